Background: an optimization exercise with open tools, aiming at small area. Do not read the settings as production practice. Only simulation tests tie the RTL to the original design; equivalence was not proved. Runs are listed by start time; runs that overlapped did not see each other's results, and the first one shown may already differ from the original design. Not every run is shown, and edits may drop behaviour that the tests do not exercise. Power and IR drop assume default switching activity.

[config.mk]
export PLATFORM = sky130hd
export DESIGN_NAME = btqc
export DESIGN_NICKNAME = btqc
export VERILOG_FILES = /design/flow/design.v
export SDC_FILE = /design/flow/constraint.sdc
export NUM_CORES = 4
export LEC_CHECK = 0
export CAP_MARGIN = 20
export CORE_MARGIN = 2
export CORE_UTILIZATION = 40
export SLEW_MARGIN = 20
[constraint.sdc]
create_clock -name core_clock -period 10.0 [get_ports {clk}]
set_input_delay 2.0000 -clock core_clock [delete_from_list [all_inputs] [get_ports {clk}]]
set_output_delay 2.0000 -clock core_clock [all_outputs]
set_load 0.01 [all_outputs]
[design.v]
module btqc (
    input  wire         clk,
    input  wire         rst,           
    input  wire         cmd_valid,
    output wire         cmd_ready,
    input  wire [127:0] cmd_data,
    output wire         resp_valid,
    output reg  [31:0]  resp_data,
    output reg          ev_valid,
    output reg  [3:0]   ev_kind,
    output reg  [31:0]  ev_data,
    input  wire         ev_ack,
    input  wire [15:0]  ev_rdata
);
    localparam QDEPTH = 16;
    localparam OP_INIT   = 8'h01, OP_SETCFG = 8'h02, OP_ENQ   = 8'h03,
               OP_CLRQ   = 8'h04, OP_QSIZE  = 8'h05, OP_QBYTES = 8'h06,
               OP_QOVF   = 8'h07, OP_FLUSH  = 8'h08, OP_XFER  = 8'h09,
               OP_FILL   = 8'h0A, OP_COPY   = 8'h0B, OP_SWCOPY = 8'h0C;
    localparam EV_CW32 = 4'd1, EV_CW16 = 4'd2, EV_DW16 = 4'd3, EV_WAIT = 4'd4,
               EV_GETSTEP = 4'd5, EV_SETSTEP = 4'd6, EV_TAKEN = 4'd7,
               EV_HALT = 4'd8, EV_RESUME = 4'd9, EV_SRCRD = 4'd10,
               EV_PEND = 4'd11;
    localparam S_IDLE       = 5'd0,
               S_DEC        = 5'd1,
               S_ENQ_STORE  = 5'd2,
               S_ENQ_PEND   = 5'd3,
               S_ENQ_BUDGET = 5'd4,
               S_FL_WAIT    = 5'd5,
               S_FL_GETSTEP = 5'd6,
               S_FL_SLOT    = 5'd7,
               S_FL_BATCHEND= 5'd8,
               S_FL_SETSTEP = 5'd9,
               S_X_WAIT     = 5'd10,
               S_X_GETSTEP  = 5'd11,
               S_X_SETSTEP  = 5'd12,
               S_X_SWLOAD   = 5'd13,
               S_W1         = 5'd14,
               S_W2         = 5'd15,
               S_W3         = 5'd16,
               S_SUFFIX     = 5'd17,
               S_TAKEN      = 5'd18,
               S_HALT       = 5'd19,
               S_W4         = 5'd20,
               S_FILLDATA   = 5'd21,
               S_RESUME     = 5'd22,
               S_SW_SETSTEP = 5'd23,
               S_SW_TRIG    = 5'd24,
               S_SW_RD      = 5'd25,
               S_SW_WR      = 5'd26,
               S_UNIT_DONE  = 5'd27,
               S_DONE       = 5'd28;
    reg [4:0] state;
    reg [15:0] cap;
    reg [15:0] qcount;
    reg [15:0] ovfidx;
    reg [31:0] qbytes;
    reg [31:0] budget;
    reg        cfg_autoflush;
    reg        cfg_ignover;
    reg        cfg_hwdis;        
    reg        cfg_perbatch;     
    reg [127:0] qstore [0:QDEPTH-1];    
    reg [127:0] pkt;
    wire [7:0]  p_op   = pkt[127:120];
    wire [23:0] p_src  = pkt[119:96];
    wire [15:0] p_dst  = pkt[95:80];
    wire [15:0] p_len  = pkt[79:64];
    wire [15:0] p_step = pkt[63:48];
    wire [7:0]  p_val  = pkt[47:40];
    wire [1:0]  p_cls  = pkt[33:32];
    wire [31:0] p_aux  = pkt[31:0];
    reg [127:0] wf_mask;
    reg         wf_known;
    always @* begin
        wf_known = 1'b1;
        case (p_op)
            OP_INIT:   wf_mask = 128'hFFFFFFFF_FFFF0000_FFFFFFFF_00000000;
            OP_SETCFG: wf_mask = 128'hFFFFFFFF_FFFFFFFF_FFFFFFFF_FFFFFFF0;
            OP_ENQ:    wf_mask = 128'hFF000001_00000000_0000FFFC_FFFFFFFF;
            OP_CLRQ, OP_QSIZE, OP_QBYTES, OP_QOVF, OP_FLUSH:
                       wf_mask = 128'hFFFFFFFF_FFFFFFFF_FFFFFFFF_FFFFFFFF;
            OP_XFER:   wf_mask = 128'hFF000001_00000000_0000FFFC_FFFFFFFF;
            OP_FILL:   wf_mask = 128'hFFFFFFFF_00000000_000000FF_FFFFFFFF;
            OP_COPY:   wf_mask = 128'hFFFF0000_00000000_0000FFFF_FFFFFFFF;
            OP_SWCOPY: wf_mask = 128'hFF000001_FFFF0000_0000FFFF_00000000;
            default: begin
                wf_mask  = 128'hFF000000_00000000_00000000_00000000;
                wf_known = 1'b0;
            end
        endcase
    end
    wire cls_bad   = ((p_op == OP_ENQ) || (p_op == OP_XFER)) && (p_cls == 2'd3);
    wire wellformed = wf_known && ((pkt & wf_mask) == {p_op, 120'd0}) && !cls_bad;
    wire [17:0] rem_b   = 18'h20000 - {1'b0, p_src[16:0]};
    wire [16:0] rem_w   = rem_b[17:1];
    wire        crosses   = {1'b0, p_len} > rem_w;
    wire [15:0] low_len = rem_w[15:0];
    wire [15:0] hi_len  = p_len - low_len;
    wire [24:0] hi_src  = {1'b0, p_src} + {7'd0, rem_b};
    wire [15:0] hi_dst  = p_dst + low_len;
    reg [24:0] cs_src;
    reg [15:0] cs_dst;
    reg [15:0] cs_len;
    reg [15:0] cs_step;       
    reg        seg_second;    
    reg [15:0] eff_step;
    reg        taken;
    reg        batchopen;
    reg [15:0] fi;
    reg [15:0] replay_cnt;
    reg [15:0] savstep;
    reg [31:0] sw_trig;
    reg [23:0] sw_a;
    reg [15:0] sw_n;
    reg [15:0] sw_step;
    reg [15:0] sw_data;
    wire [4:0] effcap = (cap > QDEPTH) ? 5'd16 : cap[4:0];
    reg [15:0] fill_adj;
    always @* begin
        if (p_len == 16'd0)
            fill_adj = 16'd0;
        else if (p_dst[0])
            fill_adj = (p_len < 16'd3) ? 16'd1 : p_len - 16'd2;
        else
            fill_adj = (p_len < 16'd2) ? 16'd1 : p_len - 16'd1;
    end
    wire [24:0] pk_src  = (p_op == OP_COPY) ? {8'd0, p_src[15:0], 1'b0} : cs_src;
    wire [15:0] pk_len  = (p_op == OP_FILL) ? fill_adj :
                          (p_op == OP_COPY) ? p_len : cs_len;
    wire [15:0] pk_step = (p_op == OP_ENQ) ? cs_step : eff_step;
    wire [31:0] pk_w1 = 32'h94009300 | {8'h00, pk_len[15:8], 8'h00, pk_len[7:0]};
    wire [31:0] pk_w2 = {8'h96, pk_src[16:9], 16'h8F00} + {16'h0000, pk_step};
    wire [31:0] pk_w3 = {8'h97, 1'b0, pk_src[23:17], 8'h95, pk_src[8:1]};
    reg [31:0] trig_cls;
    always @* begin
        case (p_cls)
            2'd1:    trig_cls = {2'b11, cs_dst[13:0], 8'h00, 6'b100000, cs_dst[15:14]};
            2'd2:    trig_cls = {2'b01, cs_dst[13:0], 8'h00, 6'b100100, cs_dst[15:14]};
            default: trig_cls = {2'b01, cs_dst[13:0], 8'h00, 6'b100000, cs_dst[15:14]};
        endcase
    end
    wire [31:0] fill_trig = {2'b01, p_dst[13:0], 8'h00, 6'b100000, p_dst[15:14]};
    wire [31:0] copy_trig = {2'b00, p_dst[13:0], 8'h00, 6'b110000, p_dst[15:14]};
    wire [31:0] pk_w4 = (p_op == OP_FILL) ? fill_trig :
                        (p_op == OP_COPY) ? copy_trig : trig_cls;
    wire [127:0] slot   = qstore[fi[3:0]];
    wire [31:0]  out_w1 = (p_op == OP_FLUSH) ? slot[127:96] : pk_w1;
    wire [31:0]  out_w2 = (p_op == OP_FLUSH) ? slot[95:64]  : pk_w2;
    wire [31:0]  out_w3 = (p_op == OP_FLUSH) ? slot[63:32]  : pk_w3;
    wire [31:0]  out_w4 = (p_op == OP_FLUSH) ? slot[31:0]   : pk_w4;
    wire flush_batch = (p_op == OP_FLUSH) && cfg_perbatch;
    always @* begin
        ev_valid = 1'b0;
        ev_kind  = 4'd0;
        ev_data  = 32'd0;
        case (state)
            S_ENQ_PEND:   begin ev_valid = 1'b1; ev_kind = EV_PEND; end
            S_FL_WAIT,
            S_X_WAIT:     begin ev_valid = 1'b1; ev_kind = EV_WAIT; end
            S_FL_GETSTEP,
            S_X_GETSTEP:  begin ev_valid = 1'b1; ev_kind = EV_GETSTEP; end
            S_FL_BATCHEND: begin
                ev_valid = batchopen && !taken;
                ev_kind  = EV_RESUME;
            end
            S_FL_SETSTEP: begin ev_valid = 1'b1; ev_kind = EV_SETSTEP; ev_data = {16'd0, savstep}; end
            S_X_SETSTEP:  begin ev_valid = 1'b1; ev_kind = EV_SETSTEP; ev_data = {16'd0, eff_step}; end
            S_W1:         begin ev_valid = 1'b1; ev_kind = EV_CW32; ev_data = out_w1; end
            S_W2:         begin ev_valid = 1'b1; ev_kind = EV_CW32; ev_data = out_w2; end
            S_W3:         begin ev_valid = 1'b1; ev_kind = EV_CW32; ev_data = out_w3; end
            S_SUFFIX:     begin
                ev_valid = 1'b1; ev_kind = EV_CW16;
                ev_data  = (p_op == OP_FILL) ? 32'h00009780 : 32'h000097C0;
            end
            S_TAKEN:      begin ev_valid = 1'b1; ev_kind = EV_TAKEN; end
            S_HALT:       begin ev_valid = 1'b1; ev_kind = EV_HALT; end
            S_W4:         begin ev_valid = 1'b1; ev_kind = EV_CW32; ev_data = out_w4; end
            S_FILLDATA:   begin ev_valid = 1'b1; ev_kind = EV_DW16; ev_data = {16'd0, p_val, p_val}; end
            S_RESUME:     begin ev_valid = 1'b1; ev_kind = EV_RESUME; end
            S_SW_SETSTEP: begin ev_valid = 1'b1; ev_kind = EV_SETSTEP; ev_data = {16'd0, sw_step}; end
            S_SW_TRIG:    begin ev_valid = 1'b1; ev_kind = EV_CW32; ev_data = sw_trig; end
            S_SW_RD:      begin ev_valid = 1'b1; ev_kind = EV_SRCRD; ev_data = {8'd0, sw_a}; end
            S_SW_WR:      begin ev_valid = 1'b1; ev_kind = EV_DW16; ev_data = {16'd0, sw_data}; end
            default: ;
        endcase
    end
    wire ev_fire = ev_valid && ev_ack;
    assign cmd_ready  = (state == S_IDLE);
    assign resp_valid = (state == S_DONE);
    wire [4:0] trig_start = (flush_batch && batchopen) ? S_HALT : S_TAKEN;
    wire [31:0] qbytes_add  = qbytes + {15'd0, cs_len, 1'b0};
    wire        over_budget = (budget != 32'd0) && (qbytes > budget);
    always @(posedge clk) begin
        if (state == S_ENQ_STORE)
            qstore[qcount[3:0]] <= {pk_w1, pk_w2, pk_w3, pk_w4};
    end
    always @(posedge clk) begin
        if (rst) begin
            state         <= S_IDLE;
            cap           <= 16'd0;
            qcount        <= 16'd0;
            ovfidx        <= 16'd0;
            qbytes        <= 32'd0;
            budget        <= 32'd0;
            cfg_autoflush <= 1'b0;
            cfg_ignover   <= 1'b0;
            cfg_hwdis     <= 1'b0;
            cfg_perbatch  <= 1'b0;
            resp_data     <= 32'd0;
        end else begin
            case (state)
            S_IDLE: begin
                if (cmd_valid) begin
                    pkt   <= cmd_data;
                    state <= S_DEC;
                end
            end
            S_DEC: begin
                if (!wellformed) begin
                    resp_data <= 32'd0;
                    state     <= S_DONE;
                end else begin
                    case (p_op)
                    OP_INIT: begin
                        cap       <= p_len;
                        budget    <= p_aux;
                        qcount    <= 16'd0;
                        ovfidx    <= 16'd0;
                        qbytes    <= 32'd0;
                        resp_data <= 32'd1;
                        state     <= S_DONE;
                    end
                    OP_SETCFG: begin
                        cfg_autoflush <= p_aux[0];
                        cfg_ignover   <= p_aux[1];
                        cfg_hwdis     <= p_aux[2];
                        cfg_perbatch  <= p_aux[3];
                        resp_data     <= 32'd1;
                        state         <= S_DONE;
                    end
                    OP_CLRQ: begin
                        qcount    <= 16'd0;
                        ovfidx    <= 16'd0;
                        qbytes    <= 32'd0;
                        resp_data <= 32'd1;
                        state     <= S_DONE;
                    end
                    OP_QSIZE: begin
                        resp_data <= {16'd0, qcount};
                        state     <= S_DONE;
                    end
                    OP_QBYTES: begin
                        resp_data <= qbytes;
                        state     <= S_DONE;
                    end
                    OP_QOVF: begin
                        resp_data <= {16'd0, ovfidx};
                        state     <= S_DONE;
                    end
                    OP_ENQ: begin
                        if (qcount >= {11'd0, effcap}) begin
                            resp_data <= 32'd0;                  
                            state     <= S_DONE;
                        end else if (crosses && ({1'b0, qcount} + 17'd2 > {12'd0, effcap})) begin
                            resp_data <= 32'd0;                  
                            state     <= S_DONE;
                        end else begin
                            if (crosses) begin
                                cs_src     <= hi_src;
                                cs_dst     <= hi_dst;
                                cs_len     <= hi_len;
                                seg_second <= 1'b1;
                            end else begin
                                cs_src     <= {1'b0, p_src};
                                cs_dst     <= p_dst;
                                cs_len     <= p_len;
                                seg_second <= 1'b0;
                            end
                            cs_step <= p_step;
                            state   <= S_ENQ_STORE;
                        end
                    end
                    OP_FLUSH: begin
                        replay_cnt <= (ovfidx != 16'd0 && cfg_ignover) ? ovfidx : qcount;
                        fi         <= 16'd0;
                        batchopen  <= 1'b0;
                        state      <= S_FL_WAIT;
                    end
                    OP_XFER: begin
                        if (crosses) begin
                            cs_src     <= hi_src;
                            cs_dst     <= hi_dst;
                            cs_len     <= hi_len;
                            cs_step    <= 16'hFFFF;              
                            seg_second <= 1'b1;
                        end else begin
                            cs_src     <= {1'b0, p_src};
                            cs_dst     <= p_dst;
                            cs_len     <= p_len;
                            cs_step    <= p_step;
                            seg_second <= 1'b0;
                        end
                        state <= S_X_WAIT;
                    end
                    OP_FILL, OP_COPY: begin
                        cs_step    <= p_step;
                        seg_second <= 1'b0;
                        state      <= S_X_WAIT;
                    end
                    OP_SWCOPY: begin
                        sw_trig <= p_aux;
                        sw_a    <= p_src;
                        sw_n    <= p_len;
                        sw_step <= p_step;
                        state   <= S_SW_SETSTEP;
                    end
                    default: begin
                        resp_data <= 32'd0;
                        state     <= S_DONE;
                    end
                    endcase
                end
            end
            S_ENQ_STORE: begin
                qcount <= qcount + 16'd1;
                qbytes <= qbytes_add;
                if (cfg_autoflush && qbytes_add != 32'd0)
                    state <= S_ENQ_PEND;
                else
                    state <= S_ENQ_BUDGET;
            end
            S_ENQ_PEND: begin
                if (ev_fire) state <= S_ENQ_BUDGET;
            end
            S_ENQ_BUDGET: begin
                if (over_budget && ovfidx == 16'd0)
                    ovfidx <= qcount - 16'd1;
                if (seg_second) begin
                    cs_src     <= {1'b0, p_src};
                    cs_dst     <= p_dst;
                    cs_len     <= low_len;
                    seg_second <= 1'b0;
                    state      <= S_ENQ_STORE;
                end else begin
                    resp_data <= {31'd0, !(over_budget && cfg_ignover)};
                    state     <= S_DONE;
                end
            end
            S_FL_WAIT: begin
                if (ev_fire) state <= S_FL_GETSTEP;
            end
            S_FL_GETSTEP: begin
                if (ev_fire) begin
                    savstep <= ev_rdata;
                    state   <= S_FL_SLOT;
                end
            end
            S_FL_SLOT: begin
                if (fi == replay_cnt) begin
                    state <= (!cfg_hwdis && cfg_perbatch) ? S_FL_BATCHEND : S_FL_SETSTEP;
                end else if (!cfg_hwdis) begin
                    state <= S_W1;
                end else begin
                    sw_trig <= slot[31:0];
                    sw_a    <= {slot[54:48], slot[87:80], slot[39:32], 1'b0};
                    sw_n    <= {slot[119:112], slot[103:96]};
                    sw_step <= {8'd0, slot[71:64]};
                    state   <= S_SW_SETSTEP;
                end
            end
            S_FL_BATCHEND: begin
                if (!(batchopen && !taken) || ev_fire) begin
                    batchopen <= 1'b0;
                    state     <= S_FL_SETSTEP;
                end
            end
            S_FL_SETSTEP: begin
                if (ev_fire) begin
                    qcount    <= 16'd0;
                    ovfidx    <= 16'd0;
                    qbytes    <= 32'd0;
                    resp_data <= 32'd1;
                    state     <= S_DONE;
                end
            end
            S_X_WAIT: begin
                if (ev_fire) begin
                    if (p_op == OP_FILL) begin
                        eff_step <= cs_step;
                        state    <= (cs_step != 16'hFFFF) ? S_X_SETSTEP : S_W1;
                    end else if (cs_step == 16'hFFFF) begin
                        state <= S_X_GETSTEP;
                    end else begin
                        eff_step <= cs_step;
                        state    <= (p_op == OP_XFER && cfg_hwdis) ? S_X_SWLOAD : S_X_SETSTEP;
                    end
                end
            end
            S_X_GETSTEP: begin
                if (ev_fire) begin
                    eff_step <= ev_rdata;
                    state    <= (p_op == OP_XFER && cfg_hwdis) ? S_X_SWLOAD : S_W1;
                end
            end
            S_X_SETSTEP: begin
                if (ev_fire) state <= S_W1;
            end
            S_X_SWLOAD: begin
                sw_trig <= trig_cls;
                sw_a    <= cs_src[23:0];
                sw_n    <= cs_len;
                sw_step <= eff_step;
                state   <= S_SW_SETSTEP;
            end
            S_W1: begin
                if (ev_fire) state <= (p_op == OP_FILL) ? S_SUFFIX : S_W2;
            end
            S_W2: begin
                if (ev_fire) state <= S_W3;
            end
            S_W3: begin
                if (ev_fire) state <= (p_op == OP_COPY) ? S_SUFFIX : trig_start;
            end
            S_SUFFIX: begin
                if (ev_fire) state <= S_TAKEN;
            end
            S_TAKEN: begin
                if (ev_fire) begin
                    taken <= ev_rdata[0];
                    if (flush_batch) batchopen <= 1'b1;
                    state <= S_HALT;
                end
            end
            S_HALT: begin
                if (ev_fire) state <= S_W4;
            end
            S_W4: begin
                if (ev_fire) begin
                    if (p_op == OP_FILL)
                        state <= S_FILLDATA;
                    else if (flush_batch || taken)
                        state <= S_UNIT_DONE;
                    else
                        state <= S_RESUME;
                end
            end
            S_FILLDATA: begin
                if (ev_fire) state <= taken ? S_UNIT_DONE : S_RESUME;
            end
            S_RESUME: begin
                if (ev_fire) state <= S_UNIT_DONE;
            end
            S_SW_SETSTEP: begin
                if (ev_fire) state <= S_SW_TRIG;
            end
            S_SW_TRIG: begin
                if (ev_fire) state <= (sw_n != 16'd0) ? S_SW_RD : S_UNIT_DONE;
            end
            S_SW_RD: begin
                if (ev_fire) begin
                    sw_data <= ev_rdata;
                    state   <= S_SW_WR;
                end
            end
            S_SW_WR: begin
                if (ev_fire) begin
                    sw_a  <= sw_a + 24'd2;
                    sw_n  <= sw_n - 16'd1;
                    state <= (sw_n == 16'd1) ? S_UNIT_DONE : S_SW_RD;
                end
            end
            S_UNIT_DONE: begin
                if (p_op == OP_FLUSH) begin
                    fi    <= fi + 16'd1;
                    state <= S_FL_SLOT;
                end else if (p_op == OP_XFER && seg_second) begin
                    cs_src     <= {1'b0, p_src};
                    cs_dst     <= p_dst;
                    cs_len     <= low_len;
                    cs_step    <= p_step;
                    seg_second <= 1'b0;
                    state      <= S_X_WAIT;
                end else begin
                    resp_data <= 32'd1;
                    state     <= S_DONE;
                end
            end
            S_DONE: begin
                state <= S_IDLE;
            end
            default: state <= S_IDLE;
            endcase
        end
    end
endmodule
[run.sh]
#!/bin/bash
# synth_recipe.tcl (not shown) runs the flow's synth.tcl, then flattens the netlist and writes it again
# the make line also repeats each setting of config.mk as NAME=value (left out here)
make -C /OpenROAD-flow-scripts/flow DESIGN_CONFIG=/design/flow/config.mk WORK_HOME=/design/flow/orfs CLKGATE_MAP_FILE= SYNTH_SCRIPT=/design/flow/synth_recipe.tcl finish
==> results of run 1 <==
[metrics by stage]
step | utilization (%) | area, um^2
floorplan | - | 78600
global placement | 43.2 | 84300
detailed placement | 43.2 | 84300
CTS | 46.4 | 90600
global route | 46.5 | 90700
finish | 46.5 | 90700
[flip-flops by register name (all words and copies together), names as in the netlist, 24 cells and up, named ones only]
register   flops
budget        32
cs_src        24
pkt          128
qbytes        31
qstore      1216
resp_data     32
sw_a          24
sw_trig       32
[power by group]
part | switching (uW) | internal, uW | leakage, uW | total, uW
clock network | 3040 | 3990 | 0.00298 | 7030
registers | 290 | 8320 | 0.0158 | 8610
logic | 1750 | 834 | 0.0113 | 2590
total | 5080 | 13100 | 0.0301 | 18200
[cell type report]
type	instances	area share (%)
flip-flops and latches	1754	56.3
multi-input cells	3070	29.0
clock buffers	226	5.40
repair buffers	357	3.72
diodes	7	0.0193
well taps	2624	3.62
inverters	112	0.469
clock inverters	121	1.48
[path summary, 6_finish.rpt]
kind | start | endpoint | slack (ns) | cells after the start
max reg2reg | pkt[96]$_DFFE_PP_ | cs_src[7]$_DFFE_PP_ | 3.55 | 18
min reg2reg | resp_data[17]$_SDFFE_PP0P_ | resp_data[17]$_SDFFE_PP0P_ | 0.47 | 2
min | resp_data[17]$_SDFFE_PP0P_ | resp_data[17]$_SDFFE_PP0P_ | 0.47 | 2
max | pkt[124]$_DFFE_PP_ | ev_data[18] | 1.57 | 12
[cell usage in the layout, fill, tap and decap left out, types with 38 or more instances in the layout]
cell type	n
nand2_1	429
o21ai_0	180
or3_1	52
mux2i_1	119
nand3_1	113
a22oi_1	84
a21oi_1	212
clkbuf_16	188
inv_1	109
nor2_1	308
ha_1	128
mux2_2	52
edfxtp_1	1587
xnor2_1	116
nor3_1	68
dfxtp_1	163
clkdlybuf4s50_1	217
buf_4	127
clkinv_1	38
xor2_1	81
and3_1	41
nor4_1	68
mux4_2	380
[cells by family (layout without fill, tap and decap cells)]
family                     count (synthesis)  count (layout)
DFF                                     1754            1754
and+or+nand+nor                         1315            1315
AOI/OAI and AO/OA                        869             869
muxes                                    552             552
buffers and inverters                    423             816
xor gates and xnor gates                 202             202
adders and majority gates                132             132
other                                      0               7
[layer usage]
layer | share of wire (%) | GRT usage, % | wire [um] | up-vias
met5 | 0.030 | 0 | 80 | -
met4 | 5.1 | 11.7 | 13400 | 10
met3 | 8.5 | 5.04 | 22300 | 583
met2 | 48 | 41.9 | 126000 | 2684
met1 | 38 | 33.7 | 101000 | 26300
li1 | - | - | - | 21200
[critical path: stages (launching register included)]
cell	delay [ns]
edfxtp_1	0.36
or4_1	0.74
nor4_4	0.22
buf_4	0.40
clkinv_1	0.67
nand2_1	0.47
buf_4	0.41
nand2_1	0.09
nand2_1	0.44
a221o_1	0.24
a21oi_1	0.06
o22ai_1	0.75
clkdlybuf4s50_1	0.70
==> results.py, run 1 <==
metrics = {
    "run_status": {
        "status": "timing/DRC/antenna clean",
    },
    "sta": {
        "final.min_clock_period_ns": 8.43,
        "finalMaxSlewViolations": 0,
        "grt_setup_unrepaired": "no",
        "setup_viol": 0,
        "clock.fmax_mhz": 119,
        "holdWs_ns": 0.471,
        "fin_tns_setup_ns": 0,
        "fin_crit_sh_pct": 84.3,
        "hold_violations": 0,
        "skew_ns": 0.0901,
        "postLayoutSetupSlackWorst_ns": 1.57,
        "slew_headroom_pct": 23.8,
        "max_slew.worst_pin.slew_ns": 1.14,
    },
    "clocking": {
        "worst_skew_pair.late_latency_ns": 0.86,
        "clkTransAtPathRegs_ns": 0.06,
        "ctsHoldBuffers": 0,
        "cts_buffers": 187,
        "cts_tree": "done",
        "cts_resized": 0,
        "post-cts-setup-buffer-count": 0,
        "cts.sinks": 1754,
        "htreeDepth": 4,
        "ctsRootBufferMaster": "clkbuf_16",
        "cts_max_path_buffers": 3,
    },
    "floorplan": {
        "die_x_um": 447,
        "io_pins": 219,
        "dieArea_um2": 200000,
        "num_rows": 162,
        "core_area_um2": 195000,
        "fp.dieH_um": 447,
        "start_util_pct": 40.3,
    },
    "yosys": {
        "yosysTopAreaCell": "edfxtp_1",
        "synthTopCellsByArea": "edfxtp_1, mux4_2, dfxtp_1",
        "async_flop_share_pct": 0,
        "ys_seq_area_share_pct": 64.9,
        "yosysWarnings": 1,
        "synth_comb_area_leader": "multiplexers",
        "synthCells": 5247,
        "synth.top_cell.area_share_pct": 60.7,
        "synth-edff-count": 1587,
        "yosys.area_share.xor_xnor_pct": 2.25,
        "yosysMostFrequentCell": "edfxtp_1",
        "synthMuxAreaShare_pct": 13.2,
        "ys_ff_latch": 1754,
        "synth-simple-area-share_pct": 8.02,
        "synth.distinct_cells": 95,
        "synth-main-ff-cell": "edfxtp_1",
        "synth-adder-area-share_pct": 2.13,
        "synth_commonest_cells": "edfxtp_1, nand2_1, mux4_2",
        "synth_compound_area_share_pct": 7.40,
        "syn-cell-area_um2": 78600,
        "syn_area_per_cell_um2": 15.0,
    },
    "place": {
        "gp_congestion": 0.938,
        "dp_slack_ns": 2.45,
        "portBuffers": 218,
        "dp.final_hpwl_mm": 170,
        "placedCellCount": 7915,
    },
    "power": {
        "leakagePower_uw": 0.0301,
        "cellPowerDensity_nw_per_um2": 201,
        "vdd_drop_max_mv": 0.171,
        "finalPower_uw": 18200,
    },
    "finish": {
        "multi_input_area_um2": 26300,
        "regArea_um2": 51000,
        "synthToLayoutAreaGrowth_pct": 15.4,
        "fin_nets": 5761,
        "nFillCells": 17000,
        "drive_gt1_share_pct": 17.0,
        "fin_cells": 8271,
    },
    "hold_path": {
        "hold_class": "register to register",
    },
    "route": {
        "drtIter0Drc": 7447,
        "drc": 0,
        "first_pass_iters": 7,
        "wl_per_cell_um": 31.7,
        "ant_nets": 0,
        "vias": 50800,
        "routed_wl_mm": 263,
        "vias_per_cell": 6.14,
    },
    "setup_path": {
        "path_class": "register to primary output",
        "worst-path-max-fanout": 25,
        "cp-end-kind": "primary output",
        "critPathLaunchType": "register",
        "cp.required_ns": 8.00,
        "cp_data_arrival_time_ns": 6.43,
    },
    "global_route": {
        "grt_max_degree": 102,
        "grt_pass1_vias": 48400,
        "grt_pass1_wl_mm": 366,
        "grt_antenna_before_repair": 13,
        "gr-total-overflow": 0,
        "grt.total_usage_pct": 25.9,
    },
    "job": {
        "drv_cap": 0,
    },
}
==> run 2: changes to the inputs <==
==> design.v (replaced) <==
module btqc (
    input  wire         clk,
    input  wire         rst,           
    input  wire         cmd_valid,
    output wire         cmd_ready,
    input  wire [127:0] cmd_data,
    output wire         resp_valid,
    output reg  [31:0]  resp_data,
    output wire         ev_valid,
    output wire [3:0]   ev_kind,
    output reg  [31:0]  ev_data,
    input  wire         ev_ack,
    input  wire [15:0]  ev_rdata
);
    localparam OP_INIT   = 8'h01, OP_SETCFG = 8'h02, OP_ENQ   = 8'h03,
               OP_CLRQ   = 8'h04, OP_QSIZE  = 8'h05, OP_QBYTES = 8'h06,
               OP_QOVF   = 8'h07, OP_FLUSH  = 8'h08, OP_XFER  = 8'h09,
               OP_FILL   = 8'h0A, OP_COPY   = 8'h0B, OP_SWCOPY = 8'h0C;
    localparam [5:0] S_IDLE    = 6'b00_0000,
                     S_RESP    = 6'b01_0000,
                     S_ENQ     = 6'b10_0000,
                     S_SLOT    = 6'b11_0000,
                     S_W1      = 6'b00_0001,    
                     S_W2      = 6'b01_0001,
                     S_W3      = 6'b10_0001,
                     S_W4      = 6'b11_0001,
                     S_SUFFIX  = 6'b00_0010,    
                     S_DW16    = 6'b00_0011,    
                     S_WAIT    = 6'b00_0100,    
                     S_GETSTEP = 6'b00_0101,    
                     S_SETSTEP = 6'b00_0110,    
                     S_SETSTEPF= 6'b01_0110,    
                     S_TAKEN   = 6'b00_0111,    
                     S_HALT    = 6'b00_1000,    
                     S_RESUME  = 6'b00_1001,    
                     S_RESUMEB = 6'b01_1001,    
                     S_SRCRD   = 6'b00_1010,    
                     S_PEND    = 6'b00_1011;    
    reg [5:0] state;
    assign ev_kind  = state[3:0];
    assign ev_valid = |state[3:0];
    wire   ev_fire  = ev_valid && ev_ack;
    reg [4:0]  effcap;         
    reg [4:0]  qcount;
    reg [3:0]  ovfidx;
    reg [19:0] qb;             
    reg        bok;            
    reg [19:0] bh;             
    reg        cfg_autoflush, cfg_ignover, cfg_hwdis, cfg_perbatch;
    localparam RW = 73;
    reg [16*RW-1:0] ring;
    reg [3:0]       ph;
    wire [RW-1:0]   rout = ring[16*RW-1:15*RW];
    reg [22:0] ps;             
    reg [15:0] pd;             
    reg [15:0] pl;             
    reg [15:0] pst;            
    reg [1:0]  pc;             
    reg [15:0] xr;             
    reg [15:0] kr;             
    reg        f_fl, f_xf, f_fill, f_copy, f_swc;
    reg        hs;             
    reg        two;            
    reg        e2;             
    reg        usex;           
    reg        swm;            
    reg        taken, batchopen;
    reg [4:0]  fi;
    reg        rbit;
    reg [1:0]  rsel;
    reg [1:0]  wcnt;           
    reg [3:0]  wq;             
    wire        acc    = cmd_valid && cmd_ready;
    wire [7:0]  c_op   = cmd_data[127:120];
    wire [23:0] c_src  = cmd_data[119:96];
    wire [15:0] c_dst  = cmd_data[95:80];
    wire [15:0] c_len  = cmd_data[79:64];
    wire [15:0] c_step = cmd_data[63:48];
    wire [7:0]  c_val  = cmd_data[47:40];
    wire [1:0]  c_cls  = cmd_data[33:32];
    wire [31:0] c_aux  = cmd_data[31:0];
    reg [127:0] wf_mask;
    reg         wf_known;
    always @* begin
        wf_known = 1'b1;
        case (c_op)
            OP_INIT:   wf_mask = 128'hFFFFFFFF_FFFF0000_FFFFFFFF_00000000;
            OP_SETCFG: wf_mask = 128'hFFFFFFFF_FFFFFFFF_FFFFFFFF_FFFFFFF0;
            OP_ENQ:    wf_mask = 128'hFF000001_00000000_0000FFFC_FFFFFFFF;
            OP_CLRQ, OP_QSIZE, OP_QBYTES, OP_QOVF, OP_FLUSH:
                       wf_mask = 128'hFFFFFFFF_FFFFFFFF_FFFFFFFF_FFFFFFFF;
            OP_XFER:   wf_mask = 128'hFF000001_00000000_0000FFFC_FFFFFFFF;
            OP_FILL:   wf_mask = 128'hFFFFFFFF_00000000_000000FF_FFFFFFFF;
            OP_COPY:   wf_mask = 128'hFFFF0000_00000000_0000FFFF_FFFFFFFF;
            OP_SWCOPY: wf_mask = 128'hFF000001_FFFF0000_0000FFFF_00000000;
            default: begin
                wf_mask  = 128'hFF000000_00000000_00000000_00000000;
                wf_known = 1'b0;
            end
        endcase
    end
    wire c_cls_bad = ((c_op == OP_ENQ) || (c_op == OP_XFER)) && (c_cls == 2'd3);
    wire c_ok      = wf_known && ((cmd_data & wf_mask) == {c_op, 120'd0}) && !c_cls_bad;
    wire        c_isfill = (c_op == OP_FILL);
    wire [15:0] c_opnd   = c_isfill ? {15'h7FFF, ~c_dst[0]} : c_src[16:1];
    wire [16:0] c_sum    = {1'b0, c_len} + {1'b0, c_opnd};
    wire        c_over   = c_sum[16] && (c_sum[15:0] != 16'd0);
    wire        c_cross  = c_over && ((c_op == OP_ENQ) || (c_op == OP_XFER));
    wire [15:0] c_plen   = (c_cross || (c_isfill && c_over)) ? c_sum[15:0] :
                           (c_isfill ? {15'd0, |c_len} : c_len);
    wire [5:0]  q_plus2  = {1'b0, qcount} + 6'd2;
    wire        enq_full = (qcount >= effcap) || (c_cross && (q_plus2 > {1'b0, effcap}));
    wire [6:0]  ps_hi1  = ps[22:16] + 7'd1;
    wire [22:0] ss      = hs ? {ps_hi1, 16'd0} : ps;           
    wire [15:0] sd      = hs ? (pd - ps[15:0]) : pd;           
    wire [15:0] remw    = 16'd0 - ps[15:0];                    
    wire [15:0] estep   = usex ? xr : pst;
    wire [31:0] w1 = {8'h94, pl[15:8], 8'h93, pl[7:0]};
    wire [31:0] w2 = {8'h96, ss[15:8], 16'h8F00} + {16'd0, estep};
    wire [31:0] w3 = {8'h97, 1'b0, ss[22:16], 8'h95, ss[7:0]};
    wire [31:0] trig = f_swc ? {xr, pd} :
                       {~pc[1] & pc[0], ~(pc[1] & pc[0]), sd[13:0], 8'h00,
                        1'b1, pc[1] & pc[0], 1'b0, pc[1] & ~pc[0], 2'b00, sd[15:14]};
    wire [6:0]  ahi     = hs ? ps_hi1 : ps[22:16];
    wire [15:0] stepout = (state == S_SETSTEPF || usex) ? xr :
                          {f_fl ? 8'h00 : pst[15:8], pst[7:0]};
    always @* begin
        case (state)
            S_W1:      ev_data = w1;
            S_W2:      ev_data = w2;
            S_W3:      ev_data = w3;
            S_W4:      ev_data = trig;
            S_SUFFIX:  ev_data = {16'd0, 8'h97, f_fill ? 8'h80 : 8'hC0};
            S_DW16:    ev_data = {16'd0, f_fl ? pst : xr};
            S_SRCRD:   ev_data = {8'd0, ahi, kr, 1'b0};
            default:   ev_data = {16'd0, stepout};
        endcase
    end
    assign cmd_ready  = (state == S_IDLE) && (wcnt == 2'd0);
    assign resp_valid = (state == S_RESP);
    always @* begin
        case (rsel)
            2'd0: resp_data = {31'd0, rbit};
            2'd1: resp_data = {27'd0, qcount};
            2'd2: resp_data = {11'd0, qb, 1'b0};
            default: resp_data = {28'd0, ovfidx};
        endcase
    end
    wire [15:0] elen   = e2 ? remw : pl;
    wire [19:0] qb_new = qb + {4'd0, elen};
    wire        eover  = bok && (qb_new > bh);
    wire        epend  = cfg_autoflush && (qb_new != 20'd0);
    wire [4:0]  nflush  = (ovfidx != 4'd0 && cfg_ignover) ? {1'b0, ovfidx} : qcount;
    wire        fl_done = (fi == nflush);
    wire        fl_hit  = (ph == fi[3:0]);
    wire        rwr   = (wcnt != 2'd0) && (ph == wq);
    wire [RW-1:0] rin = {pc, pst, pl, sd, ss};
    always @(posedge clk) begin
        ring <= {ring[15*RW-1:0], rwr ? rin : rout};
    end
    wire unit_end = ev_fire && (
        (state == S_W4 && (swm ? (pl == 16'd0) :
                           (!f_fill && ((f_fl && cfg_perbatch) || taken)))) ||
        (state == S_DW16 && (swm ? (pl == 16'd1) : taken)) ||
        (state == S_RESUME));
    always @(posedge clk) begin
        if (rst) begin
            state         <= S_IDLE;
            effcap        <= 5'd0;
            qcount        <= 5'd0;
            ovfidx        <= 4'd0;
            qb            <= 20'd0;
            bok           <= 1'b0;
            cfg_autoflush <= 1'b0;
            cfg_ignover   <= 1'b0;
            cfg_hwdis     <= 1'b0;
            cfg_perbatch  <= 1'b0;
            wcnt          <= 2'd0;
            ph            <= 4'd0;
        end else begin
            ph <= ph + 4'd1;
            if (rwr) begin
                wq   <= wq + 4'd1;
                wcnt <= wcnt - 2'd1;
                if (hs) begin
                    hs <= 1'b0;
                    pl <= remw;
                end
            end
            case (state)
            S_IDLE: begin
                if (acc) begin
                    ps     <= (c_op == OP_COPY) ? {7'd0, c_src[15:0]} : c_src[23:1];
                    pd     <= (c_op == OP_SWCOPY) ? c_aux[15:0] : c_dst;
                    pl     <= c_plen;
                    pst    <= c_step;
                    pc     <= {c_cls[1] | (c_op == OP_COPY), c_cls[0] | (c_op == OP_COPY)};
                    xr     <= (c_op == OP_SWCOPY) ? c_aux[31:16] : {c_val, c_val};
                    f_fl   <= (c_op == OP_FLUSH);
                    f_xf   <= (c_op == OP_XFER);
                    f_fill <= c_isfill;
                    f_copy <= (c_op == OP_COPY);
                    f_swc  <= (c_op == OP_SWCOPY);
                    hs     <= c_cross;
                    two    <= c_cross;
                    e2     <= 1'b0;
                    usex   <= 1'b0;
                    swm    <= (c_op == OP_SWCOPY);
                    fi     <= 5'd0;
                    batchopen <= 1'b0;
                    rsel   <= 2'd0;
                    rbit   <= 1'b1;
                    if (!c_ok) begin
                        rbit  <= 1'b0;
                        state <= S_RESP;
                    end else begin
                        case (c_op)
                        OP_INIT: begin
                            effcap <= (c_len > 16'd16) ? 5'd16 : c_len[4:0];
                            bok    <= (c_aux != 32'd0) && (c_aux[31:21] == 11'd0);
                            bh     <= c_aux[20:1];
                            qcount <= 5'd0;
                            ovfidx <= 4'd0;
                            qb     <= 20'd0;
                            state  <= S_RESP;
                        end
                        OP_SETCFG: begin
                            cfg_autoflush <= c_aux[0];
                            cfg_ignover   <= c_aux[1];
                            cfg_hwdis     <= c_aux[2];
                            cfg_perbatch  <= c_aux[3];
                            state         <= S_RESP;
                        end
                        OP_CLRQ: begin
                            qcount <= 5'd0;
                            ovfidx <= 4'd0;
                            qb     <= 20'd0;
                            state  <= S_RESP;
                        end
                        OP_QSIZE: begin
                            rsel  <= 2'd1;
                            state <= S_RESP;
                        end
                        OP_QBYTES: begin
                            rsel  <= 2'd2;
                            state <= S_RESP;
                        end
                        OP_QOVF: begin
                            rsel  <= 2'd3;
                            state <= S_RESP;
                        end
                        OP_ENQ: begin
                            if (enq_full) begin
                                rbit  <= 1'b0;
                                state <= S_RESP;
                            end else begin
                                wq    <= qcount[3:0];
                                wcnt  <= {c_cross, ~c_cross};
                                state <= S_ENQ;
                            end
                        end
                        OP_SWCOPY: state <= S_SETSTEP;
                        default:   state <= S_WAIT;     
                        endcase
                    end
                end
            end
            S_RESP: state <= S_IDLE;
            S_ENQ: begin
                qcount <= qcount + 5'd1;
                qb     <= qb_new;
                if (eover && ovfidx == 4'd0)
                    ovfidx <= qcount[3:0];
                rbit <= !(eover && cfg_ignover);
                if (epend)
                    state <= S_PEND;
                else if (two && !e2) begin
                    e2    <= 1'b1;
                    state <= S_ENQ;
                end else
                    state <= S_RESP;
            end
            S_PEND: begin
                if (ev_fire) begin
                    if (two && !e2) begin
                        e2    <= 1'b1;
                        state <= S_ENQ;
                    end else
                        state <= S_RESP;
                end
            end
            S_WAIT: begin
                if (ev_fire) begin
                    if (f_fl)
                        state <= S_GETSTEP;
                    else if (f_fill)
                        state <= (pst != 16'hFFFF) ? S_SETSTEP : S_W1;
                    else if (hs || pst == 16'hFFFF)
                        state <= S_GETSTEP;
                    else begin
                        swm   <= f_xf && cfg_hwdis;
                        state <= S_SETSTEP;
                    end
                end
            end
            S_GETSTEP: begin
                if (ev_fire) begin
                    xr <= ev_rdata;
                    if (f_fl)
                        state <= S_SLOT;
                    else begin
                        usex <= 1'b1;
                        if (f_xf && cfg_hwdis) begin
                            swm   <= 1'b1;
                            state <= S_SETSTEP;
                        end else
                            state <= S_W1;
                    end
                end
            end
            S_SETSTEP: begin
                if (swm)
                    kr <= hs ? 16'd0 : {f_fl ? w2[23:16] : ps[15:8], ps[7:0]};
                if (ev_fire) state <= swm ? S_W4 : S_W1;
            end
            S_W1: begin
                if (ev_fire) state <= f_fill ? S_SUFFIX : S_W2;
            end
            S_W2: begin
                if (ev_fire) state <= S_W3;
            end
            S_W3: begin
                if (ev_fire)
                    state <= f_copy ? S_SUFFIX :
                             (f_fl && cfg_perbatch && batchopen) ? S_HALT : S_TAKEN;
            end
            S_SUFFIX: begin
                if (ev_fire) state <= S_TAKEN;
            end
            S_TAKEN: begin
                if (ev_fire) begin
                    taken <= ev_rdata[0];
                    if (f_fl && cfg_perbatch) batchopen <= 1'b1;
                    state <= S_HALT;
                end
            end
            S_HALT: begin
                if (ev_fire) state <= S_W4;
            end
            S_W4: begin
                if (ev_fire) begin
                    if (swm)
                        state <= S_SRCRD;
                    else if (f_fill)
                        state <= S_DW16;
                    else
                        state <= S_RESUME;
                end
            end
            S_DW16: begin
                if (ev_fire) begin
                    if (swm) begin
                        kr <= kr + 16'd1;
                        if (kr == 16'hFFFF && !hs) ps[22:16] <= ps_hi1;
                        pl <= pl - 16'd1;
                        state <= S_SRCRD;
                    end else
                        state <= S_RESUME;
                end
            end
            S_SRCRD: begin
                if (ev_fire) begin
                    if (f_fl) pst <= ev_rdata;
                    else      xr  <= ev_rdata;
                    state <= S_DW16;
                end
            end
            S_RESUMEB: begin
                if (ev_fire) state <= S_SETSTEPF;
            end
            S_SETSTEPF: begin
                if (ev_fire) begin
                    qcount <= 5'd0;
                    ovfidx <= 4'd0;
                    qb     <= 20'd0;
                    state  <= S_RESP;
                end
            end
            default: ;
            endcase
            if (unit_end) begin
                if (f_fl)
                    state <= S_SLOT;
                else if (hs) begin
                    hs    <= 1'b0;
                    pl    <= remw;
                    usex  <= 1'b0;
                    swm   <= 1'b0;
                    state <= S_WAIT;
                end else
                    state <= S_RESP;
            end
            if ((state == S_SLOT) || (unit_end && f_fl) ||
                (state == S_GETSTEP && f_fl && ev_fire)) begin
                if (fl_done)
                    state <= (batchopen && !taken) ? S_RESUMEB : S_SETSTEPF;
                else if (fl_hit) begin
                    {pc, pst, pl, pd, ps} <= rout;
                    fi    <= fi + 5'd1;
                    swm   <= cfg_hwdis;
                    state <= cfg_hwdis ? S_SETSTEP : S_W1;
                end else
                    state <= S_SLOT;
            end
        end
    end
endmodule
==> run 2 against run 1 <==
Cell count down 35%; worst setup slack gained 0.97 ns; register-to-register slack got worse by 0.17 ns; global-route usage fell by 3.5 points; sequential share of layout area increased by 0.50 points; total power shrank 23%; critical path depth rose by 3; count of clock-buffer cells in the layout fell by 50; design area is 44% lower; sequential cell count shrank 386; synthesized cell count decreased by 31%; largest cell class unchanged; largest power group unchanged; highest routed layer unchanged.
==> results.py, run 2 <==
metrics = {
    "run_status": {
        "status": "timing/DRC/antenna clean",
    },
    "yosys": {
        "ys_seq_area_share_pct": 67.4,
        "synth-edff-count": 149,
        "synth.top_cell.area_share_pct": 57.0,
        "synth-main-ff-cell": "dfxtp_1",
        "ys_ff_latch": 1368,
        "yosysWarnings": 1,
        "synth.distinct_cells": 102,
        "yosysTopAreaCell": "dfxtp_1",
        "synthCells": 3631,
        "async_flop_share_pct": 0,
        "syn_area_per_cell_um2": 11.8,
        "synth_commonest_cells": "dfxtp_1, nand2_1, a21oi_1",
        "syn-cell-area_um2": 42800,
        "synthTopCellsByArea": "dfxtp_1, edfxtp_1, nand2_1",
        "yosysMostFrequentCell": "dfxtp_1",
    },
    "route": {
        "ant_nets": 0,
        "wl_per_cell_um": 23.3,
        "drc": 0,
        "drtIter0Drc": 2842,
        "routed_wl_mm": 125,
        "first_pass_iters": 9,
        "vias_per_cell": 5.30,
        "vias": 28500,
    },
    "finish": {
        "synthToLayoutAreaGrowth_pct": 18.8,
        "fin_nets": 4109,
        "drive_gt1_share_pct": 9.10,
        "mostFrequentLayoutCells": "dfxtp_1, nand2_1, clkdlybuf4s50_1",
        "nFillCells": 9577,
        "mostFrequentLayoutCell": "dfxtp_1",
        "largest_register_ffs": 1168,
    },
    "sta": {
        "clock.fmax_mhz": 134,
        "fin_crit_sh_pct": 74.6,
        "final.min_clock_period_ns": 7.46,
        "grt_setup_unrepaired": "no",
        "postLayoutSetupSlackWorst_ns": 2.54,
        "setup_viol": 0,
        "max_slew.worst_pin.slew_ns": 1.20,
        "slew_headroom_pct": 19.3,
        "finalMaxSlewViolations": 0,
        "hold_violations": 0,
        "fin_tns_setup_ns": 0,
        "skew_ns": 0.0480,
    },
    "setup_path": {
        "path_class": "register to primary output",
        "crit_slowest_cell": "clkdlybuf4s50_1",
        "path_buf_inv": 3,
        "timing.critical_path.mode_cell": "inv_1",
        "slowest_delay_ns": 0.64,
        "worstPathCellList": "inv_1 > ha_1 > inv_1 > fa_1 > a21oi_1 > o21ai_0 > a2111oi_0 > or4_1 > nand3_1 > a41oi_1 > xnor2_1 > mux2i_1 > o2111ai_1 > a21boi_0 > clkdlybuf4s50_1",
        "cp-end-kind": "primary output",
        "cp.required_ns": 8.00,
        "crit_family": "compound AO/OA/AOI/OAI gates",
        "worst-path-max-fanout": 3,
        "critPathLaunchType": "register",
        "cp_data_arrival_time_ns": 5.46,
    },
    "clocking": {
        "cts_resized": 0,
        "post-cts-setup-buffer-count": 0,
        "htreeDepth": 4,
        "cts_buffers": 132,
        "ctsRootBufferMaster": "clkbuf_16",
        "cts_tree": "done",
        "cts_max_path_buffers": 3,
        "worst_skew_pair.late_latency_ns": 0.77,
        "clkTransAtPathRegs_ns": 0.06,
        "ctsHoldBuffers": 0,
        "cts.sinks": 1368,
    },
    "place": {
        "portBuffers": 207,
        "dp_slack_ns": 2.50,
        "dp.final_hpwl_mm": 92.2,
        "gp_congestion": 0.986,
    },
    "floorplan": {
        "core_area_um2": 107000,
        "dieArea_um2": 110000,
        "num_rows": 120,
        "io_pins": 219,
        "die_x_um": 331,
        "start_util_pct": 40.2,
        "fp.dieH_um": 331,
    },
    "global_route": {
        "grt_max_degree": 70,
        "grt.total_usage_pct": 22.3,
        "grt_antenna_before_repair": 6,
        "grt_pass1_wl_mm": 181,
        "grt_pass1_vias": 27000,
        "gr-total-overflow": 0,
    },
    "hold_path": {
        "hold_class": "register to register",
    },
    "power": {
        "cellPowerDensity_nw_per_um2": 277,
        "leakagePower_uw": 0.0197,
        "vdd_drop_max_mv": 0.188,
    },
    "job": {
        "drv_cap": 0,
    },
}
-- run 2: cell count changes in the layout (fill, tap and decap cells not counted), moves of 35 or more --
cell | previous run | this run
clkbuf_16 | 188 | 135
nor2_1 | 308 | 198
xnor2_1 | 116 | 77
a22oi_1 | 84 | 34
mux4_2 | 380 | 0
nand2_1 | 429 | 313
xor2_1 | 81 | 40
or3_1 | 52 | 15
edfxtp_1 | 1587 | 149
mux2i_1 | 119 | 64
dfxtp_1 | 163 | 1219
buf_4 | 127 | 38
clkinv_1 | 38 | 3
-- run 2: worst register-to-register path, cell delays in order (launching register included) --
cell	delay, ns
edfxtp_1	0.48
nor4_1	0.80
nand2_1	0.16
nor4_1	0.38
xnor2_1	0.34
mux2_2	0.40
ha_1	0.23
a21oi_1	0.21
nand2_1	0.08
a211o_1	0.33
a31o_2	0.26
a21oi_1	0.17
xor2_1	0.44
inv_1	0.23
ha_1	0.35
a21o_1	0.17
a21oi_1	0.13
nor2b_1	0.06
o21ai_0	0.15
nand2b_1	0.07
a221oi_1	0.30
a211o_1	0.17
nand2_1	0.14
a21oi_1	0.30
a21o_1	0.12
-- run 2: metrics by stage --
step	instance area (um^2)	hold slack, ns	util, %	instances	total power [uW]
final	50900	0.300	47.7	5376	14100
after global routing	50900	0.296	47.7	5369	14600
after CTS	50900	0.290	47.7	5369	14100
after detailed placement	46300	0.312	43.4	5133	9070
after global placement	46300	0.310	43.4	5133	9060
after floorplan	42900	0.310	-	3641	7810
-- run 2: worst paths after layout --
path / start / end / slack [ns] / cells past startpoint
worst min register to register: ring[1030]$_DFF_P_ / ring[1103]$_DFF_P_ / 0.30 / 0
worst max register to register: ps[2]$_DFFE_PN_ / rbit$_DFFE_PP_ / 3.38 / 24
worst max-delay path: pd[0]$_DFFE_PN_ / ev_data[0] / 2.54 / 15
worst min-delay path: ring[1030]$_DFF_P_ / ring[1103]$_DFF_P_ / 0.30 / 0
-- run 2: layout make-up --
cell class	count	area, um^2	share of cell area (%)
Sequential cell	1368	28900	56.8
Tap cell	1403	1760	3.45
Inverter	94	355	0.698
Clock inverter	60	867	1.70
Multi-Input combinational cell	2023	13000	25.5
Antenna cell	7	17.5	0.0344
Clock buffer	176	3680	7.24
Timing Repair Buffer	245	2350	4.62
-- run 2: report_power, final --
| group | switching (uW) | internal [uW] | leakage (uW) |
|---|---|---|---|
| logic | 1830 | 1030 | 0.00625 |
| registers | 409 | 5800 | 0.0112 |
| clock network | 2170 | 2870 | 0.00221 |
-- run 2: layer usage --
layer	routed length, um	global-route usage [%]	vias to the layer above
met5	35	0	-
li1	-	-	13200
met1	58200	32.2	13700
met2	51900	32.3	1270
met4	3800	7.56	6
met3	11300	5.76	229
-- run 2: logic make-up (layout without fill, tap and decap cells) --
logic type / count (synthesis) / after routing / share of synthesized area, %
AOI/OAI and AO/OA: 755 / 755 / 11.3
xor gates and xnor gates: 117 / 117 / 2.39
adders and majority gates: 97 / 97 / 2.89
buffers and inverters: 250 / 575 / 2.51
DFF: 1368 / 1368 / 67.4
muxes: 127 / 127 / 3.15
other: 1 / 18 / 0.00876
and+or+nand+nor: 916 / 916 / 10.3
==> run 3: changes to the inputs <==
--- a/design.v
+++ b/design.v
@@ -20,6 +20,7 @@
                      S_RESP    = 6'b01_0000,
                      S_ENQ     = 6'b10_0000,
                      S_SLOT    = 6'b11_0000,
+                     S_PREP    = 6'b11_0000,    
                      S_W1      = 6'b00_0001,    
                      S_W2      = 6'b01_0001,
                      S_W3      = 6'b10_0001,
@@ -58,18 +59,39 @@
     reg [1:0]  pc;             
     reg [15:0] xr;             
     reg [15:0] kr;             
-    reg        f_fl, f_xf, f_fill, f_copy, f_swc;
+    reg        f_fl, f_xf, f_fill, f_copy, f_swc, f_enq;
     reg        hs;             
     reg        two;            
     reg        e2;             
     reg        usex;           
     reg        swm;            
     reg        taken, batchopen;
-    reg [4:0]  fi;
     reg        rbit;
     reg [1:0]  rsel;
     reg [1:0]  wcnt;           
-    reg [3:0]  wq;             
+    reg [4:0]  wq;             
+    function [24:0] addf;
+        input [23:0] a, b;
+        input        ci;
+        integer i;
+        reg c;
+        begin
+            c = ci;
+            for (i = 0; i < 24; i = i + 1) begin
+                addf[i] = a[i] ^ b[i] ^ c;
+                c = (a[i] & b[i]) | (c & (a[i] ^ b[i]));
+            end
+            addf[24] = c;
+        end
+    endfunction
+    function gtf;
+        input [23:0] a, b;
+        reg [24:0] d;
+        begin
+            d   = addf(b, ~a, 1'b1);     
+            gtf = !d[24];
+        end
+    endfunction
     wire        acc    = cmd_valid && cmd_ready;
     wire [7:0]  c_op   = cmd_data[127:120];
     wire [23:0] c_src  = cmd_data[119:96];
@@ -101,22 +123,28 @@
     end
     wire c_cls_bad = ((c_op == OP_ENQ) || (c_op == OP_XFER)) && (c_cls == 2'd3);
     wire c_ok      = wf_known && ((cmd_data & wf_mask) == {c_op, 120'd0}) && !c_cls_bad;
-    wire        c_isfill = (c_op == OP_FILL);
-    wire [15:0] c_opnd   = c_isfill ? {15'h7FFF, ~c_dst[0]} : c_src[16:1];
-    wire [16:0] c_sum    = {1'b0, c_len} + {1'b0, c_opnd};
-    wire        c_over   = c_sum[16] && (c_sum[15:0] != 16'd0);
-    wire        c_cross  = c_over && ((c_op == OP_ENQ) || (c_op == OP_XFER));
-    wire [15:0] c_plen   = (c_cross || (c_isfill && c_over)) ? c_sum[15:0] :
-                           (c_isfill ? {15'd0, |c_len} : c_len);
-    wire [5:0]  q_plus2  = {1'b0, qcount} + 6'd2;
-    wire        enq_full = (qcount >= effcap) || (c_cross && (q_plus2 > {1'b0, effcap}));
-    wire [6:0]  ps_hi1  = ps[22:16] + 7'd1;
+    wire [15:0] p_opnd   = f_fill ? {15'h7FFF, ~pd[0]} : ps[15:0];
+    wire [24:0] p_sum_f  = addf({8'd0, pl}, {8'd0, p_opnd}, 1'b0);
+    wire [16:0] p_sum    = p_sum_f[16:0];
+    wire        p_over   = p_sum[16] && (p_sum[15:0] != 16'd0);
+    wire        p_cross  = p_over && (f_enq || f_xf);
+    wire [15:0] p_plen   = (p_cross || (f_fill && p_over)) ? p_sum[15:0] :
+                           (f_fill ? {15'd0, |pl} : pl);
+    wire [24:0] qcnt_inc = addf({19'd0, qcount}, 24'd0, 1'b1);
+    wire        enq_full = !gtf({19'd0, effcap}, {19'd0, qcount}) ||
+                           (p_cross && !gtf({19'd0, effcap}, qcnt_inc[23:0]));
+    wire [24:0] ps_hi1_f = addf({17'd0, ps[22:16]}, 24'd0, 1'b1);
+    wire [6:0]  ps_hi1  = ps_hi1_f[6:0];
     wire [22:0] ss      = hs ? {ps_hi1, 16'd0} : ps;           
-    wire [15:0] sd      = hs ? (pd - ps[15:0]) : pd;           
-    wire [15:0] remw    = 16'd0 - ps[15:0];                    
+    wire [24:0] hid_f   = addf({8'd0, pd}, {8'd0, ~ps[15:0]}, 1'b1);
+    wire [15:0] sd      = hs ? hid_f[15:0] : pd;               
+    wire [24:0] remw_f  = addf({8'd0, ~ps[15:0]}, 24'd0, 1'b1);
+    wire [15:0] remw    = remw_f[15:0];                        
     wire [15:0] estep   = usex ? xr : pst;
     wire [31:0] w1 = {8'h94, pl[15:8], 8'h93, pl[7:0]};
-    wire [31:0] w2 = {8'h96, ss[15:8], 16'h8F00} + {16'd0, estep};
+    wire [24:0] w2_f = addf({16'd0, estep[15:8]}, {16'd0, 8'h8F}, 1'b0);       
+    wire [24:0] w2_g = addf({8'd0, 8'h96, ss[15:8]}, 24'd0, w2_f[8]);
+    wire [31:0] w2 = {w2_g[15:0], w2_f[7:0], estep[7:0]};
     wire [31:0] w3 = {8'h97, 1'b0, ss[22:16], 8'h95, ss[7:0]};
     wire [31:0] trig = f_swc ? {xr, pd} :
                        {~pc[1] & pc[0], ~(pc[1] & pc[0]), sd[13:0], 8'h00,
@@ -124,16 +152,24 @@
     wire [6:0]  ahi     = hs ? ps_hi1 : ps[22:16];
     wire [15:0] stepout = (state == S_SETSTEPF || usex) ? xr :
                           {f_fl ? 8'h00 : pst[15:8], pst[7:0]};
+    reg [31:0] cw;
     always @* begin
-        case (state)
-            S_W1:      ev_data = w1;
-            S_W2:      ev_data = w2;
-            S_W3:      ev_data = w3;
-            S_W4:      ev_data = trig;
-            S_SUFFIX:  ev_data = {16'd0, 8'h97, f_fill ? 8'h80 : 8'hC0};
-            S_DW16:    ev_data = {16'd0, f_fl ? pst : xr};
-            S_SRCRD:   ev_data = {8'd0, ahi, kr, 1'b0};
-            default:   ev_data = {16'd0, stepout};
+        case (state[5:4])
+            2'd0:    cw = w1;
+            2'd1:    cw = w2;
+            2'd2:    cw = w3;
+            default: cw = trig;
+        endcase
+    end
+    always @* begin
+        ev_data[31:24] = cw[31:24];
+        ev_data[23:16] = (state[3:0] == S_SRCRD[3:0]) ? {ahi, kr[15]} : cw[23:16];
+        case (state[3:0])
+            4'd1:    ev_data[15:0] = cw[15:0];
+            4'd2:    ev_data[15:0] = {8'h97, f_fill ? 8'h80 : 8'hC0};
+            4'd3:    ev_data[15:0] = f_fl ? pst : xr;
+            4'd10:   ev_data[15:0] = {kr[14:0], 1'b0};
+            default: ev_data[15:0] = stepout;
         endcase
     end
     assign cmd_ready  = (state == S_IDLE) && (wcnt == 2'd0);
@@ -147,17 +183,22 @@
         endcase
     end
     wire [15:0] elen   = e2 ? remw : pl;
-    wire [19:0] qb_new = qb + {4'd0, elen};
-    wire        eover  = bok && (qb_new > bh);
+    wire [24:0] qb_f   = addf({4'd0, qb}, {8'd0, elen}, 1'b0);
+    wire [19:0] qb_new = qb_f[19:0];
+    wire        eover  = bok && gtf({4'd0, qb_new}, {4'd0, bh});
     wire        epend  = cfg_autoflush && (qb_new != 20'd0);
     wire [4:0]  nflush  = (ovfidx != 4'd0 && cfg_ignover) ? {1'b0, ovfidx} : qcount;
-    wire        fl_done = (fi == nflush);
-    wire        fl_hit  = (ph == fi[3:0]);
-    wire        rwr   = (wcnt != 2'd0) && (ph == wq);
+    wire        fl_done = (wq == nflush);
+    wire        fl_hit  = (ph == wq[3:0]);
+    wire        rwr   = (wcnt != 2'd0) && (ph == wq[3:0]);
     wire [RW-1:0] rin = {pc, pst, pl, sd, ss};
     always @(posedge clk) begin
         ring <= {ring[15*RW-1:0], rwr ? rin : rout};
     end
+    wire [24:0] ph_inc = addf({20'd0, ph}, 24'd0, 1'b1);
+    wire [24:0] wq_inc = addf({19'd0, wq}, 24'd0, 1'b1);
+    wire [24:0] kr_inc = addf({8'd0, kr}, 24'd0, 1'b1);
+    wire [24:0] pl_dec = addf({8'd0, pl}, 24'hFFFFFF, 1'b0);
     wire unit_end = ev_fire && (
         (state == S_W4 && (swm ? (pl == 16'd0) :
                            (!f_fill && ((f_fl && cfg_perbatch) || taken)))) ||
@@ -178,10 +219,10 @@
             wcnt          <= 2'd0;
             ph            <= 4'd0;
         end else begin
-            ph <= ph + 4'd1;
+            ph <= ph_inc[3:0];
             if (rwr) begin
-                wq   <= wq + 4'd1;
-                wcnt <= wcnt - 2'd1;
+                wq   <= wq_inc[4:0];
+                wcnt <= {wcnt[1] & wcnt[0], ~wcnt[0]};
                 if (hs) begin
                     hs <= 1'b0;
                     pl <= remw;
@@ -192,21 +233,21 @@
                 if (acc) begin
                     ps     <= (c_op == OP_COPY) ? {7'd0, c_src[15:0]} : c_src[23:1];
                     pd     <= (c_op == OP_SWCOPY) ? c_aux[15:0] : c_dst;
-                    pl     <= c_plen;
+                    pl     <= c_len;
                     pst    <= c_step;
                     pc     <= {c_cls[1] | (c_op == OP_COPY), c_cls[0] | (c_op == OP_COPY)};
                     xr     <= (c_op == OP_SWCOPY) ? c_aux[31:16] : {c_val, c_val};
                     f_fl   <= (c_op == OP_FLUSH);
                     f_xf   <= (c_op == OP_XFER);
-                    f_fill <= c_isfill;
+                    f_fill <= (c_op == OP_FILL);
+                    f_enq  <= (c_op == OP_ENQ);
                     f_copy <= (c_op == OP_COPY);
                     f_swc  <= (c_op == OP_SWCOPY);
-                    hs     <= c_cross;
-                    two    <= c_cross;
+                    hs     <= 1'b0;
                     e2     <= 1'b0;
                     usex   <= 1'b0;
                     swm    <= (c_op == OP_SWCOPY);
-                    fi     <= 5'd0;
+                    wq     <= 5'd0;
                     batchopen <= 1'b0;
                     rsel   <= 2'd0;
                     rbit   <= 1'b1;
@@ -216,7 +257,7 @@
                     end else begin
                         case (c_op)
                         OP_INIT: begin
-                            effcap <= (c_len > 16'd16) ? 5'd16 : c_len[4:0];
+                            effcap <= ((|c_len[15:5]) || (c_len[4] && (|c_len[3:0]))) ? 5'd16 : c_len[4:0];
                             bok    <= (c_aux != 32'd0) && (c_aux[31:21] == 11'd0);
                             bh     <= c_aux[20:1];
                             qcount <= 5'd0;
@@ -249,25 +290,33 @@
                             rsel  <= 2'd3;
                             state <= S_RESP;
                         end
-                        OP_ENQ: begin
-                            if (enq_full) begin
-                                rbit  <= 1'b0;
-                                state <= S_RESP;
-                            end else begin
-                                wq    <= qcount[3:0];
-                                wcnt  <= {c_cross, ~c_cross};
-                                state <= S_ENQ;
-                            end
-                        end
                         OP_SWCOPY: state <= S_SETSTEP;
-                        default:   state <= S_WAIT;     
+                        OP_FLUSH:  state <= S_WAIT;
+                        default:   state <= S_PREP;     
                         endcase
                     end
                 end
             end
             S_RESP: state <= S_IDLE;
+            S_PREP: begin
+                if (!f_fl) begin
+                    pl  <= p_plen;
+                    hs  <= p_cross;
+                    two <= p_cross;
+                    if (!f_enq)
+                        state <= S_WAIT;
+                    else if (enq_full) begin
+                        rbit  <= 1'b0;
+                        state <= S_RESP;
+                    end else begin
+                        wq    <= qcount;
+                        wcnt  <= {p_cross, ~p_cross};
+                        state <= S_ENQ;
+                    end
+                end
+            end
             S_ENQ: begin
-                qcount <= qcount + 5'd1;
+                qcount <= qcnt_inc[4:0];
                 qb     <= qb_new;
                 if (eover && ovfidx == 4'd0)
                     ovfidx <= qcount[3:0];
@@ -360,9 +409,9 @@
             S_DW16: begin
                 if (ev_fire) begin
                     if (swm) begin
-                        kr <= kr + 16'd1;
+                        kr <= kr_inc[15:0];
                         if (kr == 16'hFFFF && !hs) ps[22:16] <= ps_hi1;
-                        pl <= pl - 16'd1;
+                        pl <= pl_dec[15:0];
                         state <= S_SRCRD;
                     end else
                         state <= S_RESUME;
@@ -400,13 +449,13 @@
                 end else
                     state <= S_RESP;
             end
-            if ((state == S_SLOT) || (unit_end && f_fl) ||
+            if ((state == S_SLOT && f_fl) || (unit_end && f_fl) ||
                 (state == S_GETSTEP && f_fl && ev_fire)) begin
                 if (fl_done)
                     state <= (batchopen && !taken) ? S_RESUMEB : S_SETSTEPF;
                 else if (fl_hit) begin
                     {pc, pst, pl, pd, ps} <= rout;
-                    fi    <= fi + 5'd1;
+                    wq    <= wq_inc[4:0];
                     swm   <= cfg_hwdis;
                     state <= cfg_hwdis ? S_SETSTEP : S_W1;
                 end else
--- a/config.mk
+++ b/config.mk
@@ -8,4 +8,7 @@
 export CAP_MARGIN = 20
 export CORE_MARGIN = 2
 export CORE_UTILIZATION = 40
+export CTS_BUF_LIST = sky130_fd_sc_hd__clkbuf_16
+export CTS_CLUSTER_DIAMETER = 100
+export CTS_CLUSTER_SIZE = 25
 export SLEW_MARGIN = 20
==> run 3 against run 2 <==
Maximum frequency shrank 24%; critical endpoint is now ev_data[1]; combinational power grew 15%; highest routed layer unchanged; sequential share of layout area grew 4.5 points; non-clock buffer count grew 21.
==> results.py, run 3 <==
metrics = {
    "hold_path": {
        "hp-start": "ring[92]$_DFF_P_",
        "hold_class": "register to register",
        "holdPathStages": 0,
        "min_to": "ring[165]$_DFF_P_",
    },
    "finish": {
        "final_core_util_pct": 46.0,
        "fin_nets": 3855,
        "synthToLayoutAreaGrowth_pct": 13.7,
        "nFillCells": 9445,
        "drive_gt1_share_pct": 7.23,
        "antenna_cells": 0,
        "mostFrequentLayoutCells": "dfxtp_1, nand2_1, o21ai_0",
        "largest_register_ffs": 1168,
        "fin_area_um2": 47000,
        "mostFrequentLayoutCell": "dfxtp_1",
    },
    "route": {
        "first_pass_iters": 6,
        "wl_per_cell_um": 23.5,
        "routed_wl_mm": 116,
        "wl_met3_mm": 8.84,
        "routed.top_layer": "met5",
        "wl_met1_mm": 52.1,
        "vias_per_cell": 5.23,
        "wl_met2_mm": 49.9,
        "drc": 0,
        "drtIter0Drc": 2616,
        "ant_nets": 0,
        "vias": 25900,
    },
    "sta": {
        "holdWs_ns": 0.309,
        "fin_crit_sh_pct": 97.7,
        "finalMaxSlewViolations": 0,
        "skew_ns": 0.0510,
        "postLayoutSetupSlackWorst_ns": 0.231,
        "grt_setup_unrepaired": "no",
        "clock.fmax_mhz": 102,
        "slew_headroom_pct": 28.4,
        "max_slew.worst_pin.slew_ns": 1.06,
        "fin_tns_setup_ns": 0,
        "setup_viol": 0,
        "final.min_clock_period_ns": 9.77,
        "hold_violations": 0,
    },
    "setup_path": {
        "worst_r2r_endpoint": "state[4]$_SDFFE_PP0P_",
        "crit_slowest_cell": "edfxtp_1",
        "cp-end-kind": "primary output",
        "path_class": "register to primary output",
        "critPathLaunchType": "register",
        "cp_data_arrival_time_ns": 7.77,
        "worst-path-max-fanout": 7,
        "cp.required_ns": 8.00,
        "r2r_cells": 30,
        "rrSetupSlack_ns": 0.29,
        "slowest_delay_ns": 0.41,
        "r2r-start": "ps[0]$_DFFE_PN_",
    },
    "floorplan": {
        "start_util_pct": 40.5,
        "num_rows": 117,
        "core_area_um2": 102000,
        "fp.dieH_um": 325,
        "io_pins": 219,
        "die_x_um": 325,
        "dieArea_um2": 106000,
    },
    "place": {
        "dp.final_hpwl_mm": 86.7,
        "dp_slack_ns": -0.0641,
        "placed_cell_area_um2": 44900,
        "gp_congestion": 0.989,
        "portBuffers": 207,
    },
    "global_route": {
        "grt.total_usage_pct": 21.5,
        "grt_max_degree": 76,
        "grt_pass1_vias": 24300,
        "grt_pass1_wl_mm": 166,
        "grt_antenna_before_repair": 3,
        "gr-total-overflow": 0,
    },
    "power": {
        "cellPowerDensity_nw_per_um2": 268,
        "leakagePower_uw": 0.0184,
        "vdd_drop_max_mv": 0.157,
    },
    "run_status": {
        "status": "timing/DRC/antenna clean",
    },
    "yosys": {
        "synthMuxAreaShare_pct": 2.62,
        "synth-adder-area-share_pct": 5.64,
        "async_flop_share_pct": 0,
        "synth_compound_area_share_pct": 10.2,
        "synth_comb_area_leader": "compound AO/OA/AOI/OAI gates",
        "synth.top_cell.area_share_pct": 59.0,
        "syn-cell-area_um2": 41300,
        "synth-main-ff-cell": "dfxtp_1",
        "synth_commonest_cells": "dfxtp_1, nand2_1, o21ai_0",
        "syn_area_per_cell_um2": 12.3,
        "synthCells": 3370,
        "synth-edff-count": 146,
        "ys_seq_area_share_pct": 69.6,
        "yosysTopAreaCell": "dfxtp_1",
        "synth-simple-area-share_pct": 8.69,
        "yosysMostFrequentCell": "dfxtp_1",
        "yosysWarnings": 1,
        "yosys.area_share.xor_xnor_pct": 0.424,
        "synth.distinct_cells": 86,
        "ys_ff_latch": 1365,
        "synthTopCellsByArea": "dfxtp_1, edfxtp_1, nand2_1",
    },
    "job": {
        "drv_cap": 0,
    },
    "clocking": {
        "cts.sinks": 1365,
        "clkTransAtPathRegs_ns": 0.09,
        "cts_buffers": 68,
        "cts_max_path_buffers": 3,
        "htreeDepth": 3,
        "ctsRootBufferMaster": "clkbuf_16",
        "worst_skew_pair.late_latency_ns": 0.69,
        "ctsHoldBuffers": 0,
        "cts_tree": "done",
    },
}
[run 3: layout make-up]
| type | count | area, um^2 | area share [%] |
|---|---|---|---|
| clock inverters | 36 | 313 | 0.665 |
| multi-input cells | 1739 | 11600 | 24.6 |
| repair buffers | 266 | 2510 | 5.33 |
| clock buffers | 69 | 1730 | 3.67 |
| well taps | 1368 | 1710 | 3.64 |
| inverters | 107 | 403 | 0.857 |
| flip-flops and latches | 1365 | 28800 | 61.2 |
[run 3: metal layers]
layer	vias to the layer above	global-route usage, %
li1	12000	-
met1	12600	30.3
met2	1076	32.4
met3	223	4.10
met4	2	9.01
met5	-	0
[run 3: how the worst max path moves through the flow]
stage / from / endpoint / cells after the start
after floorplan: ps[0]$_DFFE_PN_ / state[4]$_SDFFE_PP0P_ / 31
after detailed placement: ps[0]$_DFFE_PN_ / state[4]$_SDFFE_PP0P_ / 30
after CTS: ps[0]$_DFFE_PN_ / state[4]$_SDFFE_PP0P_ / 30
after global placement: ps[0]$_DFFE_PN_ / state[4]$_SDFFE_PP0P_ / 30
after global routing: ps[0]$_DFFE_PN_ / ev_data[1] / 28
final: ps[0]$_DFFE_PN_ / ev_data[1] / 28
[run 3: cells by family after synthesis]
| logic type | after synthesis |
|---|---|
| xor gates and xnor gates | 20 |
| other | 1 |
| AOI/OAI and AO/OA | 663 |
| buffers and inverters | 276 |
| and+or+nand+nor | 782 |
| DFF | 1365 |
| adders and majority gates | 160 |
| muxes | 103 |
[run 3: repair_timing]
action | 4_1_cts | 5_1_grt
setup buffers | 0 | 1
pin swaps | 1 | 4
endpoints found under the setup margin | 4 | 6
cloned | 0 | 0
gates resized for setup | 10 | 15
[run 3: metrics by stage]
| step | instances | power [uW] |
|---|---|---|
| after CTS | 4948 | 12600 |
| final | 4950 | 12600 |
| after global placement | 4843 | 9550 |
| after detailed placement | 4843 | 9580 |
| after floorplan | 3380 | 8030 |
| after global routing | 4950 | 13200 |
[run 3: worst max-delay path: cells and delay by family, from the launching register on]
kind                       cells  cell delay [ns]
adders and majority gates     15             4.67
xor gates and xnor gates       2             0.35
DFF                            1             0.41
buffers and inverters          7             0.81
and+or+nand+nor                1             0.10
muxes                          1             0.10
AOI/OAI and AO/OA              2             0.62
[run 3: power by group]
| group | switching, uW | leakage [uW] | internal, uW |
|---|---|---|---|
| clock network | 1720 | 0.00107 | 1300 |
| registers | 431 | 0.0112 | 5830 |
| logic | 2060 | 0.00609 | 1250 |
==> run 4: changes to the inputs <==
--- a/design.v
+++ b/design.v
@@ -136,8 +136,8 @@
     wire [24:0] ps_hi1_f = addf({17'd0, ps[22:16]}, 24'd0, 1'b1);
     wire [6:0]  ps_hi1  = ps_hi1_f[6:0];
     wire [22:0] ss      = hs ? {ps_hi1, 16'd0} : ps;           
-    wire [24:0] hid_f   = addf({8'd0, pd}, {8'd0, ~ps[15:0]}, 1'b1);
-    wire [15:0] sd      = hs ? hid_f[15:0] : pd;               
+    wire [24:0] pdadj_f = addf({8'd0, pd}, {8'd0, hs ? ps[15:0] : ~ps[15:0]}, !hs);
+    wire [15:0] sd      = pd;
     wire [24:0] remw_f  = addf({8'd0, ~ps[15:0]}, 24'd0, 1'b1);
     wire [15:0] remw    = remw_f[15:0];                        
     wire [15:0] estep   = usex ? xr : pst;
@@ -226,6 +226,7 @@
                 if (hs) begin
                     hs <= 1'b0;
                     pl <= remw;
+                    pd <= pdadj_f[15:0];
                 end
             end
             case (state)
@@ -301,6 +302,7 @@
             S_PREP: begin
                 if (!f_fl) begin
                     pl  <= p_plen;
+                    if (p_cross) pd <= pdadj_f[15:0];
                     hs  <= p_cross;
                     two <= p_cross;
                     if (!f_enq)
@@ -443,6 +445,7 @@
                 else if (hs) begin
                     hs    <= 1'b0;
                     pl    <= remw;
+                    pd    <= pdadj_f[15:0];
                     usex  <= 1'b0;
                     swm   <= 1'b0;
                     state <= S_WAIT;
==> run 4 against run 3 <==
Cell count rose by 1.1%; non-clock buffer count fell by 1; critical path depth rose by 3; utilization barely moved; highest routed layer unchanged; clock power barely moved; via count rose by 0.59%; register-to-register slack improved by 0.11 ns; design area rose by 1.3%.
==> results.py, run 4 <==
metrics = {
    "setup_path": {
        "timing.critical_path.mode_cell": "fa_1",
        "critPathLaunchType": "register",
        "cp-end-kind": "register",
        "cp.required_ns": 10.60,
        "slowest_delay_ns": 0.45,
        "cp_data_arrival_time_ns": 10.20,
        "path_buf_inv": 2,
        "crit_family": "adder cells",
        "crit_slowest_cell": "fa_1",
        "worst-path-max-fanout": 3,
        "path_class": "register to register",
    },
    "power": {
        "power.net_switching_uw": 3720,
        "power_frac_comb_pct": 23.5,
        "cellPowerDensity_nw_per_um2": 250,
        "vdd_drop_max_mv": 0.149,
        "intPower_uw": 8170,
        "clockPowerShare_pct": 25.6,
        "switching_share_pct": 31.3,
        "leakagePower_uw": 0.0191,
        "p_seq_share_pct": 50.9,
    },
    "finish": {
        "synthToLayoutAreaGrowth_pct": 13.7,
        "drive_gt1_share_pct": 6.41,
        "fin_cells": 5005,
        "mostFrequentLayoutCell": "dfxtp_1",
        "fin_nets": 3912,
        "largest_register_ffs": 1168,
        "mostFrequentLayoutCells": "dfxtp_1, nand2_1, clkdlybuf4s50_1",
    },
    "place": {
        "portBuffers": 207,
        "gp_congestion": 0.943,
        "dp.final_hpwl_mm": 82.2,
        "placedCellCount": 4897,
    },
    "global_route": {
        "grt_pass1_wl_mm": 165,
        "grt_pass1_vias": 24300,
        "grt_max_degree": 72,
        "gr-total-overflow": 0,
        "grt.total_usage_pct": 20.6,
        "grt_antenna_before_repair": 9,
    },
    "job": {
        "drv_cap": 0,
    },
    "floorplan": {
        "dieArea_um2": 107000,
        "fp.dieH_um": 328,
        "start_util_pct": 40.4,
        "io_pins": 219,
        "core_area_um2": 104000,
        "die_x_um": 328,
        "num_rows": 118,
    },
    "sta": {
        "fin_tns_setup_ns": 0,
        "skew_ns": 0.0414,
        "fin_crit_sh_pct": 96.0,
        "finalMaxSlewViolations": 0,
        "grt_setup_unrepaired": "no",
        "setup_viol": 0,
        "slew_headroom_pct": 22.9,
        "hold_violations": 0,
        "clock.fmax_mhz": 104,
        "final.min_clock_period_ns": 9.60,
        "max_slew.worst_pin.slew_ns": 1.14,
    },
    "yosys": {
        "synthCells": 3413,
        "synth-main-ff-cell": "dfxtp_1",
        "syn_area_per_cell_um2": 12.3,
        "ys_seq_area_share_pct": 68.7,
        "synth.distinct_cells": 91,
        "synth-edff-count": 146,
        "synth_commonest_cells": "dfxtp_1, nand2_1, o21ai_0",
        "synth.top_cell.area_share_pct": 58.3,
        "async_flop_share_pct": 0,
        "synthTopCellsByArea": "dfxtp_1, edfxtp_1, ha_1",
        "yosysTopAreaCell": "dfxtp_1",
        "yosysMostFrequentCell": "dfxtp_1",
        "ys_ff_latch": 1365,
        "yosysWarnings": 1,
        "syn-cell-area_um2": 41900,
    },
    "clocking": {
        "cts_max_path_buffers": 3,
        "htreeDepth": 3,
        "ctsHoldBuffers": 0,
        "cts_buffers": 68,
        "ctsRootBufferMaster": "clkbuf_16",
        "cts_tree": "done",
        "worst_skew_pair.late_latency_ns": 0.67,
        "clkTransAtPathRegs_ns": 0.10,
        "cts.sinks": 1365,
    },
    "route": {
        "drc": 0,
        "routed_wl_mm": 113,
        "vias_per_cell": 5.20,
        "vias": 26000,
        "first_pass_iters": 8,
        "drtIter0Drc": 2755,
        "wl_per_cell_um": 22.5,
        "ant_nets": 0,
    },
    "hold_path": {
        "hold_class": "register to register",
    },
    "run_status": {
        "status": "timing/DRC/antenna clean",
    },
}
-- run 4: cells by family after synthesis --
| kind of cell | share of synthesized area, % |
|---|---|
| flip-flops | 68.7 |
| multiplexers | 3.40 |
| buffers and inverters | 2.76 |
| other | 0.00895 |
| AND/OR/NAND/NOR | 9.06 |
| XOR/XNOR | 0.418 |
| adder cells (fa/ha/maj) | 6.02 |
| AO/OA/AOI/OAI | 9.60 |
-- run 4: cell type report --
| class | instances | area [um^2] |
|---|---|---|
| fillers | 9449 | 56000 |
| flip-flops and latches | 1365 | 28800 |
| multi-input cells | 1773 | 12100 |
| repair buffers | 265 | 2500 |
| clock buffers | 70 | 1750 |
| well taps | 1380 | 1730 |
| inverters | 116 | 438 |
| clock inverters | 30 | 300 |
| diodes | 6 | 15.0 |
-- run 4: worst reg2reg max path, delay by kind of cell, from the launching register on --
family                   cells  cell delay [ns]
AND/OR/NAND/NOR              3             0.50
buffers and inverters        2             0.25
AO/OA/AOI/OAI                7             1.03
flip-flops                   1             0.39
adder cells (fa/ha/maj)     19             7.38
-- run 4: final timing paths --
path	from	to	slack, ns	depth (start not counted)
worst min-delay path	ring[1077]$_DFF_P_	ring[1150]$_DFF_P_	0.30	0
worst max-delay path	ps[0]$_DFFE_PN_	state[4]$_SDFFE_PP0P_	0.40	31
worst min register to register	ring[1077]$_DFF_P_	ring[1150]$_DFF_P_	0.30	0
worst max register to register	ps[0]$_DFFE_PN_	state[4]$_SDFFE_PP0P_	0.40	31
-- run 4: power groups by stage --
| stage | Sequential (uW) | Combinational, uW | Clock, uW |
|---|---|---|---|
| 2_1_floorplan | 6020 | 1660 | 0 |
| 3_3_place_gp | 6160 | 2720 | 0 |
| 3_5_place_dp | 6160 | 2720 | 0 |
| 4_1_cts | 6040 | 2740 | 3140 |
| 5_1_grt | 6060 | 3020 | 3340 |
| 6_report | 6050 | 2790 | 3050 |
-- run 4: timing repair --
action                     4_1_cts  5_1_grt
setup endpoints to repair        0       22
gates resized for setup          0       11
setup buffers                    0        1
-- run 4: per-stage QoR --
step                      hold slack [ns]  setup slack (ns)  area [um^2]  utilization (%)  total power [uW]
after floorplan                     0.310             0.390        41900                -              7670
after global placement              0.310             0.340        45500             43.9              8880
after detailed placement            0.312             0.290        45500             43.9              8880
after CTS                           0.314             0.230        47600             45.9             11900
after global routing                0.318           0.00348        47600             45.9             12400
final                               0.304             0.397        47600             46.0             11900
-- run 4: per-layer routing --
metal  wire [um]  track usage, %  vias up  share of wire [%]
li1            -               -    12200                  -
met1       51500            29.5    12600                 46
met2       48300            30.7     1022                 43
met3        8870            4.66      190                7.9
met4        3960            7.04        8                3.5
met5          49               0        -              0.044
==> run 5: changes to the inputs <==
--- a/design.v
+++ b/design.v
@@ -136,8 +136,8 @@
     wire [24:0] ps_hi1_f = addf({17'd0, ps[22:16]}, 24'd0, 1'b1);
     wire [6:0]  ps_hi1  = ps_hi1_f[6:0];
     wire [22:0] ss      = hs ? {ps_hi1, 16'd0} : ps;           
-    wire [24:0] pdadj_f = addf({8'd0, pd}, {8'd0, hs ? ps[15:0] : ~ps[15:0]}, !hs);
-    wire [15:0] sd      = pd;
+    wire [24:0] hid_f   = addf({8'd0, pd}, {8'd0, ~ps[15:0]}, 1'b1);
+    wire [15:0] sd      = hs ? hid_f[15:0] : pd;               
     wire [24:0] remw_f  = addf({8'd0, ~ps[15:0]}, 24'd0, 1'b1);
     wire [15:0] remw    = remw_f[15:0];                        
     wire [15:0] estep   = usex ? xr : pst;
@@ -226,7 +226,6 @@
                 if (hs) begin
                     hs <= 1'b0;
                     pl <= remw;
-                    pd <= pdadj_f[15:0];
                 end
             end
             case (state)
@@ -302,7 +301,6 @@
             S_PREP: begin
                 if (!f_fl) begin
                     pl  <= p_plen;
-                    if (p_cross) pd <= pdadj_f[15:0];
                     hs  <= p_cross;
                     two <= p_cross;
                     if (!f_enq)
@@ -445,7 +443,6 @@
                 else if (hs) begin
                     hs    <= 1'b0;
                     pl    <= remw;
-                    pd    <= pdadj_f[15:0];
                     usex  <= 1'b0;
                     swm   <= 1'b0;
                     state <= S_WAIT;
==> flow/run.sh (new file) <==
#!/bin/bash
# The standard ORFS layout (standard.sh), with two changes:
#  - the input and output port buffers are the smallest buffer cell (buf_1)
#  - clock tree: clkbuf_16 leaf clusters of up to 25 sinks, no dummy loads
# The whole make output goes to standard.log; ORFS keeps each step's log
# under orfs/logs/.
set -euo pipefail
export BUFFER_PORTS_ARGS="-buffer_cell sky130_fd_sc_hd__buf_1"
export CTS_ARGS="-sink_clustering_enable -repair_clock_nets -buf_list sky130_fd_sc_hd__clkbuf_16 -sink_clustering_size 25 -sink_clustering_max_diameter 100 -dont_use_dummy_load"
bash standard.sh > standard.log 2>&1
==> standard.sh (new file) <==
#!/bin/bash
# synth_recipe.tcl (not shown) runs the flow's synth.tcl, then flattens the netlist and writes it again
# the make line also repeats each setting of config.mk as NAME=value (left out here)
make -C /OpenROAD-flow-scripts/flow DESIGN_CONFIG=/design/flow/config.mk WORK_HOME=/design/flow/orfs CLKGATE_MAP_FILE= SYNTH_SCRIPT=/design/flow/synth_recipe.tcl "${@:-finish}"
--- a/config.mk
+++ b/config.mk
@@ -8,7 +8,4 @@
 export CAP_MARGIN = 20
 export CORE_MARGIN = 2
 export CORE_UTILIZATION = 40
-export CTS_BUF_LIST = sky130_fd_sc_hd__clkbuf_16
-export CTS_CLUSTER_DIAMETER = 100
-export CTS_CLUSTER_SIZE = 25
 export SLEW_MARGIN = 20
removed: run.sh
==> run 5 against run 4 <==
Non-clock buffer count down 6; routed wire length up 3.2%; register-to-register slack worse by 0.05 ns; maximum frequency down 1.2%; area after synthesis down 1.3%; cell count down 1.9%; sequential power up 3.6%.
==> results.py, run 5 <==
metrics = {
    "clocking": {
        "htreeDepth": 3,
        "ctsRootBufferMaster": "clkbuf_16",
        "clkTransAtPathRegs_ns": 0.10,
        "cts_tree": "done",
        "post-cts-setup-buffer-count": 0,
        "cts_max_path_buffers": 3,
        "cts.sinks": 1365,
        "worst_skew_pair.late_latency_ns": 0.67,
        "cts_buffers": 68,
    },
    "floorplan": {
        "fp.dieH_um": 325,
        "io_pins": 219,
        "start_util_pct": 40.5,
        "dieArea_um2": 106000,
        "die_x_um": 325,
        "num_rows": 117,
        "core_area_um2": 102000,
    },
    "setup_path": {
        "worst-path-max-fanout": 8,
        "slowest_delay_ns": 0.43,
        "r2r-start": "ps[0]$_DFFE_PN_",
        "timing.critical_path.mode_cell": "fa_1",
        "r2r_cells": 30,
        "rrSetupSlack_ns": 0.35,
        "cp.required_ns": 8.00,
        "crit_slowest_cell": "edfxtp_1",
        "worst_r2r_endpoint": "state[4]$_SDFFE_PP0P_",
        "cp-end-kind": "primary output",
        "critPathLaunchType": "register",
        "cp_data_arrival_time_ns": 7.72,
        "path_class": "register to primary output",
    },
    "yosys": {
        "synthCells": 3370,
        "ys_seq_area_share_pct": 69.6,
        "syn_area_per_cell_um2": 12.3,
        "async_flop_share_pct": 0,
        "ys_ff_latch": 1365,
        "syn-cell-area_um2": 41300,
        "yosysMostFrequentCell": "dfxtp_1",
        "yosysWarnings": 1,
        "synth.distinct_cells": 86,
        "synth-edff-count": 146,
        "synthTopCellsByArea": "dfxtp_1, edfxtp_1, nand2_1",
        "synth-main-ff-cell": "dfxtp_1",
        "synth.top_cell.area_share_pct": 59.0,
        "synth_commonest_cells": "dfxtp_1, nand2_1, o21ai_0",
        "yosysTopAreaCell": "dfxtp_1",
    },
    "route": {
        "wl_met1_mm": 52.6,
        "wl_per_cell_um": 23.7,
        "routed_wl_mm": 116,
        "routed.top_layer": "met5",
        "wl_met2_mm": 50.1,
        "drc": 0,
        "vias": 25800,
        "wl_met3_mm": 8.16,
        "ant_nets": 0,
        "drtIter0Drc": 2498,
        "first_pass_iters": 7,
        "vias_per_cell": 5.26,
    },
    "place": {
        "placedCellCount": 4838,
        "gp_congestion": 0.996,
        "dp.final_hpwl_mm": 87.1,
        "placed_cell_area_um2": 43600,
        "portBuffers": 207,
    },
    "job": {
        "drv_cap": 0,
    },
    "hold_path": {
        "hp-start": "ring[312]$_DFF_P_",
        "min_to": "ring[385]$_DFF_P_",
        "holdPathStages": 0,
        "hold_class": "register to register",
    },
    "finish": {
        "mostFrequentLayoutCell": "dfxtp_1",
        "largest_register_ffs": 1168,
        "synthToLayoutAreaGrowth_pct": 9.70,
        "nFillCells": 9606,
        "mostFrequentLayoutCells": "dfxtp_1, nand2_1, o21ai_0",
        "fin_area_um2": 45300,
        "drive_gt1_share_pct": 6.73,
        "fin_cells": 4908,
        "fin_nets": 3848,
    },
    "power": {
        "p_seq_share_pct": 51.2,
        "switching_share_pct": 33.5,
        "vdd_drop_max_mv": 0.136,
        "power_frac_comb_pct": 25.9,
        "leakagePower_uw": 0.0176,
        "power.net_switching_uw": 4100,
        "clockPowerShare_pct": 23.0,
        "cellPowerDensity_nw_per_um2": 270,
        "intPower_uw": 8150,
    },
    "sta": {
        "hold_violations": 0,
        "final.min_clock_period_ns": 9.72,
        "skew_ns": 0.0625,
        "finalMaxSlewViolations": 0,
        "slew_headroom_pct": 27.6,
        "clock.fmax_mhz": 103,
        "grt_setup_unrepaired": "no",
        "max_slew.worst_pin.slew_ns": 1.07,
        "setup_viol": 0,
        "fin_crit_sh_pct": 97.2,
    },
    "global_route": {
        "grt_antenna_before_repair": 10,
        "grt_max_degree": 76,
        "gr-total-overflow": 0,
        "grt.total_usage_pct": 21.5,
        "grt_pass1_vias": 24400,
        "grt_pass1_wl_mm": 166,
    },
    "run_status": {
        "status": "timing/DRC/antenna clean",
    },
}
-- run 5: changes by cell type after synthesis, moves of 19 or more --
cell,change
o21ai_0,+47
nand3_1,-22
nor2_1,+23
mux2i_1,-43
a21oi_1,+38
nand2b_1,-19
-- run 5: per-stage QoR --
| stage | total power (uW) | hold slack (ns) | util, % | TNS [ns] | setup WS, ns |
|---|---|---|---|---|---|
| 2_1_floorplan | 8030 | 0.310 | - | 0 | 0.425 |
| 3_5_place_dp | 9430 | 0.312 | 42.6 | -0.193 | -0.145 |
| 5_1_grt | 12800 | 0.289 | 44.4 | 0 | 0.0149 |
| 6_report | 12200 | 0.288 | 44.4 | 0 | 0.276 |
| 3_3_place_gp | 9400 | 0.310 | 42.6 | 0 | 0.0841 |
| 4_1_cts | 12200 | 0.291 | 44.3 | 0 | 0.0301 |
-- run 5: logic make-up (layout without fill, tap and decap cells) --
logic type               after synthesis  after routing  share of synthesized area (%)
flip-flops                          1365           1365                           69.6
AND/OR/NAND/NOR                      782            782                           8.69
AO/OA/AOI/OAI                        663            663                           10.2
buffers and inverters                276            434                           2.79
adder cells (fa/ha/maj)              160            160                           5.64
multiplexers                         103            103                           2.62
XOR/XNOR                              20             20                          0.424
other                                  1             13                        0.00907
-- run 5: worst max-delay path by stage --
stage                         start               endpoint  slack (ns)  depth (start not counted)
floorplan           ps[0]$_DFFE_PN_  state[4]$_SDFFE_PP0P_        0.43                         31
global placement    ps[0]$_DFFE_PN_  state[4]$_SDFFE_PP0P_        0.08                         30
detailed placement  ps[0]$_DFFE_PN_  state[0]$_SDFFE_PP0P_       -0.14                         30
CTS                 ps[0]$_DFFE_PN_  state[0]$_SDFFE_PP0P_        0.03                         30
global route        ps[0]$_DFFE_PN_             ev_data[1]        0.01                         27
finish              ps[0]$_DFFE_PN_             ev_data[1]        0.28                         27
-- run 5: power groups by stage --
stage,logic [uW],registers (uW),clock network [uW]
floorplan,1890,6140,0
global placement,3030,6370,0
detailed placement,3060,6370,0
CTS,3080,6250,2890
global route,3410,6270,3080
finish,3170,6270,2810
-- run 5: worst max-delay path: cells and delay by family, from the launching register on --
kind / cells / cell delay (ns)
compound gates: 2 / 0.65
xor+xnor: 2 / 0.34
fa+ha+maj: 15 / 4.77
buf+inv: 6 / 0.67
flops: 1 / 0.43
mux: 1 / 0.13
simple gates: 1 / 0.11
-- run 5: area by class of cell --
type	count	area (um^2)	share of cell area, %
clock buffer	68	1700	3.75
multi-input combinational	1739	11600	25.5
timing repair buffer	259	1170	2.59
tap	1368	1710	3.77
sequential	1365	28800	63.5
antenna	2	5.00	0.0110
inverter	107	403	0.888
-- run 5: routing by layer --
metal,track usage (%),vias to the layer above
met3,4.11,236
met5,0,-
met2,32.7,1019
met1,30.0,12600
li1,-,11900
met4,8.78,14
-- run 5: timing repair --
item	CTS	global route
setup endpoints to repair	2	5
pin swaps	0	4
gates resized for setup	3	17
hold buffers	0	0
==> run 6: changes to the inputs <==
==> flow/run.sh (replaced) <==
#!/bin/bash
# The standard ORFS layout (standard.sh), with two changes:
#  - the input and output port buffers are the smallest buffer cell (buf_1)
#  - clock tree: clkbuf_8 leaf clusters of up to 20 sinks, no dummy loads
# The whole make output goes to standard.log; ORFS keeps each step's log
# under orfs/logs/.
set -euo pipefail
export BUFFER_PORTS_ARGS="-buffer_cell sky130_fd_sc_hd__buf_1"
export CTS_ARGS="-sink_clustering_enable -repair_clock_nets -buf_list sky130_fd_sc_hd__clkbuf_8 -sink_clustering_size 20 -sink_clustering_max_diameter 60 -dont_use_dummy_load"
bash standard.sh > standard.log 2>&1
==> run 6 against run 5 <==
Still clean on timing, DRC and antenna; clock skew grew 0.037 ns; utilization is 0.33 points lower; combinational power about the same; register-to-register slack worse by 0.07 ns; via count hardly changed; routed wire length is 0.33% higher; die area unchanged; first-iteration DRC count up 1.0%; worst setup slack gained 0.0037 ns; critical path depth grew 3; count of clock-buffer cells in the layout up 30; critical endpoint is now state[4]$_SDFFE_PP0P_; highest routed layer unchanged.
==> results.py, run 6 <==
metrics = {
    "route": {
        "first_pass_iters": 6,
        "vias_per_cell": 5.22,
        "drc": 0,
        "ant_nets": 0,
        "routed_wl_mm": 117,
        "vias": 25800,
        "drtIter0Drc": 2523,
        "wl_per_cell_um": 23.6,
    },
    "sta": {
        "holdWs_ns": 0.254,
        "clock.fmax_mhz": 103,
        "fin_tns_setup_ns": 0,
        "postLayoutSetupSlackWorst_ns": 0.280,
        "grt_setup_unrepaired": "no",
        "hold_violations": 0,
        "finalMaxSlewViolations": 0,
        "fin_crit_sh_pct": 97.2,
        "slew_headroom_pct": 29.8,
        "skew_ns": 0.0995,
        "max_slew.worst_pin.slew_ns": 1.05,
        "final.min_clock_period_ns": 9.72,
        "setup_viol": 0,
    },
    "clocking": {
        "worst_skew_pair.late_latency_ns": 0.81,
        "ctsRootBufferMaster": "clkbuf_8",
        "cts_max_path_buffers": 3,
        "cts_buffers": 98,
        "cts.sinks": 1365,
        "clkTransAtPathRegs_ns": 0.11,
        "cts_tree": "done",
        "ctsHoldBuffers": 0,
        "htreeDepth": 3,
    },
    "yosys": {
        "synthCells": 3370,
        "yosysTopAreaCell": "dfxtp_1",
        "synthTopCellsByArea": "dfxtp_1, edfxtp_1, nand2_1",
        "synth_commonest_cells": "dfxtp_1, nand2_1, o21ai_0",
        "ys_seq_area_share_pct": 69.6,
        "synth.top_cell.area_share_pct": 59.0,
        "synth-main-ff-cell": "dfxtp_1",
        "synth-edff-count": 146,
        "syn-cell-area_um2": 41300,
        "synth.distinct_cells": 86,
        "syn_area_per_cell_um2": 12.3,
        "ys_ff_latch": 1365,
        "yosysWarnings": 1,
        "yosysMostFrequentCell": "dfxtp_1",
        "async_flop_share_pct": 0,
    },
    "setup_path": {
        "worst_r2r_endpoint": "state[4]$_SDFFE_PP0P_",
        "critPathLaunchType": "register",
        "path_class": "register to register",
        "rrSetupSlack_ns": 0.28,
        "timing.critical_path.mode_cell": "fa_1",
        "cp_data_arrival_time_ns": 10.41,
        "cp-end-kind": "register",
        "cp.required_ns": 10.69,
        "r2r-start": "ps[0]$_DFFE_PN_",
        "crit_slowest_cell": "fa_1",
        "r2r_cells": 30,
        "worst-path-max-fanout": 3,
        "slowest_delay_ns": 0.44,
    },
    "floorplan": {
        "core_area_um2": 102000,
        "dieArea_um2": 106000,
        "num_rows": 117,
        "fp.dieH_um": 325,
        "start_util_pct": 40.5,
        "die_x_um": 325,
        "io_pins": 219,
    },
    "finish": {
        "nFillCells": 9643,
        "synthToLayoutAreaGrowth_pct": 8.87,
        "mostFrequentLayoutCells": "dfxtp_1, nand2_1, o21ai_0",
        "mostFrequentLayoutCell": "dfxtp_1",
        "fin_nets": 3878,
        "drive_gt1_share_pct": 7.54,
        "largest_register_ffs": 1168,
    },
    "global_route": {
        "grt_pass1_wl_mm": 167,
        "grt_max_degree": 76,
        "grt_pass1_vias": 24600,
        "grt.total_usage_pct": 21.5,
        "gr-total-overflow": 0,
        "grt_antenna_before_repair": 12,
    },
    "hold_path": {
        "hp-start": "ring[126]$_DFF_P_",
        "holdPathStages": 0,
        "hold_class": "register to register",
        "min_to": "ring[199]$_DFF_P_",
    },
    "place": {
        "dp.final_hpwl_mm": 87.1,
        "gp_congestion": 0.996,
        "dp_slack_ns": -0.145,
        "portBuffers": 207,
    },
    "power": {
        "cellPowerDensity_nw_per_um2": 264,
        "leakagePower_uw": 0.0174,
        "vdd_drop_max_mv": 0.115,
    },
    "job": {
        "drv_cap": 0,
    },
    "run_status": {
        "status": "timing/DRC/antenna clean",
    },
}
[run 6: cell counts after synthesis]
Identical to the previous run, type by type.
[run 6: report_power, final]
part | total [uW] | internal [uW] | switching (uW)
Sequential | 6270 | 5840 | 437
Clock | 2450 | 876 | 1570
Combinational | 3170 | 1100 | 2070
Total | 11900 | 7810 | 4080
[run 6: per-layer routing]
layer  vias to the layer above  wire (um)  share of wire (%)  global-route usage, %
met2                      1028      50100                 43                   32.7
met5                         -         79              0.068                      0
met1                     12500      52200                 45                   29.7
met4                        12       5500                4.7                   9.19
li1                      12000          -                  -                      -
met3                       269       8830                7.6                   4.60
[run 6: area by class of cell]
cell class	instances	area, um^2	area share (%)
Antenna cell	6	15.0	0.0334
Inverter	107	403	0.895
Tap cell	1368	1710	3.80
Clock buffer	98	1350	3.00
Multi-Input combinational cell	1739	11600	25.7
Timing Repair Buffer	259	1170	2.61
Sequential cell	1365	28800	64.0
[run 6: stage by stage]
step                      cell area (um^2)  utilization [%]  power [uW]  std cells
after floorplan                      41400                -        8030       3380
after global placement               43600             42.6        9400       4838
after detailed placement             43600             42.6        9430       4838
after CTS                            44900             44.0       11900       4936
after global routing                 45000             44.0       12400       4940
final                                45000             44.0       11900       4942
[run 6: how the worst max path moves through the flow]
stage	start	to	slack, ns
floorplan	ps[0]$_DFFE_PN_	state[4]$_SDFFE_PP0P_	0.43
global placement	ps[0]$_DFFE_PN_	state[4]$_SDFFE_PP0P_	0.08
detailed placement	ps[0]$_DFFE_PN_	state[0]$_SDFFE_PP0P_	-0.14
CTS	ps[0]$_DFFE_PN_	ev_data[1]	0.008
global route	ps[0]$_DFFE_PN_	state[4]$_SDFFE_PP0P_	0.0008
finish	ps[0]$_DFFE_PN_	state[4]$_SDFFE_PP0P_	0.28
[run 6: repair_timing]
item	in CTS	in global routing
setup endpoints to repair	3	5
hold endpoints to repair	0	0
pin swaps	0	4
gates resized for setup	3	18
setup buffers	0	0
[run 6: cells by family after synthesis]
family / Yosys count / share of synthesized area [%]
other: 1 / 0.00907
DFF: 1365 / 69.6
xor gates and xnor gates: 20 / 0.424
AOI/OAI and AO/OA: 663 / 10.2
and+or+nand+nor: 782 / 8.69
adders and majority gates: 160 / 5.64
buffers and inverters: 276 / 2.79
muxes: 103 / 2.62
[run 6: critical path, delay by kind of cell, from the launching register on]
kind / cells / cell delay, ns
adders and majority gates: 19 / 7.18
AOI/OAI and AO/OA: 5 / 0.83
and+or+nand+nor: 5 / 1.15
buffers and inverters: 1 / 0.10
DFF: 1 / 0.41
==> run 7: changes to the inputs <==
==> flow/run.sh (replaced) <==
#!/bin/bash
# The standard ORFS layout (standard.sh), with three changes:
#  - synthesis is ORFS's own synthesis script (standard.sh synth), but ABC
#    maps the logic with an area-only script (flow/abc_area.script: dch +
#    amap, no buffering or sizing); flip-flops are mapped before ABC runs,
#    so the registers are those of the standard synthesis
#  - the input and output port buffers are the smallest buffer cell (buf_1)
#  - clock tree: clkbuf_8 leaf clusters of up to 20 sinks, no dummy loads
# Each make run's whole output goes to its own log (synth.log, standard.log);
# ORFS keeps each step's log under orfs/logs/.
set -euo pipefail
rm -rf scripts_area
cp -r "$FLOW_HOME/scripts" scripts_area
cp flow/abc_area.script scripts_area/abc_speed.script
export BUFFER_PORTS_ARGS="-buffer_cell sky130_fd_sc_hd__buf_1"
export CTS_ARGS="-sink_clustering_enable -repair_clock_nets -buf_list sky130_fd_sc_hd__clkbuf_8 -sink_clustering_size 20 -sink_clustering_max_diameter 60 -dont_use_dummy_load"
bash standard.sh SCRIPTS_DIR="$PWD/scripts_area" synth > synth.log 2>&1
bash standard.sh > standard.log 2>&1
==> flow/abc_area.script (new file) <==
strash
dch -f
amap
strash
dch -f
amap
topo
stime -c
==> run 7 against run 6 <==
Maximum frequency rose by 0.66%; utilization rose by 0.57 points; area after synthesis fell by 3.0%; routed wire length rose by 2.1%; sequential cell count did not move; critical path depth fell by 2; clock skew barely moved; sequential share of layout area rose by 0.75 points; critical endpoint is now ev_data[1].
==> results.py, run 7 <==
metrics = {
    "yosys": {
        "synth_compound_area_share_pct": 12.1,
        "yosysTopAreaCell": "dfxtp_1",
        "synth-adder-area-share_pct": 5.82,
        "async_flop_share_pct": 0,
        "ys_seq_area_share_pct": 71.8,
        "yosys.area_share.xor_xnor_pct": 0.0218,
        "synth-main-ff-cell": "dfxtp_1",
        "yosysMostFrequentCell": "dfxtp_1",
        "synth_commonest_cells": "dfxtp_1, nor2_1, clkinv_1",
        "synthCells": 3194,
        "synthMuxAreaShare_pct": 0,
        "synth.distinct_cells": 49,
        "yosysWarnings": 1,
        "synthTopCellsByArea": "dfxtp_1, edfxtp_1, ha_1",
        "ys_ff_latch": 1365,
        "synth.top_cell.area_share_pct": 60.9,
        "synth_comb_area_leader": "compound AO/OA/AOI/OAI gates",
        "synth-edff-count": 146,
        "syn_area_per_cell_um2": 12.5,
        "synth-simple-area-share_pct": 7.19,
        "syn-cell-area_um2": 40100,
    },
    "global_route": {
        "grt_max_degree": 67,
        "grt_pass1_vias": 24500,
        "grt.total_usage_pct": 22.7,
        "grt_antenna_before_repair": 19,
        "gr-total-overflow": 0,
        "grt_pass1_wl_mm": 170,
    },
    "sta": {
        "holdWs_ns": 0.257,
        "grt_setup_unrepaired": "no",
        "fin_crit_sh_pct": 96.6,
        "slew_headroom_pct": 22.5,
        "fin_tns_setup_ns": 0,
        "hold_violations": 0,
        "setup_viol": 0,
        "finalMaxSlewViolations": 0,
        "max_slew.worst_pin.slew_ns": 1.16,
        "clock.fmax_mhz": 104,
        "final.min_clock_period_ns": 9.66,
        "skew_ns": 0.0991,
    },
    "floorplan": {
        "dieArea_um2": 103000,
        "die_x_um": 321,
        "num_rows": 116,
        "fp.dieH_um": 321,
        "io_pins": 219,
        "core_area_um2": 99700,
        "start_util_pct": 40.2,
    },
    "setup_path": {
        "slowest_delay_ns": 0.40,
        "crit_slowest_cell": "fa_1",
        "cp-end-kind": "primary output",
        "cp_data_arrival_time_ns": 7.66,
        "cp-startpoint": "ps[0]$_DFFE_PN_",
        "critPathLaunchType": "register",
        "timing.critical_path.mode_cell": "fa_1",
        "path_class": "register to primary output",
        "r2r-start": "ps[0]$_DFFE_PN_",
        "cp.required_ns": 8.00,
        "worst-path-max-fanout": 4,
    },
    "place": {
        "dp.final_hpwl_mm": 88.9,
        "gp_congestion": 0.985,
        "placedCellCount": 4756,
        "portBuffers": 207,
    },
    "finish": {
        "synthToLayoutAreaGrowth_pct": 11.0,
        "drive_gt1_share_pct": 5.84,
        "mostFrequentLayoutCells": "dfxtp_1, nor2_1, clkinv_1",
        "fin_cells": 4866,
        "final_core_util_pct": 44.6,
        "largest_register_ffs": 1168,
        "mostFrequentLayoutCell": "dfxtp_1",
        "fin_nets": 3873,
    },
    "route": {
        "first_pass_iters": 9,
        "drtIter0Drc": 3198,
        "vias_per_cell": 5.38,
        "routed_wl_mm": 119,
        "vias": 26200,
        "drc": 0,
        "ant_nets": 0,
        "wl_per_cell_um": 24.5,
    },
    "clocking": {
        "cts_tree": "done",
        "cts.sinks": 1365,
        "htreeDepth": 3,
        "cts_max_path_buffers": 3,
        "worst_skew_pair.late_latency_ns": 0.79,
        "clkTransAtPathRegs_ns": 0.10,
        "ctsHoldBuffers": 0,
        "cts_buffers": 98,
        "ctsRootBufferMaster": "clkbuf_8",
    },
    "job": {
        "drv_cap": 0,
    },
    "power": {
        "power_frac_comb_pct": 25.1,
        "intPower_uw": 7640,
        "power.net_switching_uw": 3730,
        "leakagePower_uw": 0.0166,
        "vdd_drop_max_mv": 0.138,
        "finalPower_uw": 11400,
        "p_seq_share_pct": 53.5,
        "cellPowerDensity_nw_per_um2": 256,
        "clockPowerShare_pct": 21.5,
        "switching_share_pct": 32.8,
    },
    "run_status": {
        "status": "timing/DRC/antenna clean",
    },
    "hold_path": {
        "hold_class": "register to register",
        "hp-start": "ring[41]$_DFF_P_",
    },
}
-- run 7: cell types whose count changed after synthesis, moves of 33 or more --
cell,before,now
a21oi_1,175,113
clkbuf_1,118,0
clkinv_1,2,295
inv_1,103,0
mux2_2,42,0
mux2i_1,61,0
nand2_1,398,140
nor2_1,139,310
nor2b_1,13,46
o21ai_0,207,88
o22a_1,2,38
o22ai_1,25,198
-- run 7: cell type report --
cell class                      instances  area, um^2
Antenna cell                            5        12.5
Tap cell                             1298        1620
Multi-Input combinational cell       1529       10300
Fill cell                            9250       55200
Clock buffer                           98        1350
Sequential cell                      1365       28800
Inverter                              295        1110
Timing Repair Buffer                  276        1310
-- run 7: power groups by stage --
stage | logic [uW] | clock network, uW | registers [uW]
6_report | 2850 | 2440 | 6080
4_1_cts | 2740 | 2530 | 6070
3_5_place_dp | 2730 | 0 | 6190
2_1_floorplan | 1590 | 0 | 6090
5_1_grt | 3040 | 2710 | 6100
3_3_place_gp | 2730 | 0 | 6190
-- run 7: path summary, 6_finish.rpt --
path	to	slack (ns)	depth (start not counted)
setup / recovery	ev_data[1]	0.34	28
hold / removal	ring[114]$_DFF_P_	0.26	0
setup reg to reg	state[0]$_SDFFE_PP0P_	0.39	30
hold reg to reg	ring[114]$_DFF_P_	0.26	0
-- run 7: metal layers --
metal / track usage [%] / vias to the layer above / share of wire, %
li1: - / 11900 / -
met1: 32.6 / 12700 / 45
met2: 33.3 / 1303 / 42
met3: 5.73 / 278 / 9.1
met4: 7.81 / 20 / 3.8
met5: 0 / - / 0.097
-- run 7: per-stage QoR --
stage / setup WS (ns) / instance area [um^2]
after floorplan: 0.365 / 40100
after global placement: 0.165 / 43000
after detailed placement: 0.0852 / 43000
after CTS: 0.0436 / 44300
after global routing: 0.00898 / 44500
final: 0.343 / 44500
-- run 7: critical path: cells and delay by family (launching register included) --
family / cells / cell delay [ns]
AOI/OAI and AO/OA: 5 / 0.64
DFF: 1 / 0.38
buffers and inverters: 6 / 0.63
and+or+nand+nor: 2 / 0.24
adders and majority gates: 15 / 4.98
-- run 7: what timing repair did --
item / in CTS / in global routing
setup buffers: 0 / 7
pin swaps: 0 / 5
setup endpoints to repair: 1 / 24
gates resized for setup: 1 / 26
-- run 7: logic make-up (layout without fill, tap and decap cells) --
logic type / Yosys count / in the layout
other: 1 / 16
AOI/OAI and AO/OA: 710 / 710
adders and majority gates: 160 / 160
and+or+nand+nor: 647 / 647
DFF: 1365 / 1365
xor gates and xnor gates: 1 / 1
buffers and inverters: 310 / 669
==> run 8: changes to the inputs <==
==> flow/run.sh (replaced) <==
#!/bin/bash
# The standard ORFS layout (standard.sh), with three changes:
#  - synthesis is ORFS's own synthesis script (standard.sh synth), but ABC
#    maps the logic with an area-only script (flow/abc_area.script: ifraig, dc2, dch +
#    amap, no buffering or sizing); flip-flops are mapped before ABC runs,
#    so the registers are those of the standard synthesis
#  - the input and output port buffers are the smallest buffer cell (buf_1)
#  - clock tree: clkbuf_8 leaf clusters of up to 16 sinks within 50 um, no dummy loads
# Each make run's whole output goes to its own log (synth.log, standard.log);
# ORFS keeps each step's log under orfs/logs/.
set -euo pipefail
rm -rf scripts_area
cp -r "$FLOW_HOME/scripts" scripts_area
cp flow/abc_area.script scripts_area/abc_speed.script
export BUFFER_PORTS_ARGS="-buffer_cell sky130_fd_sc_hd__buf_1"
export CTS_ARGS="-sink_clustering_enable -repair_clock_nets -buf_list sky130_fd_sc_hd__clkbuf_8 -sink_clustering_size 16 -sink_clustering_max_diameter 50 -dont_use_dummy_load"
bash standard.sh SCRIPTS_DIR="$PWD/scripts_area" synth > synth.log 2>&1
bash standard.sh > standard.log 2>&1
==> flow/abc_area.script (replaced) <==
strash
ifraig
dc2
dch -f
amap
strash
dch -f
amap
topo
stime -c
==> run 8 against run 7 <==
Combinational power barely moved; sequential power hardly changed; global-route usage grew 0.60 points; design area about the same; via count is 1.3% lower; sequential cell count unchanged; largest cell class unchanged; largest power group unchanged.
==> results.py, run 8 <==
metrics = {
    "place": {
        "portBuffers": 207,
        "dp.final_hpwl_mm": 90.8,
        "dp_slack_ns": -0.0243,
        "placed_cell_area_um2": 42800,
        "gp_congestion": 1.00,
    },
    "yosys": {
        "ys_seq_area_share_pct": 72.0,
        "synthTopCellsByArea": "dfxtp_1, edfxtp_1, ha_1",
        "ys_ff_latch": 1365,
        "yosysMostFrequentCell": "dfxtp_1",
        "synthCells": 3177,
        "syn_area_per_cell_um2": 12.6,
        "synth-main-ff-cell": "dfxtp_1",
        "synth.distinct_cells": 52,
        "synth_commonest_cells": "dfxtp_1, nor2_1, clkinv_1",
        "syn-cell-area_um2": 40000,
        "synth.top_cell.area_share_pct": 61.0,
        "async_flop_share_pct": 0,
        "synth-edff-count": 146,
        "yosysTopAreaCell": "dfxtp_1",
        "yosysWarnings": 1,
    },
    "power": {
        "cellPowerDensity_nw_per_um2": 260,
        "clockPowerShare_pct": 22.9,
        "power.net_switching_uw": 3780,
        "power_frac_comb_pct": 24.5,
        "switching_share_pct": 32.7,
        "p_seq_share_pct": 52.6,
        "leakagePower_uw": 0.0166,
        "vdd_drop_max_mv": 0.147,
        "intPower_uw": 7790,
        "finalPower_uw": 11600,
    },
    "global_route": {
        "grt_antenna_before_repair": 9,
        "grt.total_usage_pct": 23.3,
        "grt_pass1_vias": 24600,
        "grt_max_degree": 99,
        "grt_pass1_wl_mm": 172,
        "gr-total-overflow": 0,
    },
    "setup_path": {
        "critPathLaunchType": "register",
        "cp-end-kind": "primary output",
        "cp.required_ns": 8.00,
        "cp_data_arrival_time_ns": 7.70,
        "path_buf_inv": 6,
        "crit_family": "adder cells",
        "crit_slowest_cell": "fa_2",
        "slowest_delay_ns": 0.42,
        "path_class": "register to primary output",
        "worst-path-max-fanout": 4,
    },
    "floorplan": {
        "num_rows": 115,
        "die_x_um": 320,
        "start_util_pct": 40.5,
        "io_pins": 219,
        "core_area_um2": 98700,
        "dieArea_um2": 102000,
        "fp.dieH_um": 320,
    },
    "sta": {
        "setup_viol": 0,
        "slew_headroom_pct": 23.3,
        "clock.fmax_mhz": 103,
        "skew_ns": 0.0701,
        "postLayoutSetupSlackWorst_ns": 0.298,
        "final.min_clock_period_ns": 9.70,
        "fin_crit_sh_pct": 97.0,
        "holdWs_ns": 0.280,
        "hold_violations": 0,
        "finalMaxSlewViolations": 0,
        "fin_tns_setup_ns": 0,
        "max_slew.worst_pin.slew_ns": 1.14,
    },
    "clocking": {
        "cts.sinks": 1365,
        "ctsRootBufferMaster": "clkbuf_8",
        "htreeDepth": 3,
        "cts_buffers": 117,
        "ctsHoldBuffers": 0,
        "cts_max_path_buffers": 3,
        "worst_skew_pair.late_latency_ns": 0.80,
        "clkTransAtPathRegs_ns": 0.09,
        "cts_tree": "done",
    },
    "finish": {
        "synthToLayoutAreaGrowth_pct": 11.3,
        "fin_nets": 3863,
        "drive_gt1_share_pct": 5.99,
        "largest_register_ffs": 1168,
        "mostFrequentLayoutCells": "dfxtp_1, nor2_1, clkinv_1",
        "nFillCells": 9144,
        "mostFrequentLayoutCell": "dfxtp_1",
        "fin_area_um2": 44500,
    },
    "job": {
        "drv_cap": 0,
    },
    "route": {
        "ant_nets": 0,
        "drc": 0,
        "vias": 25900,
        "vias_per_cell": 5.34,
        "wl_per_cell_um": 25.0,
        "first_pass_iters": 8,
        "drtIter0Drc": 2740,
        "routed_wl_mm": 121,
    },
    "hold_path": {
        "hold_class": "register to register",
    },
    "run_status": {
        "status": "timing/DRC/antenna clean",
    },
}
==> run 8: per-stage QoR <==
stage / utilization (%) / cells
floorplan: - / 3187
global placement: 43.3 / 4722
detailed placement: 43.3 / 4723
CTS: 45.0 / 4840
global route: 45.1 / 4842
finish: 45.1 / 4845
==> run 8: cell type report <==
class	instances	area [um^2]	share of cell area, %
flip-flops and latches	1365	28800	64.7
multi-input cells	1559	10300	23.2
clock buffers	117	1610	3.62
well taps	1287	1610	3.62
repair buffers	264	1220	2.75
inverters	248	935	2.10
diodes	5	12.5	0.0281
==> run 8: kinds of logic after synthesis <==
family / synth area share (%)
compound gates: 11.9
fa+ha+maj: 5.83
buf+inv: 2.61
flops: 72.0
other cells: 0.00938
simple gates: 7.64
==> run 8: repair_timing <==
action	4_1_cts	5_1_grt
endpoints found under the setup margin	5	13
resized for setup	7	20
setup buffers	0	0
pin swaps	2	6
==> run 8: final timing paths <==
check                                  startpoint               endpoint  slack, ns  cells after the start
worst max-delay path              ps[0]$_DFFE_PN_             ev_data[1]       0.30                     25
worst min-delay path            ring[146]$_DFF_P_      ring[219]$_DFF_P_       0.28                      0
worst max register to register    ps[0]$_DFFE_PN_  state[4]$_SDFFE_PP0P_       0.37                     34
worst min register to register  ring[146]$_DFF_P_      ring[219]$_DFF_P_       0.28                      0
==> run 8: metal layers <==
metal  share of wire [%]  up-vias  global-route usage (%)
met5               0.032        -                       0
met4                 3.7        6                    8.46
met3                 9.1      243                    5.92
met2                  43     1220                    35.5
met1                  44    12600                    32.2
li1                    -    11800                       -
==> run 8: power groups by stage <==
stage,Combinational [uW],Clock (uW),Sequential [uW]
after floorplan,1600,0,6090
after global placement,2720,0,6200
after detailed placement,2730,0,6200
after CTS,2750,2740,6080
after global routing,3040,2930,6100
final,2830,2650,6090
==> run 9: changes to the inputs <==
--- a/design.v
+++ b/design.v
@@ -101,28 +101,34 @@
     wire [7:0]  c_val  = cmd_data[47:40];
     wire [1:0]  c_cls  = cmd_data[33:32];
     wire [31:0] c_aux  = cmd_data[31:0];
-    reg [127:0] wf_mask;
-    reg         wf_known;
+    wire z_srch = (c_src[23:16] == 8'd0);
+    wire z_srcm = (c_src[15:1] == 15'd0);
+    wire z_src0 = !c_src[0];
+    wire z_dst  = (c_dst == 16'd0);
+    wire z_len  = (c_len == 16'd0);
+    wire z_step = (c_step == 16'd0);
+    wire z_val  = (c_val == 8'd0);
+    wire z_rsv  = (cmd_data[39:34] == 6'd0);
+    wire z_cls  = (c_cls == 2'd0);
+    wire z_auxh = (c_aux[31:4] == 28'd0);
+    wire z_auxl = (c_aux[3:0] == 4'd0);
+    wire z_src  = z_srch && z_srcm && z_src0;
+    wire z_mid  = z_val && z_rsv;                        
+    reg  c_ok;
     always @* begin
-        wf_known = 1'b1;
         case (c_op)
-            OP_INIT:   wf_mask = 128'hFFFFFFFF_FFFF0000_FFFFFFFF_00000000;
-            OP_SETCFG: wf_mask = 128'hFFFFFFFF_FFFFFFFF_FFFFFFFF_FFFFFFF0;
-            OP_ENQ:    wf_mask = 128'hFF000001_00000000_0000FFFC_FFFFFFFF;
+            OP_INIT:   c_ok = z_src && z_dst && z_step && z_mid && z_cls;
+            OP_SETCFG: c_ok = z_src && z_dst && z_len && z_step && z_mid && z_cls && z_auxh;
+            OP_ENQ, OP_XFER:
+                       c_ok = z_src0 && z_mid && (c_cls != 2'd3) && z_auxh && z_auxl;
             OP_CLRQ, OP_QSIZE, OP_QBYTES, OP_QOVF, OP_FLUSH:
-                       wf_mask = 128'hFFFFFFFF_FFFFFFFF_FFFFFFFF_FFFFFFFF;
-            OP_XFER:   wf_mask = 128'hFF000001_00000000_0000FFFC_FFFFFFFF;
-            OP_FILL:   wf_mask = 128'hFFFFFFFF_00000000_000000FF_FFFFFFFF;
-            OP_COPY:   wf_mask = 128'hFFFF0000_00000000_0000FFFF_FFFFFFFF;
-            OP_SWCOPY: wf_mask = 128'hFF000001_FFFF0000_0000FFFF_00000000;
-            default: begin
-                wf_mask  = 128'hFF000000_00000000_00000000_00000000;
-                wf_known = 1'b0;
-            end
+                       c_ok = z_src && z_dst && z_len && z_step && z_mid && z_cls && z_auxh && z_auxl;
+            OP_FILL:   c_ok = z_src && z_rsv && z_cls && z_auxh && z_auxl;
+            OP_COPY:   c_ok = z_srch && z_mid && z_cls && z_auxh && z_auxl;
+            OP_SWCOPY: c_ok = z_src0 && z_dst && z_mid && z_cls;
+            default:   c_ok = 1'b0;
         endcase
     end
-    wire c_cls_bad = ((c_op == OP_ENQ) || (c_op == OP_XFER)) && (c_cls == 2'd3);
-    wire c_ok      = wf_known && ((cmd_data & wf_mask) == {c_op, 120'd0}) && !c_cls_bad;
     wire [15:0] p_opnd   = f_fill ? {15'h7FFF, ~pd[0]} : ps[15:0];
     wire [24:0] p_sum_f  = addf({8'd0, pl}, {8'd0, p_opnd}, 1'b0);
     wire [16:0] p_sum    = p_sum_f[16:0];
==> run 9 against run 8 <==
Still clean on timing, DRC and antenna; sequential power rose by 1%; utilization fell by 0.21 points; die area fell by 0.84%; first-iteration DRC count rose by 6.5%; largest power group unchanged; highest routed layer unchanged.
==> results.py, run 9 <==
metrics = {
    "run_status": {
        "status": "timing/DRC/antenna clean",
    },
    "yosys": {
        "async_flop_share_pct": 0,
        "syn_area_per_cell_um2": 12.7,
        "yosysWarnings": 1,
        "yosysTopAreaCell": "dfxtp_1",
        "yosysMostFrequentCell": "dfxtp_1",
        "ys_ff_latch": 1365,
        "syn-cell-area_um2": 39600,
        "synth-edff-count": 146,
        "synthTopCellsByArea": "dfxtp_1, edfxtp_1, ha_1",
        "synth_commonest_cells": "dfxtp_1, nor2_1, clkinv_1",
        "ys_seq_area_share_pct": 72.6,
        "synth.top_cell.area_share_pct": 61.6,
        "synth.distinct_cells": 56,
        "synth-main-ff-cell": "dfxtp_1",
        "synthCells": 3112,
    },
    "floorplan": {
        "fp.dieH_um": 319,
        "core_area_um2": 98300,
        "num_rows": 115,
        "die_x_um": 319,
        "io_pins": 219,
        "dieArea_um2": 102000,
        "start_util_pct": 40.3,
    },
    "setup_path": {
        "critPathLaunchType": "register",
        "cp_data_arrival_time_ns": 7.80,
        "cp-end-kind": "primary output",
        "rrSetupSlack_ns": 0.41,
        "worst-path-max-fanout": 3,
        "r2r-start": "e2$_SDFFCE_PN0P_",
        "r2r_cells": 33,
        "path_class": "register to primary output",
        "cp.required_ns": 8.00,
        "worst_r2r_endpoint": "state[5]$_SDFFE_PP0P_",
    },
    "hold_path": {
        "holdPathStages": 0,
        "hold_class": "register to register",
        "min_to": "ring[909]$_DFF_P_",
        "hp-start": "ring[836]$_DFF_P_",
    },
    "clocking": {
        "post-cts-setup-buffer-count": 0,
        "worst_skew_pair.late_latency_ns": 0.80,
        "cts_max_path_buffers": 3,
        "htreeDepth": 3,
        "cts_buffers": 116,
        "ctsHoldBuffers": 0,
        "cts_tree": "done",
        "cts.sinks": 1365,
        "ctsRootBufferMaster": "clkbuf_8",
        "clkTransAtPathRegs_ns": 0.08,
    },
    "sta": {
        "skew_ns": 0.0810,
        "setup_viol": 0,
        "final.min_clock_period_ns": 9.80,
        "slew_headroom_pct": 24.8,
        "finalMaxSlewViolations": 0,
        "holdWs_ns": 0.262,
        "hold_violations": 0,
        "max_slew.worst_pin.slew_ns": 1.13,
        "fin_crit_sh_pct": 98.0,
        "clock.fmax_mhz": 102,
    },
    "finish": {
        "final_core_util_pct": 44.9,
        "synthToLayoutAreaGrowth_pct": 11.2,
        "drive_gt1_share_pct": 5.77,
        "nFillCells": 9096,
        "regArea_um2": 28800,
        "multi_input_area_um2": 9980,
        "fin_nets": 3786,
        "largest_register_ffs": 1168,
        "mostFrequentLayoutCell": "dfxtp_1",
        "fin_area_um2": 44100,
        "mostFrequentLayoutCells": "dfxtp_1, nor2_1, clkinv_1",
    },
    "place": {
        "dp.final_hpwl_mm": 87.9,
        "gp_congestion": 1.04,
        "portBuffers": 207,
        "placed_cell_area_um2": 42400,
    },
    "power": {
        "finalPower_uw": 12100,
        "leakagePower_uw": 0.0165,
        "cellPowerDensity_nw_per_um2": 274,
        "vdd_drop_max_mv": 0.106,
    },
    "global_route": {
        "grt_pass1_vias": 23900,
        "grt_antenna_before_repair": 9,
        "gr-total-overflow": 0,
        "grt_pass1_wl_mm": 167,
        "grt.total_usage_pct": 22.8,
        "grt_max_degree": 63,
    },
    "route": {
        "vias_per_cell": 5.30,
        "routed_wl_mm": 117,
        "vias": 25300,
        "first_pass_iters": 6,
        "ant_nets": 0,
        "drc": 0,
        "wl_per_cell_um": 24.6,
        "drtIter0Drc": 2918,
    },
    "job": {
        "drv_cap": 0,
    },
}
-- run 9: worst max-delay path by stage --
stage,from,endpoint,slack (ns)
floorplan,e2$_SDFFCE_PN0P_,state[5]$_SDFFE_PP0P_,0.70
global placement,ps[1]$_DFFE_PN_,state[5]$_SDFFE_PP0P_,0.31
detailed placement,e2$_SDFFCE_PN0P_,state[5]$_SDFFE_PP0P_,0.17
CTS,pd[0]$_DFFE_PN_,ev_data[1],0.009
global route,pd[0]$_DFFE_PN_,ev_data[1],-0.008
finish,pd[0]$_DFFE_PN_,ev_data[0],0.20
-- run 9: cell type report --
| type | count | area share (%) |
|---|---|---|
| Timing Repair Buffer | 259 | 2.65 |
| Tap cell | 1287 | 3.65 |
| Antenna cell | 7 | 0.0397 |
| Sequential cell | 1365 | 65.3 |
| Inverter | 244 | 2.09 |
| Clock buffer | 116 | 3.62 |
| Multi-Input combinational cell | 1498 | 22.6 |
-- run 9: layer usage --
metal | vias to the layer above | track usage, % | routed length [um]
met4 | 2 | 13.2 | 7350
met1 | 12100 | 31.5 | 51800
met3 | 305 | 4.31 | 9430
met5 | - | 0 | 7
li1 | 11700 | - | -
met2 | 1210 | 33.3 | 48800
-- run 9: metrics by stage --
step	worst slack (ns)	TNS, ns	cells
detailed placement	0.170	0	4653
global route	-0.00828	-0.00828	4771
floorplan	0.696	0	3122
global placement	0.310	0	4653
CTS	0.00910	0	4769
finish	0.197	0	4776
-- run 9: worst max-delay path, stage by stage (launching register included) --
cell and delay (ns):
edfxtp_1 0.38, inv_2 0.07, ha_1 0.20, fa_1 0.40, fa_2 0.38, fa_1 0.42
fa_1 0.40, fa_1 0.42, fa_1 0.41, fa_2 0.36, fa_2 0.44, fa_1 0.40
clkinv_1 0.07, fa_1 0.16, clkinv_1 0.07, fa_1 0.37, clkinv_1 0.07, fa_1 0.18
fa_1 0.17, clkinv_1 0.11, fa_2 0.41, o22ai_1 0.19, a221oi_1 0.14, o21ai_0 0.58
buf_1 0.23
-- run 9: power breakdown --
| part | internal [uW] | total (uW) | switching [uW] | leakage, uW |
|---|---|---|---|---|
| combinational | 1110 | 3320 | 2210 | 0.00440 |
| sequential | 5870 | 6150 | 279 | 0.0112 |
| clock | 1030 | 2630 | 1600 | 0.000834 |
-- run 9: cell families after synthesis --
logic type / synth area share [%]
DFF: 72.6
other: 0.00946
adders and majority gates: 5.69
xor gates and xnor gates: 0.0221
AOI/OAI and AO/OA: 11.8
and+or+nand+nor: 7.29
buffers and inverters: 2.59
-- run 9: timing repair --
item                       4_1_cts  5_1_grt
pin swaps                        0        7
hold endpoints to repair         0        0
gates resized for setup          2       19
setup endpoints to repair        1       12
==> run 10: changes to the inputs <==
--- a/design.v
+++ b/design.v
@@ -38,8 +38,9 @@
                      S_SRCRD   = 6'b00_1010,    
                      S_PEND    = 6'b00_1011;    
     reg [5:0] state;
-    assign ev_kind  = state[3:0];
-    assign ev_valid = |state[3:0];
+    wire   slot_ev;            
+    assign ev_kind  = slot_ev ? (cfg_hwdis ? 4'd6 : 4'd1) : state[3:0];
+    assign ev_valid = (|state[3:0]) || slot_ev;
     wire   ev_fire  = ev_valid && ev_ack;
     reg [4:0]  effcap;         
     reg [4:0]  qcount;
@@ -167,17 +168,27 @@
             default: cw = trig;
         endcase
     end
+    reg [31:0] ev_st;
     always @* begin
-        ev_data[31:24] = cw[31:24];
-        ev_data[23:16] = (state[3:0] == S_SRCRD[3:0]) ? {ahi, kr[15]} : cw[23:16];
+        ev_st[31:24] = cw[31:24];
+        ev_st[23:16] = (state[3:0] == S_SRCRD[3:0]) ? {ahi, kr[15]} : cw[23:16];
         case (state[3:0])
-            4'd1:    ev_data[15:0] = cw[15:0];
-            4'd2:    ev_data[15:0] = {8'h97, f_fill ? 8'h80 : 8'hC0};
-            4'd3:    ev_data[15:0] = f_fl ? pst : xr;
-            4'd10:   ev_data[15:0] = {kr[14:0], 1'b0};
-            default: ev_data[15:0] = stepout;
+            4'd1:    ev_st[15:0] = cw[15:0];
+            4'd2:    ev_st[15:0] = {8'h97, f_fill ? 8'h80 : 8'hC0};
+            4'd3:    ev_st[15:0] = f_fl ? pst : xr;
+            4'd10:   ev_st[15:0] = {kr[14:0], 1'b0};
+            default: ev_st[15:0] = stepout;
         endcase
     end
+    wire [15:0] r_len  = rout[54:39];
+    wire [7:0]  r_step = rout[62:55];
+    always @* begin
+        if (slot_ev)
+            ev_data = {8'h94, r_len[15:8], cfg_hwdis ? 8'h00 : 8'h93,
+                       cfg_hwdis ? r_step : r_len[7:0]};
+        else
+            ev_data = ev_st;
+    end
     assign cmd_ready  = (state == S_IDLE) && (wcnt == 2'd0);
     assign resp_valid = (state == S_RESP);
     always @* begin
@@ -196,6 +207,7 @@
     wire [4:0]  nflush  = (ovfidx != 4'd0 && cfg_ignover) ? {1'b0, ovfidx} : qcount;
     wire        fl_done = (wq == nflush);
     wire        fl_hit  = (ph == wq[3:0]);
+    assign      slot_ev = (state == S_SLOT) && f_fl && !fl_done && fl_hit;
     wire        rwr   = (wcnt != 2'd0) && (ph == wq[3:0]);
     wire [RW-1:0] rin = {pc, pst, pl, sd, ss};
     always @(posedge clk) begin
@@ -374,8 +386,6 @@
                 end
             end
             S_SETSTEP: begin
-                if (swm)
-                    kr <= hs ? 16'd0 : {f_fl ? w2[23:16] : ps[15:8], ps[7:0]};
                 if (ev_fire) state <= swm ? S_W4 : S_W1;
             end
             S_W1: begin
@@ -403,6 +413,8 @@
                 if (ev_fire) state <= S_W4;
             end
             S_W4: begin
+                if (swm)
+                    kr <= hs ? 16'd0 : {f_fl ? w2[23:16] : ps[15:8], ps[7:0]};
                 if (ev_fire) begin
                     if (swm)
                         state <= S_SRCRD;
@@ -463,7 +475,10 @@
                     {pc, pst, pl, pd, ps} <= rout;
                     wq    <= wq_inc[4:0];
                     swm   <= cfg_hwdis;
-                    state <= cfg_hwdis ? S_SETSTEP : S_W1;
+                    if (slot_ev && ev_ack)       
+                        state <= cfg_hwdis ? S_W4 : S_W2;
+                    else
+                        state <= cfg_hwdis ? S_SETSTEP : S_W1;
                 end else
                     state <= S_SLOT;
             end
==> run 10 against run 9 <==
Global-route usage decreased by 0.44 points; non-clock buffer count increased by 6; clock power about the same; via count increased by 5.5%; count of clock-buffer cells in the layout increased by 1; worst setup slack improved by 0.021 ns; area after synthesis increased by 1.8%; routed wire length increased by 0.39%; sequential power increased by 0.8%; cell count increased by 2.7%; sequential cell count unchanged; highest routed layer unchanged.
==> results.py, run 10 <==
metrics = {
    "yosys": {
        "synth_commonest_cells": "dfxtp_1, nor2_1, clkinv_1",
        "yosysTopAreaCell": "dfxtp_1",
        "synth.top_cell.area_share_pct": 60.5,
        "yosysWarnings": 1,
        "synth.distinct_cells": 49,
        "synth-edff-count": 146,
        "synth-main-ff-cell": "dfxtp_1",
        "syn-cell-area_um2": 40300,
        "syn_area_per_cell_um2": 12.5,
        "ys_ff_latch": 1365,
        "synthCells": 3218,
        "synthTopCellsByArea": "dfxtp_1, edfxtp_1, ha_1",
        "ys_seq_area_share_pct": 71.3,
        "async_flop_share_pct": 0,
        "yosysMostFrequentCell": "dfxtp_1",
    },
    "setup_path": {
        "path_class": "register to primary output",
        "slowest_delay_ns": 0.41,
        "worst-path-max-fanout": 2,
        "cp-end-kind": "primary output",
        "cp.required_ns": 8.00,
        "cp_data_arrival_time_ns": 7.78,
        "critPathLaunchType": "register",
        "crit_slowest_cell": "edfxtp_1",
    },
    "finish": {
        "synthToLayoutAreaGrowth_pct": 11.3,
        "fin_nets": 3902,
        "mostFrequentLayoutCells": "dfxtp_1, nor2_1, clkinv_1",
        "fin_area_um2": 44900,
        "final_core_util_pct": 44.9,
        "drive_gt1_share_pct": 5.84,
        "mostFrequentLayoutCell": "dfxtp_1",
        "largest_register_ffs": 1168,
    },
    "route": {
        "ant_nets": 0,
        "vias": 26700,
        "vias_per_cell": 5.45,
        "drc": 0,
        "drtIter0Drc": 3032,
        "routed_wl_mm": 118,
        "wl_per_cell_um": 24.0,
        "first_pass_iters": 8,
    },
    "sta": {
        "holdWs_ns": 0.254,
        "fin_crit_sh_pct": 97.8,
        "fin_tns_setup_ns": 0,
        "clock.fmax_mhz": 102,
        "slew_headroom_pct": 5.78,
        "hold_violations": 0,
        "finalMaxSlewViolations": 0,
        "final.min_clock_period_ns": 9.78,
        "max_slew.worst_pin.slew_ns": 1.41,
        "postLayoutSetupSlackWorst_ns": 0.218,
        "grt_setup_unrepaired": "no",
        "setup_viol": 0,
        "skew_ns": 0.115,
    },
    "floorplan": {
        "core_area_um2": 100000,
        "fp.dieH_um": 322,
        "dieArea_um2": 103000,
        "num_rows": 116,
        "die_x_um": 322,
        "start_util_pct": 40.3,
        "io_pins": 219,
    },
    "power": {
        "vdd_drop_max_mv": 0.109,
        "leakagePower_uw": 0.0166,
        "cellPowerDensity_nw_per_um2": 273,
    },
    "clocking": {
        "ctsRootBufferMaster": "clkbuf_8",
        "ctsHoldBuffers": 0,
        "cts_tree": "done",
        "cts_buffers": 117,
        "worst_skew_pair.late_latency_ns": 0.81,
        "cts.sinks": 1365,
        "clkTransAtPathRegs_ns": 0.09,
        "htreeDepth": 3,
        "cts_max_path_buffers": 3,
    },
    "place": {
        "gp_congestion": 0.979,
        "portBuffers": 207,
        "dp.final_hpwl_mm": 86.8,
        "placed_cell_area_um2": 43200,
        "dp_slack_ns": 0.368,
    },
    "global_route": {
        "grt_pass1_vias": 24800,
        "grt_max_degree": 66,
        "gr-total-overflow": 0,
        "grt.total_usage_pct": 22.3,
        "grt_pass1_wl_mm": 168,
        "grt_antenna_before_repair": 17,
    },
    "run_status": {
        "status": "timing/DRC/antenna clean",
    },
    "job": {
        "drv_cap": 0,
    },
    "hold_path": {
        "hold_class": "register to register",
    },
}
## run 10: repair_timing
action	4_1_cts	5_1_grt
resized for setup	6	14
setup endpoints to repair	1	11
endpoints found under the hold margin	0	0
pin swaps	1	5
setup buffers	2	0
## run 10: critical path: cells and delay by family, from the launching register on
family	cells	cell delay, ns
AOI/OAI and AO/OA	5	0.95
adders and majority gates	15	4.71
buffers and inverters	5	0.43
DFF	1	0.41
and+or+nand+nor	4	0.48
## run 10: final timing paths
kind / startpoint / end / slack [ns] / cells past startpoint
max reg2reg: ps[0]$_DFFE_PN_ / wq[0]$_DFFE_PN_ / 0.43 / 35
min reg2reg: ring[1047]$_DFF_P_ / ring[1120]$_DFF_P_ / 0.25 / 0
max: ps[0]$_DFFE_PN_ / ev_data[1] / 0.22 / 29
min: ring[1047]$_DFF_P_ / ring[1120]$_DFF_P_ / 0.25 / 0
## run 10: routing by layer
layer	vias up	part of all wire (%)	GRT usage, %
met4	10	6.1	13.0
met2	1362	42	32.8
li1	12200	-	-
met5	-	0.048	0
met3	312	8.9	5.14
met1	12900	43	30.2
## run 10: final cells by class
cell class                 count  area [um^2]
fill                        9166        55100
sequential                  1365        28800
multi-input combinational   1608        10700
tap                         1298         1620
clock buffer                 117         1610
timing repair buffer         265         1220
inverter                     243          920
antenna                        7         17.5
## run 10: through the flow
| step | power (uW) | cells |
|---|---|---|
| CTS | 12300 | 4894 |
| detailed placement | 9620 | 4775 |
| global placement | 9610 | 4773 |
| finish | 12300 | 4903 |
| floorplan | 8310 | 3228 |
| global route | 12900 | 4899 |
## run 10: logic make-up (layout without fill, tap and decap cells)
family                   Yosys count  count (layout)  share of synthesized area [%]
flip-flops                      1365            1365                           71.3
AO/OA/AOI/OAI                    764             764                           13.2
AND/OR/NAND/NOR                  678             678                           7.39
buffers and inverters            255             625                           2.47
adder cells (fa/ha/maj)          154             154                           5.59
other                              1              18                        0.00929
XOR/XNOR                           1               1                         0.0217
## run 10: report_power, final
| group | switching, uW | internal (uW) | total [uW] |
|---|---|---|---|
| Combinational | 2200 | 1230 | 3430 |
| Sequential | 316 | 5880 | 6200 |
| Clock | 1600 | 1030 | 2630 |
==> run 11: changes to the inputs <==
--- a/design.v
+++ b/design.v
@@ -38,9 +38,8 @@
                      S_SRCRD   = 6'b00_1010,    
                      S_PEND    = 6'b00_1011;    
     reg [5:0] state;
-    wire   slot_ev;            
-    assign ev_kind  = slot_ev ? (cfg_hwdis ? 4'd6 : 4'd1) : state[3:0];
-    assign ev_valid = (|state[3:0]) || slot_ev;
+    assign ev_kind  = state[3:0];
+    assign ev_valid = |state[3:0];
     wire   ev_fire  = ev_valid && ev_ack;
     reg [4:0]  effcap;         
     reg [4:0]  qcount;
@@ -53,6 +52,7 @@
     reg [16*RW-1:0] ring;
     reg [3:0]       ph;
     wire [RW-1:0]   rout = ring[16*RW-1:15*RW];
+    wire [RW-1:0]   r14  = ring[15*RW-1:14*RW];     
     reg [22:0] ps;             
     reg [15:0] pd;             
     reg [15:0] pl;             
@@ -69,6 +69,7 @@
     reg        taken, batchopen;
     reg        rbit;
     reg [1:0]  rsel;
+    reg        lr;             
     reg [1:0]  wcnt;           
     reg [4:0]  wq;             
     function [24:0] addf;
@@ -168,27 +169,17 @@
             default: cw = trig;
         endcase
     end
-    reg [31:0] ev_st;
     always @* begin
-        ev_st[31:24] = cw[31:24];
-        ev_st[23:16] = (state[3:0] == S_SRCRD[3:0]) ? {ahi, kr[15]} : cw[23:16];
+        ev_data[31:24] = cw[31:24];
+        ev_data[23:16] = (state[3:0] == S_SRCRD[3:0]) ? {ahi, kr[15]} : cw[23:16];
         case (state[3:0])
-            4'd1:    ev_st[15:0] = cw[15:0];
-            4'd2:    ev_st[15:0] = {8'h97, f_fill ? 8'h80 : 8'hC0};
-            4'd3:    ev_st[15:0] = f_fl ? pst : xr;
-            4'd10:   ev_st[15:0] = {kr[14:0], 1'b0};
-            default: ev_st[15:0] = stepout;
+            4'd1:    ev_data[15:0] = cw[15:0];
+            4'd2:    ev_data[15:0] = {8'h97, f_fill ? 8'h80 : 8'hC0};
+            4'd3:    ev_data[15:0] = f_fl ? pst : xr;
+            4'd10:   ev_data[15:0] = {kr[14:0], 1'b0};
+            default: ev_data[15:0] = stepout;
         endcase
     end
-    wire [15:0] r_len  = rout[54:39];
-    wire [7:0]  r_step = rout[62:55];
-    always @* begin
-        if (slot_ev)
-            ev_data = {8'h94, r_len[15:8], cfg_hwdis ? 8'h00 : 8'h93,
-                       cfg_hwdis ? r_step : r_len[7:0]};
-        else
-            ev_data = ev_st;
-    end
     assign cmd_ready  = (state == S_IDLE) && (wcnt == 2'd0);
     assign resp_valid = (state == S_RESP);
     always @* begin
@@ -207,13 +198,13 @@
     wire [4:0]  nflush  = (ovfidx != 4'd0 && cfg_ignover) ? {1'b0, ovfidx} : qcount;
     wire        fl_done = (wq == nflush);
     wire        fl_hit  = (ph == wq[3:0]);
-    assign      slot_ev = (state == S_SLOT) && f_fl && !fl_done && fl_hit;
+    wire [24:0] ph_inc = addf({20'd0, ph}, 24'd0, 1'b1);
+    wire        fl_pre  = (ph_inc[3:0] == wq[3:0]);
     wire        rwr   = (wcnt != 2'd0) && (ph == wq[3:0]);
     wire [RW-1:0] rin = {pc, pst, pl, sd, ss};
     always @(posedge clk) begin
         ring <= {ring[15*RW-1:0], rwr ? rin : rout};
     end
-    wire [24:0] ph_inc = addf({20'd0, ph}, 24'd0, 1'b1);
     wire [24:0] wq_inc = addf({19'd0, wq}, 24'd0, 1'b1);
     wire [24:0] kr_inc = addf({8'd0, kr}, 24'd0, 1'b1);
     wire [24:0] pl_dec = addf({8'd0, pl}, 24'hFFFFFF, 1'b0);
@@ -236,8 +227,14 @@
             cfg_perbatch  <= 1'b0;
             wcnt          <= 2'd0;
             ph            <= 4'd0;
+            lr            <= 1'b0;
         end else begin
             ph <= ph_inc[3:0];
+            if (lr) begin
+                {pc, pst, pl, pd, ps} <= rout;
+                wq <= wq_inc[4:0];
+                lr <= 1'b0;
+            end
             if (rwr) begin
                 wq   <= wq_inc[4:0];
                 wcnt <= {wcnt[1] & wcnt[0], ~wcnt[0]};
@@ -475,10 +472,13 @@
                     {pc, pst, pl, pd, ps} <= rout;
                     wq    <= wq_inc[4:0];
                     swm   <= cfg_hwdis;
-                    if (slot_ev && ev_ack)       
-                        state <= cfg_hwdis ? S_W4 : S_W2;
-                    else
-                        state <= cfg_hwdis ? S_SETSTEP : S_W1;
+                    state <= cfg_hwdis ? S_SETSTEP : S_W1;
+                end else if (fl_pre) begin
+                    pl       <= r14[54:39];
+                    pst[7:0] <= r14[62:55];
+                    lr       <= 1'b1;
+                    swm      <= cfg_hwdis;
+                    state    <= cfg_hwdis ? S_SETSTEP : S_W1;
                 end else
                     state <= S_SLOT;
             end
==> run 11 against run 10 <==
Clock power barely moved; count of clock-buffer cells in the layout fell by 3; maximum frequency rose by 0.89%; synthesized cell count rose by 1.2%; utilization rose by 0.085 points; sequential share of layout area fell by 0.26 points; first-iteration DRC count fell by 6.8%; clock skew fell by 0.0047 ns; area after synthesis rose by 0.40%; combinational power barely moved; sequential power barely moved; highest routed layer unchanged.
==> results.py, run 11 <==
metrics = {
    "setup_path": {
        "rrSetupSlack_ns": 0.41,
        "timing.critical_path.mode_cell": "fa_1",
        "cp.required_ns": 8.00,
        "r2r_cells": 33,
        "cp_data_arrival_time_ns": 7.70,
        "slowest_delay_ns": 0.50,
        "r2r-start": "ps[1]$_DFFE_PN_",
        "worst-path-max-fanout": 5,
        "crit_slowest_cell": "a2111o_1",
        "cp-end-kind": "primary output",
        "path_class": "register to primary output",
        "critPathLaunchType": "register",
        "worst_r2r_endpoint": "state[0]$_SDFFE_PP0P_",
    },
    "finish": {
        "final_core_util_pct": 45.0,
        "largest_register_ffs": 1168,
        "drive_gt1_share_pct": 5.88,
        "fin_nets": 3942,
        "mostFrequentLayoutCell": "dfxtp_1",
        "mostFrequentLayoutCells": "dfxtp_1, nor2_1, clkinv_1",
        "nFillCells": 9284,
        "synthToLayoutAreaGrowth_pct": 11.4,
    },
    "sta": {
        "finalMaxSlewViolations": 0,
        "postLayoutSetupSlackWorst_ns": 0.304,
        "max_slew.worst_pin.slew_ns": 1.09,
        "slew_headroom_pct": 26.6,
        "setup_viol": 0,
        "hold_violations": 0,
        "fin_crit_sh_pct": 97.0,
        "clock.fmax_mhz": 103,
        "skew_ns": 0.110,
        "final.min_clock_period_ns": 9.70,
        "holdWs_ns": 0.272,
        "fin_tns_setup_ns": 0,
        "grt_setup_unrepaired": "no",
    },
    "power": {
        "vdd_drop_max_mv": 0.122,
        "leakagePower_uw": 0.0167,
        "finalPower_uw": 12200,
        "cellPowerDensity_nw_per_um2": 271,
    },
    "clocking": {
        "worst_skew_pair.late_latency_ns": 0.81,
        "clkTransAtPathRegs_ns": 0.09,
        "htreeDepth": 3,
        "cts_buffers": 114,
        "cts_max_path_buffers": 3,
        "cts_tree": "done",
        "cts.sinks": 1366,
        "ctsRootBufferMaster": "clkbuf_8",
    },
    "yosys": {
        "async_flop_share_pct": 0,
        "synth_commonest_cells": "dfxtp_1, nor2_1, clkinv_1",
        "syn_area_per_cell_um2": 12.4,
        "syn-cell-area_um2": 40500,
        "yosysWarnings": 1,
        "ys_ff_latch": 1366,
        "synthTopCellsByArea": "dfxtp_1, edfxtp_1, ha_1",
        "synth-main-ff-cell": "dfxtp_1",
        "synthCells": 3258,
        "yosysTopAreaCell": "dfxtp_1",
        "synth-edff-count": 146,
        "ys_seq_area_share_pct": 71.1,
        "yosysMostFrequentCell": "dfxtp_1",
        "synth.distinct_cells": 50,
        "synth.top_cell.area_share_pct": 60.3,
    },
    "global_route": {
        "grt.total_usage_pct": 22.7,
        "gr-total-overflow": 0,
        "grt_max_degree": 60,
        "grt_pass1_vias": 25100,
        "grt_antenna_before_repair": 20,
        "grt_pass1_wl_mm": 172,
    },
    "floorplan": {
        "num_rows": 116,
        "core_area_um2": 100000,
        "fp.dieH_um": 322,
        "dieArea_um2": 104000,
        "io_pins": 219,
        "die_x_um": 322,
        "start_util_pct": 40.4,
    },
    "run_status": {
        "status": "timing/DRC/antenna clean",
    },
    "route": {
        "vias_per_cell": 5.37,
        "drtIter0Drc": 2825,
        "first_pass_iters": 9,
        "routed_wl_mm": 120,
        "ant_nets": 0,
        "drc": 0,
        "vias": 26900,
        "wl_per_cell_um": 24.0,
    },
    "hold_path": {
        "min_to": "ring[206]$_DFF_P_",
        "hold_class": "register to register",
        "hp-start": "ring[133]$_DFF_P_",
        "holdPathStages": 0,
    },
    "job": {
        "drv_cap": 0,
    },
    "place": {
        "gp_congestion": 0.983,
        "portBuffers": 207,
        "dp_slack_ns": 0.0632,
        "dp.final_hpwl_mm": 87.9,
    },
}
## run 11: changes by cell type after synthesis, sizes merged, moves of 9 or more
cell | before | now
nor4 | 23 | 32
o22a | 93 | 61
o221ai | 38 | 54
a2111oi | 18 | 8
nand2 | 154 | 139
a32o | 0 | 16
a22oi | 49 | 27
o22ai | 116 | 176
a221oi | 41 | 29
o32ai | 18 | 6
clkinv | 243 | 264
or3 | 15 | 6
nor2 | 311 | 323
## run 11: critical path: cells and delay by family, from the launching register on
| kind | cells | cell delay, ns |
|---|---|---|
| adder cells (fa/ha/maj) | 15 | 4.84 |
| AO/OA/AOI/OAI | 3 | 0.62 |
| buffers and inverters | 6 | 0.55 |
| flip-flops | 1 | 0.42 |
| AND/OR/NAND/NOR | 4 | 0.45 |
## run 11: final cells by class
class	instances	area, um^2	area share, %
Multi-Input combinational cell	1623	10800	23.8
Tap cell	1357	1700	3.76
Antenna cell	14	35.0	0.0777
Sequential cell	1366	28800	63.9
Inverter	264	993	2.20
Timing Repair Buffer	271	1260	2.79
Clock buffer	114	1570	3.48
## run 11: repair_timing
item	4_1_cts	5_1_grt
pin swaps	1	7
setup endpoints to repair	2	13
hold buffers	0	0
setup buffers	1	1
resized for setup	1	17
## run 11: how the worst max path moves through the flow
stage	startpoint	end	slack, ns	depth (start not counted)
floorplan	e2$_SDFFCE_PN0P_	ovfidx[3]$_SDFFE_PP0P_	0.55	31
global placement	ps[0]$_DFFE_PN_	state[0]$_SDFFE_PP0P_	0.15	33
detailed placement	ps[1]$_DFFE_PN_	state[0]$_SDFFE_PP0P_	0.06	33
CTS	pd[0]$_DFFE_PN_	ev_data[1]	0.004	27
global route	pd[0]$_DFFE_PN_	ev_data[1]	0.03	28
finish	pd[0]$_DFFE_PN_	ev_data[1]	0.30	28
## run 11: power by group
part | leakage (uW) | internal, uW | switching, uW
combinational | 0.00468 | 1210 | 2210
clock | 0.000820 | 1010 | 1600
sequential | 0.0112 | 5860 | 333
total | 0.0167 | 8090 | 4140
## run 11: cell families after synthesis
logic type               after synthesis  share of synthesized area (%)
AND/OR/NAND/NOR                      676                           7.38
buffers and inverters                279                           2.72
other                                  1                        0.00926
AO/OA/AOI/OAI                        782                           13.2
flip-flops                          1366                           71.1
adder cells (fa/ha/maj)              154                           5.57
## run 11: routing by layer
metal	wire [um]	global-route usage, %
met1	52300	31.2
met2	51100	33.7
met3	10400	5.28
met4	6130	11.2
met5	69	0
## run 11: per-stage QoR
step | area (um^2) | std cells
6_report | 45100 | 5009
5_1_grt | 45100 | 5001
4_1_cts | 45000 | 4994
3_5_place_dp | 43400 | 4879
3_3_place_gp | 43400 | 4879
2_1_floorplan | 40500 | 3268
==> run 12: changes to the inputs <==
--- a/design.v
+++ b/design.v
@@ -16,11 +16,11 @@
                OP_CLRQ   = 8'h04, OP_QSIZE  = 8'h05, OP_QBYTES = 8'h06,
                OP_QOVF   = 8'h07, OP_FLUSH  = 8'h08, OP_XFER  = 8'h09,
                OP_FILL   = 8'h0A, OP_COPY   = 8'h0B, OP_SWCOPY = 8'h0C;
-    localparam [5:0] S_IDLE    = 6'b00_0000,
+    localparam [5:0] S_SLOT    = 6'b00_0000,    
+                     S_PREP    = 6'b00_0000,    
                      S_RESP    = 6'b01_0000,
                      S_ENQ     = 6'b10_0000,
-                     S_SLOT    = 6'b11_0000,
-                     S_PREP    = 6'b11_0000,    
+                     S_IDLE    = 6'b11_0000,
                      S_W1      = 6'b00_0001,    
                      S_W2      = 6'b01_0001,
                      S_W3      = 6'b10_0001,
@@ -38,8 +38,9 @@
                      S_SRCRD   = 6'b00_1010,    
                      S_PEND    = 6'b00_1011;    
     reg [5:0] state;
-    assign ev_kind  = state[3:0];
-    assign ev_valid = |state[3:0];
+    wire   slot_ev;
+    assign ev_kind  = slot_ev ? (cfg_hwdis ? 4'd6 : 4'd1) : state[3:0];
+    assign ev_valid = (|state[3:0]) || slot_ev;
     wire   ev_fire  = ev_valid && ev_ack;
     reg [4:0]  effcap;         
     reg [4:0]  qcount;
@@ -69,7 +70,6 @@
     reg        taken, batchopen;
     reg        rbit;
     reg [1:0]  rsel;
-    reg        lr;             
     reg [1:0]  wcnt;           
     reg [4:0]  wq;             
     function [24:0] addf;
@@ -171,8 +171,8 @@
     end
     always @* begin
         ev_data[31:24] = cw[31:24];
-        ev_data[23:16] = (state[3:0] == S_SRCRD[3:0]) ? {ahi, kr[15]} : cw[23:16];
-        case (state[3:0])
+        ev_data[23:16] = (ev_kind == S_SRCRD[3:0]) ? {ahi, kr[15]} : cw[23:16];
+        case (ev_kind)
             4'd1:    ev_data[15:0] = cw[15:0];
             4'd2:    ev_data[15:0] = {8'h97, f_fill ? 8'h80 : 8'hC0};
             4'd3:    ev_data[15:0] = f_fl ? pst : xr;
@@ -198,13 +198,13 @@
     wire [4:0]  nflush  = (ovfidx != 4'd0 && cfg_ignover) ? {1'b0, ovfidx} : qcount;
     wire        fl_done = (wq == nflush);
     wire        fl_hit  = (ph == wq[3:0]);
-    wire [24:0] ph_inc = addf({20'd0, ph}, 24'd0, 1'b1);
-    wire        fl_pre  = (ph_inc[3:0] == wq[3:0]);
+    assign      slot_ev = (state == S_SLOT) && f_fl && !fl_done && fl_hit;
     wire        rwr   = (wcnt != 2'd0) && (ph == wq[3:0]);
     wire [RW-1:0] rin = {pc, pst, pl, sd, ss};
     always @(posedge clk) begin
         ring <= {ring[15*RW-1:0], rwr ? rin : rout};
     end
+    wire [24:0] ph_inc = addf({20'd0, ph}, 24'd0, 1'b1);
     wire [24:0] wq_inc = addf({19'd0, wq}, 24'd0, 1'b1);
     wire [24:0] kr_inc = addf({8'd0, kr}, 24'd0, 1'b1);
     wire [24:0] pl_dec = addf({8'd0, pl}, 24'hFFFFFF, 1'b0);
@@ -227,14 +227,8 @@
             cfg_perbatch  <= 1'b0;
             wcnt          <= 2'd0;
             ph            <= 4'd0;
-            lr            <= 1'b0;
         end else begin
             ph <= ph_inc[3:0];
-            if (lr) begin
-                {pc, pst, pl, pd, ps} <= rout;
-                wq <= wq_inc[4:0];
-                lr <= 1'b0;
-            end
             if (rwr) begin
                 wq   <= wq_inc[4:0];
                 wcnt <= {wcnt[1] & wcnt[0], ~wcnt[0]};
@@ -472,15 +466,15 @@
                     {pc, pst, pl, pd, ps} <= rout;
                     wq    <= wq_inc[4:0];
                     swm   <= cfg_hwdis;
-                    state <= cfg_hwdis ? S_SETSTEP : S_W1;
-                end else if (fl_pre) begin
+                    if (slot_ev && ev_ack)       
+                        state <= cfg_hwdis ? S_W4 : S_W2;
+                    else
+                        state <= cfg_hwdis ? S_SETSTEP : S_W1;
+                end else begin
                     pl       <= r14[54:39];
                     pst[7:0] <= r14[62:55];
-                    lr       <= 1'b1;
-                    swm      <= cfg_hwdis;
-                    state    <= cfg_hwdis ? S_SETSTEP : S_W1;
-                end else
-                    state <= S_SLOT;
+                    state    <= S_SLOT;
+                end
             end
         end
     end
==> run 12 against run 11 <==
Critical path depth down 1; non-clock buffer count up 5; worst setup slack worse by 0.094 ns; total power up 1.2%; count of clock-buffer cells in the layout up 4; area after synthesis down 1.1%; die area down 1.1%; routed wire length up 4.3%; sequential share of layout area up 0.49 points; still clean on timing, DRC and antenna.
==> results.py, run 12 <==
metrics = {
    "route": {
        "ant_nets": 0,
        "first_pass_iters": 6,
        "drtIter0Drc": 3143,
        "wl_met3_mm": 11.6,
        "vias": 26700,
        "routed_wl_mm": 125,
        "drc": 0,
        "vias_per_cell": 5.46,
        "routed.top_layer": "met5",
        "wl_per_cell_um": 25.6,
        "wl_met2_mm": 53.2,
        "wl_met1_mm": 55.3,
    },
    "sta": {
        "holdWs_ns": 0.267,
        "hold_violations": 0,
        "slew_headroom_pct": 24.7,
        "skew_ns": 0.109,
        "clock.fmax_mhz": 102,
        "finalMaxSlewViolations": 0,
        "max_slew.worst_pin.slew_ns": 1.13,
        "fin_crit_sh_pct": 97.9,
        "grt_setup_unrepaired": "yes",
        "setup_viol": 0,
        "final.min_clock_period_ns": 9.79,
    },
    "finish": {
        "final_core_util_pct": 44.9,
        "mostFrequentLayoutCell": "dfxtp_1",
        "fin_nets": 3885,
        "mostFrequentLayoutCells": "dfxtp_1, nor2_1, clkinv_1",
        "largest_register_ffs": 1168,
        "drive_gt1_share_pct": 6.17,
        "synthToLayoutAreaGrowth_pct": 11.6,
    },
    "floorplan": {
        "io_pins": 219,
        "fp.dieH_um": 321,
        "die_x_um": 321,
        "dieArea_um2": 103000,
        "core_area_um2": 99700,
        "start_util_pct": 40.2,
        "num_rows": 116,
    },
    "setup_path": {
        "cp.required_ns": 8.00,
        "crit_slowest_cell": "fa_1",
        "cp-startpoint": "pd[0]$_DFFE_PN_",
        "timing.critical_path.mode_cell": "fa_1",
        "cp-end-kind": "primary output",
        "cp_data_arrival_time_ns": 7.79,
        "slowest_delay_ns": 0.41,
        "worst-path-max-fanout": 3,
        "critPathLaunchType": "register",
        "r2r-start": "ps[0]$_DFFE_PN_",
        "path_class": "register to primary output",
    },
    "global_route": {
        "grt_antenna_before_repair": 19,
        "grt_pass1_vias": 25000,
        "grt.total_usage_pct": 24.0,
        "gr-total-overflow": 0,
        "grt_max_degree": 88,
        "grt_pass1_wl_mm": 177,
    },
    "clocking": {
        "ctsHoldBuffers": 0,
        "cts_tree": "done",
        "htreeDepth": 3,
        "cts.sinks": 1365,
        "cts_max_path_buffers": 3,
        "worst_skew_pair.late_latency_ns": 0.82,
        "clkTransAtPathRegs_ns": 0.09,
        "ctsRootBufferMaster": "clkbuf_8",
        "cts_buffers": 118,
    },
    "power": {
        "vdd_drop_max_mv": 0.167,
        "leakagePower_uw": 0.0165,
        "cellPowerDensity_nw_per_um2": 277,
    },
    "yosys": {
        "synthTopCellsByArea": "dfxtp_1, edfxtp_1, ha_1",
        "yosysWarnings": 1,
        "ys_ff_latch": 1365,
        "async_flop_share_pct": 0,
        "yosysTopAreaCell": "dfxtp_1",
        "synth_commonest_cells": "dfxtp_1, nor2_1, clkinv_1",
        "syn-cell-area_um2": 40100,
        "synth.distinct_cells": 53,
        "synth.top_cell.area_share_pct": 60.9,
        "synth-main-ff-cell": "dfxtp_1",
        "synth-edff-count": 146,
        "yosysMostFrequentCell": "dfxtp_1",
        "ys_seq_area_share_pct": 71.8,
        "syn_area_per_cell_um2": 12.6,
        "synthCells": 3189,
    },
    "hold_path": {
        "hold_class": "register to register",
        "hp-start": "ring[282]$_DFF_P_",
    },
    "place": {
        "gp_congestion": 1.00,
        "dp.final_hpwl_mm": 93.2,
        "portBuffers": 207,
    },
    "run_status": {
        "status": "timing/DRC/antenna clean",
    },
    "job": {
        "drv_cap": 0,
    },
}
-- run 12: cell count changes in the layout (fill, tap and decap cells not counted), moves of 18 or more --
cell,change
nand2_1,+35
o21a_1,-18
o31ai_1,+18
a21oi_1,-34
a32oi_1,+24
nor2_1,-20
o22ai_1,-35
-- run 12: layout make-up --
class / count / area [um^2]
diodes: 8 / 20.0
clock buffers: 118 / 1620
fillers: 9236 / 55000
inverters: 247 / 930
multi-input cells: 1575 / 10500
flip-flops and latches: 1365 / 28800
well taps: 1298 / 1620
repair buffers: 276 / 1300
-- run 12: kinds of logic (layout without fill, tap and decap cells) --
logic type      count (synthesis)  after routing  synth area share, %
compound gates                725            725                 12.5
xor+xnor                        2              2               0.0437
fa+ha+maj                     154            154                 5.63
buf+inv                       259            641                 2.53
flops                        1365           1365                 71.8
other cells                     1             19              0.00936
simple gates                  683            683                 7.47
-- run 12: worst max-delay path, delay by kind of cell (launching register included) --
family | cells | cell delay [ns]
adders and majority gates | 15 | 4.92
buffers and inverters | 6 | 0.60
DFF | 1 | 0.38
AOI/OAI and AO/OA | 4 | 0.97
and+or+nand+nor | 2 | 0.15
-- run 12: timing repair --
item | in CTS | in global routing
setup buffers | 1 | 4
pin swaps | 1 | 3
endpoints found under the hold margin | 0 | 0
resized for setup | 2 | 18
setup endpoints to repair | 1 | 28
-- run 12: layer usage --
layer	GRT usage [%]	up-vias
li1	-	12100
met1	33.8	12900
met2	35.9	1345
met3	5.71	306
met4	8.97	12
met5	0	-
-- run 12: path summary, 6_finish.rpt --
| check | cells past startpoint | to | slack, ns |
|---|---|---|---|
| worst max-delay path | 27 | ev_data[1] | 0.21 |
| worst min-delay path | 0 | ring[355]$_DFF_P_ | 0.27 |
| worst min register to register | 0 | ring[355]$_DFF_P_ | 0.27 |
| worst max register to register | 33 | state[3]$_SDFFE_PP0P_ | 0.42 |
-- run 12: where the power goes --
part           leakage (uW)  total (uW)  internal [uW]  switching [uW]
clock network      0.000848        2660           1040            1610
registers            0.0112        6200           5860             338
logic               0.00441        3520           1160            2360
-- run 12: stage by stage --
step / cells / instance area [um^2] / setup TNS (ns) / total power, uW / setup WS, ns
after global routing: 4881 / 44700 / -0.109 / 12900 / -0.109
after global placement: 4756 / 43000 / 0 / 9710 / 0.354
after floorplan: 3199 / 40100 / 0 / 8110 / 0.401
after detailed placement: 4756 / 43000 / 0 / 9710 / 0.220
after CTS: 4875 / 44600 / 0 / 12400 / 0.0000515
final: 4887 / 44700 / 0 / 12400 / 0.211
==> run 13: changes to the inputs <==
==> flow/run.sh (replaced) <==
#!/bin/bash
# The standard ORFS layout (standard.sh), with three changes:
#  - synthesis is ORFS's own synthesis script (standard.sh synth), but ABC
#    maps the logic with an area-only script (flow/abc_area.script: ifraig, dc2, dch +
#    amap, no buffering or sizing); flip-flops are mapped before ABC runs,
#    so the registers are those of the standard synthesis
#  - the input and output port buffers are the smallest buffer cell (buf_1)
#  - clock tree: clkbuf_8 leaf clusters of up to 18 sinks within 55 um, no dummy loads
# Each make run's whole output goes to its own log (synth.log, standard.log);
# ORFS keeps each step's log under orfs/logs/.
set -euo pipefail
rm -rf scripts_area
cp -r "$FLOW_HOME/scripts" scripts_area
cp flow/abc_area.script scripts_area/abc_speed.script
export BUFFER_PORTS_ARGS="-buffer_cell sky130_fd_sc_hd__buf_1"
export CTS_ARGS="-sink_clustering_enable -repair_clock_nets -buf_list sky130_fd_sc_hd__clkbuf_8 -sink_clustering_size 18 -sink_clustering_max_diameter 55 -dont_use_dummy_load"
bash standard.sh SCRIPTS_DIR="$PWD/scripts_area" synth > synth.log 2>&1
bash standard.sh > standard.log 2>&1
==> run 13 against run 12 <==
Register-to-register slack barely moved; worst hold slack got worse by 0.025 ns; total power is 1.1% lower; clock skew is 0.022 ns lower; maximum frequency increased by 0.19%; largest cell class unchanged; combinational power is essentially flat; count of clock-buffer cells in the layout shrank 13; via count about the same; cell count shrank 0.31%; sequential share of layout area grew 0.27 points; still clean on timing, DRC and antenna.
==> results.py, run 13 <==
metrics = {
    "run_status": {
        "status": "timing/DRC/antenna clean",
    },
    "route": {
        "vias_per_cell": 5.47,
        "wl_per_cell_um": 25.6,
        "drc": 0,
        "drtIter0Drc": 3218,
        "first_pass_iters": 7,
        "vias": 26600,
        "routed_wl_mm": 125,
        "ant_nets": 0,
    },
    "power": {
        "vdd_drop_max_mv": 0.127,
        "cellPowerDensity_nw_per_um2": 275,
        "leakagePower_uw": 0.0164,
    },
    "sta": {
        "slew_headroom_pct": 24.3,
        "max_slew.worst_pin.slew_ns": 1.13,
        "postLayoutSetupSlackWorst_ns": 0.230,
        "setup_viol": 0,
        "fin_tns_setup_ns": 0,
        "final.min_clock_period_ns": 9.77,
        "clock.fmax_mhz": 102,
        "fin_crit_sh_pct": 97.7,
        "hold_violations": 0,
        "skew_ns": 0.0874,
        "finalMaxSlewViolations": 0,
    },
    "yosys": {
        "synth.top_cell.area_share_pct": 60.9,
        "synth-edff-count": 146,
        "yosysMostFrequentCell": "dfxtp_1",
        "synth-main-ff-cell": "dfxtp_1",
        "ys_ff_latch": 1365,
        "async_flop_share_pct": 0,
        "yosysTopAreaCell": "dfxtp_1",
        "yosysWarnings": 1,
        "synthCells": 3189,
        "synthTopCellsByArea": "dfxtp_1, edfxtp_1, ha_1",
        "synth_commonest_cells": "dfxtp_1, nor2_1, clkinv_1",
        "ys_seq_area_share_pct": 71.8,
        "synth.distinct_cells": 53,
        "syn_area_per_cell_um2": 12.6,
        "syn-cell-area_um2": 40100,
    },
    "setup_path": {
        "rrSetupSlack_ns": 0.41,
        "r2r_cells": 34,
        "path_class": "register to primary output",
        "slowest_delay_ns": 0.41,
        "critPathLaunchType": "register",
        "timing.critical_path.mode_cell": "fa_1",
        "crit_slowest_cell": "fa_1",
        "crit_family": "adder cells",
        "cp_num_cells": 27,
        "cp.required_ns": 8.00,
        "cp-end-kind": "primary output",
        "worst-path-max-fanout": 3,
        "cp_data_arrival_time_ns": 7.77,
        "path_buf_inv": 6,
    },
    "place": {
        "gp_congestion": 1.00,
        "portBuffers": 207,
        "dp_slack_ns": 0.220,
        "placedCellCount": 4756,
        "dp.final_hpwl_mm": 93.2,
        "placed_cell_area_um2": 43000,
    },
    "clocking": {
        "clkTransAtPathRegs_ns": 0.10,
        "htreeDepth": 3,
        "ctsRootBufferMaster": "clkbuf_8",
        "cts_buffers": 105,
        "cts.sinks": 1365,
        "cts_tree": "done",
        "worst_skew_pair.late_latency_ns": 0.80,
        "cts_max_path_buffers": 3,
    },
    "global_route": {
        "grt_pass1_vias": 24900,
        "gr-total-overflow": 0,
        "grt.total_usage_pct": 23.9,
        "grt_max_degree": 88,
        "grt_antenna_before_repair": 21,
        "grt_pass1_wl_mm": 176,
    },
    "finish": {
        "mostFrequentLayoutCell": "dfxtp_1",
        "largest_register_ffs": 1168,
        "drive_gt1_share_pct": 5.83,
        "synthToLayoutAreaGrowth_pct": 11.2,
        "multi_input_area_um2": 10500,
        "fin_cells": 4872,
        "mostFrequentLayoutCells": "dfxtp_1, nor2_1, clkinv_1",
        "fin_area_um2": 44600,
        "final_core_util_pct": 44.7,
        "fin_nets": 3872,
        "nFillCells": 9249,
        "regArea_um2": 28800,
    },
    "floorplan": {
        "dieArea_um2": 103000,
        "die_x_um": 321,
        "fp.dieH_um": 321,
        "start_util_pct": 40.2,
        "core_area_um2": 99700,
        "num_rows": 116,
        "io_pins": 219,
    },
    "hold_path": {
        "holdPathStages": 0,
        "hold_class": "register to register",
    },
    "job": {
        "drv_cap": 0,
    },
}
-- run 13: cell counts after synthesis --
Identical to the previous run, type by type.
-- run 13: final timing paths --
path                                         from                     end
worst max-delay path              pd[0]$_DFFE_PN_              ev_data[1]
worst min-delay path            ring[548]$_DFF_P_       ring[621]$_DFF_P_
worst max register to register    ps[0]$_DFFE_PN_  ovfidx[3]$_SDFFE_PP0P_
worst min register to register  ring[548]$_DFF_P_       ring[621]$_DFF_P_
-- run 13: kinds of logic after synthesis --
group | count (synthesis) | share of synthesized area (%)
flops | 1365 | 71.8
compound gates | 725 | 12.5
fa+ha+maj | 154 | 5.63
simple gates | 683 | 7.47
xor+xnor | 2 | 0.0437
buf+inv | 259 | 2.53
other cells | 1 | 0.00936
-- run 13: routing by layer --
metal | wire length [um] | track usage [%]
met3 | 11500 | 5.85
met1 | 55000 | 33.4
met5 | 94 | 0
met4 | 5150 | 9.17
met2 | 53000 | 35.7
-- run 13: per-stage QoR --
step                hold WS [ns]  total power [uW]
finish                     0.241             12200
global route               0.267             12800
CTS                        0.255             12200
detailed placement         0.312              9710
global placement           0.310              9710
floorplan                  0.310              8110
-- run 13: report_power, final --
group          switching (uW)  leakage (uW)  internal, uW
Sequential                334        0.0112          5860
Clock                    1590      0.000755           935
Combinational            2370       0.00441          1160
-- run 13: cell type report --
class / instances / area share [%]
multi-input cells: 1575 / 23.5
diodes: 6 / 0.0337
clock buffers: 105 / 3.24
flip-flops and latches: 1365 / 64.6
repair buffers: 276 / 2.91
well taps: 1298 / 3.65
inverters: 247 / 2.09
-- run 13: repair_timing --
item	CTS	global route
hold buffers	0	0
setup buffers	1	4
pin swaps	1	3
resized for setup	2	18
endpoints found under the setup margin	1	27
==> run 14: changes to the inputs <==
==> design.v: back to that of run 9 <==
==> run 14 against run 13 <==
Critical path type unchanged; utilization increased by 0.058 points; die area shrank 1.1%; first-iteration DRC count decreased by 13%; clock power hardly changed; still clean on timing, DRC and antenna; synthesized cell count is 2.4% lower; sequential share of layout area increased by 0.86 points; count of clock-buffer cells in the layout rose by 2; routed wire length fell by 5.9%; non-clock buffer count shrank 16; worst setup slack lost 0.0079 ns; clock skew increased by 0.018 ns; highest routed layer unchanged; sequential cell count is the same.
==> results.py, run 14 <==
metrics = {
    "floorplan": {
        "core_area_um2": 98300,
        "start_util_pct": 40.3,
        "fp.dieH_um": 319,
        "io_pins": 219,
        "num_rows": 115,
        "dieArea_um2": 102000,
        "die_x_um": 319,
    },
    "setup_path": {
        "cp.required_ns": 8.00,
        "crit_slowest_cell": "fa_2",
        "slowest_delay_ns": 0.43,
        "r2r_cells": 33,
        "worst-path-max-fanout": 3,
        "critPathLaunchType": "register",
        "cp_data_arrival_time_ns": 7.78,
        "timing.critical_path.mode_cell": "fa_1",
        "path_class": "register to primary output",
        "cp-end-kind": "primary output",
    },
    "route": {
        "wl_met1_mm": 52.1,
        "drc": 0,
        "routed_wl_mm": 117,
        "ant_nets": 0,
        "drtIter0Drc": 2802,
        "first_pass_iters": 9,
        "routed.top_layer": "met5",
        "vias": 25300,
        "vias_per_cell": 5.31,
        "wl_per_cell_um": 24.6,
        "wl_met3_mm": 9.08,
        "wl_met2_mm": 48.7,
    },
    "yosys": {
        "async_flop_share_pct": 0,
        "syn-cell-area_um2": 39600,
        "ys_seq_area_share_pct": 72.6,
        "synthCells": 3112,
        "syn_area_per_cell_um2": 12.7,
        "synth_commonest_cells": "dfxtp_1, nor2_1, clkinv_1",
        "synth-edff-count": 146,
        "yosysMostFrequentCell": "dfxtp_1",
        "ys_ff_latch": 1365,
        "yosysWarnings": 1,
        "synth-main-ff-cell": "dfxtp_1",
        "yosysTopAreaCell": "dfxtp_1",
        "synth.distinct_cells": 56,
        "synthTopCellsByArea": "dfxtp_1, edfxtp_1, ha_1",
        "synth.top_cell.area_share_pct": 61.6,
    },
    "finish": {
        "regArea_um2": 28800,
        "fin_area_um2": 44000,
        "mostFrequentLayoutCell": "dfxtp_1",
        "synthToLayoutAreaGrowth_pct": 10.9,
        "largest_register_ffs": 1168,
        "mostFrequentLayoutCells": "dfxtp_1, nor2_1, clkinv_1",
        "multi_input_area_um2": 9980,
        "nFillCells": 9080,
        "fin_nets": 3778,
        "drive_gt1_share_pct": 5.56,
    },
    "sta": {
        "slew_headroom_pct": 23.3,
        "max_slew.worst_pin.slew_ns": 1.15,
        "finalMaxSlewViolations": 0,
        "postLayoutSetupSlackWorst_ns": 0.222,
        "hold_violations": 0,
        "final.min_clock_period_ns": 9.78,
        "grt_setup_unrepaired": "no",
        "setup_viol": 0,
        "fin_tns_setup_ns": 0,
        "skew_ns": 0.105,
        "clock.fmax_mhz": 102,
        "fin_crit_sh_pct": 97.8,
    },
    "clocking": {
        "clkTransAtPathRegs_ns": 0.07,
        "cts_tree": "done",
        "ctsRootBufferMaster": "clkbuf_8",
        "cts.sinks": 1365,
        "cts_buffers": 107,
        "htreeDepth": 3,
        "worst_skew_pair.late_latency_ns": 0.80,
        "cts_max_path_buffers": 3,
    },
    "job": {
        "drv_cap": 0,
    },
    "place": {
        "portBuffers": 207,
        "dp.final_hpwl_mm": 87.9,
        "gp_congestion": 1.04,
        "placed_cell_area_um2": 42400,
        "dp_slack_ns": 0.170,
    },
    "global_route": {
        "grt_pass1_vias": 23700,
        "grt_max_degree": 63,
        "grt.total_usage_pct": 22.7,
        "gr-total-overflow": 0,
        "grt_pass1_wl_mm": 167,
        "grt_antenna_before_repair": 10,
    },
    "power": {
        "intPower_uw": 7930,
        "switching_share_pct": 34.0,
        "vdd_drop_max_mv": 0.102,
        "clockPowerShare_pct": 21.1,
        "cellPowerDensity_nw_per_um2": 273,
        "power.net_switching_uw": 4080,
        "leakagePower_uw": 0.0164,
        "power_frac_comb_pct": 27.7,
        "p_seq_share_pct": 51.2,
    },
    "hold_path": {
        "hold_class": "register to register",
        "holdPathStages": 0,
    },
    "run_status": {
        "status": "timing/DRC/antenna clean",
    },
}
[run 14: area by class of cell]
type | count | share of cell area (%)
Antenna cell | 9 | 0.0512
Clock buffer | 107 | 3.35
Inverter | 244 | 2.09
Multi-Input combinational cell | 1498 | 22.7
Sequential cell | 1365 | 65.5
Tap cell | 1287 | 3.66
Timing Repair Buffer | 260 | 2.68
[run 14: worst paths after layout]
kind | start | end | slack (ns)
worst max-delay path | pd[0]$_DFFE_PN_ | ev_data[1] | 0.22
worst min-delay path | ring[836]$_DFF_P_ | ring[909]$_DFF_P_ | 0.26
worst max register to register | e2$_SDFFCE_PN0P_ | state[5]$_SDFFE_PP0P_ | 0.41
worst min register to register | ring[836]$_DFF_P_ | ring[909]$_DFF_P_ | 0.26
[run 14: metal layers]
metal	GRT usage (%)	vias to the layer above
met5	0	-
met4	13.8	6
met3	4.44	303
met2	32.7	1171
met1	31.6	12200
li1	-	11600
[run 14: power by group through the flow]
stage                     combinational, uW  sequential [uW]  clock, uW
after floorplan                        1910             6160          0
after global placement                 3190             6260          0
after detailed placement               3190             6260          0
after CTS                              3210             6140       2630
after global routing                   3570             6170       2820
final                                  3330             6150       2530
[run 14: kinds of logic after synthesis]
| logic type | after synthesis | synth area share, % |
|---|---|---|
| compound gates | 683 | 11.8 |
| xor+xnor | 1 | 0.0221 |
| fa+ha+maj | 154 | 5.69 |
| buf+inv | 259 | 2.59 |
| flops | 1365 | 72.6 |
| other cells | 1 | 0.00946 |
| simple gates | 649 | 7.29 |
[run 14: through the flow]
| step | cells | hold slack, ns | power [uW] | utilization (%) |
|---|---|---|---|---|
| global route | 4765 | 0.274 | 12600 | 44.7 |
| finish | 4770 | 0.263 | 12000 | 44.7 |
| floorplan | 3122 | 0.310 | 8070 | - |
| CTS | 4760 | 0.260 | 12000 | 44.7 |
| detailed placement | 4653 | 0.312 | 9450 | 43.1 |
| global placement | 4653 | 0.309 | 9450 | 43.1 |
[run 14: worst max-delay path: cells and delay by family, from the launching register on]
kind	cells	cell delay, ns
and+or+nand+nor	4	0.46
AOI/OAI and AO/OA	4	0.49
adders and majority gates	15	5.06
buffers and inverters	6	0.60
DFF	1	0.38
[run 14: timing repair]
item	in CTS	in global routing
setup buffers	0	1
endpoints found under the setup margin	1	12
pin swaps	0	7
resized for setup	2	19
hold buffers	0	0
==> run 15: changes to the inputs <==
--- a/flow/run.sh
+++ b/flow/run.sh
@@ -1,7 +1,7 @@
 #!/bin/bash
 # The standard ORFS layout (standard.sh), with three changes:
 #  - synthesis is ORFS's own synthesis script (standard.sh synth), but ABC
-#    maps the logic with an area-only script (flow/abc_area.script: ifraig, dc2, dch +
+#    maps the logic with an area-only script (flow/abc_area.script: ifraig, dc2, dch + amap with 8 area-flow and 8 exact-area rounds,
 #    amap, no buffering or sizing); flip-flops are mapped before ABC runs,
 #    so the registers are those of the standard synthesis
 #  - the input and output port buffers are the smallest buffer cell (buf_1)
==> flow/abc_area.script (replaced) <==
strash
ifraig
dc2
dch -f
amap -F 8 -A 8
strash
dch -f
amap -F 8 -A 8
topo
stime -c
==> run 15 against run 14 <==
Still clean on timing, DRC and antenna; routed wire length down 4.1%; design area shrank 0.33%; area after synthesis is 0.43% lower; maximum frequency decreased by 0.61%; sequential cell count stayed put.
==> results.py, run 15 <==
metrics = {
    "floorplan": {
        "dieArea_um2": 101000,
        "die_x_um": 318,
        "num_rows": 115,
        "core_area_um2": 98100,
        "start_util_pct": 40.2,
        "io_pins": 219,
        "fp.dieH_um": 318,
    },
    "route": {
        "first_pass_iters": 10,
        "vias": 25200,
        "ant_nets": 0,
        "drc": 0,
        "drtIter0Drc": 2988,
        "wl_per_cell_um": 24.0,
        "routed_wl_mm": 113,
        "vias_per_cell": 5.36,
    },
    "yosys": {
        "synth-main-ff-cell": "dfxtp_1",
        "yosysWarnings": 1,
        "syn-cell-area_um2": 39500,
        "synth.top_cell.area_share_pct": 61.8,
        "yosysTopAreaCell": "dfxtp_1",
        "ys_ff_latch": 1365,
        "synthCells": 3029,
        "yosysMostFrequentCell": "dfxtp_1",
        "syn_area_per_cell_um2": 13.0,
        "async_flop_share_pct": 0,
        "synth-edff-count": 146,
        "synthTopCellsByArea": "dfxtp_1, edfxtp_1, ha_1",
        "ys_seq_area_share_pct": 72.9,
        "synth.distinct_cells": 50,
        "synth_commonest_cells": "dfxtp_1, clkinv_1, nor2_1",
    },
    "hold_path": {
        "holdPathStages": 0,
        "hold_class": "register to register",
    },
    "power": {
        "vdd_drop_max_mv": 0.108,
        "cellPowerDensity_nw_per_um2": 259,
        "leakagePower_uw": 0.0162,
    },
    "place": {
        "portBuffers": 207,
        "placed_cell_area_um2": 42300,
        "gp_congestion": 0.982,
        "dp.final_hpwl_mm": 84.1,
    },
    "setup_path": {
        "cp-end-kind": "primary output",
        "critPathLaunchType": "register",
        "worst-path-max-fanout": 2,
        "cp_data_arrival_time_ns": 7.84,
        "path_class": "register to primary output",
        "r2r_cells": 33,
        "cp.required_ns": 8.00,
    },
    "global_route": {
        "top_usage_layer": "met2",
        "gr-total-overflow": 0,
        "gr-usage-met3_pct": 6.00,
        "met1_usage_pct": 30.4,
        "grt_pass1_wl_mm": 163,
        "grt_max_degree": 65,
        "use_met2_pct": 33.1,
        "grt_antenna_before_repair": 26,
        "grt.total_usage_pct": 21.9,
        "grt_pass1_vias": 23600,
    },
    "clocking": {
        "ctsRootBufferMaster": "clkbuf_8",
        "clkTransAtPathRegs_ns": 0.10,
        "cts.sinks": 1365,
        "worst_skew_pair.late_latency_ns": 0.78,
        "htreeDepth": 3,
        "cts_max_path_buffers": 3,
        "cts_tree": "done",
        "cts_buffers": 102,
    },
    "sta": {
        "finalMaxSlewViolations": 0,
        "setup_viol": 0,
        "slew_headroom_pct": 22.8,
        "hold_violations": 0,
        "skew_ns": 0.109,
        "fin_crit_sh_pct": 98.4,
        "clock.fmax_mhz": 102,
        "grt_setup_unrepaired": "no",
        "fin_tns_setup_ns": 0,
        "max_slew.worst_pin.slew_ns": 1.15,
        "final.min_clock_period_ns": 9.84,
    },
    "run_status": {
        "status": "timing/DRC/antenna clean",
    },
    "finish": {
        "fin_nets": 3704,
        "nFillCells": 9071,
        "fin_area_um2": 43800,
        "mostFrequentLayoutCells": "dfxtp_1, clkinv_1, nor2_1",
        "mostFrequentLayoutCell": "dfxtp_1",
        "largest_register_ffs": 1168,
        "drive_gt1_share_pct": 5.76,
        "synthToLayoutAreaGrowth_pct": 11.1,
    },
    "job": {
        "drv_cap": 0,
    },
}
-- run 15: cell families (layout without fill, tap and decap cells) --
| family | count (synthesis) | after routing | synth area share (%) |
|---|---|---|---|
| other cells | 1 | 20 | 0.00950 |
| buf+inv | 283 | 644 | 2.83 |
| simple gates | 512 | 512 | 5.91 |
| flops | 1365 | 1365 | 72.9 |
| fa+ha+maj | 154 | 154 | 5.72 |
| xor+xnor | 1 | 1 | 0.0222 |
| compound gates | 713 | 713 | 12.6 |
-- run 15: layout make-up --
type | instances | area, um^2 | area share [%]
Antenna cell | 9 | 22.5 | 0.0514
Clock buffer | 102 | 1400 | 3.20
Sequential cell | 1365 | 28800 | 65.7
Tap cell | 1287 | 1610 | 3.67
Timing Repair Buffer | 274 | 1280 | 2.93
Inverter | 268 | 1010 | 2.31
Multi-Input combinational cell | 1391 | 9700 | 22.1
-- run 15: path summary, 6_finish.rpt --
path                           from                end  slack, ns
hold / removal    ring[470]$_DFF_P_  ring[543]$_DFF_P_       0.23
setup / recovery    ps[0]$_DFFE_PN_         ev_data[0]       0.16
setup reg to reg    ps[0]$_DFFE_PN_    pl[7]$_DFFE_PN_       0.42
hold reg to reg   ring[470]$_DFF_P_  ring[543]$_DFF_P_       0.23
-- run 15: per-stage QoR --
| step | worst slack [ns] | std cells | util, % | hold WS (ns) | total power, uW |
|---|---|---|---|---|---|
| 2_1_floorplan | 0.405 | 3039 | - | 0.310 | 7660 |
| 3_3_place_gp | 0.126 | 4578 | 43.1 | 0.310 | 8890 |
| 3_5_place_dp | 0.118 | 4579 | 43.1 | 0.312 | 8890 |
| 4_1_cts | 0.0244 | 4681 | 44.5 | 0.224 | 11300 |
| 5_1_grt | 0.00557 | 4691 | 44.6 | 0.228 | 11800 |
| 6_report | 0.161 | 4696 | 44.7 | 0.233 | 11300 |
-- run 15: critical path: stages (launching register included) --
cell,delay (ns)
edfxtp_1,0.42
buf_4,0.15
ha_1,0.20
fa_1,0.39
fa_1,0.39
fa_1,0.43
fa_1,0.41
fa_1,0.40
fa_1,0.39
fa_1,0.40
fa_1,0.39
fa_1,0.37
clkinv_1,0.06
fa_1,0.16
clkinv_1,0.07
fa_1,0.36
clkinv_1,0.07
fa_1,0.18
fa_1,0.18
clkinv_1,0.09
fa_1,0.43
o22ai_1,0.35
a222oi_1,0.20
o221ai_2,0.37
buf_1,0.20
-- run 15: layer usage --
layer	up-vias	wire, um
met2	1275	48600
li1	11500	-
met4	30	3510
met1	12100	48800
met3	239	11600
met5	-	180
-- run 15: where the power goes --
group	leakage, uW	internal [uW]	total, uW	switching [uW]
Combinational	0.00426	919	2770	1860
Sequential	0.0112	5830	6090	259
Clock	0.000733	909	2470	1560
-- run 15: what timing repair did --
item / CTS / global route
setup buffers: 0 / 6
hold buffers: 0 / 0
resized for setup: 1 / 16
pin swaps: 1 / 1
endpoints found under the setup margin: 1 / 23
==> run 16: changes to the inputs <==
==> design.v: back to that of run 12 <==
==> run 16 against run 15 <==
Largest cell class unchanged; highest routed layer unchanged; still clean on timing, DRC and antenna; area after synthesis increased by 1.2%; sequential power about the same; cell count rose by 2.8%; sequential share of layout area down 0.89 points.
==> results.py, run 16 <==
metrics = {
    "run_status": {
        "status": "timing/DRC/antenna clean",
    },
    "power": {
        "vdd_drop_max_mv": 0.155,
        "leakagePower_uw": 0.0164,
        "finalPower_uw": 11700,
        "cellPowerDensity_nw_per_um2": 263,
    },
    "sta": {
        "fin_tns_setup_ns": 0,
        "grt_setup_unrepaired": "no",
        "clock.fmax_mhz": 103,
        "setup_viol": 0,
        "slew_headroom_pct": 25.0,
        "max_slew.worst_pin.slew_ns": 1.11,
        "skew_ns": 0.0847,
        "final.min_clock_period_ns": 9.71,
        "hold_violations": 0,
        "finalMaxSlewViolations": 0,
        "fin_crit_sh_pct": 97.1,
    },
    "route": {
        "vias_per_cell": 5.45,
        "routed_wl_mm": 119,
        "vias": 26300,
        "drc": 0,
        "first_pass_iters": 9,
        "drtIter0Drc": 3110,
        "wl_per_cell_um": 24.7,
        "ant_nets": 0,
    },
    "yosys": {
        "synth_compound_area_share_pct": 12.9,
        "syn_area_per_cell_um2": 12.7,
        "synth-simple-area-share_pct": 6.79,
        "syn-cell-area_um2": 39900,
        "yosysWarnings": 1,
        "yosys.area_share.xor_xnor_pct": 0.0219,
        "synthMuxAreaShare_pct": 0,
        "ys_ff_latch": 1365,
        "synth-edff-count": 146,
        "synthCells": 3150,
        "synthTopCellsByArea": "dfxtp_1, edfxtp_1, ha_1",
        "synth.top_cell.area_share_pct": 61.1,
        "synth_comb_area_leader": "compound AO/OA/AOI/OAI gates",
        "synth_commonest_cells": "dfxtp_1, nor2_1, clkinv_1",
        "ys_seq_area_share_pct": 72.1,
        "synth-adder-area-share_pct": 5.65,
        "yosysTopAreaCell": "dfxtp_1",
        "async_flop_share_pct": 0,
        "synth.distinct_cells": 49,
        "synth-main-ff-cell": "dfxtp_1",
        "yosysMostFrequentCell": "dfxtp_1",
    },
    "clocking": {
        "clkTransAtPathRegs_ns": 0.09,
        "cts_buffers": 106,
        "worst_skew_pair.late_latency_ns": 0.80,
        "cts.sinks": 1365,
        "cts_tree": "done",
        "cts_max_path_buffers": 3,
        "ctsRootBufferMaster": "clkbuf_8",
        "htreeDepth": 3,
        "ctsHoldBuffers": 0,
    },
    "setup_path": {
        "slowest_delay_ns": 0.41,
        "cp-end-kind": "primary output",
        "r2r_cells": 31,
        "r2r-start": "pl[0]$_DFFE_PN_",
        "worst-path-max-fanout": 4,
        "crit_slowest_cell": "fa_2",
        "cp.required_ns": 8.00,
        "cp_data_arrival_time_ns": 7.71,
        "worst_r2r_endpoint": "state[1]$_SDFFE_PP0P_",
        "rrSetupSlack_ns": 0.40,
        "path_class": "register to primary output",
        "critPathLaunchType": "register",
    },
    "finish": {
        "nFillCells": 9176,
        "synthToLayoutAreaGrowth_pct": 11.3,
        "final_core_util_pct": 45.0,
        "fin_cells": 4826,
        "largest_register_ffs": 1168,
        "drive_gt1_share_pct": 5.94,
        "fin_nets": 3838,
        "mostFrequentLayoutCells": "dfxtp_1, nor2_1, clkinv_1",
        "mostFrequentLayoutCell": "dfxtp_1",
    },
    "hold_path": {
        "hp-start": "ring[185]$_DFF_P_",
        "hold_class": "register to register",
        "holdPathStages": 0,
        "min_to": "ring[258]$_DFF_P_",
    },
    "floorplan": {
        "start_util_pct": 40.4,
        "core_area_um2": 98700,
        "die_x_um": 320,
        "dieArea_um2": 102000,
        "num_rows": 115,
        "io_pins": 219,
        "fp.dieH_um": 320,
    },
    "global_route": {
        "grt_pass1_vias": 25000,
        "gr-total-overflow": 0,
        "grt_max_degree": 80,
        "grt_pass1_wl_mm": 171,
        "grt_antenna_before_repair": 10,
        "grt.total_usage_pct": 23.0,
    },
    "place": {
        "placedCellCount": 4713,
        "gp_congestion": 1.00,
        "portBuffers": 207,
        "dp.final_hpwl_mm": 88.3,
    },
    "job": {
        "drv_cap": 0,
    },
}
[run 16: how the worst max path moves through the flow]
| stage | from | endpoint | slack [ns] | cells after the start |
|---|---|---|---|---|
| 2_1_floorplan | wq[0]$_DFFE_PN_ | state[0]$_SDFFE_PP0P_ | 0.19 | 24 |
| 4_1_cts | ps[0]$_DFFE_PN_ | ev_data[1] | 0.01 | 28 |
| 3_3_place_gp | ps[1]$_DFFE_PN_ | state[1]$_SDFFE_PP0P_ | 0.34 | 32 |
| 5_1_grt | ps[0]$_DFFE_PN_ | ev_data[1] | 0.03 | 28 |
| 3_5_place_dp | ps[1]$_DFFE_PN_ | state[1]$_SDFFE_PP0P_ | 0.20 | 32 |
| 6_report | ps[0]$_DFFE_PN_ | ev_data[1] | 0.29 | 28 |
[run 16: through the flow]
| stage | area, um^2 | setup slack [ns] | hold WS [ns] |
|---|---|---|---|
| after global placement | 42900 | 0.344 | 0.309 |
| after floorplan | 40000 | 0.190 | 0.310 |
| after detailed placement | 42900 | 0.201 | 0.312 |
| after global routing | 44400 | 0.0349 | 0.246 |
| final | 44400 | 0.291 | 0.248 |
| after CTS | 44300 | 0.0122 | 0.254 |
[run 16: kinds of logic after synthesis]
| group | Yosys count |
|---|---|
| DFF | 1365 |
| AOI/OAI and AO/OA | 758 |
| and+or+nand+nor | 617 |
| buffers and inverters | 254 |
| adders and majority gates | 154 |
| xor gates and xnor gates | 1 |
| other | 1 |
[run 16: metal layers]
layer	vias to the layer above	routed length, um	track usage [%]
li1	12000	-	-
met1	12700	50900	30.8
met2	1259	50900	34.1
met3	311	9250	5.00
met4	8	8200	13.7
met5	-	59	0
[run 16: worst max-delay path, delay by kind of cell (launching register included)]
family          cells  cell delay [ns]
compound gates      6             1.00
buf+inv             6             0.67
fa+ha+maj          15             4.77
flops               1             0.40
simple gates        1             0.11
[run 16: area by class of cell]
class	count	area [um^2]	area share (%)
repair buffers	280	1350	3.04
inverters	242	912	2.05
diodes	5	12.5	0.0282
multi-input cells	1541	10300	23.2
well taps	1287	1610	3.62
clock buffers	106	1460	3.28
flip-flops and latches	1365	28800	64.8
[run 16: power breakdown]
part | internal, uW | total, uW | leakage [uW] | switching [uW]
clock network | 942 | 2520 | 0.000762 | 1580
logic | 991 | 3060 | 0.00439 | 2070
registers | 5820 | 6100 | 0.0112 | 285
[run 16: repair_timing]
action / in CTS / in global routing
pin swaps: 2 / 7
gates resized for setup: 0 / 18
endpoints found under the setup margin: 2 / 16
setup buffers: 1 / 1
endpoints found under the hold margin: 0 / 0

-- afterwards: timing with drivers on the ports --
The flow's constraints put no driver on any port. The routed layouts listed below were extracted and timed again, unchanged, in two steps.
Step 1 (the two cells are an assumption about what drives the block):
set clk [get_ports {clk}]
set_driving_cell -lib_cell sky130_fd_sc_hd__clkbuf_16 $clk
set_driving_cell -lib_cell sky130_fd_sc_hd__buf_2 [delete_from_list [all_inputs] $clk]
Step 2 adds t to the input delays and takes it off the output delays; t is the mean of the earliest and latest rising clock arrival at the registers after step 1. Input paths then give back, and output paths get back, about the clock's delay inside the block.
a / b / c = ideal ports / drivers / drivers and shift; a / b = the first two.
run	t (ns)	setup slack, ns	latest minus earliest clock arrival (ns)	pins driven straight from the clock port
run 1	0.912	1.570 / 1.477 / 2.390	0.091 / 0.091	1
run 2	0.816	2.545 / 2.475 / 2.494	0.048 / 0.048	1
run 3	0.734	0.231 / 0.161 / 0.291	0.053 / 0.053	1
run 4	0.717	0.397 / 0.397 / 0.397	0.043 / 0.044	1
run 5	0.704	0.276 / 0.205 / 0.345	0.067 / 0.067	1
run 6	0.828	0.280 / 0.214 / 0.280	0.101 / 0.101	1
run 7	0.808	0.343 / 0.277 / 0.393	0.099 / 0.099	1
run 8	0.836	0.298 / 0.229 / 0.366	0.088 / 0.087	1
run 9	0.825	0.197 / 0.137 / 0.411	0.086 / 0.086	1
run 10	0.813	0.218 / 0.151 / 0.432	0.124 / 0.124	1
run 11	0.823	0.304 / 0.233 / 0.411	0.112 / 0.112	1
run 12	0.831	0.211 / 0.148 / 0.419	0.109 / 0.110	1
run 13	0.820	0.230 / 0.162 / 0.413	0.098 / 0.098	1
run 14	0.810	0.222 / 0.155 / 0.407	0.106 / 0.106	1
run 15	0.796	0.161 / 0.099 / 0.419	0.123 / 0.124	1
run 16	0.813	0.291 / 0.229 / 0.405	0.102 / 0.102	1
After both steps setup and hold are still met in every run listed. The setup slack of run 2, which loses most, moves by -0.070 ns with the drivers and by -0.051 ns with both steps.
